From an optimization exercise on the open Yosys and OpenROAD flow, aimed at small area; shortcuts taken in it are not production practice. Where RTL was checked, it was by simulation tests only, not by an equivalence proof against the original. Order is by start time. A run may have started before the one above it ended, and the first run may already hold edits. The series may have gaps, and a smaller design here may also do less where the tests do not look. No functional check of the RTL was part of runs 4 and 5.

**flow/config.mk**
```make
export PLATFORM = sky130hd
export DESIGN_NAME = pitchcomm_engine
export DESIGN_NICKNAME = pitchcomm_engine
export VERILOG_FILES = /design/flow/design.v
export SDC_FILE = /design/flow/constraint.sdc
export NUM_CORES = 4
export LEC_CHECK = 0
export CAP_MARGIN = 20
export CORE_MARGIN = 2
export CORE_UTILIZATION = 40
export SLEW_MARGIN = 20
```
**flow/constraint.sdc**
```tcl
create_clock -name core_clock -period 8.0 [get_ports {clk}]
set_input_delay 1.6000 -clock core_clock [delete_from_list [all_inputs] [get_ports {clk}]]
set_output_delay 1.6000 -clock core_clock [all_outputs]
set_load 0.01 [all_outputs]
```
**flow/design.v**
```verilog
module pc_crc16_step (
  input  wire [15:0] crc_in,
  input  wire [7:0]  data,
  output wire [15:0] crc_out
);
  reg [15:0] c;
  integer i;
  always @* begin
    c = crc_in ^ {data, 8'h00};
    for (i = 0; i < 8; i = i + 1) begin
      if (c[15])
        c = {c[14:0], 1'b0} ^ 16'h1021;
      else
        c = {c[14:0], 1'b0};
    end
  end
  assign crc_out = c;
endmodule
module pc_crc16_frame #(
  parameter [15:0] CRC_INIT = 16'hFFFF
) (
  input  wire [7:0]  b0,
  input  wire [7:0]  b1,
  input  wire [7:0]  b2,
  input  wire [7:0]  b3,
  input  wire [7:0]  b4,
  output wire [15:0] crc
);
  wire [15:0] c1, c2, c3, c4;
  pc_crc16_step u_s0 (.crc_in(CRC_INIT), .data(b0), .crc_out(c1));
  pc_crc16_step u_s1 (.crc_in(c1),       .data(b1), .crc_out(c2));
  pc_crc16_step u_s2 (.crc_in(c2),       .data(b2), .crc_out(c3));
  pc_crc16_step u_s3 (.crc_in(c3),       .data(b3), .crc_out(c4));
  pc_crc16_step u_s4 (.crc_in(c4),       .data(b4), .crc_out(crc));
endmodule
module pitchcomm_engine (
  input  wire        clk,
  input  wire        rst,         
  input  wire        bus_valid,
  input  wire        bus_write,
  input  wire [7:0]  bus_addr,
  input  wire [3:0]  bus_be,
  input  wire [31:0] bus_wdata,
  output reg  [31:0] bus_rdata,
  output reg         bus_fault
);
  localparam [7:0]  MAGIC        = 8'hCC;
  localparam [7:0]  VERSION      = 8'h01;
  localparam [15:0] CRC_INIT     = 16'hFFFF;
  localparam [31:0] DEDUP_WINDOW = 32'd500;
  localparam [3:0]  FRAME_LEN    = 4'd7;
  localparam        VARIANT_B    = 1'b1;
  localparam        MODE_WINDOW  = 1'b1;
  localparam [31:0] CONFIG_VAL = {8'h00, VERSION, MAGIC, FRAME_LEN, 2'b00,
                                  MODE_WINDOW, VARIANT_B};
  localparam [3:0] R_OK          = 4'h0;
  localparam [3:0] R_BAD_LENGTH  = 4'h1;
  localparam [3:0] R_BAD_MAGIC   = 4'h2;
  localparam [3:0] R_VERSION     = 4'h3;
  localparam [3:0] R_CHECKSUM    = 4'h4;
  localparam [3:0] R_DUPLICATE   = 4'h5;
  localparam [3:0] R_ILLEGAL     = 4'hF;
  reg [15:0] ck_acc;
  reg [7:0]  txseq;
  reg [7:0]  txbuf [0:7];
  reg [7:0]  rxbuf [0:7];
  reg [31:0] rxlen;
  reg [7:0]  rx_cmd, rx_code, rx_seq;
  reg [31:0] now;
  reg [7:0]  last_seq, last_cmd;
  reg [31:0] last_time;
  reg        valid;
  reg [3:0]  result;
  reg        err;
  wire [5:0] widx = bus_addr[7:2];
  reg mapped, writable, readable;
  always @* begin
    mapped   = 1'b0;
    writable = 1'b0;
    readable = 1'b0;
    if (widx <= 6'd11) begin             
      mapped   = 1'b1;
      writable = (widx == 6'd0) || (widx == 6'd8) || (widx == 6'd9);
      readable = (widx != 6'd0);
    end else if (widx >= 6'd16 && widx <= 6'd23) begin   
      mapped   = 1'b1;
      readable = 1'b1;
    end else if (widx >= 6'd24 && widx <= 6'd31) begin   
      mapped   = 1'b1;
      writable = 1'b1;
      readable = 1'b1;
    end
  end
  wire access_bad = (bus_be != 4'b1111) || (bus_addr[1:0] != 2'b00) || !mapped ||
                    (bus_write ? !writable : !readable);
  wire fault_now  = bus_valid && access_bad;
  wire wr_ok      = bus_valid && bus_write && !access_bad;
  always @* bus_fault = fault_now;
  always @* begin
    bus_rdata = 32'h0;
    case (widx)
      6'd1:  bus_rdata = {23'h0, err, 4'h0, result};
      6'd2:  bus_rdata = CONFIG_VAL;
      6'd3:  bus_rdata = DEDUP_WINDOW;
      6'd4:  bus_rdata = {16'h0, CRC_INIT};
      6'd5:  bus_rdata = {16'h0, ck_acc};
      6'd6:  bus_rdata = {24'h0, txseq};
      6'd7:  bus_rdata = {8'h0, rx_cmd, rx_code, rx_seq};
      6'd8:  bus_rdata = now;
      6'd9:  bus_rdata = rxlen;
      6'd10: bus_rdata = {15'h0, valid, last_cmd, last_seq};
      6'd11: bus_rdata = last_time;
      6'd16, 6'd17, 6'd18, 6'd19, 6'd20, 6'd21, 6'd22, 6'd23:
             bus_rdata = {24'h0, txbuf[widx[2:0]]};
      6'd24, 6'd25, 6'd26, 6'd27, 6'd28, 6'd29, 6'd30, 6'd31:
             bus_rdata = {24'h0, rxbuf[widx[2:0]]};
      default: bus_rdata = 32'h0;
    endcase
  end
  wire [31:0] cw = bus_wdata;
  wire [7:0]  op_a = cw[23:16];
  wire [7:0]  op_b = cw[15:8];
  wire [7:0]  op_c = cw[7:0];
  wire is_nop      = (cw == 32'h00000000);
  wire is_ck_init  = (cw == 32'h01000000);
  wire is_ck_upd   = ((cw & 32'hFFFFFF00) == 32'h02000000);
  wire is_enc_next = ((cw & 32'hFF0000FF) == 32'h10000000);
  wire is_enc_seq  = ((cw & 32'hFF000000) == 32'h11000000);
  wire is_seq_load = ((cw & 32'hFFFFFF00) == 32'h12000000);
  wire is_decode   = (cw == 32'h20000000);
  wire is_admit    = ((cw & 32'hFF00FF00) == 32'h30000000);
  wire is_legal    = is_nop | is_ck_init | is_ck_upd | is_enc_next | is_enc_seq |
                     is_seq_load | is_decode | is_admit;
  wire cmd_wr = wr_ok && (widx == 6'd0);
  wire [15:0] ck_next;
  pc_crc16_step u_ck_step (.crc_in(ck_acc), .data(op_c), .crc_out(ck_next));
  wire [7:0]  txseq_inc = txseq + 8'd1;
  wire [7:0]  enc_seq   = is_enc_next ? txseq_inc : op_c;
  wire [15:0] enc_crc;
  pc_crc16_frame #(.CRC_INIT(CRC_INIT)) u_enc_crc (
    .b0(MAGIC), .b1(VERSION), .b2(op_a), .b3(op_b), .b4(enc_seq), .crc(enc_crc)
  );
  wire [15:0] dec_crc;
  pc_crc16_frame #(.CRC_INIT(CRC_INIT)) u_dec_crc (
    .b0(rxbuf[0]), .b1(rxbuf[1]), .b2(rxbuf[2]), .b3(rxbuf[3]), .b4(rxbuf[4]),
    .crc(dec_crc)
  );
  reg [3:0] dec_result;
  always @* begin
    if (rxlen != {28'h0, FRAME_LEN})
      dec_result = R_BAD_LENGTH;
    else if (rxbuf[0] != MAGIC)
      dec_result = R_BAD_MAGIC;
    else if (rxbuf[1] != VERSION)
      dec_result = R_VERSION;
    else if (dec_crc != {rxbuf[5], rxbuf[6]})
      dec_result = R_CHECKSUM;
    else
      dec_result = R_OK;
  end
  wire [31:0] elapsed = now - last_time;
  wire        is_dup  = valid && (op_c == last_seq) && (op_a == last_cmd) &&
                        (!MODE_WINDOW || (elapsed < DEDUP_WINDOW));
  integer i;
  always @(posedge clk) begin
    if (rst) begin
      ck_acc    <= CRC_INIT;
      txseq     <= 8'h00;
      for (i = 0; i < 8; i = i + 1) begin
        txbuf[i] <= 8'h00;
        rxbuf[i] <= 8'h00;
      end
      rxlen     <= 32'h0;
      rx_cmd    <= 8'h00;
      rx_code   <= 8'h00;
      rx_seq    <= 8'h00;
      now       <= 32'h0;
      last_seq  <= 8'h00;
      last_cmd  <= 8'h00;
      last_time <= 32'h0;
      valid     <= 1'b0;
      result    <= R_OK;
      err       <= 1'b0;
    end else begin
      if (fault_now)
        err <= 1'b1;
      if (wr_ok) begin
        if (widx == 6'd8)
          now <= bus_wdata;
        if (widx == 6'd9)
          rxlen <= bus_wdata;
        if (widx[5:3] == 3'b011)
          rxbuf[widx[2:0]] <= bus_wdata[7:0];
      end
      if (cmd_wr) begin
        if (!is_legal) begin
          result <= R_ILLEGAL;
          err    <= 1'b1;
        end else begin
          result <= R_OK;
          if (is_ck_init)
            ck_acc <= CRC_INIT;
          if (is_ck_upd)
            ck_acc <= ck_next;
          if (is_seq_load)
            txseq <= op_c;
          if (is_enc_next)
            txseq <= txseq_inc;
          if (is_enc_next || is_enc_seq) begin
            txbuf[0] <= MAGIC;
            txbuf[1] <= VERSION;
            txbuf[2] <= op_a;
            txbuf[3] <= op_b;
            txbuf[4] <= enc_seq;
            txbuf[5] <= enc_crc[15:8];
            txbuf[6] <= enc_crc[7:0];
            txbuf[7] <= 8'h00;
          end
          if (is_decode) begin
            result <= dec_result;
            if (dec_result == R_OK) begin
              rx_cmd  <= rxbuf[2];
              rx_code <= rxbuf[3];
              rx_seq  <= rxbuf[4];
            end
          end
          if (is_admit) begin
            if (is_dup) begin
              result <= R_DUPLICATE;
            end else begin
              last_seq  <= op_c;
              last_cmd  <= op_a;
              last_time <= now;
              valid     <= 1'b1;
            end
          end
        end
      end
    end
  end
endmodule
```
**flow/run.sh**
```bash
#!/bin/bash
# synth_recipe.tcl (not shown) runs the flow's synth.tcl, then flattens the netlist and writes it again
# the make line also repeats each setting of config.mk as NAME=value (left out here)
make -C /OpenROAD-flow-scripts/flow DESIGN_CONFIG=/design/flow/config.mk WORK_HOME=/design/flow/orfs CLKGATE_MAP_FILE= SYNTH_SCRIPT=/design/flow/synth_recipe.tcl finish
```
==> results of run 1 <==
==> how the worst max path moves through the flow <==
stage,to,cells past startpoint,start
CTS,bus_rdata[1],10,bus_addr[3]
detailed placement,bus_rdata[1],10,bus_addr[3]
global placement,bus_rdata[7],10,bus_addr[4]
finish,bus_rdata[7],10,bus_addr[4]
global route,bus_rdata[6],9,bus_addr[3]
floorplan,bus_rdata[2],9,bus_addr[3]
==> kinds of logic after synthesis <==
logic type,share of synthesized area [%]
adders and majority gates,2.324
muxes,9.214
DFF,36.34
buffers and inverters,4.213
and+or+nand+nor,18.87
AOI/OAI and AO/OA,14.75
xor gates and xnor gates,14.29
==> layout by cell type, fill, tap and decap left out, types with 12 or more instances in the layout <==
cell type	netlist	layout
sky130_fd_sc_hd__and3_1	15	15
sky130_fd_sc_hd__and2_1	70	70
sky130_fd_sc_hd__a22oi_1	34	34
sky130_fd_sc_hd__a21oi_1	155	155
sky130_fd_sc_hd__clkbuf_16	0	30
sky130_fd_sc_hd__nand3_1	30	29
sky130_fd_sc_hd__nor2_1	172	171
sky130_fd_sc_hd__mux4_2	16	16
sky130_fd_sc_hd__xor2_1	64	64
sky130_fd_sc_hd__edfxtp_1	64	64
sky130_fd_sc_hd__nand4_1	15	15
sky130_fd_sc_hd__o22ai_1	23	23
sky130_fd_sc_hd__ha_1	31	31
sky130_fd_sc_hd__inv_1	49	49
sky130_fd_sc_hd__nand2b_1	22	22
sky130_fd_sc_hd__mux2i_1	112	112
sky130_fd_sc_hd__buf_4	1	28
sky130_fd_sc_hd__nand2_1	256	256
sky130_fd_sc_hd__o21ai_0	53	53
sky130_fd_sc_hd__clkdlybuf4s50_1	0	77
sky130_fd_sc_hd__xnor3_1	22	22
sky130_fd_sc_hd__a21o_1	23	23
sky130_fd_sc_hd__or2_2	12	12
sky130_fd_sc_hd__dfxtp_1	207	207
sky130_fd_sc_hd__xnor2_1	128	128
sky130_fd_sc_hd__nor3_1	16	14
sky130_fd_sc_hd__nor4_1	27	26
==> stage by stage <==
| stage | hold slack [ns] | cells | area (um2) | worst slack [ns] | utilization, % |
|---|---|---|---|---|---|
| global route | 0.4668 | 2463 | 18850 | 1.332 | 45.95 |
| detailed placement | 0.4435 | 2411 | 17880 | 1.533 | 43.59 |
| finish | 0.4537 | 2463 | 18850 | 1.368 | 45.95 |
| CTS | 0.4524 | 2463 | 18850 | 1.502 | 45.95 |
| global placement | 0.4384 | 2410 | 17880 | 1.485 | 43.58 |
| floorplan | 0.4284 | 1900 | 16690 | 2.674 | - |
==> registers in the layout, indices dropped and copies added, names as in the netlist, 4 cells and up <==
signal     flops
rx_cmd         8
last_cmd       8
ck_acc        16
rx_seq         8
result         4
rxlen         32
now           32
rx_code        8
txbuf         41
last_time     32
rxbuf         64
txseq          8
last_seq       8
==> final cells by class <==
cell class | count | share of cell area (%)
inverters | 49 | 0.9759
repair buffers | 108 | 5.311
flip-flops and latches | 271 | 32.18
clock buffers | 41 | 4.534
multi-input cells | 1451 | 52.86
well taps | 532 | 3.532
clock inverters | 11 | 0.5975
==> worst min-delay path: cells and delay by family, from the launching register on <==
family / cells / cell delay [ns]
flops: 1 / 0.31
compound gates: 1 / 0.05
simple gates: 1 / 0.05
==> per-layer routing <==
| layer | global-route usage, % | wire length, um | up-vias |
|---|---|---|---|
| met5 | 0 | 0 | - |
| met4 | 9.204 | 2093 | 0 |
| met3 | 3.064 | 4782 | 125 |
| met2 | 41.28 | 25830 | 720 |
| met1 | 37.14 | 25350 | 6932 |
| li1 | - | - | 6674 |
==> flow_metrics.tcl, run 1 <==
set metrics [dict create \
    syn_area_per_cell_um2 8.784 \
    wl_per_cell_um 23.57 \
    rr_startpoint "last_time[3]" \
    fin_clk_skew_ns 0.02819 \
    buffer_cell_driving_the_clock_tree_root "sky130_fd_sc_hd__clkbuf_16" \
    row_count 74 \
    max_slew.worst_pin.slew_ns 1.134 \
    grt_pass1_vias 13850 \
    ctsHtreeMaxLevel 1 \
    synthesis.yosys.warnings 4 \
    yosysTopAreaCell "sky130_fd_sc_hd__dfxtp_1" \
    maxCapViolations 0 \
    worstPathMaxFanout 25 \
    cts-hold-fix-buffers 0 \
    grt_first_pass_wirelength_um 87160 \
    buffer_and_inverter_count_on_the_worst_path 3 \
    die_outline_height_um 208.3 \
    yosys-top-cells-count "sky130_fd_sc_hd__nand2_1, sky130_fd_sc_hd__dfxtp_1, sky130_fd_sc_hd__nor2_1" \
    floorplan.die_area_um2 43370 \
    worst_path_largest_cell_delay_ns 0.75 \
    r2r_slack_ns 2.79 \
    crit_path_start_kind "input pin" \
    hold_path_class "flip-flop to flip-flop" \
    timing.max_slew.rel_slack_pct 24.21 \
    die_x_um 208.3 \
    number_of_fill_cells_in_the_layout 3981 \
    synth_register_bits 271 \
    layout.nets 1989 \
    rr_endpoint "last_cmd[1]" \
    dominantRegCellSynth "sky130_fd_sc_hd__dfxtp_1" \
    ys_top_cells_by_area "sky130_fd_sc_hd__dfxtp_1, sky130_fd_sc_hd__edfxtp_1, sky130_fd_sc_hd__mux2i_1, sky130_fd_sc_hd__xnor2_1, sky130_fd_sc_hd__nand2_1" \
    synth_async_reset_ratio_pct 0 \
    cts_setup_buffers 0 \
    status "complete, no violations" \
    timing.critical_path.max_delay_family "buffers and inverters" \
    critPathArrivalTime_ns 5.03 \
    portBuffers 80 \
    achievable-frequency_ghz 0.1508 \
    r2r.worst_path.cells 14 \
    ratio_of_cells_with_drive_above_1_in_the_final_layout_pct 6.577 \
    post_cts_repair_resize_count 0 \
    timing.hold.worst.start "txbuf[5][4]" \
    sequential_element_share_of_the_synthesized_area_pct 36.34 \
    drc 0 \
    initial_utilization_pct 40.69 \
    route.antenna.remaining_nets 0 \
    cts_tree "built" \
    syn-instance-count 1900 \
    worstPathCellList "clkdlybuf4s50_1 -> buf_4 -> nand2b_1 -> a21oi_1 -> o21ai_0 -> o221ai_1 -> a221o_1 -> a21oi_1 -> o21ai_0 -> clkdlybuf4s50_1" \
    cts_buffers 29 \
    crit_required_ns 6.40 \
    finalMaxSlewViolations 0 \
    worst_setup_path_end_kind "output pin" \
    overflow 0 \
    via_per_inst 5.867 \
    cts-root-to-sink-buffers 3 \
    rsz0062_at_grt "false" \
    crit_slowest_cell "sky130_fd_sc_hd__clkdlybuf4s50_1" \
    clock-sinks 271 \
    ios 81 \
    final_period_minus_worst_setup_slack_ns 6.632 \
    areaGrowthSynthToFinish_pct 12.92 \
    grt_antenna_before_repair 0 \
    clk_latency_worst_skew_pair_ns 0.59 \
    crit_type "input pin to output pin" \
    yosys.area.top_type_share_pct 24.83 \
    antennaDiodeCount 0 \
    report.final.setup_viol 0 \
    clkTransAtPathRegs_ns 0.06 \
    globalRouteTotalUtil_pct 26.21 \
    tns_ns 0 \
    dr.pass1.iters 5 \
    route.final.wire_length_um 58060 \
    seq_area_um2 6066 \
    drtIter0Drc 1706 \
    netlist-cell-type-count 75 \
    whs_path_depth 2 \
    syn-cell-area_um2 16690 \
    placeableCoreArea_um2 41020 \
    multiInputGateArea_um2 9963 \
    synth-edff-count 64 \
    hpwlAfterDp_um 42640 \
    min_delay_worst_endpoint "txbuf[5][4]" \
    grt_max_degree 103 \
    synthMostInstantiatedCell "sky130_fd_sc_hd__nand2_1" \
    gp_congestion 0.9710 \
    detailroute.via_count 14450 \
    timing.final.hold_violations 0 \
    timing.final.crit_share_pct 82.90 \
    postSynthNetCount 1979 \
]
Power of run 1 is not shown: the default activity estimate is doubtful for this run.
==> run 2: changes to the inputs <==
==> flow/design.v (replaced) <==
module pc_crc16_step (
  input  wire [15:0] crc_in,
  input  wire [7:0]  data,
  output wire [15:0] crc_out
);
  wire [7:0] t = crc_in[15:8] ^ data;
  wire [7:0] x = t ^ {4'h0, t[7:4]};
  assign crc_out = {crc_in[7:0], 8'h00} ^ {x[3:0], 12'h000} ^ {3'b000, x, 5'h00} ^ {8'h00, x};
endmodule
module pc_crc16_frame #(
  parameter [15:0] CRC_INIT = 16'hFFFF,
  parameter [7:0]  B0       = 8'hCC,
  parameter [7:0]  B1       = 8'h01
) (
  input  wire [7:0]  b2,
  input  wire [7:0]  b3,
  input  wire [7:0]  b4,
  output wire [15:0] crc
);
  wire [15:0] c1, c2, c3, c4;
  pc_crc16_step u_s0 (.crc_in(CRC_INIT), .data(B0), .crc_out(c1));
  pc_crc16_step u_s1 (.crc_in(c1),       .data(B1), .crc_out(c2));
  pc_crc16_step u_s2 (.crc_in(c2),       .data(b2), .crc_out(c3));
  pc_crc16_step u_s3 (.crc_in(c3),       .data(b3), .crc_out(c4));
  pc_crc16_step u_s4 (.crc_in(c4),       .data(b4), .crc_out(crc));
endmodule
module pitchcomm_engine (
  input  wire        clk,
  input  wire        rst,         
  input  wire        bus_valid,
  input  wire        bus_write,
  input  wire [7:0]  bus_addr,
  input  wire [3:0]  bus_be,
  input  wire [31:0] bus_wdata,
  output reg  [31:0] bus_rdata,
  output reg         bus_fault
);
  localparam [7:0]  MAGIC        = 8'hCC;
  localparam [7:0]  VERSION      = 8'h01;
  localparam [15:0] CRC_INIT     = 16'hFFFF;
  localparam [31:0] DEDUP_WINDOW = 32'd500;
  localparam [31:0] CONFIG_VAL   = 32'h0001CC73;
  localparam [2:0] S_OK          = 3'd0;
  localparam [2:0] S_BAD_LENGTH  = 3'd1;
  localparam [2:0] S_BAD_MAGIC   = 3'd2;
  localparam [2:0] S_VERSION     = 3'd3;
  localparam [2:0] S_CHECKSUM    = 3'd4;
  localparam [2:0] S_DUPLICATE   = 3'd5;
  localparam [2:0] S_ILLEGAL     = 3'd7;
  reg [15:0] ck_acc;
  reg [7:0]  txseq;
  reg        tx_ok;                  
  reg [7:0]  txb2, txb3, txb4;       
  reg [7:0]  rxbuf [0:7];
  reg [31:0] rxlen;
  reg        rx_ok;                  
  reg [7:0]  rx_cmd, rx_code, rx_seq;
  reg [31:0] now;
  reg        valid;                  
  reg [7:0]  last_seq, last_cmd;
  reg [31:0] last_time;
  reg [2:0]  result;
  reg        err;
  wire [5:0] widx = bus_addr[7:2];
  wire rd_map = (widx != 6'd0) && (widx <= 6'd11 || (widx >= 6'd16 && widx <= 6'd31));
  wire wr_map = (widx == 6'd0) || (widx == 6'd8) || (widx == 6'd9) ||
                (widx >= 6'd24 && widx <= 6'd31);
  wire acc_ok = (bus_be == 4'b1111) && (bus_addr[1:0] == 2'b00) &&
                (bus_write ? wr_map : rd_map);
  wire fault_now = bus_valid && !acc_ok;
  wire wr_ok     = bus_valid && bus_write && acc_ok;
  always @* bus_fault = fault_now;
  wire we_cmd   = wr_ok && !bus_addr[5];
  wire we_now   = wr_ok && !bus_addr[6] && bus_addr[5] && !bus_addr[2];
  wire we_rxlen = wr_ok && !bus_addr[6] && bus_addr[2];
  wire we_rxbuf = wr_ok && bus_addr[6];
  wire [7:0] op   = bus_wdata[31:24];
  wire [7:0] op_a = bus_wdata[23:16];
  wire [7:0] op_b = bus_wdata[15:8];
  wire [7:0] op_c = bus_wdata[7:0];
  wire za = (op_a == 8'h00);
  wire zb = (op_b == 8'h00);
  wire zc = (op_c == 8'h00);
  wire is_nop      = (op == 8'h00) && za && zb && zc;
  wire is_ck_init  = (op == 8'h01) && za && zb && zc;
  wire is_ck_upd   = (op == 8'h02) && za && zb;
  wire is_enc_next = (op == 8'h10) && zc;
  wire is_enc_seq  = (op == 8'h11);
  wire is_seq_load = (op == 8'h12) && za && zb;
  wire is_decode   = (op == 8'h20) && za && zb && zc;
  wire is_admit    = (op == 8'h30) && zb;
  wire is_legal    = is_nop | is_ck_init | is_ck_upd | is_enc_next | is_enc_seq |
                     is_seq_load | is_decode | is_admit;
  wire        crc_tx = bus_addr[6];    
  wire [15:0] fcrc;
  pc_crc16_frame #(.CRC_INIT(CRC_INIT), .B0(MAGIC), .B1(VERSION)) u_fcrc (
    .b2(crc_tx ? txb2 : rxbuf[2]),
    .b3(crc_tx ? txb3 : rxbuf[3]),
    .b4(crc_tx ? txb4 : rxbuf[4]),
    .crc(fcrc)
  );
  wire [15:0] ck_next;
  pc_crc16_step u_ck_step (.crc_in(ck_acc), .data(op_c), .crc_out(ck_next));
  wire [7:0] txseq_cy = {txseq_cy[6:0] & txseq[6:0], 1'b1};
  wire [7:0] txseq_inc = txseq ^ txseq_cy;
  wire [2:0] dec_result =
      (rxlen != 32'd7)                  ? S_BAD_LENGTH :
      (rxbuf[0] != MAGIC)               ? S_BAD_MAGIC  :
      (rxbuf[1] != VERSION)             ? S_VERSION    :
      (fcrc != {rxbuf[5], rxbuf[6]})    ? S_CHECKSUM   : S_OK;
  wire [31:0] tx_x = now ^ last_time;
  wire [9:0]  bw;                      
  wire [8:0]  dlo;                     
  wire [32:9] cy;                      
  wire [31:9] mis;
  assign bw[0] = 1'b0;
  genvar g;
  generate
    for (g = 0; g < 9; g = g + 1) begin : g_lo
      assign dlo[g]  = tx_x[g] ^ bw[g];
      assign bw[g+1] = tx_x[g] ? last_time[g] : bw[g];
    end
    for (g = 9; g < 32; g = g + 1) begin : g_hi
      assign mis[g]  = tx_x[g] ^ cy[g];
      assign cy[g+1] = cy[g] & last_time[g];
    end
  endgenerate
  assign cy[9] = bw[9];
  wire in_window = ~(&dlo[8:4] & (dlo[3] | dlo[2])) & ~|mis;
  wire is_dup = valid && (op_c == last_seq) && (op_a == last_cmd) && in_window;
  wire do_ck   = we_cmd && (is_ck_init || is_ck_upd);
  wire do_seq  = we_cmd && (is_seq_load || is_enc_next);
  wire do_enc  = we_cmd && (is_enc_next || is_enc_seq);
  wire do_rx   = we_cmd && is_decode && (dec_result == S_OK);
  wire do_adm  = we_cmd && is_admit && !is_dup;
  wire [2:0] cmd_result =
      !is_legal           ? S_ILLEGAL   :
      is_decode           ? dec_result  :
      (is_admit && is_dup) ? S_DUPLICATE : S_OK;
  wire [31:0] wd_m   = bus_wdata & {32{~rst}};
  wire        ck_set = rst | is_ck_init;
  wire        seq_inc = is_enc_next & ~rst;
  always @(posedge clk)
    if (rst | do_ck)
      ck_acc <= ck_next | {16{ck_set}};
  always @(posedge clk)
    if (rst | do_seq)
      txseq <= seq_inc ? txseq_inc : wd_m[7:0];
  always @(posedge clk)
    if (rst | do_enc)
      tx_ok <= ~rst;
  always @(posedge clk)
    if (do_enc) begin
      txb2 <= op_a;
      txb3 <= op_b;
      txb4 <= is_enc_next ? txseq_inc : op_c;
    end
  integer i;
  always @(posedge clk)
    for (i = 0; i < 8; i = i + 1)
      if (rst | (we_rxbuf && bus_addr[4:2] == i))
        rxbuf[i] <= wd_m[7:0];
  always @(posedge clk)
    if (rst | we_rxlen)
      rxlen <= wd_m;
  always @(posedge clk)
    if (rst | we_now)
      now <= wd_m;
  always @(posedge clk)
    if (rst | do_rx)
      rx_ok <= ~rst;
  always @(posedge clk)
    if (do_rx) begin
      rx_cmd  <= rxbuf[2];
      rx_code <= rxbuf[3];
      rx_seq  <= rxbuf[4];
    end
  always @(posedge clk)
    if (rst | do_adm)
      valid <= ~rst;
  always @(posedge clk)
    if (do_adm) begin
      last_seq  <= op_c;
      last_cmd  <= op_a;
      last_time <= now;
    end
  always @(posedge clk)
    if (rst | we_cmd)
      result <= cmd_result & {3{~rst}};
  always @(posedge clk)
    err <= ~rst & (err | fault_now | (we_cmd & ~is_legal));
  wire [2:0] bi = bus_addr[4:2];
  reg [7:0] txbyte;
  always @* begin
    case (bi)
      3'd0: txbyte = MAGIC;
      3'd1: txbyte = VERSION;
      3'd2: txbyte = txb2;
      3'd3: txbyte = txb3;
      3'd4: txbyte = txb4;
      3'd5: txbyte = fcrc[15:8];
      3'd6: txbyte = fcrc[7:0];
      default: txbyte = 8'h00;
    endcase
  end
  wire [31:0] status_w = {23'h0, err, 4'b0000, result[2] & result[1], result};
  wire [31:0] rxf_w    = {8'h0, rx_cmd, rx_code, rx_seq} & {32{rx_ok}};
  wire [31:0] dds_w    = {15'h0, valid, last_cmd, last_seq} & {32{valid}};
  wire [31:0] ddt_w    = last_time & {32{valid}};
  always @* begin
    if (bus_addr[6])                       
      bus_rdata = {24'h0, bus_addr[5] ? rxbuf[bi] : (txbyte & {8{tx_ok}})};
    else if (bus_addr[5])                  
      case (bus_addr[3:2])
        2'd0: bus_rdata = now;
        2'd1: bus_rdata = rxlen;
        2'd2: bus_rdata = dds_w;
        default: bus_rdata = ddt_w;
      endcase
    else
      case (bi)
        3'd0, 3'd1: bus_rdata = status_w;   
        3'd2: bus_rdata = CONFIG_VAL;
        3'd3: bus_rdata = DEDUP_WINDOW;
        3'd4: bus_rdata = {16'h0, CRC_INIT};
        3'd5: bus_rdata = {16'h0, ck_acc};
        3'd6: bus_rdata = {24'h0, txseq};
        default: bus_rdata = rxf_w;
      endcase
  end
endmodule
==> flow_metrics.tcl, run 2 <==
set metrics [dict create \
    drc 0 \
    dr.pass1.iters 6 \
    cts_tree "built" \
    crit_path_start_kind "input pin" \
    synthMostInstantiatedCell "sky130_fd_sc_hd__edfxtp_1" \
    hold_path_class "flip-flop to flip-flop" \
    grt_first_pass_wirelength_um 70220 \
    ratio_of_cells_with_drive_above_1_in_the_final_layout_pct 7.447 \
    floorplan.die_area_um2 37020 \
    timing.max_slew.rel_slack_pct 21.60 \
    finalCoreUtilization_pct 46.41 \
    clkTransAtPathRegs_ns 0.06 \
    portBuffers 80 \
    drtIter0Drc 1130 \
    timing.final.crit_share_pct 91.17 \
    worstPathMaxFanout 15 \
    synth_register_bits 255 \
    syn-instance-count 1227 \
    crit_required_ns 6.40 \
    clk_latency_worst_skew_pair_ns 0.55 \
    synth_async_reset_ratio_pct 0 \
    fin_clk_skew_ns 0.01147 \
    placeableCoreArea_um2 35220 \
    synth-edff-count 254 \
    finalMaxSlewViolations 0 \
    die_outline_height_um 192.4 \
    timing.final.hold_violations 0 \
    dominantRegCellSynth "sky130_fd_sc_hd__edfxtp_1" \
    ios 81 \
    globalRouteTotalUtil_pct 26.28 \
    worst_setup_path_end_kind "output pin" \
    cts_setup_buffers 0 \
    worst_path_largest_cell_delay_ns 0.62 \
    cts_buffers 27 \
    yosys-top-cells-count "sky130_fd_sc_hd__edfxtp_1, sky130_fd_sc_hd__nand2_1, sky130_fd_sc_hd__xnor2_1" \
    route.final.wire_length_um 48790 \
    worstPathCellList "clkdlybuf4s50_1 -> inv_2 -> buf_4 -> mux2i_1 -> xnor2_1 -> xnor2_1 -> buf_4 -> xor2_1 -> xnor2_1 -> o221ai_1 -> a31oi_1 -> o221a_1 -> a21oi_1 -> clkdlybuf4s50_1" \
    die_x_um 192.4 \
    sequential_element_share_of_the_synthesized_area_pct 53.85 \
    maxCapViolations 0 \
    route.antenna.remaining_nets 0 \
    report.final.setup_viol 0 \
    achievable-frequency_ghz 0.1371 \
    layout_common_cells "sky130_fd_sc_hd__edfxtp_1, sky130_fd_sc_hd__nand2_1, sky130_fd_sc_hd__xnor2_1" \
    areaGrowthSynthToFinish_pct 15.13 \
    row_count 69 \
    grt_max_degree 60 \
    clock-sinks 255 \
    post_cts_repair_resize_count 0 \
    status "complete, no violations" \
    initial_utilization_pct 40.31 \
    timing.critical_path.max_delay_family "buffers and inverters" \
    postSynthNetCount 1281 \
    yosysTopAreaCell "sky130_fd_sc_hd__edfxtp_1" \
    cts-hold-fix-buffers 0 \
    buffer_cell_driving_the_clock_tree_root "sky130_fd_sc_hd__clkbuf_16" \
    ys_top_cells_by_area "sky130_fd_sc_hd__edfxtp_1, sky130_fd_sc_hd__xnor2_1, sky130_fd_sc_hd__mux2i_1, sky130_fd_sc_hd__xor2_1, sky130_fd_sc_hd__nand2_1" \
    gp_congestion 0.9541 \
    antennaDiodeCount 0 \
    buffer_and_inverter_count_on_the_worst_path 5 \
    final_period_minus_worst_setup_slack_ns 7.294 \
    layout.nets 1352 \
    critPathArrivalTime_ns 5.69 \
    overflow 0 \
    critPathMostFrequentCell "sky130_fd_sc_hd__xnor2_1" \
    hpwlAfterDp_um 35690 \
    yosys.area.top_type_share_pct 53.71 \
    top_register "rxbuf" \
    rsz0062_at_grt "false" \
    ctsHtreeMaxLevel 1 \
    final_common_cell "sky130_fd_sc_hd__edfxtp_1" \
    fin_cells 1777 \
    crit_type "input pin to output pin" \
    placed_cells_incl_taps 1730 \
    grt_antenna_before_repair 1 \
    wl_per_cell_um 27.46 \
    syn-cell-area_um2 14200 \
    crit_slowest_cell "sky130_fd_sc_hd__clkdlybuf4s50_1" \
    grt_pass1_vias 10350 \
    syn_area_per_cell_um2 11.57 \
    synthesis.yosys.warnings 2 \
    detailroute.via_count 10920 \
    netlist-cell-type-count 80 \
    max_slew.worst_pin.slew_ns 1.174 \
    via_per_inst 6.144 \
    tns_ns 0 \
    largest_register_ffs 64 \
    cts-root-to-sink-buffers 3 \
]
[run 2: cell types whose count changed after synthesis, moves of 19 or more]
cell and change:
sky130_fd_sc_hd__a21oi_1 -97, sky130_fd_sc_hd__xnor2_1 -37, sky130_fd_sc_hd__ha_1 -25, sky130_fd_sc_hd__nor2_1 -99, sky130_fd_sc_hd__clkbuf_1 -69, sky130_fd_sc_hd__mux2i_1 -51
sky130_fd_sc_hd__nand2_1 -159, sky130_fd_sc_hd__a22oi_1 -22, sky130_fd_sc_hd__edfxtp_1 +190, sky130_fd_sc_hd__o221ai_1 +19, sky130_fd_sc_hd__dfxtp_1 -206, sky130_fd_sc_hd__inv_1 -31
sky130_fd_sc_hd__and2_1 -57, sky130_fd_sc_hd__nor2b_1 +42
[run 2: layer usage]
| metal | vias up | track usage, % | wire length [um] |
|---|---|---|---|
| met1 | 5461 | 35.96 | 20190 |
| met4 | 0 | 10.01 | 2058 |
| met5 | - | 0 | 0 |
| li1 | 4790 | - | - |
| met2 | 558 | 42.71 | 22730 |
| met3 | 108 | 3.292 | 3806 |
[run 2: cell type report]
| cell class | count | area (um2) |
|---|---|---|
| clock buffer | 35 | 705.7 |
| clock inverter | 12 | 137.6 |
| fill | 3295 | 18880 |
| inverter | 22 | 82.58 |
| multi-input combinational | 890 | 6245 |
| sequential | 255 | 7647 |
| tap | 461 | 576.8 |
| timing repair buffer | 102 | 953.4 |
[run 2: path summary, 6_finish.rpt]
kind              cells past startpoint   startpoint  slack (ns)            to
setup / recovery                     14  bus_addr[6]        0.71  bus_rdata[6]
setup reg to reg                     11  rxbuf[2][5]        3.07         rx_ok
hold / removal                        0  rxbuf[4][3]        0.47     rx_seq[3]
hold reg to reg                       0  rxbuf[4][3]        0.47     rx_seq[3]
[run 2: cell families (layout without fill, tap and decap cells)]
logic type               count (synthesis)  after routing  share of synthesized area [%]
AO/OA/AOI/OAI                          277            277                          12.88
XOR/XNOR                               158            158                          10.96
adder cells (fa/ha/maj)                  9              9                         0.7401
buffers and inverters                   82            171                          2.247
flip-flops                             255            255                          53.86
multiplexers                            77             77                          5.860
AND/OR/NAND/NOR                        369            369                          13.46
[run 2: stage by stage]
step                setup slack (ns)  hold WS, ns  instance area [um2]
floorplan                      2.264       0.4206                14200
global placement              0.8470       0.4417                15490
detailed placement            0.8378       0.4538                15490
CTS                           0.8092       0.4681                16340
global route                  0.5915       0.4988                16350
finish                        0.7060       0.4724                16350
Power of run 2 is not shown: the default activity estimate is doubtful for this run.
==> run 3: changes to the inputs <==
--- a/flow/config.mk
+++ b/flow/config.mk
@@ -10,2 +10,3 @@
 export CORE_UTILIZATION = 40
+export CTS_BUF_LIST = sky130_fd_sc_hd__clkbuf_4
 export SLEW_MARGIN = 20
==> flow_metrics.tcl, run 3 <==
set metrics [dict create \
    status "complete, no violations" \
    cts-hold-fix-buffers 0 \
    gp_congestion 0.9541 \
    cts_setup_buffers 0 \
    globalRouteTotalUtil_pct 26.73 \
    r2r.worst_path.cells 11 \
    start_point_of_the_critical_path "bus_addr[6]" \
    finalMaxSlewViolations 0 \
    dominantRegCellSynth "sky130_fd_sc_hd__edfxtp_1" \
    cts-root-to-sink-buffers 3 \
    areaGrowthSynthToFinish_pct 15.72 \
    crit_required_ns 6.40 \
    syn-instance-count 1227 \
    crit_slowest_cell "sky130_fd_sc_hd__clkdlybuf4s50_1" \
    ctsHtreeMaxLevel 3 \
    wl_met3_um 4123 \
    holdWs_ns 0.4673 \
    drc 0 \
    buffer_and_inverter_count_on_the_worst_path 5 \
    clkTransAtPathRegs_ns 0.06 \
    crit_path_start_kind "input pin" \
    detailroute.via_count 11180 \
    grt_pass1_vias 10710 \
    report.final.setup_viol 0 \
    worst_setup_path_end_kind "output pin" \
    drtIter0Drc 1167 \
    top_signal_layer_used "met4" \
    syn-cell-area_um2 14200 \
    route.final.wire_length_um 49230 \
    cts_tree "built" \
    yosys.area.top_type_share_pct 53.71 \
    fin_clk_skew_ns 0.06435 \
    synth_register_bits 255 \
    overflow 0 \
    post_cts_repair_resize_count 0 \
    layout_common_cells "sky130_fd_sc_hd__edfxtp_1, sky130_fd_sc_hd__nand2_1, sky130_fd_sc_hd__clkbuf_4" \
    grt_first_pass_wirelength_um 70900 \
    clock-sinks 255 \
    grt_max_degree 60 \
    maxCapViolations 0 \
    postSynthNetCount 1281 \
    netlist-cell-type-count 80 \
    synthMostInstantiatedCell "sky130_fd_sc_hd__edfxtp_1" \
    timing.hold.worst.start "rxbuf[4][3]" \
    grt_antenna_before_repair 2 \
    ios 81 \
    die_x_um 192.4 \
    met2_wirelength_um 22980 \
    initial_utilization_pct 40.31 \
    layout.nets 1397 \
    portBuffers 80 \
    worstPathCellList "clkdlybuf4s50_1 -> inv_2 -> buf_4 -> mux2i_1 -> xnor2_1 -> xnor2_1 -> buf_4 -> xor2_1 -> xnor2_1 -> o221ai_1 -> a31oi_1 -> o221a_1 -> a21oi_1 -> clkdlybuf4s50_1" \
    ratio_of_cells_with_drive_above_1_in_the_final_layout_pct 12.11 \
    timing.critical_path.max_delay_family "buffers and inverters" \
    worstPathMaxFanout 15 \
    dr.pass1.iters 8 \
    rsz0062_at_grt "false" \
    route.antenna.remaining_nets 0 \
    finalCoreUtilization_pct 46.65 \
    syn_area_per_cell_um2 11.57 \
    timing.max_slew.rel_slack_pct 17.22 \
    timing.final.hold_violations 0 \
    wl_per_cell_um 26.50 \
    final_common_cell "sky130_fd_sc_hd__edfxtp_1" \
    yosysTopAreaCell "sky130_fd_sc_hd__edfxtp_1" \
    sequential_element_share_of_the_synthesized_area_pct 53.85 \
    synth_async_reset_ratio_pct 0 \
    rr_startpoint "rxbuf[2][5]" \
    final_period_minus_worst_setup_slack_ns 7.246 \
    worst_path_largest_cell_delay_ns 0.61 \
    hold_path_class "flip-flop to flip-flop" \
    tns_ns 0 \
    synth-edff-count 254 \
    number_of_fill_cells_in_the_layout 3332 \
    placeableCoreArea_um2 35220 \
    timing.critical_path.depth 14 \
    largest_register_ffs 64 \
    row_count 69 \
    top_register "rxbuf" \
    critPathMostFrequentCell "sky130_fd_sc_hd__xnor2_1" \
    via_per_inst 6.015 \
    critPathArrivalTime_ns 5.65 \
    buffer_cell_driving_the_clock_tree_root "sky130_fd_sc_hd__clkbuf_4" \
    die_outline_height_um 192.4 \
    ys_top_cells_by_area "sky130_fd_sc_hd__edfxtp_1, sky130_fd_sc_hd__xnor2_1, sky130_fd_sc_hd__mux2i_1, sky130_fd_sc_hd__xor2_1, sky130_fd_sc_hd__nand2_1" \
    cts_buffers 71 \
    detail_route.wirelength.met1_um 20260 \
    hpwlAfterDp_um 35690 \
    synthesis.yosys.warnings 2 \
    max_slew.worst_pin.slew_ns 1.239 \
    floorplan.die_area_um2 37020 \
    timing.final.crit_share_pct 90.57 \
    whs_path_depth 0 \
    achievable-frequency_ghz 0.1380 \
    clk_latency_worst_skew_pair_ns 0.75 \
    yosys-top-cells-count "sky130_fd_sc_hd__edfxtp_1, sky130_fd_sc_hd__nand2_1, sky130_fd_sc_hd__xnor2_1" \
    crit_type "input pin to output pin" \
]
run 3: cell counts after synthesis:
Identical to the previous run, type by type.
run 3: cell families after synthesis:
| logic type | count (synthesis) | synth area share (%) |
|---|---|---|
| fa+ha+maj | 9 | 0.7401 |
| simple gates | 369 | 13.46 |
| compound gates | 277 | 12.88 |
| mux | 77 | 5.860 |
| xor+xnor | 158 | 10.96 |
| buf+inv | 82 | 2.247 |
| flops | 255 | 53.86 |
run 3: stage by stage:
stage | setup WS, ns | cell area [um2] | instances
2_1_floorplan | 2.264 | 14200 | 1227
3_3_place_gp | 0.8470 | 15490 | 1730
3_5_place_dp | 0.8378 | 15490 | 1730
4_1_cts | 0.8088 | 16410 | 1856
5_1_grt | 0.5897 | 16430 | 1858
6_report | 0.7542 | 16430 | 1858
run 3: layer usage:
| metal | vias to the layer above | track usage (%) |
|---|---|---|
| met5 | - | 0 |
| met4 | 0 | 11.24 |
| met3 | 103 | 4.110 |
| met2 | 619 | 43.22 |
| met1 | 5516 | 35.84 |
| li1 | 4938 | - |
run 3: layout make-up:
type / count / area (um2) / area share (%)
antenna: 1 / 2.502 / 0.01523
timing repair buffer: 103 / 960.9 / 5.848
multi-input combinational: 890 / 6245 / 38.00
clock inverter: 29 / 188.9 / 1.150
sequential: 255 / 7647 / 46.54
clock buffer: 97 / 728.2 / 4.432
inverter: 22 / 82.58 / 0.5026
tap: 461 / 576.8 / 3.510
run 3: worst paths after layout:
check | slack (ns) | to
worst min register to register | 0.47 | rx_seq[3]
worst max-delay path | 0.75 | bus_rdata[6]
worst min-delay path | 0.47 | rx_seq[3]
worst max register to register | 3.08 | rx_ok
Power of run 3 is not shown: the default activity estimate is doubtful for this run.
==> run 4: changes to the inputs <==
==> flow/design.v (replaced) <==
module pc_crc16_step (
  input  wire [15:0] crc_in,
  input  wire [7:0]  data,
  output wire [15:0] crc_out
);
  wire n0;
  wire n1;
  wire n2;
  wire n3;
  wire n5;
  wire n6;
  wire n7;
  wire n19;
  pc_xor2 u_n0 (.a(crc_in[8]), .b(data[0]), .y(n0));
  pc_xor2 u_n1 (.a(crc_in[9]), .b(data[1]), .y(n1));
  pc_xor2 u_n2 (.a(crc_in[10]), .b(data[2]), .y(n2));
  pc_xor2 u_n3 (.a(crc_in[11]), .b(data[3]), .y(n3));
  pc_xor2 u_n4 (.a(crc_in[12]), .b(data[4]), .y(crc_out[4]));
  pc_xor2 u_n5 (.a(crc_in[13]), .b(data[5]), .y(n5));
  pc_xor2 u_n6 (.a(crc_in[14]), .b(data[6]), .y(n6));
  pc_xor2 u_n7 (.a(crc_in[15]), .b(data[7]), .y(n7));
  pc_xor2 u_n8 (.a(n0), .b(crc_out[4]), .y(crc_out[0]));
  pc_xor2 u_n9 (.a(n1), .b(n5), .y(crc_out[1]));
  pc_xor2 u_n10 (.a(n2), .b(n6), .y(crc_out[2]));
  pc_xor2 u_n11 (.a(n3), .b(n7), .y(crc_out[3]));
  pc_xor2 u_n12 (.a(crc_out[0]), .b(n5), .y(crc_out[5]));
  pc_xor2 u_n13 (.a(crc_out[1]), .b(n6), .y(crc_out[6]));
  pc_xor2 u_n14 (.a(crc_out[2]), .b(n7), .y(crc_out[7]));
  pc_xor2 u_n15 (.a(crc_in[0]), .b(crc_out[3]), .y(crc_out[8]));
  pc_xor2 u_n16 (.a(crc_in[1]), .b(crc_out[4]), .y(crc_out[9]));
  pc_xor2 u_n17 (.a(crc_in[2]), .b(n5), .y(crc_out[10]));
  pc_xor2 u_n18 (.a(crc_in[3]), .b(n6), .y(crc_out[11]));
  pc_xor2 u_n19 (.a(crc_in[4]), .b(crc_out[0]), .y(n19));
  pc_xor2 u_n20 (.a(n19), .b(n7), .y(crc_out[12]));
  pc_xor2 u_n21 (.a(crc_in[5]), .b(crc_out[1]), .y(crc_out[13]));
  pc_xor2 u_n22 (.a(crc_in[6]), .b(crc_out[2]), .y(crc_out[14]));
  pc_xor2 u_n23 (.a(crc_in[7]), .b(crc_out[3]), .y(crc_out[15]));
endmodule
module pc_xor2 (input wire a, input wire b, output wire y);
  assign y = a ^ b;
endmodule
module pc_xnor2 (input wire a, input wire b, output wire y);
  assign y = ~(a ^ b);
endmodule
module pc_inv (input wire a, output wire y);
  assign y = ~a;
endmodule
module pc_nand2b (input wire an, input wire b, output wire y);
  assign y = ~(~an & b);
endmodule
module pc_mux2i (input wire s, input wire a0, input wire a1, output wire y);
  assign y = ~(s ? a1 : a0);
endmodule
module pc_ha (input wire a, input wire b, output wire c, output wire s);
  assign {c, s} = {1'b0, a} + {1'b0, b};
endmodule
module pc_ao22 (input wire a1, input wire a2, input wire b1, input wire b2, output wire y);
  assign y = (a1 & a2) | (b1 & b2);
endmodule
module pc_ao221 (input wire a1, input wire a2, input wire b1, input wire b2, input wire c1,
                 output wire y);
  assign y = (a1 & a2) | (b1 & b2) | c1;
endmodule
module pc_aoi222 (input wire a1, input wire a2, input wire b1, input wire b2,
                  input wire c1, input wire c2, output wire y);
  assign y = ~((a1 & a2) | (b1 & b2) | (c1 & c2));
endmodule
module pc_nand2 (input wire a, input wire b, output wire y);
  assign y = ~(a & b);
endmodule
module pc_crc16_frame (
  input  wire [7:0]  b2,
  input  wire [7:0]  b3,
  input  wire [7:0]  b4,
  output wire [15:0] crc
);
  wire n0;
  wire n1;
  wire n2;
  wire n3;
  wire n4;
  wire n5;
  wire n6;
  wire n7;
  wire n8;
  wire n9;
  wire n10;
  wire n11;
  wire n12;
  wire n13;
  wire n14;
  wire n15;
  wire n16;
  wire n17;
  wire n18;
  wire n19;
  wire n20;
  wire n21;
  wire n22;
  wire n23;
  wire n24;
  wire n25;
  wire n26;
  wire n27;
  wire n28;
  wire n29;
  wire n30;
  wire n31;
  wire n32;
  wire n33;
  wire n34;
  wire n35;
  wire n37;
  wire n38;
  wire n39;
  wire n40;
  wire n41;
  wire n43;
  wire n51;
  pc_xor2 u_n0 (.a(b2[0]), .b(b2[4]), .y(n0));
  pc_xor2 u_n1 (.a(b2[1]), .b(b2[5]), .y(n1));
  pc_xor2 u_n2 (.a(b2[2]), .b(b2[6]), .y(n2));
  pc_xor2 u_n3 (.a(b2[3]), .b(b2[7]), .y(n3));
  pc_xor2 u_n4 (.a(n0), .b(b2[5]), .y(n4));
  pc_xor2 u_n5 (.a(n1), .b(b2[6]), .y(n5));
  pc_xor2 u_n6 (.a(n2), .b(b2[7]), .y(n6));
  pc_xor2 u_n7 (.a(n0), .b(b2[7]), .y(n7));
  pc_xor2 u_n8 (.a(n3), .b(b3[0]), .y(n8));
  pc_xor2 u_n9 (.a(b2[4]), .b(b3[1]), .y(n9));
  pc_xor2 u_n10 (.a(b2[5]), .b(b3[2]), .y(n10));
  pc_xor2 u_n11 (.a(b2[6]), .b(b3[3]), .y(n11));
  pc_xor2 u_n12 (.a(n7), .b(b3[4]), .y(n12));
  pc_xor2 u_n13 (.a(n1), .b(b3[5]), .y(n13));
  pc_xor2 u_n14 (.a(n2), .b(b3[6]), .y(n14));
  pc_xor2 u_n15 (.a(n3), .b(b3[7]), .y(n15));
  pc_xor2 u_n16 (.a(n8), .b(n12), .y(n16));
  pc_xor2 u_n17 (.a(n9), .b(n13), .y(n17));
  pc_xor2 u_n18 (.a(n10), .b(n14), .y(n18));
  pc_xor2 u_n19 (.a(n11), .b(n15), .y(n19));
  pc_xor2 u_n20 (.a(n16), .b(n13), .y(n20));
  pc_xor2 u_n21 (.a(n17), .b(n14), .y(n21));
  pc_xor2 u_n22 (.a(n18), .b(n15), .y(n22));
  pc_xor2 u_n23 (.a(n0), .b(n19), .y(n23));
  pc_xor2 u_n24 (.a(n1), .b(n12), .y(n24));
  pc_xor2 u_n25 (.a(n2), .b(n13), .y(n25));
  pc_xor2 u_n26 (.a(n3), .b(n14), .y(n26));
  pc_xor2 u_n27 (.a(b2[4]), .b(n16), .y(n27));
  pc_xor2 u_n28 (.a(n27), .b(n15), .y(n28));
  pc_xor2 u_n29 (.a(n4), .b(n17), .y(n29));
  pc_xor2 u_n30 (.a(n5), .b(n18), .y(n30));
  pc_xor2 u_n31 (.a(n6), .b(n19), .y(n31));
  pc_xor2 u_n32 (.a(n23), .b(b4[0]), .y(n32));
  pc_xor2 u_n33 (.a(n24), .b(b4[1]), .y(n33));
  pc_xor2 u_n34 (.a(n25), .b(b4[2]), .y(n34));
  pc_xor2 u_n35 (.a(n26), .b(b4[3]), .y(n35));
  pc_xor2 u_n36 (.a(n28), .b(b4[4]), .y(crc[4]));
  pc_xor2 u_n37 (.a(n29), .b(b4[5]), .y(n37));
  pc_xor2 u_n38 (.a(n30), .b(b4[6]), .y(n38));
  pc_xor2 u_n39 (.a(n31), .b(b4[7]), .y(n39));
  pc_xor2 u_n40 (.a(n32), .b(crc[4]), .y(n40));
  pc_xor2 u_n41 (.a(n33), .b(n37), .y(n41));
  pc_xor2 u_n42 (.a(n34), .b(n38), .y(crc[2]));
  pc_xor2 u_n43 (.a(n35), .b(n39), .y(n43));
  pc_xnor2 u_n44 (.a(n40), .b(n37), .y(crc[5]));
  pc_xor2 u_n45 (.a(n41), .b(n38), .y(crc[6]));
  pc_xor2 u_n46 (.a(crc[2]), .b(n39), .y(crc[7]));
  pc_xnor2 u_n47 (.a(n16), .b(n43), .y(crc[8]));
  pc_xnor2 u_n48 (.a(n17), .b(crc[4]), .y(crc[9]));
  pc_xnor2 u_n49 (.a(n18), .b(n37), .y(crc[10]));
  pc_xnor2 u_n50 (.a(n19), .b(n38), .y(crc[11]));
  pc_xor2 u_n51 (.a(n12), .b(n40), .y(n51));
  pc_xnor2 u_n52 (.a(n51), .b(n39), .y(crc[12]));
  pc_xor2 u_n53 (.a(n20), .b(n41), .y(crc[13]));
  pc_xnor2 u_n54 (.a(n21), .b(crc[2]), .y(crc[14]));
  pc_xnor2 u_n55 (.a(n22), .b(n43), .y(crc[15]));
  pc_inv u_i0 (.a(n40), .y(crc[0]));
  pc_inv u_i1 (.a(n41), .y(crc[1]));
  pc_inv u_i3 (.a(n43), .y(crc[3]));
endmodule
module pitchcomm_engine (
  input  wire        clk,
  input  wire        rst,         
  input  wire        bus_valid,
  input  wire        bus_write,
  input  wire [7:0]  bus_addr,
  input  wire [3:0]  bus_be,
  input  wire [31:0] bus_wdata,
  output wire [31:0] bus_rdata,
  output wire        bus_fault
);
  localparam [7:0] MAGIC   = 8'hCC;
  localparam [7:0] VERSION = 8'h01;
  localparam [2:0] S_OK          = 3'd0;
  localparam [2:0] S_BAD_LENGTH  = 3'd1;
  localparam [2:0] S_BAD_MAGIC   = 3'd2;
  localparam [2:0] S_VERSION     = 3'd3;
  localparam [2:0] S_CHECKSUM    = 3'd4;
  localparam [2:0] S_DUPLICATE   = 3'd5;
  localparam [2:0] S_ILLEGAL     = 3'd7;
  genvar g;
  reg [15:0] ck_acc;
  reg [7:0]  txseq;
  reg        tx_ok;                  
  reg [7:0]  txb2, txb3, txb4;       
  reg [63:0] rxb;                    
  reg [31:0] rxlen;
  reg        rx_ok;                  
  reg [7:0]  rx_cmd, rx_code, rx_seq;
  reg [31:0] now;
  reg        valid;                  
  reg [7:0]  last_seq, last_cmd;
  reg [31:0] last_time;
  reg [2:0]  result;
  reg        err;
  wire [5:0] widx = bus_addr[7:2];
  wire rd_map = (widx != 6'd0) && (widx <= 6'd11 || (widx >= 6'd16 && widx <= 6'd31));
  wire wr_map = (widx == 6'd0) || (widx == 6'd8) || (widx == 6'd9) ||
                (widx >= 6'd24 && widx <= 6'd31);
  wire acc_ok = (bus_be == 4'b1111) && (bus_addr[1:0] == 2'b00) &&
                (bus_write ? wr_map : rd_map);
  wire fault_now = bus_valid && !acc_ok;
  wire wr_ok     = bus_valid && bus_write && acc_ok;
  assign bus_fault = fault_now;
  wire we_cmd   = wr_ok && !bus_addr[5];
  wire we_now   = wr_ok && !bus_addr[6] && bus_addr[5] && !bus_addr[2];
  wire we_rxlen = wr_ok && !bus_addr[6] && bus_addr[2];
  wire we_rxbuf = wr_ok && bus_addr[6];
  wire [7:0] op   = bus_wdata[31:24];
  wire [7:0] op_a = bus_wdata[23:16];
  wire [7:0] op_b = bus_wdata[15:8];
  wire [7:0] op_c = bus_wdata[7:0];
  wire za = (op_a == 8'h00);
  wire zb = (op_b == 8'h00);
  wire zc = (op_c == 8'h00);
  wire is_nop      = (op == 8'h00) && za && zb && zc;
  wire is_ck_init  = (op == 8'h01) && za && zb && zc;
  wire is_ck_upd   = (op == 8'h02) && za && zb;
  wire is_enc_next = (op == 8'h10) && zc;
  wire is_enc_seq  = (op == 8'h11);
  wire is_seq_load = (op == 8'h12) && za && zb;
  wire is_decode   = (op == 8'h20) && za && zb && zc;
  wire is_admit    = (op == 8'h30) && zb;
  wire is_legal    = is_nop | is_ck_init | is_ck_upd | is_enc_next | is_enc_seq |
                     is_seq_load | is_decode | is_admit;
  wire        crc_tx  = bus_addr[6];    
  wire        crc_rx  = ~crc_tx;
  wire [23:0] crc_src;
  wire [23:0] tx_src = {txb4, txb3, txb2};
  generate
    for (g = 0; g < 24; g = g + 1) begin : g_csrc
      pc_ao22 u_m (.a1(tx_src[g]), .a2(crc_tx), .b1(rxb[16 + g]), .b2(crc_rx), .y(crc_src[g]));
    end
  endgenerate
  wire [15:0] fcrc;
  pc_crc16_frame u_fcrc (.b2(crc_src[7:0]), .b3(crc_src[15:8]), .b4(crc_src[23:16]),
                         .crc(fcrc));
  wire [15:0] crc_eq;                  
  wire [15:0] rx56 = {rxb[47:40], rxb[55:48]};
  generate
    for (g = 0; g < 16; g = g + 1) begin : g_ceq
      pc_xnor2 u_x (.a(fcrc[g]), .b(rx56[g]), .y(crc_eq[g]));
    end
  endgenerate
  wire [2:0] dec_result =
      (rxlen != 32'd7)       ? S_BAD_LENGTH :
      (rxb[7:0] != MAGIC)    ? S_BAD_MAGIC  :
      (rxb[15:8] != VERSION) ? S_VERSION    :
      !(&crc_eq)             ? S_CHECKSUM   : S_OK;
  wire [31:0] tx_x;                    
  generate
    for (g = 1; g < 32; g = g + 1) begin : g_x
      pc_xor2 u_x (.a(now[g]), .b(last_time[g]), .y(tx_x[g]));
    end
  endgenerate
  assign tx_x[0] = 1'b0;               
  wire [9:0] bw;                       
  pc_nand2b u_b1 (.an(now[0]), .b(last_time[0]), .y(bw[1]));    
  generate
    for (g = 1; g < 9; g = g + 1) begin : g_bw
      if (g % 2 == 1) begin : g_odd
        pc_mux2i u_m (.s(tx_x[g]), .a0(bw[g]), .a1(now[g]), .y(bw[g+1]));
      end else begin : g_even
        pc_mux2i u_m (.s(tx_x[g]), .a0(bw[g]), .a1(last_time[g]), .y(bw[g+1]));
      end
    end
  endgenerate
  assign bw[0] = 1'b0;                 
  wire [8:2] dlo;
  generate
    for (g = 2; g < 9; g = g + 1) begin : g_d
      if (g % 2 == 1) begin : g_odd
        pc_xnor2 u_d (.a(tx_x[g]), .b(bw[g]), .y(dlo[g]));
      end else begin : g_even
        pc_xor2 u_d (.a(tx_x[g]), .b(bw[g]), .y(dlo[g]));
      end
    end
  endgenerate
  wire [31:9] hi_eq;
  pc_xor2 u_h9 (.a(tx_x[9]), .b(bw[9]), .y(hi_eq[9]));    
  wire [30:9] gn;                      
  generate
    for (g = 9; g < 31; g = g + 1) begin : g_hi
      pc_nand2b u_g (.an(now[g]), .b(last_time[g]), .y(gn[g]));
      pc_xor2   u_e (.a(tx_x[g+1]), .b(gn[g]), .y(hi_eq[g+1]));
    end
  endgenerate
  wire in_window = ~(&dlo[8:4] & (dlo[3] | dlo[2])) & (&hi_eq);
  wire [15:0] pair_eq;                 
  wire [15:0] pair_in = {op_a, op_c};
  wire [15:0] pair_st = {last_cmd, last_seq};
  generate
    for (g = 0; g < 16; g = g + 1) begin : g_peq
      pc_xnor2 u_x (.a(pair_in[g]), .b(pair_st[g]), .y(pair_eq[g]));
    end
  endgenerate
  wire is_dup = valid & (&pair_eq) & in_window;
  wire nrst    = ~rst;
  wire do_ck   = we_cmd & (is_ck_init | is_ck_upd);
  wire do_seq  = we_cmd & (is_seq_load | is_enc_next);
  wire do_enc  = we_cmd & (is_enc_next | is_enc_seq);
  wire do_rx   = we_cmd & is_decode & (dec_result == S_OK);
  wire do_adm  = we_cmd & is_admit & ~is_dup;
  wire [2:0] cmd_result =
      !is_legal            ? S_ILLEGAL   :
      is_decode            ? dec_result  :
      (is_admit && is_dup) ? S_DUPLICATE : S_OK;
  wire [15:0] ck_next, ck_d;
  pc_crc16_step u_ck_step (.crc_in(ck_acc), .data(op_c), .crc_out(ck_next));
  wire h_ck = nrst & ~do_ck;
  wire l_ck = nrst & we_cmd & is_ck_upd;
  wire set_ck = rst | (we_cmd & is_ck_init);
  generate
    for (g = 0; g < 16; g = g + 1) begin : g_ck
      pc_ao221 u_d (.a1(ck_acc[g]), .a2(h_ck), .b1(ck_next[g]), .b2(l_ck), .c1(set_ck),
                    .y(ck_d[g]));
    end
  endgenerate
  wire [7:0] inc;
  wire [7:0] inc_c;
  assign inc[0]   = ~txseq[0];
  assign inc_c[1] = txseq[0];
  generate
    for (g = 1; g < 7; g = g + 1) begin : g_inc
      pc_ha u_h (.a(txseq[g]), .b(inc_c[g]), .c(inc_c[g+1]), .s(inc[g]));
    end
  endgenerate
  pc_xor2 u_inc7 (.a(txseq[7]), .b(inc_c[7]), .y(inc[7]));
  assign inc_c[0] = 1'b0;              
  wire h_seq = nrst & ~do_seq;
  wire l_inc = nrst & we_cmd & is_enc_next;
  wire l_ld  = nrst & we_cmd & is_seq_load;
  wire h_enc  = ~do_enc;
  wire l_enci = we_cmd & is_enc_next;
  wire l_encc = we_cmd & is_enc_seq;
  wire [7:0] txseq_dn, txb4_dn, txseq_d, txb4_d, txb2_d, txb3_d;
  generate
    for (g = 0; g < 8; g = g + 1) begin : g_tx
      pc_aoi222 u_s (.a1(txseq[g]), .a2(h_seq), .b1(inc[g]), .b2(l_inc), .c1(op_c[g]), .c2(l_ld),
                     .y(txseq_dn[g]));
      pc_inv    u_si (.a(txseq_dn[g]), .y(txseq_d[g]));
      pc_aoi222 u_4 (.a1(txb4[g]), .a2(h_enc), .b1(inc[g]), .b2(l_enci), .c1(op_c[g]), .c2(l_encc),
                     .y(txb4_dn[g]));
      pc_inv    u_4i (.a(txb4_dn[g]), .y(txb4_d[g]));
      pc_ao22   u_2 (.a1(txb2[g]), .a2(h_enc), .b1(op_a[g]), .b2(do_enc), .y(txb2_d[g]));
      pc_ao22   u_3 (.a1(txb3[g]), .a2(h_enc), .b1(op_b[g]), .b2(do_enc), .y(txb3_d[g]));
    end
  endgenerate
  wire [7:0] we_rx;
  generate
    for (g = 0; g < 8; g = g + 1) begin : g_werx
      assign we_rx[g] = we_rxbuf & (bus_addr[4:2] == g);
    end
  endgenerate
  wire [63:0] rxb_d;
  generate
    for (g = 0; g < 64; g = g + 1) begin : g_rxb
      pc_ao22 u_d (.a1(rxb[g]), .a2(nrst & ~we_rx[g / 8]), .b1(bus_wdata[g % 8]),
                   .b2(nrst & we_rx[g / 8]), .y(rxb_d[g]));
    end
  endgenerate
  wire h_len = nrst & ~we_rxlen;
  wire l_len = nrst & we_rxlen;
  wire h_now = nrst & ~we_now;
  wire l_now = nrst & we_now;
  wire [31:0] rxlen_d, now_d, lt_d;
  wire h_adm = ~do_adm;
  generate
    for (g = 0; g < 32; g = g + 1) begin : g_w32
      pc_ao22 u_l (.a1(rxlen[g]), .a2(h_len), .b1(bus_wdata[g]), .b2(l_len), .y(rxlen_d[g]));
      pc_ao22 u_n (.a1(now[g]), .a2(h_now), .b1(bus_wdata[g]), .b2(l_now), .y(now_d[g]));
      pc_ao22 u_t (.a1(last_time[g]), .a2(h_adm), .b1(now[g]), .b2(do_adm), .y(lt_d[g]));
    end
  endgenerate
  wire h_rx = ~do_rx;
  wire [23:0] rxf_d;
  wire [23:0] rxf_q = {rx_cmd, rx_code, rx_seq};
  wire [23:0] rxf_src = {rxb[23:16], rxb[31:24], rxb[39:32]};    
  generate
    for (g = 0; g < 24; g = g + 1) begin : g_rxf
      pc_ao22 u_d (.a1(rxf_q[g]), .a2(h_rx), .b1(rxf_src[g]), .b2(do_rx), .y(rxf_d[g]));
    end
  endgenerate
  wire [15:0] last_d;
  generate
    for (g = 0; g < 16; g = g + 1) begin : g_last
      pc_ao22 u_d (.a1(pair_st[g]), .a2(h_adm), .b1(pair_in[g]), .b2(do_adm), .y(last_d[g]));
    end
  endgenerate
  always @(posedge clk) begin
    ck_acc    <= ck_d;
    txseq     <= txseq_d;
    tx_ok     <= nrst & (tx_ok | do_enc);
    txb2      <= txb2_d;
    txb3      <= txb3_d;
    txb4      <= txb4_d;
    rxb       <= rxb_d;
    rxlen     <= rxlen_d;
    now       <= now_d;
    rx_ok     <= nrst & (rx_ok | do_rx);
    {rx_cmd, rx_code, rx_seq} <= rxf_d;
    valid     <= nrst & (valid | do_adm);
    {last_cmd, last_seq} <= last_d;
    last_time <= lt_d;
    result    <= rst ? S_OK : (we_cmd ? cmd_result : result);
    err       <= nrst & (err | fault_now | (we_cmd & ~is_legal));
  end
  wire a6 = bus_addr[6], a5 = bus_addr[5], a4 = bus_addr[4], a3 = bus_addr[3], a2 = bus_addr[2];
  wire [2:0] bi = bus_addr[4:2];
  wire [7:0] sR, sT;
  generate
    for (g = 0; g < 8; g = g + 1) begin : g_sel
      assign sR[g] = a6 & a5 & (bi == g);
      assign sT[g] = a6 & ~a5 & (bi == g) & tx_ok;
    end
  endgenerate
  wire s_now    = ~a6 & a5 & ~a3 & ~a2;
  wire s_rxlen  = ~a6 & a5 & ~a3 & a2;
  wire s_dds    = ~a6 & a5 & a3 & ~a2 & valid;
  wire s_lt     = ~a6 & a5 & a3 & a2 & valid;
  wire s_status = ~a6 & ~a5 & ~a4 & ~a3;           
  wire s_config = ~a6 & ~a5 & ~a4 & a3 & ~a2;
  wire s_window = ~a6 & ~a5 & ~a4 & a3 & a2;
  wire s_preset = ~a6 & ~a5 & a4 & ~a3 & ~a2;
  wire s_ck     = ~a6 & ~a5 & a4 & ~a3 & a2;
  wire s_txseq  = ~a6 & ~a5 & a4 & a3 & ~a2;
  wire s_rxf    = ~a6 & ~a5 & a4 & a3 & a2 & rx_ok;
  wire [31:0] kconst = ({32{s_config}} & 32'h0001CC73) | ({32{s_window}} & 32'h000001F4) |
                       ({32{s_preset}} & 32'h0000FFFF) | ({32{sT[0]}} & 32'h000000CC) |
                       ({32{sT[1]}} & 32'h00000001) | ({32{s_dds}} & 32'h00010000);
  wire [3:0] status_lo = {result[2] & result[1], result};
  generate
    for (g = 0; g < 8; g = g + 1) begin : g_rd_lo
      wire [6:0] t;
      pc_aoi222 u0 (.a1(sR[0]), .a2(rxb[g]),      .b1(sR[1]), .b2(rxb[8 + g]),  .c1(sR[2]), .c2(rxb[16 + g]), .y(t[0]));
      pc_aoi222 u1 (.a1(sR[3]), .a2(rxb[24 + g]), .b1(sR[4]), .b2(rxb[32 + g]), .c1(sR[5]), .c2(rxb[40 + g]), .y(t[1]));
      pc_aoi222 u2 (.a1(sR[6]), .a2(rxb[48 + g]), .b1(sR[7]), .b2(rxb[56 + g]), .c1(sT[2]), .c2(txb2[g]),    .y(t[2]));
      pc_aoi222 u3 (.a1(sT[3]), .a2(txb3[g]),     .b1(sT[4]), .b2(txb4[g]),     .c1(sT[5]), .c2(fcrc[8 + g]), .y(t[3]));
      pc_aoi222 u4 (.a1(sT[6]), .a2(fcrc[g]),     .b1(s_ck),  .b2(ck_acc[g]),   .c1(s_txseq), .c2(txseq[g]), .y(t[4]));
      pc_aoi222 u5 (.a1(s_rxf), .a2(rx_seq[g]),   .b1(s_now), .b2(now[g]),      .c1(s_rxlen), .c2(rxlen[g]), .y(t[5]));
      if (g < 4) begin : g_st
        pc_aoi222 u6 (.a1(s_dds), .a2(last_seq[g]), .b1(s_lt), .b2(last_time[g]), .c1(s_status), .c2(status_lo[g]), .y(t[6]));
        assign bus_rdata[g] = ~(&t) | kconst[g];
      end else begin : g_nst
        wire t7, t8;
        pc_nand2 u7 (.a(s_dds), .b(last_seq[g]), .y(t7));
        pc_nand2 u8 (.a(s_lt), .b(last_time[g]), .y(t8));
        assign bus_rdata[g] = ~(&t[5:0] & t7 & t8) | kconst[g];
      end
    end
  endgenerate
  generate
    for (g = 8; g < 16; g = g + 1) begin : g_rd_mid
      wire [1:0] t;
      pc_aoi222 u0 (.a1(s_ck), .a2(ck_acc[g]), .b1(s_rxf), .b2(rx_code[g - 8]), .c1(s_now), .c2(now[g]), .y(t[0]));
      pc_aoi222 u1 (.a1(s_rxlen), .a2(rxlen[g]), .b1(s_dds), .b2(last_cmd[g - 8]), .c1(s_lt), .c2(last_time[g]), .y(t[1]));
      if (g == 8) begin : g_err
        wire t2;
        pc_nand2 u2 (.a(s_status), .b(err), .y(t2));
        assign bus_rdata[g] = ~(&t & t2) | kconst[g];
      end else begin : g_nerr
        assign bus_rdata[g] = ~(&t) | kconst[g];
      end
    end
  endgenerate
  generate
    for (g = 16; g < 24; g = g + 1) begin : g_rd_hi
      wire t0, t1;
      pc_aoi222 u0 (.a1(s_now), .a2(now[g]), .b1(s_rxlen), .b2(rxlen[g]), .c1(s_lt), .c2(last_time[g]), .y(t0));
      pc_nand2  u1 (.a(s_rxf), .b(rx_cmd[g - 16]), .y(t1));
      assign bus_rdata[g] = ~(t0 & t1) | kconst[g];
    end
  endgenerate
  generate
    for (g = 24; g < 32; g = g + 1) begin : g_rd_top
      wire t0;
      pc_aoi222 u0 (.a1(s_now), .a2(now[g]), .b1(s_rxlen), .b2(rxlen[g]), .c1(s_lt), .c2(last_time[g]), .y(t0));
      assign bus_rdata[g] = ~t0;
    end
  endgenerate
endmodule
--- a/flow/config.mk
+++ b/flow/config.mk
@@ -10,3 +10,3 @@
 export CORE_UTILIZATION = 40
-export CTS_BUF_LIST = sky130_fd_sc_hd__clkbuf_4
 export SLEW_MARGIN = 20
+export SYNTH_HIERARCHICAL = 1
==> flow_metrics.tcl, run 4 <==
set metrics [dict create \
    status "complete, no violations" \
    synthMostInstantiatedCell "sky130_fd_sc_hd__dfxtp_1" \
    worst_setup_path_end_kind "output pin" \
    grt_first_pass_wirelength_um 70860 \
    achievable-frequency_ghz 0.1303 \
    antennaDiodeCount 0 \
    drc 0 \
    grt_pass1_vias 10330 \
    crit_type "input pin to output pin" \
    largest_register_ffs 64 \
    timing.critical_path.max_delay_family "XOR/XNOR gates" \
    start_point_of_the_critical_path "bus_addr[6]" \
    areaGrowthSynthToFinish_pct 23.59 \
    finalCoreUtilization_pct 49.84 \
    buffer_cell_driving_the_clock_tree_root "sky130_fd_sc_hd__clkbuf_16" \
    floorplan.die_area_um2 31040 \
    worst_path_largest_cell_delay_ns 0.51 \
    syn-cell-area_um2 11860 \
    wl_per_cell_um 28.47 \
    report.final.setup_viol 0 \
    syn_area_per_cell_um2 10.47 \
    rr_endpoint "rx_code[1]" \
    crit_slowest_cell "sky130_fd_sc_hd__a222oi_1" \
    drtIter0Drc 1616 \
    crit_required_ns 6.40 \
    maxCapViolations 0 \
    post_dp_cell_area_um2 13590 \
    cts_tree "built" \
    top_register "rxb" \
    initial_utilization_pct 40.33 \
    die_outline_height_um 176.2 \
    ios 81 \
    clock-sinks 255 \
    fin_clk_skew_ns 0.02298 \
    via_per_inst 6.497 \
    cts-hold-fix-buffers 0 \
    gp_congestion 1.017 \
    placeableCoreArea_um2 29400 \
    yosys-top-cells-count "sky130_fd_sc_hd__dfxtp_1, sky130_fd_sc_hd__a22o_1, sky130_fd_sc_hd__xor2_1" \
    worstPathMaxFanout 9 \
    timing.hold.worst.start "tx_ok" \
    synth_async_reset_ratio_pct 0 \
    dr.pass1.iters 8 \
    final_period_minus_worst_setup_slack_ns 7.677 \
    layout.nets 1345 \
    post-route-worst-setup-slack_ns 0.3226 \
    postSynthNetCount 1186 \
    final_common_cell "sky130_fd_sc_hd__dfxtp_1" \
    timing.max_slew.rel_slack_pct 27.73 \
    route.antenna.remaining_nets 0 \
    whs_path_depth 2 \
    route.final.wire_length_um 48480 \
    portBuffers 80 \
    critPathMostFrequentCell "sky130_fd_sc_hd__xor2_1" \
    number_of_fill_cells_in_the_layout 2764 \
    ratio_of_cells_with_drive_above_1_in_the_final_layout_pct 10.51 \
    synth_register_bits 255 \
    buffer_and_inverter_count_on_the_worst_path 3 \
    hpwlAfterDp_um 35370 \
    sequential_element_share_of_the_synthesized_area_pct 43.05 \
    row_count 63 \
    tns_ns 0 \
    yosys.area.top_type_share_pct 43.05 \
    yosysTopAreaCell "sky130_fd_sc_hd__dfxtp_1" \
    overflow 0 \
    rsz0062_at_grt "false" \
    place_worst_setup_slack_ns 0.1501 \
    clk_latency_worst_skew_pair_ns 0.58 \
    min_delay_worst_endpoint "tx_ok" \
    r2r_slack_ns 2.34 \
    ys_top_cells_by_area "sky130_fd_sc_hd__dfxtp_1, sky130_fd_sc_hd__a22o_1, sky130_fd_sc_hd__xor2_1, sky130_fd_sc_hd__a222oi_1, sky130_fd_sc_hd__xnor2_1" \
    detailroute.via_count 11060 \
    crit_path_start_kind "input pin" \
    globalRouteTotalUtil_pct 30.54 \
    critPathArrivalTime_ns 6.08 \
    layout_common_cells "sky130_fd_sc_hd__dfxtp_1, sky130_fd_sc_hd__a22o_1, sky130_fd_sc_hd__xor2_1" \
    finalMaxSlewViolations 0 \
    synth-edff-count 0 \
    die_x_um 176.2 \
    r2r.worst_path.cells 20 \
    timing.final.hold_violations 0 \
    synthesis.yosys.warnings 7 \
    design_area_um2 14660 \
    dominantRegCellSynth "sky130_fd_sc_hd__dfxtp_1" \
    worstPathCellList "dlymetal6s2s_1 -> buf_4 -> a22o_1 -> xor2_2 -> xor2_1 -> xor2_1 -> xor2_1 -> xor2_1 -> xor2_1 -> xor2_1 -> xor2_1 -> xor2_1 -> xnor2_1 -> a222oi_1 -> nand4_1 -> or3_1 -> clkdlybuf4s50_1" \
    cts_buffers 29 \
    netlist-cell-type-count 56 \
    cts-root-to-sink-buffers 3 \
    max_slew.worst_pin.slew_ns 1.084 \
    grt_max_degree 50 \
    grt_antenna_before_repair 0 \
    ctsHtreeMaxLevel 1 \
    syn-instance-count 1132 \
    rr_startpoint "rxb[20]" \
    hold_path_class "flip-flop to flip-flop" \
    timing.final.crit_share_pct 95.97 \
    clkTransAtPathRegs_ns 0.06 \
]
[run 4: cell count changes after synthesis, sizes merged, moves of 24 or more]
cell / delta
a21oi: -47
a222oi: +97
a22o: +237
clkbuf: -32
dfxtp: +254
edfxtp: -254
mux2i: -58
nand2: -54
nor2: -24
nor2b: -49
o21ai: -65
xnor2: -53
xor2: +78
[run 4: kinds of logic after synthesis]
family	Yosys count	synth area share, %
AO/OA/AOI/OAI	392	29.68
XOR/XNOR	174	12.85
adder cells (fa/ha/maj)	6	0.6331
buffers and inverters	49	1.562
flip-flops	255	43.05
multiplexers	8	0.6753
AND/OR/NAND/NOR	248	11.54
[run 4: metrics by stage]
step	instances	hold WS [ns]
3_3_place_gp	1647	0.4363
4_1_cts	1700	0.4478
3_5_place_dp	1647	0.4392
6_report	1703	0.4465
5_1_grt	1703	0.4880
2_1_floorplan	1132	0.4238
[run 4: area by class of cell]
class	instances	area, um2	area share (%)
Clock buffer	40	837.1	5.712
Clock inverter	13	171.4	1.170
Inverter	37	138.9	0.9477
Multi-Input combinational cell	828	6641	45.32
Sequential cell	255	5105	34.83
Tap cell	390	488.0	3.330
Timing Repair Buffer	140	1274	8.691
[run 4: timing repair]
action                                 4_1_cts  5_1_grt
resized for setup                            0        3
endpoints found under the hold margin        0        0
setup buffers                                0        2
setup endpoints to repair                    0        4
[run 4: how the worst max path moves through the flow]
stage,slack [ns],endpoint,depth (start not counted)
6_report,0.32,bus_rdata[4],17
5_1_grt,0.24,bus_rdata[4],17
4_1_cts,0.09,bus_rdata[4],17
3_5_place_dp,0.15,bus_rdata[4],17
3_3_place_gp,0.21,bus_rdata[4],17
2_1_floorplan,0.55,bus_rdata[4],16
[run 4: metal layers]
| layer | part of all wire (%) | GRT usage [%] | vias up |
|---|---|---|---|
| met4 | 3.2 | 9.848 | 0 |
| met2 | 44 | 47.14 | 597 |
| li1 | - | - | 4904 |
| met5 | 0 | 0 | - |
| met3 | 8.9 | 5.060 | 85 |
| met1 | 44 | 43.41 | 5478 |
[run 4: per-module statistics from Yosys, one instance, submodules excluded, excerpt]
module            area (um2)  flip-flops and latches
pc_xor2                8.758                       0
pc_xnor2               8.758                       0
pc_ao221               10.01                       0
pitchcomm_engine        6636                     255
pc_nand2               3.754                       0
pc_ao22                8.758                       0
pc_nand2b              6.256                       0
pc_aoi222              10.01                       0
pc_mux2i               10.01                       0
pc_inv                 3.754                       0
pc_ha                  12.51                       0
[run 4: worst reg2reg max path, delay by kind of cell, from the launching register on]
family	cells	cell delay, ns
simple gates	3	1.35
buf+inv	4	0.83
flops	1	0.50
compound gates	2	0.47
xor+xnor	11	2.43
Power of run 4 is not shown: the default activity estimate is doubtful for this run.
==> run 5: changes to the inputs <==
--- a/flow/config.mk
+++ b/flow/config.mk
@@ -10,2 +10,5 @@
 export CORE_UTILIZATION = 40
+export CTS_BUF_LIST = sky130_fd_sc_hd__clkbuf_8
+export CTS_CLUSTER_DIAMETER = 60
+export CTS_CLUSTER_SIZE = 24
 export SLEW_MARGIN = 20
==> flow_metrics.tcl, run 5 <==
set metrics [dict create \
    status "complete, no violations" \
    grt_max_degree 50 \
    met2_usage_pct 47.45 \
    syn_area_per_cell_um2 10.47 \
    die_x_um 176.2 \
    crit_required_ns 6.40 \
    timing.hold.worst.start "tx_ok" \
    dominantRegCellSynth "sky130_fd_sc_hd__dfxtp_1" \
    cts_tree "built" \
    route.antenna.remaining_nets 0 \
    hpwlAfterDp_um 35370 \
    post-route-worst-setup-slack_ns 0.3357 \
    grt_antenna_before_repair 0 \
    rr_startpoint "txb2[4]" \
    synthMostInstantiatedCell "sky130_fd_sc_hd__dfxtp_1" \
    initial_utilization_pct 40.33 \
    final_common_cell "sky130_fd_sc_hd__dfxtp_1" \
    top_register "rxb" \
    cts_buffers 27 \
    synthesis.yosys.warnings 7 \
    global_route.peak_usage_layer "met2" \
    largest_register_ffs 64 \
    min_delay_worst_endpoint "tx_ok" \
    syn-cell-area_um2 11860 \
    sequential_element_share_of_the_synthesized_area_pct 43.05 \
    ctsHtreeMaxLevel 1 \
    route.final.wire_length_um 48440 \
    crit_type "input pin to output pin" \
    syn-instance-count 1132 \
    fin_clk_skew_ns 0.02763 \
    critPathArrivalTime_ns 6.06 \
    holdWs_ns 0.4504 \
    clock-sinks 255 \
    synth_register_bits 255 \
    antennaDiodeCount 0 \
    max_slew.worst_pin.slew_ns 1.119 \
    yosysTopAreaCell "sky130_fd_sc_hd__dfxtp_1" \
    wl_per_cell_um 28.51 \
    areaGrowthSynthToFinish_pct 20.41 \
    layout.nets 1343 \
    synth-edff-count 0 \
    r2r_slack_ns 2.35 \
    row_count 63 \
    finalMaxSlewViolations 0 \
    die_outline_height_um 176.2 \
    detailroute.via_count 11060 \
    worstPathMaxFanout 9 \
    number_of_fill_cells_in_the_layout 2813 \
    cts-root-to-sink-buffers 3 \
    ys_top_cells_by_area "sky130_fd_sc_hd__dfxtp_1, sky130_fd_sc_hd__a22o_1, sky130_fd_sc_hd__xor2_1, sky130_fd_sc_hd__a222oi_1, sky130_fd_sc_hd__xnor2_1" \
    portBuffers 80 \
    rr_endpoint "rx_code[2]" \
    report.final.setup_viol 0 \
    via_per_inst 6.511 \
    maxCapViolations 0 \
    r2r.worst_path.cells 20 \
    timing.max_slew.rel_slack_pct 25.40 \
    worst_setup_path_end_kind "output pin" \
    layout_common_cells "sky130_fd_sc_hd__dfxtp_1, sky130_fd_sc_hd__a22o_1, sky130_fd_sc_hd__xor2_1" \
    achievable-frequency_ghz 0.1305 \
    final_period_minus_worst_setup_slack_ns 7.664 \
    netlist-cell-type-count 56 \
    synth_async_reset_ratio_pct 0 \
    timing.final.crit_share_pct 95.80 \
    finalCoreUtilization_pct 48.56 \
    drtIter0Drc 1630 \
    ratio_of_cells_with_drive_above_1_in_the_final_layout_pct 10.39 \
    yosys-top-cells-count "sky130_fd_sc_hd__dfxtp_1, sky130_fd_sc_hd__a22o_1, sky130_fd_sc_hd__xor2_1" \
    floorplan.die_area_um2 31040 \
    gp_congestion 1.017 \
    timing.final.hold_violations 0 \
    drc 0 \
    grt_pass1_vias 10270 \
    grt.met1_usage_pct 43.38 \
    grt_first_pass_wirelength_um 70690 \
    overflow 0 \
    postSynthNetCount 1186 \
    buffer_cell_driving_the_clock_tree_root "sky130_fd_sc_hd__clkbuf_8" \
    crit_path_start_kind "input pin" \
    ios 81 \
    rsz0062_at_grt "false" \
    grt_use_met3_pct 4.737 \
    hold_path_class "flip-flop to flip-flop" \
    whs_path_depth 2 \
    globalRouteTotalUtil_pct 30.45 \
    clkTransAtPathRegs_ns 0.09 \
    yosys.area.top_type_share_pct 43.05 \
    dr.pass1.iters 10 \
    place_worst_setup_slack_ns 0.1501 \
    tns_ns 0 \
    placeableCoreArea_um2 29400 \
    clk_latency_worst_skew_pair_ns 0.60 \
]
run 5: routing by layer:
| metal | routed length (um) | up-vias |
|---|---|---|
| li1 | - | 4897 |
| met1 | 21350 | 5505 |
| met2 | 21420 | 573 |
| met3 | 4086 | 87 |
| met4 | 1592 | 0 |
| met5 | 0 | - |
run 5: cell type report:
cell class	instances	area, um2	area share [%]
flip-flops and latches	255	5105	35.76
inverters	37	138.9	0.9727
clock inverters	21	245.2	1.718
well taps	390	488.0	3.418
clock buffers	28	385.4	2.699
multi-input cells	828	6641	46.52
repair buffers	140	1274	8.921
run 5: cell families after synthesis:
family / count (synthesis) / synth area share [%]
flip-flops: 255 / 43.05
adder cells (fa/ha/maj): 6 / 0.6331
AND/OR/NAND/NOR: 248 / 11.54
buffers and inverters: 49 / 1.562
AO/OA/AOI/OAI: 392 / 29.68
XOR/XNOR: 174 / 12.85
multiplexers: 8 / 0.6753
run 5: stage by stage:
step / cell area (um2) / instances
2_1_floorplan: 11860 / 1132
3_3_place_gp: 13580 / 1647
3_5_place_dp: 13590 / 1647
4_1_cts: 14220 / 1696
5_1_grt: 14280 / 1699
6_report: 14280 / 1699
run 5: per-module statistics from Yosys, one instance, submodules excluded, a selection:
module	cell area, um2	copies in the design
pitchcomm_engine	6636	1
pc_mux2i	10.01	8
pc_ao221	10.01	16
pc_xnor2	8.758	43
pc_xor2	8.758	131
pc_nand2b	6.256	23
pc_inv	3.754	19
pc_ao22	8.758	240
pc_ha	12.51	6
pc_aoi222	10.01	100
pc_nand2	3.754	17
run 5: worst max path at each step:
stage,from,slack (ns),cells past startpoint,endpoint
final,bus_addr[6],0.34,17,bus_rdata[4]
after global routing,bus_addr[6],0.24,17,bus_rdata[4]
after CTS,bus_addr[6],0.09,17,bus_rdata[4]
after detailed placement,bus_addr[6],0.15,17,bus_rdata[4]
after global placement,bus_addr[6],0.21,17,bus_rdata[4]
after floorplan,bus_addr[6],0.55,16,bus_rdata[4]
run 5: worst max-delay path: stages:
cell and delay, ns:
sky130_fd_sc_hd__dlymetal6s2s_1 0.19, sky130_fd_sc_hd__buf_4 0.20, sky130_fd_sc_hd__a22o_1 0.26, sky130_fd_sc_hd__xor2_2 0.22, sky130_fd_sc_hd__xor2_1 0.23, sky130_fd_sc_hd__xor2_1 0.26
sky130_fd_sc_hd__xor2_1 0.26, sky130_fd_sc_hd__xor2_1 0.21, sky130_fd_sc_hd__xor2_1 0.20, sky130_fd_sc_hd__xor2_1 0.26, sky130_fd_sc_hd__xor2_1 0.30, sky130_fd_sc_hd__xor2_1 0.22
sky130_fd_sc_hd__xnor2_1 0.12, sky130_fd_sc_hd__a222oi_1 0.51, sky130_fd_sc_hd__nand4_1 0.15, sky130_fd_sc_hd__or3_1 0.37, sky130_fd_sc_hd__clkdlybuf4s50_1 0.50
run 5: repair_timing:
item | 4_1_cts | 5_1_grt
gates resized for setup | 0 | 3
hold buffers | 0 | 0
setup buffers | 0 | 2
endpoints found under the setup margin | 0 | 4
Power of run 5 is not shown: the default activity estimate is doubtful for this run.
==> run 6: changes to the inputs <==
--- a/flow/design.v
+++ b/flow/design.v
@@ -348,19 +348,19 @@
   assign inc_c[0] = 1'b0;              
+  wire [7:0] seq_new;
+  wire       sel_c = ~is_enc_next;
+  generate
+    for (g = 0; g < 8; g = g + 1) begin : g_sn
+      pc_ao22 u_m (.a1(inc[g]), .a2(is_enc_next), .b1(op_c[g]), .b2(sel_c), .y(seq_new[g]));
+    end
+  endgenerate
   wire h_seq = nrst & ~do_seq;
-  wire l_inc = nrst & we_cmd & is_enc_next;
-  wire l_ld  = nrst & we_cmd & is_seq_load;
-  wire h_enc  = ~do_enc;
-  wire l_enci = we_cmd & is_enc_next;
-  wire l_encc = we_cmd & is_enc_seq;
-  wire [7:0] txseq_dn, txb4_dn, txseq_d, txb4_d, txb2_d, txb3_d;
+  wire l_seq = nrst & do_seq;
+  wire h_enc = ~do_enc;
+  wire [7:0] txseq_d, txb4_d, txb2_d, txb3_d;
   generate
     for (g = 0; g < 8; g = g + 1) begin : g_tx
-      pc_aoi222 u_s (.a1(txseq[g]), .a2(h_seq), .b1(inc[g]), .b2(l_inc), .c1(op_c[g]), .c2(l_ld),
-                     .y(txseq_dn[g]));
-      pc_inv    u_si (.a(txseq_dn[g]), .y(txseq_d[g]));
-      pc_aoi222 u_4 (.a1(txb4[g]), .a2(h_enc), .b1(inc[g]), .b2(l_enci), .c1(op_c[g]), .c2(l_encc),
-                     .y(txb4_dn[g]));
-      pc_inv    u_4i (.a(txb4_dn[g]), .y(txb4_d[g]));
-      pc_ao22   u_2 (.a1(txb2[g]), .a2(h_enc), .b1(op_a[g]), .b2(do_enc), .y(txb2_d[g]));
-      pc_ao22   u_3 (.a1(txb3[g]), .a2(h_enc), .b1(op_b[g]), .b2(do_enc), .y(txb3_d[g]));
+      pc_ao22 u_s (.a1(txseq[g]), .a2(h_seq), .b1(seq_new[g]), .b2(l_seq), .y(txseq_d[g]));
+      pc_ao22 u_4 (.a1(txb4[g]), .a2(h_enc), .b1(seq_new[g]), .b2(do_enc), .y(txb4_d[g]));
+      pc_ao22 u_2 (.a1(txb2[g]), .a2(h_enc), .b1(op_a[g]), .b2(do_enc), .y(txb2_d[g]));
+      pc_ao22 u_3 (.a1(txb3[g]), .a2(h_enc), .b1(op_b[g]), .b2(do_enc), .y(txb3_d[g]));
     end
==> flow/flow/run.sh (new file) <==
#!/bin/bash
# The standard layout (standard.sh, unchanged synthesis), with two changes:
# - the port buffers are the smallest buffer cell (buf_1) instead of the one
#   buffer_ports picks by default;
# - clock tree synthesis uses clkbuf_8 buffers in larger sink clusters and
#   inserts no dummy loads.
# standard.sh's full output goes to standard.log; ORFS's per-step logs are in
# orfs/logs/.
set -euo pipefail
export BUFFER_PORTS_ARGS="-buffer_cell sky130_fd_sc_hd__buf_1"
export CTS_ARGS="-sink_clustering_enable -repair_clock_nets -dont_use_dummy_load -buf_list sky130_fd_sc_hd__clkbuf_8 -sink_clustering_size 24 -sink_clustering_max_diameter 60"
bash standard.sh > standard.log 2>&1
==> flow/standard.sh (new file) <==
#!/bin/bash
# synth_recipe.tcl (not shown) runs the flow's synth.tcl, then flattens the netlist and writes it again
# the make line also repeats each setting of config.mk as NAME=value (left out here)
make -C /OpenROAD-flow-scripts/flow DESIGN_CONFIG=/design/flow/config.mk WORK_HOME=/design/flow/orfs CLKGATE_MAP_FILE= SYNTH_SCRIPT=/design/flow/synth_recipe.tcl "${@:-finish}"
--- a/flow/config.mk
+++ b/flow/config.mk
@@ -10,5 +10,2 @@
 export CORE_UTILIZATION = 40
-export CTS_BUF_LIST = sky130_fd_sc_hd__clkbuf_8
-export CTS_CLUSTER_DIAMETER = 60
-export CTS_CLUSTER_SIZE = 24
 export SLEW_MARGIN = 20
removed: flow/run.sh
==> flow_metrics.tcl, run 6 <==
set metrics [dict create \
    status "complete, no violations" \
    ios 81 \
    syn_area_per_cell_um2 10.50 \
    r2r_slack_ns 2.43 \
    ratio_of_cells_with_drive_above_1_in_the_final_layout_pct 6.320 \
    yosys-top-cells-count "sky130_fd_sc_hd__a22o_1, sky130_fd_sc_hd__dfxtp_1, sky130_fd_sc_hd__xor2_1" \
    via_per_inst 6.650 \
    cts_tree "built" \
    drc 0 \
    wl_per_cell_um 28.29 \
    hold_path_class "flip-flop to flip-flop" \
    clkTransAtPathRegs_ns 0.05 \
    worstPathMaxFanout 14 \
    rsz0062_at_grt "false" \
    tns_ns 0 \
    initial_utilization_pct 40.76 \
    timing.final.hold_violations 0 \
    grt_max_degree 51 \
    number_of_fill_cells_in_the_layout 2852 \
    placeableCoreArea_um2 28860 \
    multiInputGateArea_um2 6586 \
    gp_congestion 1.024 \
    cts-root-to-sink-buffers 3 \
    report.final.setup_viol 0 \
    finalMaxSlewViolations 0 \
    hpwlAfterDp_um 33150 \
    fin_clk_skew_ns 0.04083 \
    synth_register_bits 255 \
    crit_path_start_kind "input pin" \
    clock-sinks 255 \
    holdWs_ns 0.4856 \
    dominantRegCellSynth "sky130_fd_sc_hd__dfxtp_1" \
    floorplan.die_area_um2 30800 \
    route.antenna.remaining_nets 0 \
    crit_required_ns 6.40 \
    clk_latency_worst_skew_pair_ns 0.58 \
    overflow 0 \
    detailroute.via_count 10870 \
    yosysTopAreaCell "sky130_fd_sc_hd__dfxtp_1" \
    netlist-cell-type-count 50 \
    synthMostInstantiatedCell "sky130_fd_sc_hd__a22o_1" \
    layout.nets 1306 \
    synthesis.yosys.warnings 7 \
    ys_top_cells_by_area "sky130_fd_sc_hd__dfxtp_1, sky130_fd_sc_hd__a22o_1, sky130_fd_sc_hd__xor2_1, sky130_fd_sc_hd__a222oi_1, sky130_fd_sc_hd__xnor2_1" \
    r2r.worst_path.cells 21 \
    timing.max_slew.rel_slack_pct 27.51 \
    critPathArrivalTime_ns 6.14 \
    grt_first_pass_wirelength_um 67630 \
    grt_pass1_vias 9991 \
    synth-edff-count 0 \
    post_cts_repair_resize_count 0 \
    whs_path_depth 2 \
    cts_setup_buffers 0 \
    final_common_cell "sky130_fd_sc_hd__a22o_1" \
    dr.pass1.iters 9 \
    largest_register_ffs 64 \
    maxCapViolations 0 \
    cts-hold-fix-buffers 0 \
    route.final.wire_length_um 46250 \
    max_slew.worst_pin.slew_ns 1.082 \
    final_period_minus_worst_setup_slack_ns 7.742 \
    yosys.area.top_type_share_pct 43.40 \
    row_count 62 \
    seq_area_um2 5105 \
    die_x_um 175.5 \
    syn-instance-count 1120 \
    portBuffers 80 \
    die_outline_height_um 175.5 \
    achievable-frequency_ghz 0.1292 \
    syn-cell-area_um2 11760 \
    synth_async_reset_ratio_pct 0 \
    worst_setup_path_end_kind "output pin" \
    postSynthNetCount 1174 \
    ctsHtreeMaxLevel 1 \
    buffer_cell_driving_the_clock_tree_root "sky130_fd_sc_hd__clkbuf_8" \
    cts_buffers 27 \
    top_register "rxb" \
    globalRouteTotalUtil_pct 29.15 \
    areaGrowthSynthToFinish_pct 12.04 \
    sequential_element_share_of_the_synthesized_area_pct 43.40 \
    crit_type "input pin to output pin" \
    drtIter0Drc 1530 \
    grt_antenna_before_repair 2 \
    timing.final.crit_share_pct 96.78 \
    layout_common_cells "sky130_fd_sc_hd__a22o_1, sky130_fd_sc_hd__dfxtp_1, sky130_fd_sc_hd__xor2_1" \
]
## run 6: cell count changes after synthesis, sizes merged, moves of 3 or more
cell	delta
a22o	+24
a222oi	-16
inv	-12
nor3	-8
o21bai	-4
a211oi	-3
a21oi	+3
nand4	+3
## run 6: final cells by class
class / instances / share of cell area [%]
Multi-Input combinational cell: 831 / 49.97
Sequential cell: 255 / 38.73
Timing Repair Buffer: 112 / 4.101
Tap cell: 384 / 3.645
Clock buffer: 27 / 2.819
Inverter: 25 / 0.7120
Antenna cell: 1 / 0.01899
## run 6: cell families after synthesis
logic type | share of synthesized area (%)
buffers and inverters | 1.085
AOI/OAI and AO/OA | 30.29
and+or+nand+nor | 10.96
muxes | 0.6807
DFF | 43.40
xor gates and xnor gates | 12.95
adders and majority gates | 0.6381
## run 6: routing by layer
metal  vias up  GRT usage, %  part of all wire, %
met2       671         43.16                   43
met5         -             0                0.022
met4         2         8.506                  2.9
met1      5310         41.88                   43
met3        96         7.186                   11
li1       4793             -                    -
## run 6: stage by stage
step           area (um2)  std cells  util [%]  setup WS [ns]
2_1_floorplan       11760       1120         -         0.7429
5_1_grt             13180       1634     45.66        0.06229
3_5_place_dp        12810       1607     44.38         0.4415
6_report            13180       1635     45.67         0.2577
4_1_cts             13180       1634     45.66         0.4318
3_3_place_gp        12800       1607     44.35         0.5334
## run 6: final timing paths
kind,from,endpoint
hold / removal,tx_ok,tx_ok
setup / recovery,bus_addr[6],bus_rdata[4]
hold reg to reg,tx_ok,tx_ok
setup reg to reg,rxb[20],rx_seq[0]
## run 6: Yosys stat by module (local to each module, per instance), excerpt
| module | copies in the design | cells | cell area [um2] | flip-flops and latches |
|---|---|---|---|---|
| pc_ha | 6 | 1 | 12.51 | 0 |
| pc_nand2 | 17 | 1 | 3.754 | 0 |
| pitchcomm_engine | 1 | 525 | 6553 | 255 |
| pc_nand2b | 23 | 1 | 6.256 | 0 |
| pc_ao22 | 264 | 1 | 8.758 | 0 |
| pc_aoi222 | 84 | 1 | 10.01 | 0 |
| pc_ao221 | 16 | 1 | 10.01 | 0 |
| pc_inv | 3 | 1 | 3.754 | 0 |
## run 6: worst max-delay path: stages
cell                       delay, ns
sky130_fd_sc_hd__buf_1          0.10
sky130_fd_sc_hd__inv_1          0.41
sky130_fd_sc_hd__a22o_1         0.32
sky130_fd_sc_hd__xor2_1         0.24
sky130_fd_sc_hd__xor2_1         0.20
sky130_fd_sc_hd__xor2_1         0.40
sky130_fd_sc_hd__xor2_1         0.26
sky130_fd_sc_hd__xor2_1         0.21
sky130_fd_sc_hd__xor2_1         0.20
sky130_fd_sc_hd__xor2_1         0.17
sky130_fd_sc_hd__buf_4          0.16
sky130_fd_sc_hd__xor2_1         0.33
sky130_fd_sc_hd__xor2_1         0.22
sky130_fd_sc_hd__xnor2_1        0.12
sky130_fd_sc_hd__a222oi_1       0.55
sky130_fd_sc_hd__nand4_1        0.14
sky130_fd_sc_hd__or3_1          0.36
sky130_fd_sc_hd__buf_1          0.14
Power of run 6 is not shown: the default activity estimate is doubtful for this run.
==> run 7: changes to the inputs <==
--- a/flow/design.v
+++ b/flow/design.v
@@ -104,8 +104,3 @@
   wire n27;
-  wire n28;
-  wire n29;
-  wire n30;
-  wire n31;
   wire n32;
-  wire n33;
   wire n34;
@@ -114,3 +109,2 @@
   wire n38;
-  wire n39;
   wire n40;
@@ -118,62 +112,72 @@
   wire n43;
+  wire n45;
+  wire n47;
+  wire n48;
+  wire n50;
   wire n51;
-  pc_xor2 u_n0 (.a(b2[0]), .b(b2[4]), .y(n0));
-  pc_xor2 u_n1 (.a(b2[1]), .b(b2[5]), .y(n1));
-  pc_xor2 u_n2 (.a(b2[2]), .b(b2[6]), .y(n2));
-  pc_xor2 u_n3 (.a(b2[3]), .b(b2[7]), .y(n3));
-  pc_xor2 u_n4 (.a(n0), .b(b2[5]), .y(n4));
-  pc_xor2 u_n5 (.a(n1), .b(b2[6]), .y(n5));
-  pc_xor2 u_n6 (.a(n2), .b(b2[7]), .y(n6));
-  pc_xor2 u_n7 (.a(n0), .b(b2[7]), .y(n7));
-  pc_xor2 u_n8 (.a(n3), .b(b3[0]), .y(n8));
-  pc_xor2 u_n9 (.a(b2[4]), .b(b3[1]), .y(n9));
-  pc_xor2 u_n10 (.a(b2[5]), .b(b3[2]), .y(n10));
-  pc_xor2 u_n11 (.a(b2[6]), .b(b3[3]), .y(n11));
-  pc_xor2 u_n12 (.a(n7), .b(b3[4]), .y(n12));
-  pc_xor2 u_n13 (.a(n1), .b(b3[5]), .y(n13));
-  pc_xor2 u_n14 (.a(n2), .b(b3[6]), .y(n14));
-  pc_xor2 u_n15 (.a(n3), .b(b3[7]), .y(n15));
-  pc_xor2 u_n16 (.a(n8), .b(n12), .y(n16));
-  pc_xor2 u_n17 (.a(n9), .b(n13), .y(n17));
-  pc_xor2 u_n18 (.a(n10), .b(n14), .y(n18));
-  pc_xor2 u_n19 (.a(n11), .b(n15), .y(n19));
-  pc_xor2 u_n20 (.a(n16), .b(n13), .y(n20));
-  pc_xor2 u_n21 (.a(n17), .b(n14), .y(n21));
-  pc_xor2 u_n22 (.a(n18), .b(n15), .y(n22));
-  pc_xor2 u_n23 (.a(n0), .b(n19), .y(n23));
-  pc_xor2 u_n24 (.a(n1), .b(n12), .y(n24));
-  pc_xor2 u_n25 (.a(n2), .b(n13), .y(n25));
-  pc_xor2 u_n26 (.a(n3), .b(n14), .y(n26));
-  pc_xor2 u_n27 (.a(b2[4]), .b(n16), .y(n27));
-  pc_xor2 u_n28 (.a(n27), .b(n15), .y(n28));
-  pc_xor2 u_n29 (.a(n4), .b(n17), .y(n29));
-  pc_xor2 u_n30 (.a(n5), .b(n18), .y(n30));
-  pc_xor2 u_n31 (.a(n6), .b(n19), .y(n31));
-  pc_xor2 u_n32 (.a(n23), .b(b4[0]), .y(n32));
-  pc_xor2 u_n33 (.a(n24), .b(b4[1]), .y(n33));
-  pc_xor2 u_n34 (.a(n25), .b(b4[2]), .y(n34));
-  pc_xor2 u_n35 (.a(n26), .b(b4[3]), .y(n35));
-  pc_xor2 u_n36 (.a(n28), .b(b4[4]), .y(crc[4]));
-  pc_xor2 u_n37 (.a(n29), .b(b4[5]), .y(n37));
-  pc_xor2 u_n38 (.a(n30), .b(b4[6]), .y(n38));
-  pc_xor2 u_n39 (.a(n31), .b(b4[7]), .y(n39));
-  pc_xor2 u_n40 (.a(n32), .b(crc[4]), .y(n40));
-  pc_xor2 u_n41 (.a(n33), .b(n37), .y(n41));
-  pc_xor2 u_n42 (.a(n34), .b(n38), .y(crc[2]));
-  pc_xor2 u_n43 (.a(n35), .b(n39), .y(n43));
-  pc_xnor2 u_n44 (.a(n40), .b(n37), .y(crc[5]));
-  pc_xor2 u_n45 (.a(n41), .b(n38), .y(crc[6]));
-  pc_xor2 u_n46 (.a(crc[2]), .b(n39), .y(crc[7]));
-  pc_xnor2 u_n47 (.a(n16), .b(n43), .y(crc[8]));
-  pc_xnor2 u_n48 (.a(n17), .b(crc[4]), .y(crc[9]));
-  pc_xnor2 u_n49 (.a(n18), .b(n37), .y(crc[10]));
-  pc_xnor2 u_n50 (.a(n19), .b(n38), .y(crc[11]));
-  pc_xor2 u_n51 (.a(n12), .b(n40), .y(n51));
-  pc_xnor2 u_n52 (.a(n51), .b(n39), .y(crc[12]));
-  pc_xor2 u_n53 (.a(n20), .b(n41), .y(crc[13]));
-  pc_xnor2 u_n54 (.a(n21), .b(crc[2]), .y(crc[14]));
-  pc_xnor2 u_n55 (.a(n22), .b(n43), .y(crc[15]));
-  pc_inv u_i0 (.a(n40), .y(crc[0]));
-  pc_inv u_i1 (.a(n41), .y(crc[1]));
-  pc_inv u_i3 (.a(n43), .y(crc[3]));
+  wire n53;
+  wire n54;
+  wire n56;
+  wire n58;
+  pc_xor2 u_n0 (.a(b2[3]), .b(b3[3]), .y(n0));
+  pc_xor2 u_n1 (.a(b2[1]), .b(b3[1]), .y(n1));
+  pc_xor2 u_n2 (.a(b2[6]), .b(b3[6]), .y(n2));
+  pc_xor2 u_n3 (.a(b3[0]), .b(b4[4]), .y(n3));
+  pc_xor2 u_n4 (.a(b2[5]), .b(b3[5]), .y(n4));
+  pc_xor2 u_n5 (.a(b2[4]), .b(b3[4]), .y(n5));
+  pc_xor2 u_n6 (.a(b2[2]), .b(b3[2]), .y(n6));
+  pc_xor2 u_n7 (.a(b2[7]), .b(b3[7]), .y(n7));
+  pc_xor2 u_n8 (.a(n1), .b(n6), .y(n8));
+  pc_xor2 u_n9 (.a(b2[6]), .b(b4[0]), .y(n9));
+  pc_xor2 u_n10 (.a(b2[0]), .b(b4[5]), .y(n10));
+  pc_xor2 u_n11 (.a(n0), .b(n6), .y(n11));
+  pc_xor2 u_n12 (.a(n2), .b(n7), .y(n12));
+  pc_xor2 u_n13 (.a(n3), .b(n9), .y(n13));
+  pc_xor2 u_n14 (.a(b4[2]), .b(b4[6]), .y(n14));
+  pc_xor2 u_n15 (.a(b2[7]), .b(b4[1]), .y(n15));
+  pc_xor2 u_n16 (.a(b2[0]), .b(n7), .y(n16));
+  pc_xor2 u_n17 (.a(n4), .b(n5), .y(n17));
+  pc_xor2 u_n18 (.a(n0), .b(n5), .y(n18));
+  pc_xor2 u_n19 (.a(n2), .b(n4), .y(n19));
+  pc_xor2 u_n20 (.a(b4[3]), .b(b4[7]), .y(n20));
+  pc_xor2 u_n21 (.a(n3), .b(n16), .y(n21));
+  pc_xor2 u_n22 (.a(n14), .b(n19), .y(n22));
+  pc_xor2 u_n23 (.a(n1), .b(n10), .y(n23));
+  pc_xor2 u_n24 (.a(n13), .b(n18), .y(n24));
+  pc_xor2 u_n25 (.a(b4[5]), .b(n15), .y(n25));
+  pc_xor2 u_n26 (.a(n17), .b(n25), .y(n26));
+  pc_xor2 u_n27 (.a(n12), .b(n20), .y(n27));
+  pc_xnor2 u_n28 (.a(b3[1]), .b(n26), .y(crc[1]));
+  pc_xor2 u_n29 (.a(b3[2]), .b(n22), .y(crc[2]));
+  pc_xnor2 u_n30 (.a(b3[3]), .b(n27), .y(crc[3]));
+  pc_xor2 u_n31 (.a(b3[4]), .b(n21), .y(crc[4]));
+  pc_xor2 u_n32 (.a(b3[5]), .b(n23), .y(n32));
+  pc_xnor2 u_n33 (.a(n24), .b(n32), .y(crc[5]));
+  pc_xor2 u_n34 (.a(b3[6]), .b(b4[6]), .y(n34));
+  pc_xor2 u_n35 (.a(n34), .b(n8), .y(n35));
+  pc_xor2 u_n36 (.a(n26), .b(n35), .y(crc[6]));
+  pc_xor2 u_n37 (.a(b3[7]), .b(b4[7]), .y(n37));
+  pc_xor2 u_n38 (.a(n37), .b(n11), .y(n38));
+  pc_xor2 u_n39 (.a(n22), .b(n38), .y(crc[7]));
+  pc_xor2 u_n40 (.a(b2[0]), .b(b3[0]), .y(n40));
+  pc_xor2 u_n41 (.a(n40), .b(n18), .y(n41));
+  pc_xnor2 u_n42 (.a(n27), .b(n41), .y(crc[8]));
+  pc_xor2 u_n43 (.a(n1), .b(n17), .y(n43));
+  pc_xnor2 u_n44 (.a(n21), .b(n43), .y(crc[9]));
+  pc_xor2 u_n45 (.a(n10), .b(n8), .y(n45));
+  pc_xnor2 u_n46 (.a(n19), .b(n45), .y(crc[10]));
+  pc_xor2 u_n47 (.a(b2[1]), .b(b4[6]), .y(n47));
+  pc_xor2 u_n48 (.a(n47), .b(n11), .y(n48));
+  pc_xnor2 u_n49 (.a(n12), .b(n48), .y(crc[11]));
+  pc_xor2 u_n50 (.a(b2[2]), .b(b4[7]), .y(n50));
+  pc_xor2 u_n51 (.a(n50), .b(n13), .y(n51));
+  pc_xnor2 u_n52 (.a(n16), .b(n51), .y(crc[12]));
+  pc_xor2 u_n53 (.a(b2[3]), .b(b3[0]), .y(n53));
+  pc_xor2 u_n54 (.a(n15), .b(n53), .y(n54));
+  pc_xor2 u_n55 (.a(n23), .b(n54), .y(crc[13]));
+  pc_xor2 u_n56 (.a(b2[4]), .b(n14), .y(n56));
+  pc_xnor2 u_n57 (.a(n8), .b(n56), .y(crc[14]));
+  pc_xor2 u_n58 (.a(b2[5]), .b(n20), .y(n58));
+  pc_xnor2 u_n59 (.a(n11), .b(n58), .y(crc[15]));
+  pc_inv u_i0 (.a(n24), .y(crc[0]));
 endmodule
--- a/flow/flow/run.sh
+++ b/flow/flow/run.sh
@@ -10,3 +10,3 @@
 export BUFFER_PORTS_ARGS="-buffer_cell sky130_fd_sc_hd__buf_1"
-export CTS_ARGS="-sink_clustering_enable -repair_clock_nets -dont_use_dummy_load -buf_list sky130_fd_sc_hd__clkbuf_8 -sink_clustering_size 24 -sink_clustering_max_diameter 60"
+export CTS_ARGS="-sink_clustering_enable -repair_clock_nets -dont_use_dummy_load -buf_list sky130_fd_sc_hd__clkbuf_8 -sink_clustering_size 16 -sink_clustering_max_diameter 60"
 bash standard.sh > standard.log 2>&1
==> flow_metrics.tcl, run 7 <==
set metrics [dict create \
    placeableCoreArea_um2 28860 \
    detailroute.via_count 10900 \
    globalRouteTotalUtil_pct 30.16 \
    worstPathMaxFanout 16 \
    maxCapViolations 0 \
    via_per_inst 6.687 \
    floorplan.die_area_um2 30870 \
    final_period_minus_worst_setup_slack_ns 6.744 \
    ratio_of_cells_with_drive_above_1_in_the_final_layout_pct 5.859 \
    gp_congestion 1.068 \
    top_register "rxb" \
    status "complete, no violations" \
    clock-sinks 255 \
    final_common_cell "sky130_fd_sc_hd__a22o_1" \
    worst_setup_path_end_kind "output pin" \
    initial_utilization_pct 40.86 \
    worst_path_largest_cell_delay_ns 0.62 \
    crit_slowest_cell "sky130_fd_sc_hd__a222oi_1" \
    cts-root-to-sink-buffers 3 \
    postSynthNetCount 1176 \
    critPathArrivalTime_ns 5.14 \
    fin_clk_skew_ns 0.07562 \
    post_cts_repair_resize_count 0 \
    rr_startpoint "now[1]" \
    die_x_um 175.7 \
    finalMaxSlewViolations 0 \
    max_slew.worst_pin.slew_ns 1.072 \
    antennaDiodeCount 0 \
    grt_max_degree 51 \
    syn-cell-area_um2 11790 \
    grt_pass1_vias 10030 \
    dominantRegCellSynth "sky130_fd_sc_hd__dfxtp_1" \
    timing.max_slew.rel_slack_pct 28.11 \
    portBuffers 80 \
    hold_path_class "flip-flop to flip-flop" \
    synth_async_reset_ratio_pct 0 \
    timing.final.hold_violations 0 \
    cts_setup_buffers 0 \
    layout_common_cells "sky130_fd_sc_hd__a22o_1, sky130_fd_sc_hd__dfxtp_1, sky130_fd_sc_hd__xor2_1" \
    crit_path_start_kind "input pin" \
    yosys.area.top_type_share_pct 43.29 \
    yosysTopAreaCell "sky130_fd_sc_hd__dfxtp_1" \
    crit_type "input pin to output pin" \
    route.antenna.remaining_nets 0 \
    wl_per_cell_um 29.28 \
    cts-hold-fix-buffers 0 \
    critPathMostFrequentCell "sky130_fd_sc_hd__xor2_1" \
    sequential_element_share_of_the_synthesized_area_pct 43.29 \
    largest_register_ffs 64 \
    report.final.setup_viol 0 \
    tns_ns 0 \
    drc 0 \
    ys_top_cells_by_area "sky130_fd_sc_hd__dfxtp_1, sky130_fd_sc_hd__a22o_1, sky130_fd_sc_hd__xor2_1, sky130_fd_sc_hd__a222oi_1, sky130_fd_sc_hd__xnor2_1" \
    rsz0062_at_grt "false" \
    buffer_cell_driving_the_clock_tree_root "sky130_fd_sc_hd__clkbuf_8" \
    start_point_of_the_critical_path "bus_addr[6]" \
    hpwlAfterDp_um 34810 \
    synthMostInstantiatedCell "sky130_fd_sc_hd__a22o_1" \
    synth_register_bits 255 \
    achievable-frequency_ghz 0.1483 \
    ctsHtreeMaxLevel 1 \
    route.final.wire_length_um 47730 \
    cts_buffers 27 \
    synth-edff-count 0 \
    yosys-top-cells-count "sky130_fd_sc_hd__a22o_1, sky130_fd_sc_hd__dfxtp_1, sky130_fd_sc_hd__xor2_1" \
    syn-instance-count 1122 \
    timing.final.crit_share_pct 84.30 \
    row_count 62 \
    cts_tree "built" \
    layout.nets 1302 \
    drtIter0Drc 1679 \
    die_outline_height_um 175.7 \
    overflow 0 \
    grt_antenna_before_repair 0 \
    clkTransAtPathRegs_ns 0.10 \
    crit_required_ns 6.40 \
    grt_first_pass_wirelength_um 69490 \
    synthesis.yosys.warnings 7 \
    syn_area_per_cell_um2 10.51 \
    ios 81 \
    netlist-cell-type-count 50 \
    dr.pass1.iters 9 \
    areaGrowthSynthToFinish_pct 11.61 \
    timing.hold.worst.start "tx_ok" \
    worstPathCellList "buf_1 -> inv_1 -> buf_4 -> a22o_1 -> xor2_1 -> xor2_1 -> xor2_1 -> xor2_1 -> a222oi_1 -> nand4_1 -> or3_1 -> buf_1" \
    clk_latency_worst_skew_pair_ns 0.60 \
]
## run 7: cell types whose count changed after synthesis
cell                      previous run  this run
sky130_fd_sc_hd__xor2_1            131       133
sky130_fd_sc_hd__inv_1              25        23
sky130_fd_sc_hd__xnor2_1            43        45
## run 7: per-module statistics from Yosys (local to each module, per instance), excerpt
module     area [um2]  cells  flip-flops and latches
pc_aoi222       10.01      1                       0
pc_ao22         8.758      1                       0
pc_ao221        10.01      1                       0
pc_inv          3.754      1                       0
pc_mux2i        10.01      1                       0
pc_nand2b       6.256      1                       0
pc_ha           12.51      1                       0
pc_xor2         8.758      1                       0
## run 7: final timing paths
| path | end | slack [ns] | cells past startpoint |
|---|---|---|---|
| max | bus_rdata[7] | 1.26 | 12 |
| min | tx_ok | 0.47 | 2 |
| max reg2reg | last_seq[4] | 2.06 | 17 |
| min reg2reg | tx_ok | 0.47 | 2 |
## run 7: kinds of logic after synthesis
family | count (synthesis) | synth area share (%)
AO/OA/AOI/OAI | 401 | 30.22
flip-flops | 255 | 43.29
AND/OR/NAND/NOR | 242 | 10.93
XOR/XNOR | 178 | 13.22
buffers and inverters | 32 | 1.019
multiplexers | 8 | 0.6791
adder cells (fa/ha/maj) | 6 | 0.6367
## run 7: layer usage
| metal | up-vias | global-route usage (%) | wire, um |
|---|---|---|---|
| met1 | 5390 | 42.98 | 20790 |
| met2 | 628 | 45.96 | 20500 |
| met3 | 99 | 4.935 | 4494 |
| li1 | 4783 | - | - |
| met5 | - | 0 | 0 |
| met4 | 0 | 10.85 | 1940 |
## run 7: through the flow
stage	setup WS (ns)	instance area (um2)	utilization, %	std cells	hold WS [ns]
finish	1.256	13160	45.60	1630	0.4731
global placement	1.373	12780	44.29	1603	0.4487
global route	1.186	13160	45.60	1630	0.5056
floorplan	1.747	11790	-	1122	0.4328
detailed placement	1.435	12790	44.32	1603	0.4597
CTS	1.429	13160	45.60	1630	0.4742
## run 7: layout make-up
class | instances | area, um2
repair buffers | 106 | 495.5
fillers | 2804 | 15700
clock buffers | 27 | 371.6
multi-input cells | 835 | 6621
well taps | 384 | 480.5
inverters | 23 | 86.33
flip-flops and latches | 255 | 5105
## run 7: worst max-delay path, delay by kind of cell
family | cells | cell delay [ns]
compound gates | 2 | 0.83
xor+xnor | 4 | 1.09
buf+inv | 4 | 0.98
simple gates | 2 | 0.64
Power of run 7 is not shown: the default activity estimate is doubtful for this run.
==> run 8: changes to the inputs <==
--- a/flow/config.mk
+++ b/flow/config.mk
@@ -7,6 +7,6 @@
 export LEC_CHECK = 0
-export CAP_MARGIN = 20
+export CAP_MARGIN = 0
 export CORE_MARGIN = 2
-export CORE_UTILIZATION = 40
-export SLEW_MARGIN = 20
+export CORE_UTILIZATION = 60
+export SLEW_MARGIN = 0
 export SYNTH_HIERARCHICAL = 1
==> flow_metrics.tcl, run 8 <==
set metrics [dict create \
    rr_endpoint "last_seq[5]" \
    cts_setup_buffers 0 \
    crit_required_ns 6.40 \
    r2r_slack_ns 2.81 \
    fin_clk_skew_ns 0.07725 \
    crit_type "input pin to output pin" \
    layout.nets 1298 \
    worst_setup_path_end_kind "output pin" \
    timing.final.crit_share_pct 83.84 \
    timing.final.hold_violations 0 \
    final_common_cell "sky130_fd_sc_hd__a22o_1" \
    detailroute.via_count 11270 \
    die_x_um 144.2 \
    grt_pass1_vias 10240 \
    status "complete, no violations" \
    cts-root-to-sink-buffers 3 \
    place_worst_setup_slack_ns 1.521 \
    synth_register_bits 255 \
    rsz0062_at_grt "false" \
    grt_first_pass_wirelength_um 64950 \
    clock-sinks 255 \
    tns_ns 0 \
    portBuffers 80 \
    areaGrowthSynthToFinish_pct 9.773 \
    yosys.area.top_type_share_pct 43.29 \
    syn-instance-count 1122 \
    clk_latency_worst_skew_pair_ns 0.58 \
    hold_path_class "flip-flop to flip-flop" \
    row_count 51 \
    achievable-frequency_ghz 0.1491 \
    syn_area_per_cell_um2 10.51 \
    r2r.worst_path.cells 17 \
    syn-cell-area_um2 11790 \
    cts_buffers 22 \
    endpoint_of_the_worst_setup_timing_path "bus_rdata[4]" \
    finalMaxSlewViolations 0 \
    holdWs_ns 0.4798 \
    initial_utilization_pct 60.78 \
    ratio_of_cells_with_drive_above_1_in_the_final_layout_pct 5.556 \
    yosysTopAreaCell "sky130_fd_sc_hd__dfxtp_1" \
    critPathArrivalTime_ns 5.11 \
    final_period_minus_worst_setup_slack_ns 6.707 \
    route.final.wire_length_um 44960 \
    rr_startpoint "now[1]" \
    route.antenna.remaining_nets 0 \
    start_point_of_the_critical_path "bus_addr[6]" \
    yosys-top-cells-count "sky130_fd_sc_hd__a22o_1, sky130_fd_sc_hd__dfxtp_1, sky130_fd_sc_hd__xor2_1" \
    postSynthNetCount 1176 \
    clkTransAtPathRegs_ns 0.10 \
    wl_per_cell_um 29.83 \
    overflow 0 \
    post_dp_cell_area_um2 12640 \
    layout_common_cells "sky130_fd_sc_hd__a22o_1, sky130_fd_sc_hd__dfxtp_1, sky130_fd_sc_hd__xor2_1" \
    maxCapViolations 0 \
    ctsHtreeMaxLevel 1 \
    crit_path_start_kind "input pin" \
    globalRouteTotalUtil_pct 42.24 \
    synthMostInstantiatedCell "sky130_fd_sc_hd__a22o_1" \
    drc 0 \
    placeableCoreArea_um2 19400 \
    ios 81 \
    hpwlAfterDp_um 32800 \
    gp_congestion 1.034 \
    dominantRegCellSynth "sky130_fd_sc_hd__dfxtp_1" \
    max_slew.worst_pin.slew_ns 1.244 \
    timing.max_slew.rel_slack_pct 16.68 \
    synth-edff-count 0 \
    number_of_fill_cells_in_the_layout 1657 \
    design_area_um2 12940 \
    via_per_inst 7.481 \
    post_cts_repair_resize_count 0 \
    dr.pass1.iters 13 \
    largest_register_ffs 64 \
    antennaDiodeCount 0 \
    sequential_element_share_of_the_synthesized_area_pct 43.29 \
    worstPathMaxFanout 21 \
    synthesis.yosys.warnings 7 \
    grt_antenna_before_repair 1 \
    floorplan.die_area_um2 20790 \
    buffer_cell_driving_the_clock_tree_root "sky130_fd_sc_hd__clkbuf_8" \
    grt_max_degree 51 \
    cts-hold-fix-buffers 0 \
    die_outline_height_um 144.2 \
    synth_async_reset_ratio_pct 0 \
    cts_tree "built" \
    ys_top_cells_by_area "sky130_fd_sc_hd__dfxtp_1, sky130_fd_sc_hd__a22o_1, sky130_fd_sc_hd__xor2_1, sky130_fd_sc_hd__a222oi_1, sky130_fd_sc_hd__xnor2_1" \
    netlist-cell-type-count 50 \
    top_register "rxb" \
    drtIter0Drc 1772 \
    report.final.setup_viol 0 \
    post-route-worst-setup-slack_ns 1.293 \
]
-- run 8: logic make-up after synthesis --
| logic type | share of synthesized area [%] |
|---|---|
| compound gates | 30.22 |
| xor+xnor | 13.22 |
| fa+ha+maj | 0.6367 |
| buf+inv | 1.019 |
| flops | 43.29 |
| mux | 0.6791 |
| simple gates | 10.93 |
-- run 8: area by class of cell --
| class | count | area (um2) | area share [%] |
|---|---|---|---|
| multi-input cells | 835 | 6615 | 51.11 |
| flip-flops and latches | 255 | 5105 | 39.44 |
| repair buffers | 107 | 503.0 | 3.886 |
| well taps | 265 | 331.6 | 2.562 |
| clock buffers | 22 | 302.8 | 2.339 |
| inverters | 23 | 86.33 | 0.6670 |
-- run 8: worst max-delay path, cell delays in order --
cell and delay [ns]:
sky130_fd_sc_hd__buf_1 0.08, sky130_fd_sc_hd__inv_1 0.60, sky130_fd_sc_hd__a22o_1 0.29, sky130_fd_sc_hd__xor2_1 0.35
sky130_fd_sc_hd__xor2_1 0.28, sky130_fd_sc_hd__xor2_1 0.46, sky130_fd_sc_hd__xor2_1 0.20, sky130_fd_sc_hd__a222oi_1 0.58
sky130_fd_sc_hd__nand4_1 0.14, sky130_fd_sc_hd__or3_1 0.37, sky130_fd_sc_hd__buf_1 0.14
-- run 8: metal layers --
metal / part of all wire, % / routed length (um) / track usage [%]
met5: 0.029 / 13 / 0
met4: 6.3 / 2823 / 20.44
met3: 12 / 5343 / 9.404
met2: 44 / 19930 / 67.52
met1: 37 / 16840 / 54.28
-- run 8: worst min-delay path by stage --
stage | to | depth (start not counted) | startpoint
detailed placement | tx_ok | 2 | tx_ok
global route | tx_ok | 2 | tx_ok
finish | tx_ok | 2 | tx_ok
floorplan | rx_ok | 2 | rx_ok
global placement | tx_ok | 2 | tx_ok
CTS | tx_ok | 2 | tx_ok
-- run 8: Yosys stat by module, one instance, submodules excluded, a selection --
module     flops+latches  area (um2)  cells inside  copies in the design
pc_ao22                0       8.758             1                   264
pc_xor2                0       8.758             1                   133
pc_mux2i               0       10.01             1                     8
pc_xnor2               0       8.758             1                    45
pc_ao221               0       10.01             1                    16
pc_nand2b              0       6.256             1                    23
-- run 8: metrics by stage --
stage / utilization [%] / std cells
global placement: 65.16 / 1485
floorplan: - / 1122
finish: 66.72 / 1507
global route: 66.72 / 1507
detailed placement: 65.16 / 1485
CTS: 66.72 / 1507
Power of run 8 is not shown: the default activity estimate is doubtful for this run.
==> run 9: changes to the inputs <==
--- a/flow/config.mk
+++ b/flow/config.mk
@@ -7,6 +7,7 @@
 export LEC_CHECK = 0
-export CAP_MARGIN = 0
+export CAP_MARGIN = 20
 export CORE_MARGIN = 2
 export CORE_UTILIZATION = 60
-export SLEW_MARGIN = 0
+export GPL_TIMING_DRIVEN = 0
+export SLEW_MARGIN = 20
 export SYNTH_HIERARCHICAL = 1
==> flow_metrics.tcl, run 9 <==
set metrics [dict create \
    rsz0062_at_grt "false" \
    synth_async_reset_ratio_pct 0 \
    status "complete, no violations" \
    fin_cells 1509 \
    row_count 51 \
    syn-instance-count 1122 \
    clk_latency_worst_skew_pair_ns 0.55 \
    ios 81 \
    worstPathMaxFanout 27 \
    grt_first_pass_wirelength_um 63240 \
    critPathMostFrequentCell "sky130_fd_sc_hd__xor2_1" \
    tns_ns 0 \
    crit_slowest_cell "sky130_fd_sc_hd__a222oi_1" \
    synthesis.yosys.warnings 7 \
    route.final.wire_length_um 42790 \
    synthMostInstantiatedCell "sky130_fd_sc_hd__a22o_1" \
    detailroute.via_count 11010 \
    wl_per_cell_um 28.36 \
    layout.nets 1300 \
    clock-sinks 255 \
    grt_max_degree 51 \
    overflow 0 \
    cts_tree "built" \
    postSynthNetCount 1176 \
    die_x_um 144.2 \
    sequential_element_share_of_the_synthesized_area_pct 43.29 \
    globalRouteTotalUtil_pct 40.86 \
    dominantRegCellSynth "sky130_fd_sc_hd__dfxtp_1" \
    crit_required_ns 6.40 \
    portBuffers 79 \
    ys_top_cells_by_area "sky130_fd_sc_hd__dfxtp_1, sky130_fd_sc_hd__a22o_1, sky130_fd_sc_hd__xor2_1, sky130_fd_sc_hd__a222oi_1, sky130_fd_sc_hd__xnor2_1" \
    areaGrowthSynthToFinish_pct 10.39 \
    ratio_of_cells_with_drive_above_1_in_the_final_layout_pct 5.868 \
    worstPathCellList "clkbuf_2 -> clkbuf_1 -> inv_1 -> a22o_1 -> xor2_1 -> xor2_1 -> xor2_1 -> xnor2_1 -> a222oi_1 -> nand4_1 -> nor2_1 -> nand2_1 -> buf_1" \
    synth-compound-area-share_pct 30.22 \
    syn-cell-area_um2 11790 \
    route.antenna.remaining_nets 0 \
    achievable-frequency_ghz 0.1308 \
    report.final.setup_viol 0 \
    placed_cells_incl_taps 1488 \
    largest_register_ffs 64 \
    syn_area_per_cell_um2 10.51 \
    cts_buffers 21 \
    timing.max_slew.rel_slack_pct 16.21 \
    hpwlAfterDp_um 31770 \
    via_per_inst 7.294 \
    post_cts_repair_resize_count 0 \
    largest_family_of_logic_cells_by_synthesized_area "compound AO/OA/AOI/OAI gates" \
    ctsHtreeMaxLevel 1 \
    netlist-cell-type-count 50 \
    grt_pass1_vias 9999 \
    finalMaxSlewViolations 0 \
    fin_clk_skew_ns 0.03500 \
    synth-edff-count 0 \
    initial_utilization_pct 60.78 \
    clkTransAtPathRegs_ns 0.08 \
    gp_congestion 1.041 \
    yosys.area.top_type_share_pct 43.29 \
    crit_type "input pin to output pin" \
    placeableCoreArea_um2 19400 \
    grt_antenna_before_repair 0 \
    layout_common_cells "sky130_fd_sc_hd__a22o_1, sky130_fd_sc_hd__dfxtp_1, sky130_fd_sc_hd__xor2_1" \
    worst_path_largest_cell_delay_ns 0.66 \
    final_period_minus_worst_setup_slack_ns 7.648 \
    die_outline_height_um 144.2 \
    drtIter0Drc 1936 \
    synth-adder-area-share_pct 0.6367 \
    cts-root-to-sink-buffers 3 \
    worst_setup_path_end_kind "output pin" \
    synth_register_bits 255 \
    maxCapViolations 0 \
    drc 0 \
    yosys-top-cells-count "sky130_fd_sc_hd__a22o_1, sky130_fd_sc_hd__dfxtp_1, sky130_fd_sc_hd__xor2_1" \
    crit_path_start_kind "input pin" \
    hold_path_class "flip-flop to flip-flop" \
    synth.area.mux_share_pct 0.6791 \
    cts-hold-fix-buffers 0 \
    final_common_cell "sky130_fd_sc_hd__a22o_1" \
    max_slew.worst_pin.slew_ns 1.257 \
    critPathArrivalTime_ns 6.05 \
    timing.final.crit_share_pct 95.60 \
    dr.pass1.iters 8 \
    antennaDiodeCount 0 \
    top_register "rxb" \
    holdWs_ns 0.4763 \
    synth-xor-area-share_pct 13.22 \
    number_of_fill_cells_in_the_layout 1592 \
    timing.final.hold_violations 0 \
    synth_simple_gate_area_share_pct 10.93 \
    floorplan.die_area_um2 20790 \
    buffer_cell_driving_the_clock_tree_root "sky130_fd_sc_hd__clkbuf_8" \
    cts_setup_buffers 0 \
    yosysTopAreaCell "sky130_fd_sc_hd__dfxtp_1" \
]
==> run 9: cell counts after synthesis <==
No cell type changed its count.
==> run 9: per-stage QoR <==
step           util (%)  cell area [um2]  setup WS (ns)
2_1_floorplan         -            11790          1.747
3_3_place_gp      64.02            12420         -1.601
3_5_place_dp      65.60            12720        -0.2528
4_1_cts           67.09            13010         0.1021
5_1_grt           67.10            13020         0.2076
6_report          67.10            13020         0.3522
==> run 9: layer usage <==
metal | part of all wire [%] | wire, um | vias up | track usage [%]
li1 | - | - | 4784 | -
met1 | 40 | 17040 | 5297 | 55.88
met2 | 44 | 18800 | 770 | 63.78
met3 | 10 | 4415 | 155 | 6.060
met4 | 5.9 | 2538 | 0 | 19.47
met5 | 0 | 0 | - | 0
==> run 9: critical path: cells and delay by family <==
kind                      cells  cell delay [ns]
AOI/OAI and AO/OA             2             1.12
xor gates and xnor gates      4             1.15
buffers and inverters         4             1.68
and+or+nand+nor               3             0.49
==> run 9: per-module statistics from Yosys, one instance, submodules excluded, a selection <==
module            flops+latches  times used  cell area [um2]  cells
pc_ha                         0           6            12.51      1
pc_xnor2                      0          45            8.758      1
pc_inv                        0           1            3.754      1
pitchcomm_engine            255           1             6553    525
pc_ao22                       0         264            8.758      1
pc_aoi222                     0          84            10.01      1
pc_nand2                      0          17            3.754      1
pc_mux2i                      0           8            10.01      1
pc_ao221                      0          16            10.01      1
pc_xor2                       0         133            8.758      1
pc_nand2b                     0          23            6.256      1
==> run 9: final cells by class <==
cell class / instances / area, um2 / area share (%)
plain buffers: 9 / 33.78 / 0.2595
repair buffers: 101 / 530.5 / 4.076
flip-flops and latches: 255 / 5105 / 39.22
well taps: 265 / 331.6 / 2.547
clock buffers: 21 / 289.0 / 2.221
multi-input cells: 835 / 6640 / 51.01
inverters: 23 / 86.33 / 0.6633
==> run 9: path summary, 6_finish.rpt <==
kind / from / to / slack [ns] / cells after the start
worst min-delay path: tx_ok / tx_ok / 0.48 / 2
worst min register to register: tx_ok / tx_ok / 0.48 / 2
worst max register to register: rxb[20] / rx_seq[2] / 2.66 / 12
worst max-delay path: bus_addr[6] / bus_rdata[1] / 0.35 / 13
==> run 9: logic make-up after synthesis <==
family	count (synthesis)
buf+inv	32
fa+ha+maj	6
simple gates	242
mux	8
xor+xnor	178
compound gates	401
flops	255
Power of run 9 is not shown: the default activity estimate is doubtful for this run.
==> run 10: changes to the inputs <==
--- a/flow/config.mk
+++ b/flow/config.mk
@@ -10,3 +10,2 @@
 export CORE_UTILIZATION = 60
-export GPL_TIMING_DRIVEN = 0
 export SLEW_MARGIN = 20
==> flow_metrics.tcl, run 10 <==
set metrics [dict create \
    buffer_and_inverter_count_on_the_worst_path 3 \
    overflow 0 \
    antennaDiodeCount 0 \
    start_point_of_the_critical_path "bus_addr[6]" \
    rr_startpoint "now[1]" \
    timing.final.crit_share_pct 83.82 \
    placeableCoreArea_um2 19400 \
    yosys.area.top_type_share_pct 43.29 \
    largest_register_ffs 64 \
    globalRouteTotalUtil_pct 42.24 \
    synthMostInstantiatedCell "sky130_fd_sc_hd__a22o_1" \
    die_x_um 144.2 \
    clock-sinks 255 \
    maxCapViolations 0 \
    finalMaxSlewViolations 0 \
    route.antenna.remaining_nets 0 \
    drc 0 \
    via_per_inst 7.475 \
    floorplan.die_area_um2 20790 \
    final_common_cell "sky130_fd_sc_hd__a22o_1" \
    achievable-frequency_ghz 0.1491 \
    grt_antenna_before_repair 1 \
    worstPathCellList "buf_1 -> inv_1 -> a22o_1 -> xor2_1 -> xor2_1 -> xor2_1 -> xor2_1 -> a222oi_1 -> nand4_1 -> or3_1 -> buf_1" \
    cts-hold-fix-buffers 0 \
    layout_common_cells "sky130_fd_sc_hd__a22o_1, sky130_fd_sc_hd__dfxtp_1, sky130_fd_sc_hd__xor2_1" \
    dominantRegCellSynth "sky130_fd_sc_hd__dfxtp_1" \
    portBuffers 80 \
    timing.max_slew.rel_slack_pct 38.90 \
    min_delay_worst_endpoint "tx_ok" \
    report.final.setup_viol 0 \
    syn-instance-count 1122 \
    hpwlAfterDp_um 32800 \
    drtIter0Drc 1768 \
    yosys-top-cells-count "sky130_fd_sc_hd__a22o_1, sky130_fd_sc_hd__dfxtp_1, sky130_fd_sc_hd__xor2_1" \
    areaGrowthSynthToFinish_pct 9.826 \
    ctsHtreeMaxLevel 1 \
    buffer_cell_driving_the_clock_tree_root "sky130_fd_sc_hd__clkbuf_8" \
    post-route-worst-setup-slack_ns 1.294 \
    wl_per_cell_um 29.81 \
    critPathMostFrequentCell "sky130_fd_sc_hd__xor2_1" \
    place_worst_setup_slack_ns 1.521 \
    detailroute.via_count 11270 \
    rsz0062_at_grt "false" \
    crit_path_start_kind "input pin" \
    crit_required_ns 6.40 \
    placed_cells_incl_taps 1485 \
    synth_async_reset_ratio_pct 0 \
    grt_first_pass_wirelength_um 64950 \
    layout.nets 1298 \
    dr.pass1.iters 7 \
    top_register "rxb" \
    post_cts_repair_resize_count 0 \
    post_dp_cell_area_um2 12640 \
    worstPathMaxFanout 21 \
    initial_utilization_pct 60.78 \
    timing.final.hold_violations 0 \
    whs_path_depth 2 \
    r2r.worst_path.cells 17 \
    gp_congestion 1.034 \
    netlist-cell-type-count 50 \
    synthesis.yosys.warnings 7 \
    fin_cells 1507 \
    status "complete, no violations" \
    syn-cell-area_um2 11790 \
    tns_ns 0 \
    rr_endpoint "last_seq[5]" \
    row_count 51 \
    cts_tree "built" \
    worst_setup_path_end_kind "output pin" \
    clk_latency_worst_skew_pair_ns 0.58 \
    cts_buffers 22 \
    cts-root-to-sink-buffers 3 \
    postSynthNetCount 1176 \
    timing.hold.worst.start "tx_ok" \
    r2r_slack_ns 2.82 \
    crit_type "input pin to output pin" \
    worst_path_largest_cell_delay_ns 0.60 \
    ys_top_cells_by_area "sky130_fd_sc_hd__dfxtp_1, sky130_fd_sc_hd__a22o_1, sky130_fd_sc_hd__xor2_1, sky130_fd_sc_hd__a222oi_1, sky130_fd_sc_hd__xnor2_1" \
    synth-edff-count 0 \
    final_period_minus_worst_setup_slack_ns 6.706 \
    max_slew.worst_pin.slew_ns 0.9132 \
    yosysTopAreaCell "sky130_fd_sc_hd__dfxtp_1" \
    route.final.wire_length_um 44920 \
    clkTransAtPathRegs_ns 0.10 \
    cts_setup_buffers 0 \
    hold_path_class "flip-flop to flip-flop" \
    fin_clk_skew_ns 0.08061 \
    grt_max_degree 51 \
    critPathArrivalTime_ns 5.11 \
    sequential_element_share_of_the_synthesized_area_pct 43.29 \
    design_area_um2 12950 \
    ios 81 \
    die_outline_height_um 144.2 \
    synth_register_bits 255 \
    grt_pass1_vias 10240 \
    ratio_of_cells_with_drive_above_1_in_the_final_layout_pct 5.556 \
    timing.critical_path.max_delay_family "XOR/XNOR gates" \
    syn_area_per_cell_um2 10.51 \
    crit_slowest_cell "sky130_fd_sc_hd__inv_1" \
]
run 10: changes by cell type in the layout (fill, tap and decap cells not counted), sizes merged:
cell	previous run	this run
clkbuf	31	22
buf	100	107
run 10: area by class of cell:
cell class,instances,area [um2]
clock buffers,22,302.8
flip-flops and latches,255,5105
fillers,1656,6449
repair buffers,107,503.0
multi-input cells,835,6621
well taps,265,331.6
inverters,23,86.33
run 10: worst max-delay path by stage:
stage / end / slack (ns) / cells past startpoint
floorplan: bus_rdata[0] / 1.75 / 8
global placement: bus_rdata[4] / 1.40 / 11
CTS: bus_rdata[4] / 1.51 / 11
global route: bus_rdata[0] / 1.25 / 12
finish: bus_rdata[4] / 1.29 / 11
detailed placement: bus_rdata[4] / 1.52 / 11
run 10: worst register-to-register path, stage by stage, from the launching register on:
cell and delay (ns):
sky130_fd_sc_hd__dfxtp_1 0.47, sky130_fd_sc_hd__xor2_1 0.21, sky130_fd_sc_hd__mux2i_1 0.33, sky130_fd_sc_hd__mux2i_1 0.17, sky130_fd_sc_hd__mux2i_1 0.29, sky130_fd_sc_hd__mux2i_1 0.18
sky130_fd_sc_hd__mux2i_1 0.24, sky130_fd_sc_hd__mux2i_1 0.15, sky130_fd_sc_hd__mux2i_1 0.24, sky130_fd_sc_hd__mux2i_1 0.17, sky130_fd_sc_hd__xor2_1 0.17, sky130_fd_sc_hd__nand4_1 0.12
sky130_fd_sc_hd__nor2_1 0.25, sky130_fd_sc_hd__o2111ai_1 0.26, sky130_fd_sc_hd__or3b_4 0.79, sky130_fd_sc_hd__inv_1 0.35, sky130_fd_sc_hd__buf_4 0.37, sky130_fd_sc_hd__a22o_1 0.25
run 10: cell families (layout without fill, tap and decap cells):
family | count (synthesis) | count (layout) | share of synthesized area (%)
compound gates | 401 | 401 | 30.22
flops | 255 | 255 | 43.29
simple gates | 242 | 242 | 10.93
xor+xnor | 178 | 178 | 13.22
buf+inv | 32 | 152 | 1.019
mux | 8 | 8 | 0.6791
fa+ha+maj | 6 | 6 | 0.6367
run 10: layer usage:
layer	track usage [%]	wire, um	vias to the layer above	part of all wire [%]
met1	54.28	16760	5445	37
met3	9.404	5475	195	12
met2	67.52	19800	840	44
met4	20.44	2870	2	6.4
li1	-	-	4783	-
met5	0	13	-	0.029
run 10: stage by stage:
| stage | hold WS [ns] | util (%) |
|---|---|---|
| 6_report | 0.4711 | 66.76 |
| 3_5_place_dp | 0.4579 | 65.16 |
| 3_3_place_gp | 0.4480 | 65.16 |
| 4_1_cts | 0.4723 | 66.72 |
| 2_1_floorplan | 0.4328 | - |
| 5_1_grt | 0.4911 | 66.76 |
run 10: Yosys stat by module, one instance, submodules excluded, a selection:
module / cell area, um2 / cells / flops+latches
pitchcomm_engine: 6553 / 525 / 255
pc_ha: 12.51 / 1 / 0
pc_ao221: 10.01 / 1 / 0
pc_aoi222: 10.01 / 1 / 0
pc_mux2i: 10.01 / 1 / 0
pc_ao22: 8.758 / 1 / 0
pc_xnor2: 8.758 / 1 / 0
pc_xor2: 8.758 / 1 / 0
pc_nand2b: 6.256 / 1 / 0
pc_inv: 3.754 / 1 / 0
pc_nand2: 3.754 / 1 / 0
Power of run 10 is not shown: the default activity estimate is doubtful for this run.
==> run 11: changes to the inputs <==
--- a/flow/design.v
+++ b/flow/design.v
@@ -248,3 +248,3 @@
                      is_seq_load | is_decode | is_admit;
-  wire        crc_tx  = bus_addr[6];    
+  wire        crc_tx  = bus_addr[6] & ~bus_addr[5];
   wire        crc_rx  = ~crc_tx;
@@ -432,3 +432,3 @@
   wire [2:0] bi = bus_addr[4:2];
-  wire [7:0] sR, sT;
+  wire [7:0] sR, sT, sB;
   generate
@@ -437,2 +437,3 @@
       assign sT[g] = a6 & ~a5 & (bi == g) & tx_ok;
+      assign sB[g] = a6 & (bi == g) & (a5 | tx_ok);    
     end
@@ -456,11 +457,10 @@
     for (g = 0; g < 8; g = g + 1) begin : g_rd_lo
-      wire [6:0] t;
-      pc_aoi222 u0 (.a1(sR[0]), .a2(rxb[g]),      .b1(sR[1]), .b2(rxb[8 + g]),  .c1(sR[2]), .c2(rxb[16 + g]), .y(t[0]));
-      pc_aoi222 u1 (.a1(sR[3]), .a2(rxb[24 + g]), .b1(sR[4]), .b2(rxb[32 + g]), .c1(sR[5]), .c2(rxb[40 + g]), .y(t[1]));
-      pc_aoi222 u2 (.a1(sR[6]), .a2(rxb[48 + g]), .b1(sR[7]), .b2(rxb[56 + g]), .c1(sT[2]), .c2(txb2[g]),    .y(t[2]));
-      pc_aoi222 u3 (.a1(sT[3]), .a2(txb3[g]),     .b1(sT[4]), .b2(txb4[g]),     .c1(sT[5]), .c2(fcrc[8 + g]), .y(t[3]));
-      pc_aoi222 u4 (.a1(sT[6]), .a2(fcrc[g]),     .b1(s_ck),  .b2(ck_acc[g]),   .c1(s_txseq), .c2(txseq[g]), .y(t[4]));
-      pc_aoi222 u5 (.a1(s_rxf), .a2(rx_seq[g]),   .b1(s_now), .b2(now[g]),      .c1(s_rxlen), .c2(rxlen[g]), .y(t[5]));
+      wire [5:0] t;
+      pc_aoi222 u0 (.a1(sR[0]), .a2(rxb[g]),      .b1(sR[1]), .b2(rxb[8 + g]),  .c1(sB[2]), .c2(crc_src[g]),      .y(t[0]));
+      pc_aoi222 u1 (.a1(sB[3]), .a2(crc_src[8 + g]), .b1(sB[4]), .b2(crc_src[16 + g]), .c1(sR[5]), .c2(rxb[40 + g]), .y(t[1]));
+      pc_aoi222 u2 (.a1(sR[6]), .a2(rxb[48 + g]), .b1(sR[7]), .b2(rxb[56 + g]), .c1(sT[5]), .c2(fcrc[8 + g]), .y(t[2]));
+      pc_aoi222 u3 (.a1(sT[6]), .a2(fcrc[g]),     .b1(s_ck),  .b2(ck_acc[g]),   .c1(s_txseq), .c2(txseq[g]), .y(t[3]));
+      pc_aoi222 u4 (.a1(s_rxf), .a2(rx_seq[g]),   .b1(s_now), .b2(now[g]),      .c1(s_rxlen), .c2(rxlen[g]), .y(t[4]));
       if (g < 4) begin : g_st
-        pc_aoi222 u6 (.a1(s_dds), .a2(last_seq[g]), .b1(s_lt), .b2(last_time[g]), .c1(s_status), .c2(status_lo[g]), .y(t[6]));
+        pc_aoi222 u5 (.a1(s_dds), .a2(last_seq[g]), .b1(s_lt), .b2(last_time[g]), .c1(s_status), .c2(status_lo[g]), .y(t[5]));
         assign bus_rdata[g] = ~(&t) | kconst[g];
@@ -470,3 +470,3 @@
         pc_nand2 u8 (.a(s_lt), .b(last_time[g]), .y(t8));
-        assign bus_rdata[g] = ~(&t[5:0] & t7 & t8) | kconst[g];
+        assign bus_rdata[g] = ~(&t[4:0] & t7 & t8) | kconst[g];
       end
==> flow_metrics.tcl, run 11 <==
set metrics [dict create \
    layout.nets 1293 \
    postSynthNetCount 1170 \
    cts_setup_buffers 0 \
    tns_ns 0 \
    largest_register_ffs 64 \
    timing.max_slew.rel_slack_pct 28.10 \
    worst_setup_path_end_kind "output pin" \
    syn-instance-count 1116 \
    syn-cell-area_um2 11730 \
    ratio_of_cells_with_drive_above_1_in_the_final_layout_pct 5.982 \
    netlist-cell-type-count 52 \
    max_slew.worst_pin.slew_ns 1.078 \
    via_per_inst 7.093 \
    timing.final.crit_share_pct 87.10 \
    fin_cells 1503 \
    r2r.worst_path.cells 16 \
    syn_area_per_cell_um2 10.51 \
    grt_max_degree 50 \
    report.final.setup_viol 0 \
    synth_async_reset_ratio_pct 0 \
    final_common_cell "sky130_fd_sc_hd__a22o_1" \
    crit_path_start_kind "input pin" \
    route.antenna.remaining_nets 0 \
    maxCapViolations 0 \
    cts_buffers 23 \
    hpwlAfterDp_um 30470 \
    synthesis.yosys.warnings 7 \
    post_cts_repair_resize_count 0 \
    ctsHtreeMaxLevel 1 \
    status "complete, no violations" \
    final_period_minus_worst_setup_slack_ns 6.968 \
    hold_path_class "flip-flop to flip-flop" \
    die_outline_height_um 143.8 \
    placeableCoreArea_um2 19330 \
    r2r_slack_ns 3.10 \
    critPathArrivalTime_ns 5.37 \
    buffer_cell_driving_the_clock_tree_root "sky130_fd_sc_hd__clkbuf_8" \
    fin_clk_skew_ns 0.06972 \
    overflow 0 \
    cts-hold-fix-buffers 0 \
    ys_top_cells_by_area "sky130_fd_sc_hd__dfxtp_1, sky130_fd_sc_hd__a22o_1, sky130_fd_sc_hd__xor2_1, sky130_fd_sc_hd__a222oi_1, sky130_fd_sc_hd__xnor2_1" \
    yosys-top-cells-count "sky130_fd_sc_hd__a22o_1, sky130_fd_sc_hd__dfxtp_1, sky130_fd_sc_hd__xor2_1" \
    whs_path_depth 1 \
    areaGrowthSynthToFinish_pct 9.982 \
    gp_congestion 1.069 \
    synth_register_bits 255 \
    die_x_um 143.8 \
    synthMostInstantiatedCell "sky130_fd_sc_hd__a22o_1" \
    top_register "rxb" \
    layout_common_cells "sky130_fd_sc_hd__a22o_1, sky130_fd_sc_hd__dfxtp_1, sky130_fd_sc_hd__xor2_1" \
    drc 0 \
    dr.pass1.iters 9 \
    timing.final.hold_violations 0 \
    achievable-frequency_ghz 0.1435 \
    clkTransAtPathRegs_ns 0.10 \
    finalMaxSlewViolations 0 \
    worstPathMaxFanout 25 \
    yosys.area.top_type_share_pct 43.51 \
    crit_type "input pin to output pin" \
    grt_antenna_before_repair 1 \
    rsz0062_at_grt "false" \
    globalRouteTotalUtil_pct 39.02 \
    initial_utilization_pct 60.68 \
    crit_required_ns 6.40 \
    drtIter0Drc 1646 \
    cts-root-to-sink-buffers 3 \
    ios 81 \
    portBuffers 80 \
    floorplan.die_area_um2 20690 \
    row_count 51 \
    yosysTopAreaCell "sky130_fd_sc_hd__dfxtp_1" \
    dominantRegCellSynth "sky130_fd_sc_hd__dfxtp_1" \
    route.final.wire_length_um 41570 \
    cts_tree "built" \
    detailroute.via_count 10660 \
    wl_per_cell_um 27.65 \
    clk_latency_worst_skew_pair_ns 0.56 \
    grt_first_pass_wirelength_um 60510 \
    clock-sinks 255 \
    synth-edff-count 0 \
    grt_pass1_vias 9738 \
    placed_cells_incl_taps 1479 \
    sequential_element_share_of_the_synthesized_area_pct 43.51 \
]
==> run 11: cells by family after synthesis <==
| kind of cell | count (synthesis) | share of synthesized area (%) |
|---|---|---|
| buffers and inverters | 33 | 1.173 |
| AND/OR/NAND/NOR | 241 | 10.93 |
| flip-flops | 255 | 43.51 |
| XOR/XNOR | 179 | 13.36 |
| multiplexers | 8 | 0.6825 |
| AO/OA/AOI/OAI | 394 | 29.70 |
| adder cells (fa/ha/maj) | 6 | 0.6398 |
==> run 11: per-layer routing <==
layer | track usage (%) | wire length [um] | vias to the layer above | part of all wire [%]
li1 | - | - | 4735 | -
met1 | 52.40 | 16490 | 5143 | 40
met2 | 62.86 | 19110 | 670 | 46
met3 | 5.465 | 3953 | 113 | 9.5
met4 | 16.87 | 2010 | 0 | 4.8
met5 | 0 | 0 | - | 0
==> run 11: through the flow <==
stage	utilization (%)	setup slack, ns	instance area [um2]	hold WS [ns]
after floorplan	-	1.466	11730	0.4328
after global placement	65.00	1.260	12570	0.4520
after detailed placement	65.06	1.198	12580	0.4713
after CTS	66.70	1.191	12900	0.4797
after global routing	66.72	0.8534	12900	0.4934
final	66.74	1.032	12900	0.4881
==> run 11: path summary, 6_finish.rpt <==
kind	from	endpoint
max	bus_addr[5]	bus_rdata[2]
min	rxb[24]	rx_code[0]
max reg2reg	now[1]	last_time[29]
min reg2reg	rxb[24]	rx_code[0]
==> run 11: layout make-up <==
cell class | instances | area (um2)
tap | 265 | 331.6
multi-input combinational | 828 | 6548
antenna | 1 | 2.502
fill | 1553 | 6431
clock buffer | 23 | 316.6
timing repair buffer | 108 | 514.2
inverter | 23 | 86.33
sequential | 255 | 5105
==> run 11: Yosys stat by module, one instance, submodules excluded, a selection <==
module | cells | times used | flops+latches
pc_nand2b | 1 | 23 | 0
pitchcomm_engine | 527 | 1 | 255
pc_aoi222 | 1 | 76 | 0
pc_ao22 | 1 | 264 | 0
pc_nand2 | 1 | 17 | 0
pc_xnor2 | 1 | 45 | 0
pc_ha | 1 | 6 | 0
==> run 11: worst max-delay path: stages <==
cell and delay (ns):
sky130_fd_sc_hd__buf_1 0.23, sky130_fd_sc_hd__nand2b_1 0.24, sky130_fd_sc_hd__inv_1 0.63, sky130_fd_sc_hd__a22o_1 0.43, sky130_fd_sc_hd__xor2_1 0.27, sky130_fd_sc_hd__xor2_1 0.35
sky130_fd_sc_hd__xor2_1 0.35, sky130_fd_sc_hd__xor2_1 0.17, sky130_fd_sc_hd__a222oi_1 0.38, sky130_fd_sc_hd__nand4_1 0.20, sky130_fd_sc_hd__or3_1 0.36, sky130_fd_sc_hd__buf_1 0.14
Power of run 11 is not shown: the default activity estimate is doubtful for this run.
==> run 12: changes to the inputs <==
==> flow/flow/run.sh (replaced) <==
#!/bin/bash
# The standard layout (standard.sh, unchanged synthesis), with two changes:
# - the port buffers are the smallest buffer cell (buf_1) instead of the one
#   buffer_ports picks by default;
# - clock tree synthesis uses clkbuf_16 buffers in large sink clusters and
#   inserts no dummy loads.
# standard.sh's full output goes to standard.log; ORFS's per-step logs are in
# orfs/logs/.
set -euo pipefail
export BUFFER_PORTS_ARGS="-buffer_cell sky130_fd_sc_hd__buf_1"
export CTS_ARGS="-sink_clustering_enable -repair_clock_nets -dont_use_dummy_load -buf_list sky130_fd_sc_hd__clkbuf_16 -sink_clustering_size 28 -sink_clustering_max_diameter 80"
bash standard.sh > standard.log 2>&1
==> flow_metrics.tcl, run 12 <==
set metrics [dict create \
    cts-hold-fix-buffers 0 \
    final_common_cell "sky130_fd_sc_hd__a22o_1" \
    cts_buffers 15 \
    met2_usage_pct 63.13 \
    grt_use_met3_pct 5.065 \
    ctsHtreeMaxLevel 1 \
    wl_per_cell_um 27.85 \
    synth_async_reset_ratio_pct 0 \
    crit_required_ns 6.40 \
    timing.max_slew.rel_slack_pct 32.57 \
    timing.final.crit_share_pct 86.28 \
    fin_clk_skew_ns 0.05874 \
    start_point_of_the_critical_path "bus_addr[5]" \
    floorplan.die_area_um2 20690 \
    global_route.peak_usage_layer "met2" \
    r2r.worst_path.cells 16 \
    placeableCoreArea_um2 19330 \
    top_register "rxb" \
    yosysTopAreaCell "sky130_fd_sc_hd__dfxtp_1" \
    maxCapViolations 0 \
    grt_pass1_vias 9693 \
    worstPathCellList "buf_1 -> nand2b_1 -> inv_1 -> a22o_1 -> xor2_1 -> xor2_1 -> xor2_1 -> xor2_1 -> a222oi_1 -> nand4_1 -> or3_1 -> buf_1" \
    synth-edff-count 0 \
    yosys.area.top_type_share_pct 43.51 \
    crit_path_start_kind "input pin" \
    overflow 0 \
    syn_area_per_cell_um2 10.51 \
    route.final.wire_length_um 41610 \
    syn-instance-count 1116 \
    tns_ns 0 \
    die_x_um 143.8 \
    portBuffers 80 \
    areaGrowthSynthToFinish_pct 10.46 \
    ys_top_cells_by_area "sky130_fd_sc_hd__dfxtp_1, sky130_fd_sc_hd__a22o_1, sky130_fd_sc_hd__xor2_1, sky130_fd_sc_hd__a222oi_1, sky130_fd_sc_hd__xnor2_1" \
    netlist-cell-type-count 52 \
    critPathArrivalTime_ns 5.30 \
    rr_endpoint "last_time[0]" \
    dominantRegCellSynth "sky130_fd_sc_hd__dfxtp_1" \
    timing.final.hold_violations 0 \
    largest_register_ffs 64 \
    drc 0 \
    via_per_inst 7.163 \
    multiInputGateArea_um2 6548 \
    status "complete, no violations" \
    finalMaxSlewViolations 0 \
    grt_first_pass_wirelength_um 60270 \
    number_of_fill_cells_in_the_layout 1545 \
    postSynthNetCount 1170 \
    globalRouteTotalUtil_pct 38.92 \
    grt_antenna_before_repair 0 \
    synth.area.mux_share_pct 0.6825 \
    dr.pass1.iters 8 \
    ratio_of_cells_with_drive_above_1_in_the_final_layout_pct 5.370 \
    achievable-frequency_ghz 0.1449 \
    cts_setup_buffers 0 \
    layout_common_cells "sky130_fd_sc_hd__a22o_1, sky130_fd_sc_hd__dfxtp_1, sky130_fd_sc_hd__xor2_1" \
    route.antenna.remaining_nets 0 \
    report.final.setup_viol 0 \
    detailroute.via_count 10700 \
    initial_utilization_pct 60.68 \
    r2r_slack_ns 3.15 \
    synth-adder-area-share_pct 0.6399 \
    gp_congestion 1.069 \
    max_slew.worst_pin.slew_ns 1.007 \
    buffer_cell_driving_the_clock_tree_root "sky130_fd_sc_hd__clkbuf_16" \
    synthMostInstantiatedCell "sky130_fd_sc_hd__a22o_1" \
    row_count 51 \
    post_cts_repair_resize_count 0 \
    endpoint_of_the_worst_setup_timing_path "bus_rdata[2]" \
    cts_tree "built" \
    sequential_element_share_of_the_synthesized_area_pct 43.51 \
    clock-sinks 255 \
    synth-compound-area-share_pct 29.70 \
    final_period_minus_worst_setup_slack_ns 6.903 \
    clk_latency_worst_skew_pair_ns 0.50 \
    worst_setup_path_end_kind "output pin" \
    synth_simple_gate_area_share_pct 10.93 \
    grt.met1_usage_pct 52.32 \
    grt_max_degree 50 \
    critPathMostFrequentCell "sky130_fd_sc_hd__xor2_1" \
    synth_register_bits 255 \
    drtIter0Drc 1633 \
    seq_area_um2 5105 \
    worst_path_largest_cell_delay_ns 0.61 \
    ios 81 \
    rr_startpoint "now[1]" \
    largest_family_of_logic_cells_by_synthesized_area "compound AO/OA/AOI/OAI gates" \
    antennaDiodeCount 0 \
    die_outline_height_um 143.8 \
    layout.nets 1285 \
    synthesis.yosys.warnings 7 \
    hpwlAfterDp_um 30470 \
    rsz0062_at_grt "false" \
    worstPathMaxFanout 25 \
    yosys-top-cells-count "sky130_fd_sc_hd__a22o_1, sky130_fd_sc_hd__dfxtp_1, sky130_fd_sc_hd__xor2_1" \
    crit_type "input pin to output pin" \
    synth-xor-area-share_pct 13.36 \
    clkTransAtPathRegs_ns 0.08 \
    crit_slowest_cell "sky130_fd_sc_hd__inv_1" \
    syn-cell-area_um2 11730 \
    cts-root-to-sink-buffers 3 \
    hold_path_class "flip-flop to flip-flop" \
]
==> run 12: cell counts after synthesis <==
Identical to the previous run, type by type.
==> run 12: layer usage <==
metal | vias to the layer above | wire (um)
met4 | 0 | 2073
met1 | 5175 | 16590
met2 | 673 | 19020
met5 | - | 0
met3 | 134 | 3928
li1 | 4720 | -
==> run 12: final cells by class <==
cell class / count / share of cell area [%]
Multi-Input combinational cell: 828 / 50.52
Sequential cell: 255 / 39.39
Timing Repair Buffer: 108 / 3.968
Clock buffer: 15 / 2.896
Tap cell: 265 / 2.558
Inverter: 23 / 0.6662
==> run 12: kinds of logic after synthesis <==
kind of cell | Yosys count
and+or+nand+nor | 241
DFF | 255
xor gates and xnor gates | 179
buffers and inverters | 33
AOI/OAI and AO/OA | 394
adders and majority gates | 6
muxes | 8
==> run 12: how the worst min path moves through the flow <==
stage	endpoint	slack, ns	cells past startpoint	startpoint
floorplan	rx_ok	0.43	2	rx_ok
global placement	err	0.45	2	err
detailed placement	rx_cmd[1]	0.47	1	rx_cmd[1]
CTS	rx_code[0]	0.48	1	rxb[24]
global route	rx_cmd[4]	0.50	1	rx_cmd[4]
finish	valid	0.49	2	valid
==> run 12: modules after synthesis (local to each module, per instance), excerpt <==
module / cells inside / area, um2
pc_nand2: 1 / 3.754
pc_nand2b: 1 / 6.256
pc_inv: 1 / 3.754
pc_mux2i: 1 / 10.01
pc_aoi222: 1 / 10.01
pc_ha: 1 / 12.51
pc_ao22: 1 / 8.758
pitchcomm_engine: 527 / 6574
pc_xor2: 1 / 8.758
pc_xnor2: 1 / 8.758
pc_ao221: 1 / 10.01
==> run 12: worst max-delay path, delay by kind of cell <==
kind                      cells  cell delay [ns]
AOI/OAI and AO/OA             2             0.78
buffers and inverters         3             0.98
and+or+nand+nor               3             0.80
xor gates and xnor gates      4             1.12
==> run 12: metrics by stage <==
step	hold slack [ns]	cells	util [%]	worst slack (ns)	instance area [um2]
2_1_floorplan	0.4328	1116	-	1.466	11730
6_report	0.4949	1494	67.03	1.097	12960
5_1_grt	0.4993	1494	67.03	0.8078	12960
3_3_place_gp	0.4520	1478	65.00	1.260	12570
4_1_cts	0.4849	1494	67.00	1.194	12950
3_5_place_dp	0.4713	1479	65.06	1.198	12580
Power of run 12 is not shown: the default activity estimate is doubtful for this run.
==> run 13: changes to the inputs <==
==> flow/flow/run.sh (replaced) <==
#!/bin/bash
# The standard layout (standard.sh, unchanged synthesis), with two changes:
# - the port buffers are the smallest buffer cell (buf_1) instead of the one
#   buffer_ports picks by default;
# - clock tree synthesis uses clkbuf_8 buffers in larger sink clusters and
#   inserts no dummy loads.
# standard.sh's full output goes to standard.log; ORFS's per-step logs are in
# orfs/logs/.
set -euo pipefail
export BUFFER_PORTS_ARGS="-buffer_cell sky130_fd_sc_hd__buf_1"
export CTS_ARGS="-sink_clustering_enable -repair_clock_nets -dont_use_dummy_load -buf_list sky130_fd_sc_hd__clkbuf_8 -sink_clustering_size 16 -sink_clustering_max_diameter 60"
bash standard.sh > standard.log 2>&1
--- a/flow/config.mk
+++ b/flow/config.mk
@@ -9,3 +9,3 @@
 export CORE_MARGIN = 2
-export CORE_UTILIZATION = 60
+export CORE_UTILIZATION = 70
 export SLEW_MARGIN = 20
==> flow_metrics.tcl, run 13 <==
set metrics [dict create \
    grt_pass1_vias 10560 \
    largest_register_ffs 64 \
    worst_setup_path_end_kind "output pin" \
    die_x_um 133.5 \
    crit_path_start_kind "input pin" \
    synth-xor-area-share_pct 13.36 \
    synth-compound-area-share_pct 29.70 \
    crit_required_ns 6.40 \
    ratio_of_cells_with_drive_above_1_in_the_final_layout_pct 5.677 \
    timing.final.crit_share_pct 86.90 \
    whs_path_depth 2 \
    postSynthNetCount 1170 \
    r2r.worst_path.cells 17 \
    clkTransAtPathRegs_ns 0.05 \
    top_register "rxb" \
    crit_type "input pin to output pin" \
    layout.nets 1289 \
    yosys-top-cells-count "sky130_fd_sc_hd__a22o_1, sky130_fd_sc_hd__dfxtp_1, sky130_fd_sc_hd__xor2_1" \
    cts_tree "built" \
    max_slew.worst_pin.slew_ns 1.265 \
    tns_ns 0 \
    die_outline_height_um 133.5 \
    areaGrowthSynthToFinish_pct 9.086 \
    placeableCoreArea_um2 16470 \
    overflow 0 \
    cts-root-to-sink-buffers 3 \
    dominantRegCellSynth "sky130_fd_sc_hd__dfxtp_1" \
    syn-cell-area_um2 11730 \
    cts_setup_buffers 0 \
    synth_simple_gate_area_share_pct 10.93 \
    hpwlAfterDp_um 30360 \
    hold_path_class "flip-flop to flip-flop" \
    yosysTopAreaCell "sky130_fd_sc_hd__dfxtp_1" \
    status "complete, no violations" \
    detailroute.via_count 11310 \
    clock-sinks 255 \
    timing.hold.worst.start "err" \
    final_period_minus_worst_setup_slack_ns 6.952 \
    ys_top_cells_by_area "sky130_fd_sc_hd__dfxtp_1, sky130_fd_sc_hd__a22o_1, sky130_fd_sc_hd__xor2_1, sky130_fd_sc_hd__a222oi_1, sky130_fd_sc_hd__xnor2_1" \
    grt_antenna_before_repair 1 \
    synth_register_bits 255 \
    cts_buffers 21 \
    final_common_cell "sky130_fd_sc_hd__a22o_1" \
    start_point_of_the_critical_path "bus_addr[5]" \
    synthMostInstantiatedCell "sky130_fd_sc_hd__a22o_1" \
    largest_family_of_logic_cells_by_synthesized_area "compound AO/OA/AOI/OAI gates" \
    portBuffers 80 \
    drtIter0Drc 1820 \
    dr.pass1.iters 10 \
    rsz0062_at_grt "false" \
    syn_area_per_cell_um2 10.51 \
    ctsHtreeMaxLevel 1 \
    wl_per_cell_um 29.21 \
    clk_latency_worst_skew_pair_ns 0.56 \
    rr_startpoint "now[1]" \
    cts-hold-fix-buffers 0 \
    syn-instance-count 1116 \
    drc 0 \
    route.antenna.remaining_nets 0 \
    rr_endpoint "last_time[1]" \
    grt_max_degree 51 \
    netlist-cell-type-count 52 \
    row_count 47 \
    synth.area.mux_share_pct 0.6825 \
    ios 81 \
    min_delay_worst_endpoint "err" \
    grt_first_pass_wirelength_um 63050 \
    critPathArrivalTime_ns 5.35 \
    gp_congestion 1.031 \
    achievable-frequency_ghz 0.1438 \
    sequential_element_share_of_the_synthesized_area_pct 43.51 \
    globalRouteTotalUtil_pct 46.01 \
    maxCapViolations 0 \
    fin_clk_skew_ns 0.08552 \
    synth_async_reset_ratio_pct 0 \
    synth-adder-area-share_pct 0.6399 \
    report.final.setup_viol 0 \
    floorplan.die_area_um2 17810 \
    via_per_inst 7.776 \
    timing.max_slew.rel_slack_pct 15.04 \
    synth-edff-count 0 \
    r2r_slack_ns 3.12 \
    finalMaxSlewViolations 0 \
    post_cts_repair_resize_count 0 \
    buffer_cell_driving_the_clock_tree_root "sky130_fd_sc_hd__clkbuf_8" \
    initial_utilization_pct 71.25 \
    yosys.area.top_type_share_pct 43.51 \
    worstPathMaxFanout 25 \
    timing.final.hold_violations 0 \
    layout_common_cells "sky130_fd_sc_hd__a22o_1, sky130_fd_sc_hd__dfxtp_1, sky130_fd_sc_hd__xor2_1" \
    route.final.wire_length_um 42470 \
    synthesis.yosys.warnings 7 \
]
[run 13: through the flow]
stage | hold slack [ns] | utilization (%) | instance area [um2] | setup slack [ns] | std cells
after CTS | 0.4825 | 77.71 | 12800 | 1.206 | 1453
after global placement | 0.4538 | 75.94 | 12500 | 1.153 | 1432
final | 0.4896 | 77.73 | 12800 | 1.048 | 1454
after detailed placement | 0.4680 | 75.96 | 12510 | 1.223 | 1432
after floorplan | 0.4328 | - | 11730 | 1.466 | 1116
after global routing | 0.5014 | 77.71 | 12800 | 0.8153 | 1453
[run 13: worst max-delay path by stage]
stage	to	slack [ns]	cells past startpoint
CTS	bus_rdata[0]	1.21	13
floorplan	bus_rdata[6]	1.47	11
finish	bus_rdata[0]	1.05	13
detailed placement	bus_rdata[0]	1.22	13
global placement	bus_rdata[0]	1.15	13
global route	bus_rdata[0]	0.82	13
[run 13: layout make-up]
| class | instances | area (um2) |
|---|---|---|
| sequential | 255 | 5105 |
| multi-input combinational | 828 | 6545 |
| antenna | 1 | 2.502 |
| fill | 1035 | 3667 |
| timing repair buffer | 106 | 495.5 |
| inverter | 23 | 86.33 |
| clock buffer | 21 | 289.0 |
| tap | 220 | 275.3 |
[run 13: Yosys stat by module, one instance, submodules excluded, excerpt]
| module | cells | copies in the design | flops+latches | cell area [um2] |
|---|---|---|---|---|
| pc_mux2i | 1 | 8 | 0 | 10.01 |
| pc_aoi222 | 1 | 76 | 0 | 10.01 |
| pc_nand2 | 1 | 17 | 0 | 3.754 |
| pc_xnor2 | 1 | 45 | 0 | 8.758 |
| pc_ha | 1 | 6 | 0 | 12.51 |
| pc_xor2 | 1 | 133 | 0 | 8.758 |
| pitchcomm_engine | 527 | 1 | 255 | 6574 |
| pc_inv | 1 | 1 | 0 | 3.754 |
| pc_ao22 | 1 | 264 | 0 | 8.758 |
| pc_nand2b | 1 | 23 | 0 | 6.256 |
| pc_ao221 | 1 | 16 | 0 | 10.01 |
[run 13: metal layers]
layer  up-vias  global-route usage (%)  part of all wire (%)
met4         2                   29.61                   7.5
met5         -                       0                 0.033
met1      5336                   57.30                    35
met2      1017                   72.22                    44
li1       4725                       -                     -
met3       226                   10.35                    13
[run 13: logic make-up after synthesis]
logic type | after synthesis
buffers and inverters | 33
xor gates and xnor gates | 179
DFF | 255
muxes | 8
adders and majority gates | 6
AOI/OAI and AO/OA | 394
and+or+nand+nor | 241
[run 13: critical path, stage by stage]
cell                       delay, ns
sky130_fd_sc_hd__buf_1          0.23
sky130_fd_sc_hd__nand2b_1       0.26
sky130_fd_sc_hd__inv_1          0.64
sky130_fd_sc_hd__a22o_1         0.40
sky130_fd_sc_hd__xor2_1         0.30
sky130_fd_sc_hd__xor2_1         0.31
sky130_fd_sc_hd__xor2_1         0.31
sky130_fd_sc_hd__inv_1          0.12
sky130_fd_sc_hd__a222oi_1       0.58
sky130_fd_sc_hd__nand4_1        0.15
sky130_fd_sc_hd__nor2_1         0.13
sky130_fd_sc_hd__o211ai_1       0.13
sky130_fd_sc_hd__buf_1          0.17
Power of run 13 is not shown: the default activity estimate is doubtful for this run.
==> run 14: changes to the inputs <==
--- a/flow/design.v
+++ b/flow/design.v
@@ -210,6 +210,5 @@
   reg [31:0] rxlen;
-  reg        rx_ok;                  
   reg [7:0]  rx_cmd, rx_code, rx_seq;
   reg [31:0] now;
-  reg        valid;                  
+  reg        valid;
   reg [7:0]  last_seq, last_cmd;
@@ -361,3 +360,4 @@
   wire l_seq = nrst & do_seq;
-  wire h_enc = ~do_enc;
+  wire h_enc = nrst & ~do_enc;
+  wire l_enc = nrst & do_enc;
   wire [7:0] txseq_d, txb4_d, txb2_d, txb3_d;
@@ -366,5 +366,5 @@
       pc_ao22 u_s (.a1(txseq[g]), .a2(h_seq), .b1(seq_new[g]), .b2(l_seq), .y(txseq_d[g]));
-      pc_ao22 u_4 (.a1(txb4[g]), .a2(h_enc), .b1(seq_new[g]), .b2(do_enc), .y(txb4_d[g]));
-      pc_ao22 u_2 (.a1(txb2[g]), .a2(h_enc), .b1(op_a[g]), .b2(do_enc), .y(txb2_d[g]));
-      pc_ao22 u_3 (.a1(txb3[g]), .a2(h_enc), .b1(op_b[g]), .b2(do_enc), .y(txb3_d[g]));
+      pc_ao22 u_4 (.a1(txb4[g]), .a2(h_enc), .b1(seq_new[g]), .b2(l_enc), .y(txb4_d[g]));
+      pc_ao22 u_2 (.a1(txb2[g]), .a2(h_enc), .b1(op_a[g]), .b2(l_enc), .y(txb2_d[g]));
+      pc_ao22 u_3 (.a1(txb3[g]), .a2(h_enc), .b1(op_b[g]), .b2(l_enc), .y(txb3_d[g]));
     end
@@ -389,3 +389,4 @@
   wire [31:0] rxlen_d, now_d, lt_d;
-  wire h_adm = ~do_adm;
+  wire h_adm = nrst & ~do_adm;
+  wire l_adm = nrst & do_adm;
   generate
@@ -394,6 +395,7 @@
       pc_ao22 u_n (.a1(now[g]), .a2(h_now), .b1(bus_wdata[g]), .b2(l_now), .y(now_d[g]));
-      pc_ao22 u_t (.a1(last_time[g]), .a2(h_adm), .b1(now[g]), .b2(do_adm), .y(lt_d[g]));
+      pc_ao22 u_t (.a1(last_time[g]), .a2(h_adm), .b1(now[g]), .b2(l_adm), .y(lt_d[g]));
     end
   endgenerate
-  wire h_rx = ~do_rx;
+  wire h_rx = nrst & ~do_rx;
+  wire l_rx = nrst & do_rx;
   wire [23:0] rxf_d;
@@ -403,3 +405,3 @@
     for (g = 0; g < 24; g = g + 1) begin : g_rxf
-      pc_ao22 u_d (.a1(rxf_q[g]), .a2(h_rx), .b1(rxf_src[g]), .b2(do_rx), .y(rxf_d[g]));
+      pc_ao22 u_d (.a1(rxf_q[g]), .a2(h_rx), .b1(rxf_src[g]), .b2(l_rx), .y(rxf_d[g]));
     end
@@ -409,3 +411,3 @@
     for (g = 0; g < 16; g = g + 1) begin : g_last
-      pc_ao22 u_d (.a1(pair_st[g]), .a2(h_adm), .b1(pair_in[g]), .b2(do_adm), .y(last_d[g]));
+      pc_ao22 u_d (.a1(pair_st[g]), .a2(h_adm), .b1(pair_in[g]), .b2(l_adm), .y(last_d[g]));
     end
@@ -422,3 +424,2 @@
     now       <= now_d;
-    rx_ok     <= nrst & (rx_ok | do_rx);
     {rx_cmd, rx_code, rx_seq} <= rxf_d;
@@ -437,3 +438,3 @@
       assign sT[g] = a6 & ~a5 & (bi == g) & tx_ok;
-      assign sB[g] = a6 & (bi == g) & (a5 | tx_ok);    
+      assign sB[g] = a6 & (bi == g);                   
     end
@@ -442,4 +443,4 @@
   wire s_rxlen  = ~a6 & a5 & ~a3 & a2;
-  wire s_dds    = ~a6 & a5 & a3 & ~a2 & valid;
-  wire s_lt     = ~a6 & a5 & a3 & a2 & valid;
+  wire s_dds    = ~a6 & a5 & a3 & ~a2;
+  wire s_lt     = ~a6 & a5 & a3 & a2;
   wire s_status = ~a6 & ~a5 & ~a4 & ~a3;           
@@ -450,6 +451,6 @@
   wire s_txseq  = ~a6 & ~a5 & a4 & a3 & ~a2;
-  wire s_rxf    = ~a6 & ~a5 & a4 & a3 & a2 & rx_ok;
+  wire s_rxf    = ~a6 & ~a5 & a4 & a3 & a2;
   wire [31:0] kconst = ({32{s_config}} & 32'h0001CC73) | ({32{s_window}} & 32'h000001F4) |
                        ({32{s_preset}} & 32'h0000FFFF) | ({32{sT[0]}} & 32'h000000CC) |
-                       ({32{sT[1]}} & 32'h00000001) | ({32{s_dds}} & 32'h00010000);
+                       ({32{sT[1]}} & 32'h00000001) | ({32{s_dds & valid}} & 32'h00010000);
   wire [3:0] status_lo = {result[2] & result[1], result};
==> flow_metrics.tcl, run 14 <==
set metrics [dict create \
    timing.max_slew.rel_slack_pct 21.00 \
    worst_setup_path_end_kind "output pin" \
    syn_area_per_cell_um2 10.57 \
    crit_required_ns 6.40 \
    timing.final.crit_share_pct 88.04 \
    status "complete, no violations" \
    r2r_slack_ns 3.21 \
    finalMaxSlewViolations 0 \
    yosys.area.top_type_share_pct 43.24 \
    cts-hold-fix-buffers 0 \
    global_route.peak_usage_layer "met2" \
    cts_tree "built" \
    post_cts_repair_resize_count 0 \
    syn-cell-area_um2 11760 \
    floorplan.die_area_um2 17850 \
    row_count 47 \
    tns_ns 0 \
    globalRouteTotalUtil_pct 44.83 \
    final_period_minus_worst_setup_slack_ns 7.044 \
    grt_max_degree 33 \
    whs_path_depth 2 \
    worstPathMaxFanout 25 \
    grt_first_pass_wirelength_um 61290 \
    grt_use_met3_pct 8.600 \
    rr_endpoint "last_time[9]" \
    cts_buffers 20 \
    largest_register_ffs 64 \
    report.final.setup_viol 0 \
    initial_utilization_pct 71.17 \
    sequential_element_share_of_the_synthesized_area_pct 43.24 \
    maxCapViolations 0 \
    overflow 0 \
    synth_register_bits 254 \
    met2_usage_pct 71.31 \
    wl_per_cell_um 28.26 \
    timing.hold.worst.start "err" \
    achievable-frequency_ghz 0.1420 \
    r2r.worst_path.cells 15 \
    placeableCoreArea_um2 16520 \
    detailroute.via_count 11180 \
    timing.final.hold_violations 0 \
    ys_top_cells_by_area "sky130_fd_sc_hd__dfxtp_1, sky130_fd_sc_hd__a22o_1, sky130_fd_sc_hd__xor2_1, sky130_fd_sc_hd__a222oi_1, sky130_fd_sc_hd__xnor2_1" \
    clock-sinks 254 \
    grt_antenna_before_repair 1 \
    postSynthNetCount 1167 \
    clkTransAtPathRegs_ns 0.09 \
    drc 0 \
    route.antenna.remaining_nets 0 \
    route.final.wire_length_um 40980 \
    drtIter0Drc 1711 \
    via_per_inst 7.710 \
    min_delay_worst_endpoint "err" \
    synthMostInstantiatedCell "sky130_fd_sc_hd__a22o_1" \
    crit_type "input pin to output pin" \
    dominantRegCellSynth "sky130_fd_sc_hd__dfxtp_1" \
    cts-root-to-sink-buffers 3 \
    synthesis.yosys.warnings 7 \
    hpwlAfterDp_um 29510 \
    yosysTopAreaCell "sky130_fd_sc_hd__dfxtp_1" \
    ios 81 \
    critPathArrivalTime_ns 5.44 \
    clk_latency_worst_skew_pair_ns 0.56 \
    die_outline_height_um 133.6 \
    grt.met1_usage_pct 57.31 \
    hold_path_class "flip-flop to flip-flop" \
    antennaDiodeCount 0 \
    finalCoreUtilization_pct 77.97 \
    synth_async_reset_ratio_pct 0 \
    netlist-cell-type-count 52 \
    layout.nets 1286 \
    fin_clk_skew_ns 0.06429 \
    syn-instance-count 1113 \
    crit_path_start_kind "input pin" \
    rr_startpoint "now[1]" \
    die_x_um 133.6 \
    max_slew.worst_pin.slew_ns 1.176 \
    ratio_of_cells_with_drive_above_1_in_the_final_layout_pct 6.667 \
    portBuffers 80 \
    top_register "rxb" \
    cts_setup_buffers 0 \
    yosys-top-cells-count "sky130_fd_sc_hd__a22o_1, sky130_fd_sc_hd__dfxtp_1, sky130_fd_sc_hd__xor2_1" \
    dr.pass1.iters 10 \
    final_common_cell "sky130_fd_sc_hd__a22o_1" \
    gp_congestion 1.042 \
    ctsHtreeMaxLevel 1 \
    layout_common_cells "sky130_fd_sc_hd__a22o_1, sky130_fd_sc_hd__dfxtp_1, sky130_fd_sc_hd__xor2_1" \
    synth-edff-count 0 \
    rsz0062_at_grt "false" \
    grt_pass1_vias 10240 \
    buffer_cell_driving_the_clock_tree_root "sky130_fd_sc_hd__clkbuf_8" \
    areaGrowthSynthToFinish_pct 9.554 \
]
==> run 14: cell count changes in the layout (fill, tap and decap cells not counted), sizes merged, moves of 3 or more <==
cell	change
a31oi	+4
nor2	-4
or4	+4
buf	+3
inv	-3
nor4	-3
o21ai	-3
==> run 14: worst max-delay path: stages <==
cell and delay, ns:
sky130_fd_sc_hd__buf_1 0.33, sky130_fd_sc_hd__inv_2 0.11, sky130_fd_sc_hd__nand2_1 0.08, sky130_fd_sc_hd__buf_4 0.28
sky130_fd_sc_hd__inv_1 0.41, sky130_fd_sc_hd__a22o_1 0.38, sky130_fd_sc_hd__xor2_1 0.32, sky130_fd_sc_hd__xor2_1 0.34
sky130_fd_sc_hd__xor2_1 0.28, sky130_fd_sc_hd__xnor2_1 0.15, sky130_fd_sc_hd__a222oi_1 0.39, sky130_fd_sc_hd__nand4_1 0.11
sky130_fd_sc_hd__or4_1 0.50, sky130_fd_sc_hd__buf_1 0.15
==> run 14: how the worst max path moves through the flow <==
stage | from | to | slack [ns] | cells past startpoint
floorplan | bus_addr[6] | bus_rdata[3] | 1.52 | 11
global placement | bus_addr[5] | bus_rdata[3] | 1.11 | 14
detailed placement | bus_addr[5] | bus_rdata[3] | 1.08 | 14
CTS | bus_addr[5] | bus_rdata[3] | 1.04 | 14
global route | bus_addr[5] | bus_rdata[3] | 0.73 | 14
finish | bus_addr[5] | bus_rdata[3] | 0.96 | 14
==> run 14: metal layers <==
| layer | part of all wire (%) | vias up |
|---|---|---|
| met4 | 7.1 | 2 |
| met5 | 0.032 | - |
| met3 | 12 | 219 |
| li1 | - | 4718 |
| met2 | 45 | 940 |
| met1 | 36 | 5300 |
==> run 14: logic make-up after synthesis <==
family                   after synthesis  synth area share, %
AND/OR/NAND/NOR                      235                11.09
AO/OA/AOI/OAI                        399                29.93
multiplexers                           9               0.7661
flip-flops                           254                43.24
adder cells (fa/ha/maj)                6               0.6383
XOR/XNOR                             179                13.33
buffers and inverters                 31                1.011
==> run 14: per-module statistics from Yosys (local to each module, per instance), a selection <==
| module | flip-flops and latches | cells |
|---|---|---|
| pitchcomm_engine | 254 | 524 |
| pc_ao221 | 0 | 1 |
| pc_ha | 0 | 1 |
| pc_xor2 | 0 | 1 |
| pc_ao22 | 0 | 1 |
| pc_inv | 0 | 1 |
==> run 14: metrics by stage <==
step / cell area [um2] / std cells / setup WS, ns / hold slack (ns)
after floorplan: 11760 / 1113 / 1.524 / 0.4390
after global placement: 12570 / 1429 / 1.108 / 0.4528
after detailed placement: 12600 / 1430 / 1.079 / 0.4689
after CTS: 12880 / 1450 / 1.039 / 0.4925
after global routing: 12880 / 1450 / 0.7295 / 0.5157
final: 12880 / 1450 / 0.9565 / 0.4923
==> run 14: cell type report <==
| class | count | area, um2 |
|---|---|---|
| fill | 1117 | 3641 |
| inverter | 19 | 71.32 |
| sequential | 254 | 5085 |
| multi-input combinational | 828 | 6639 |
| clock buffer | 20 | 275.3 |
| tap | 220 | 275.3 |
| timing repair buffer | 109 | 538.0 |
Power of run 14 is not shown: the default activity estimate is doubtful for this run.
==> run 15: changes to the inputs <==
==> flow/design.v: back to that of run 11 <==
--- a/flow/config.mk
+++ b/flow/config.mk
@@ -9,3 +9,3 @@
 export CORE_MARGIN = 2
-export CORE_UTILIZATION = 70
+export CORE_UTILIZATION = 78
 export SLEW_MARGIN = 20
==> flow_metrics.tcl, run 15 <==
set metrics [dict create \
    status "complete, no violations" \
    buffer_cell_driving_the_clock_tree_root "sky130_fd_sc_hd__clkbuf_8" \
    route.antenna.remaining_nets 0 \
    crit_type "input pin to output pin" \
    syn_area_per_cell_um2 10.51 \
    place_worst_setup_slack_ns 1.103 \
    floorplan.die_area_um2 16040 \
    timing.final.hold_violations 0 \
    final_period_minus_worst_setup_slack_ns 7.189 \
    initial_utilization_pct 80.42 \
    synth_async_reset_ratio_pct 0 \
    die_outline_height_um 126.6 \
    route.final.wire_length_um 40410 \
    rr_endpoint "rx_seq[1]" \
    grt_first_pass_wirelength_um 61420 \
    layout.nets 1287 \
    cts_tree "built" \
    number_of_fill_cells_in_the_layout 794 \
    drc 0 \
    synthesis.yosys.warnings 7 \
    ratio_of_cells_with_drive_above_1_in_the_final_layout_pct 5.524 \
    crit_required_ns 6.40 \
    worstPathMaxFanout 25 \
    portBuffers 80 \
    row_count 44 \
    design_area_um2 12730 \
    post_cts_repair_resize_count 0 \
    hpwlAfterDp_um 28120 \
    detailroute.via_count 11390 \
    yosysTopAreaCell "sky130_fd_sc_hd__dfxtp_1" \
    clkTransAtPathRegs_ns 0.06 \
    grt_max_degree 49 \
    die_x_um 126.6 \
    post_dp_cell_area_um2 12450 \
    cts_buffers 20 \
    hold_path_class "flip-flop to flip-flop" \
    globalRouteTotalUtil_pct 48.73 \
    ios 81 \
    cts_setup_buffers 0 \
    finalMaxSlewViolations 0 \
    synth-edff-count 0 \
    fin_clk_skew_ns 0.04442 \
    cts-hold-fix-buffers 0 \
    timing.final.crit_share_pct 89.87 \
    yosys.area.top_type_share_pct 43.51 \
    grt_pass1_vias 10700 \
    r2r_slack_ns 3.29 \
    timing.max_slew.rel_slack_pct 25.39 \
    antennaDiodeCount 0 \
    maxCapViolations 0 \
    final_common_cell "sky130_fd_sc_hd__a22o_1" \
    post-route-worst-setup-slack_ns 0.8108 \
    wl_per_cell_um 28.56 \
    drtIter0Drc 2408 \
    start_point_of_the_critical_path "bus_addr[5]" \
    ys_top_cells_by_area "sky130_fd_sc_hd__dfxtp_1, sky130_fd_sc_hd__a22o_1, sky130_fd_sc_hd__xor2_1, sky130_fd_sc_hd__a222oi_1, sky130_fd_sc_hd__xnor2_1" \
    max_slew.worst_pin.slew_ns 1.111 \
    crit_path_start_kind "input pin" \
    top_register "rxb" \
    rr_startpoint "rxb[23]" \
    syn-instance-count 1116 \
    placeableCoreArea_um2 14590 \
    synth_register_bits 255 \
    endpoint_of_the_worst_setup_timing_path "bus_rdata[5]" \
    overflow 0 \
    cts-root-to-sink-buffers 3 \
    dominantRegCellSynth "sky130_fd_sc_hd__dfxtp_1" \
    critPathArrivalTime_ns 5.59 \
    dr.pass1.iters 12 \
    sequential_element_share_of_the_synthesized_area_pct 43.51 \
    tns_ns 0 \
    grt_antenna_before_repair 2 \
    via_per_inst 8.047 \
    yosys-top-cells-count "sky130_fd_sc_hd__a22o_1, sky130_fd_sc_hd__dfxtp_1, sky130_fd_sc_hd__xor2_1" \
    syn-cell-area_um2 11730 \
    postSynthNetCount 1170 \
    synthMostInstantiatedCell "sky130_fd_sc_hd__a22o_1" \
    gp_congestion 1.308 \
    achievable-frequency_ghz 0.1391 \
    netlist-cell-type-count 52 \
    rsz0062_at_grt "false" \
    ctsHtreeMaxLevel 1 \
    clock-sinks 255 \
    r2r.worst_path.cells 12 \
    clk_latency_worst_skew_pair_ns 0.54 \
    largest_register_ffs 64 \
    worst_setup_path_end_kind "output pin" \
    areaGrowthSynthToFinish_pct 8.499 \
    layout_common_cells "sky130_fd_sc_hd__a22o_1, sky130_fd_sc_hd__dfxtp_1, sky130_fd_sc_hd__xor2_1" \
    report.final.setup_viol 0 \
]
run 15: Yosys stat by module, one instance, submodules excluded, a selection:
module,flops+latches,cells inside,area (um2),times used
pitchcomm_engine,255,527,6574,1
pc_ha,0,1,12.51,6
pc_ao221,0,1,10.01,16
pc_aoi222,0,1,10.01,76
pc_mux2i,0,1,10.01,8
pc_ao22,0,1,8.758,264
pc_xnor2,0,1,8.758,45
pc_xor2,0,1,8.758,133
pc_nand2b,0,1,6.256,23
pc_inv,0,1,3.754,1
pc_nand2,0,1,3.754,17
run 15: logic make-up after synthesis:
group,synth area share [%]
flip-flops,43.51
multiplexers,0.6825
AND/OR/NAND/NOR,10.93
buffers and inverters,1.173
XOR/XNOR,13.36
adder cells (fa/ha/maj),0.6398
AO/OA/AOI/OAI,29.70
run 15: worst min-delay path by stage:
stage / start / to / depth (start not counted)
2_1_floorplan: rx_ok / rx_ok / 2
3_3_place_gp: err / err / 2
3_5_place_dp: err / err / 2
4_1_cts: err / err / 2
5_1_grt: rx_seq[0] / rx_seq[0] / 1
6_report: err / err / 2
run 15: worst max-delay path, stage by stage:
cell and delay [ns]:
sky130_fd_sc_hd__buf_1 0.38, sky130_fd_sc_hd__nand2b_1 0.18, sky130_fd_sc_hd__buf_4 0.29, sky130_fd_sc_hd__inv_1 0.40
sky130_fd_sc_hd__a22o_1 0.39, sky130_fd_sc_hd__xor2_1 0.34, sky130_fd_sc_hd__xor2_1 0.30, sky130_fd_sc_hd__xor2_1 0.27
sky130_fd_sc_hd__xnor2_1 0.18, sky130_fd_sc_hd__a222oi_1 0.55, sky130_fd_sc_hd__nand3_1 0.19, sky130_fd_sc_hd__or3_1 0.37
sky130_fd_sc_hd__buf_1 0.14
run 15: metrics by stage:
step | util [%] | hold WS (ns) | std cells
after floorplan | - | 0.4328 | 1116
after global placement | 85.35 | 0.4566 | 1395
after detailed placement | 85.35 | 0.4676 | 1395
after CTS | 87.24 | 0.4820 | 1415
after global routing | 87.26 | 0.5140 | 1415
final | 87.26 | 0.4954 | 1415
run 15: area by class of cell:
cell class | instances | area [um2] | share of cell area (%)
multi-input cells | 828 | 6545 | 51.42
well taps | 184 | 230.2 | 1.809
flip-flops and latches | 255 | 5105 | 40.10
repair buffers | 105 | 488.0 | 3.833
clock buffers | 20 | 275.3 | 2.162
inverters | 23 | 86.33 | 0.6782
run 15: layer usage:
layer	wire, um	up-vias	GRT usage (%)
li1	-	4720	-
met2	17410	1077	73.89
met4	3237	4	30.32
met1	13850	5304	61.57
met3	5883	282	13.71
met5	34	-	0
Power of run 15 is not shown: the default activity estimate is doubtful for this run.

-- port drivers added, routing unchanged --
The flow's constraints put no driver on any port. The routed layouts listed below were extracted and timed again, unchanged, in two steps.
Step 1, drivers: a clkbuf_16 drives clk and a buf_2 each remaining input, both assumed.
Step 2 moves the port delays by t, midway between the first and last clock arrival at a register: inputs arrive t later, outputs are due t later. That takes back most of the time a late clock gives input paths.
Slacks: ideal / step 1 / step 2; pairs: ideal / step 1.
run | t (ns) | setup slack, ns | hold slack, ns | worst register clock-pin slew, ns | worst slew at a driven data input, ns
run 1 | 0.633 | 1.368 / 1.346 / 1.346 | 0.454 / 0.454 / 0.454 | 0.07 / 0.07 | 0.05
run 2 | 0.595 | 0.706 / 0.684 / 0.684 | 0.472 / 0.472 / 0.472 | 0.07 / 0.07 | 0.07
run 3 | 0.765 | 0.754 / 0.732 / 0.732 | 0.467 / 0.467 / 0.467 | 0.07 / 0.07 | 0.07
run 4 | 0.615 | 0.323 / 0.302 / 0.302 | 0.446 / 0.446 / 0.446 | 0.06 / 0.06 | 0.04
run 5 | 0.632 | 0.336 / 0.315 / 0.315 | 0.450 / 0.450 / 0.450 | 0.12 / 0.12 | 0.04
run 6 | 0.611 | 0.258 / 0.236 / 0.236 | 0.486 / 0.486 / 0.486 | 0.11 / 0.11 | 0.04
run 7 | 0.609 | 1.256 / 1.230 / 1.230 | 0.473 / 0.473 / 0.473 | 0.10 / 0.10 | 0.03
run 8 | 0.588 | 1.293 / 1.269 / 1.269 | 0.480 / 0.480 / 0.480 | 0.10 / 0.10 | 0.04
run 9 | 0.578 | 0.352 / 0.287 / -0.137 | 0.476 / 0.476 / 0.476 | 0.10 / 0.10 | 0.06
run 10 | 0.587 | 1.294 / 1.271 / 1.271 | 0.471 / 0.471 / 0.471 | 0.10 / 0.10 | 0.04
run 11 | 0.571 | 1.032 / 1.012 / 1.012 | 0.488 / 0.488 / 0.488 | 0.10 / 0.10 | 0.07
run 12 | 0.522 | 1.097 / 1.074 / 1.074 | 0.495 / 0.495 / 0.495 | 0.11 / 0.11 | 0.06
run 13 | 0.557 | 1.048 / 1.027 / 1.027 | 0.490 / 0.490 / 0.490 | 0.11 / 0.11 | 0.05
run 14 | 0.568 | 0.956 / 0.931 / 0.931 | 0.492 / 0.492 / 0.492 | 0.11 / 0.11 | 0.04
run 15 | 0.561 | 0.811 / 0.785 / 0.739 | 0.495 / 0.495 / 0.495 | 0.10 / 0.10 | 0.04
Met with ideal ports but missed after step 2: setup timing in run 9. The setup slack of run 9, which loses most, moves by -0.065 ns with the drivers and by -0.489 ns with both steps.
